Background: an optimization exercise with open tools, aiming at a short achievable clock period and few clock cycles. Do not read the settings as production practice. Where RTL was checked, it was by simulation tests only, not by an equivalence proof against the original. Runs are listed by start time; runs that overlapped did not see each other's results, and the first one shown may already differ from the original design. The series may have gaps, and a smaller design here may also do less where the tests do not look. Function not checked in run 2: the RTL went through the layout flow alone.

<file path="run.sh">
#!/bin/bash
# synth_recipe.tcl (not shown) runs the flow's synth.tcl, then flattens the netlist and writes it again
# the make line also repeats each setting of config.mk as NAME=value (left out here)
make -C /OpenROAD-flow-scripts/flow DESIGN_CONFIG=/design/flow/config.mk WORK_HOME=/design/flow/orfs CLKGATE_MAP_FILE= SYNTH_SCRIPT=/design/flow/synth_recipe.tcl finish
</file>
<file path="config.mk">
export PLATFORM = sky130hd
export DESIGN_NAME = dio_core
export DESIGN_NICKNAME = dio_core
export VERILOG_FILES = /design/flow/design.v
export SDC_FILE = /design/flow/constraint.sdc
export NUM_CORES = 4
export LEC_CHECK = 0
export CAP_MARGIN = 20
export CORE_MARGIN = 2
export CORE_UTILIZATION = 40
export SLEW_MARGIN = 20
</file>
<file path="constraint.sdc">
create_clock -name core_clock -period 8.0 [get_ports {clk}]
set_input_delay 1.6000 -clock core_clock [delete_from_list [all_inputs] [get_ports {clk}]]
set_output_delay 1.6000 -clock core_clock [all_outputs]
set_load 0.01 [all_outputs]
</file>
<file path="design.v">
module dio_core (
    input             clk,
    input             rst,
    input             cmd_valid,
    output            cmd_ready,
    input      [63:0] cmd_data,
    output            rsp_valid,
    output     [31:0] rsp_result,
    output            rsp_err,
    input      [31:0] pad_in,
    output     [31:0] pad_out,
    output     [31:0] pad_oe,
    output            ie
);
    localparam [7:0] OP_NOP      = 8'h00, OP_STATRD   = 8'h01, OP_IESET    = 8'h02,
                     OP_IECLR    = 8'h03, OP_REGRD    = 8'h04, OP_REGWR    = 8'h05,
                     OP_PBIND    = 8'h10, OP_PENOUT   = 8'h11, OP_PENIN    = 8'h12,
                     OP_PREAD    = 8'h13, OP_PWRITE   = 8'h14,
                     OP_BINDIN   = 8'h20, OP_BINDOUT  = 8'h21, OP_PINRD    = 8'h22,
                     OP_PINWR    = 8'h23, OP_PINTGL   = 8'h24, OP_PINPLS   = 8'h25,
                     OP_SCFG     = 8'h30, OP_SIN      = 8'h31, OP_SOUT     = 8'h32,
                     OP_CCFG     = 8'h40, OP_CWRITE   = 8'h41, OP_CEN      = 8'h42,
                     OP_CDIS     = 8'h43;
    localparam [1:0] S_IDLE = 2'd0, S_DEC = 2'd1, S_EXEC = 2'd2, S_RESP = 2'd3;
    localparam [3:0] K_NONE  = 4'd0,   
                     K_HW    = 4'd1,   
                     K_RD    = 4'd2,   
                     K_DIRB  = 4'd3,   
                     K_PDIR  = 4'd4,   
                     K_PRD   = 4'd5,   
                     K_PWR   = 4'd6,   
                     K_RRD   = 4'd7,   
                     K_RWR   = 4'd8,   
                     K_IE    = 4'd9;   
    reg [7:0] out_r [0:3];
    reg [7:0] dir_r [0:3];
    reg       ie_r, ill_r, cfgerr_r, operr_r;
    reg [7:0]  ph_v;
    reg [15:0] ph_port;    
    reg [7:0]  ph_dirn;
    reg [23:0] ph_start;   
    reg [31:0] ph_nbits;   
    reg [7:0]  pn_v, pn_out, pn_nopin, pn_dyn, pn_inv;
    reg [15:0] pn_port;    
    reg [23:0] pn_bit;     
    reg [7:0]  sh_v, sh_mode, sh_ord;
    reg [23:0] sh_d, sh_c;
    reg [47:0] sh_n;       
    reg [7:0]  ch_v;
    reg [23:0] ch_sh, ch_l, ch_oe;
    reg [1:0]  state;
    reg [63:0] cmd;
    reg [31:0] res_r;
    reg        err_r;
    reg [2:0]  step;
    reg [1:0]  sub;
    reg [4:0]  idx;
    reg        saved_ie;
    reg [7:0]  tmp;
    reg        samp;       
    reg [1:0]  x_port;
    reg [7:0]  x_mask;
    reg [2:0]  x_start;
    reg        x_full;
    reg        x_dirn;
    reg [2:0]  x_hd, x_hc, x_hl;    
    reg [5:0]  x_n;
    reg        x_ord;
    reg [31:0] x_val;
    wire [7:0]  opc  = cmd[63:56];
    wire [7:0]  unit = cmd[55:48];
    wire [15:0] aux  = cmd[47:32];
    wire [31:0] data = cmd[31:0];
    wire [2:0]  u    = unit[2:0];
    wire        u_ok = (unit < 8'd8);
    assign pad_out = {out_r[3], out_r[2], out_r[1], out_r[0]};
    assign pad_oe  = {dir_r[3], dir_r[2], dir_r[1], dir_r[0]};
    function [7:0] pad_val(input [1:0] p);
        pad_val = (out_r[p] & dir_r[p]) | (pad_in[p*8 +: 8] & ~dir_r[p]);
    endfunction
    reg legal;
    always @(*) begin
        case (opc)
            OP_NOP, OP_STATRD, OP_IESET, OP_IECLR: legal = (cmd[55:0] == 56'd0);
            OP_REGRD:  legal = (cmd[55:42] == 14'd0) && (data == 32'd0);
            OP_REGWR:  legal = (cmd[55:42] == 14'd0);
            OP_PBIND:  legal = (aux[15:9] == 7'd0) && (data[31:14] == 18'd0) && (data[7:6] == 2'd0);
            OP_PENOUT, OP_PENIN, OP_PREAD, OP_PINRD, OP_PINTGL, OP_SIN, OP_CEN, OP_CDIS:
                       legal = (aux == 16'd0) && (data == 32'd0);
            OP_PWRITE, OP_SOUT, OP_CWRITE:
                       legal = (aux == 16'd0);
            OP_PINWR, OP_PINPLS:
                       legal = (aux == 16'd0) && (data[31:1] == 31'd0);
            OP_BINDIN: legal = (data[31:1] == 31'd0);
            OP_BINDOUT: legal = (data[31:3] == 29'd0);
            OP_SCFG:   legal = (data[31:10] == 22'd0) && (data[7:6] == 2'd0);
            OP_CCFG:   legal = (data[31:9] == 23'd0);
            default:   legal = 1'b0;
        endcase
    end
    wire [1:0] reg_sel   = aux[9:8];
    wire       pin_nopin = (aux == 16'hFFFF);
    wire       pin_ok    = pin_nopin || ((aux[15:8] < 8'd4) && (aux[7:0] < 8'd8));
    wire [7:0] datah = aux[7:0], clkh = aux[15:8];
    wire [7:0] shfh = aux[7:0], lath = aux[15:8], oeh = data[7:0];
    reg chk_ok;
    always @(*) begin
        case (opc)
            OP_REGRD:  chk_ok = (aux[7:0] < 8'd4) && (reg_sel != 2'd3);
            OP_REGWR:  chk_ok = (aux[7:0] < 8'd4) && (reg_sel == 2'd1 || reg_sel == 2'd2);
            OP_PBIND:  chk_ok = u_ok && !ph_v[u] && (aux[7:0] < 8'd4) && (data[13:8] != 6'd0)
                                && ({1'b0, data[5:0]} + {1'b0, data[13:8]} <= 7'd8);
            OP_PENOUT, OP_PENIN, OP_PREAD:
                       chk_ok = u_ok && ph_v[u];
            OP_PWRITE: chk_ok = u_ok && ph_v[u] && ph_dirn[u];
            OP_BINDIN, OP_BINDOUT:
                       chk_ok = u_ok && !pn_v[u] && pin_ok;
            OP_PINRD:  chk_ok = u_ok && pn_v[u];
            OP_PINWR, OP_PINTGL, OP_PINPLS:
                       chk_ok = u_ok && pn_v[u] && pn_out[u];
            OP_SCFG:   chk_ok = u_ok && !sh_v[u]
                                && (datah < 8'd8) && pn_v[datah[2:0]] && (pn_out[datah[2:0]] == data[9])
                                && (clkh < 8'd8) && pn_v[clkh[2:0]] && pn_out[clkh[2:0]]
                                && (data[5:0] != 6'd0) && (data[5:0] <= 6'd32);
            OP_SIN:    chk_ok = u_ok && sh_v[u] && !sh_mode[u];
            OP_SOUT:   chk_ok = u_ok && sh_v[u] && sh_mode[u];
            OP_CCFG:   chk_ok = u_ok && !ch_v[u]
                                && (shfh < 8'd8) && sh_v[shfh[2:0]] && sh_mode[shfh[2:0]]
                                && (lath < 8'd8) && pn_v[lath[2:0]] && pn_out[lath[2:0]]
                                && (oeh < 8'd8) && pn_v[oeh[2:0]] && pn_out[oeh[2:0]];
            OP_CWRITE, OP_CEN, OP_CDIS:
                       chk_ok = u_ok && ch_v[u];
            default:   chk_ok = 1'b1;
        endcase
    end
    wire is_cfg = (opc == OP_PBIND) || (opc == OP_BINDIN) || (opc == OP_BINDOUT) ||
                  (opc == OP_SCFG) || (opc == OP_CCFG);
    reg [3:0] k_kind;
    reg [2:0] k_h;       
    reg       k_v;       
    reg       k_last;    
    wire       x_last_bit = ({1'b0, idx} == x_n - 6'd1);
    wire [4:0] pos = x_ord ? (x_n[4:0] - 5'd1 - idx) : idx;
    always @(*) begin
        k_kind = K_NONE; k_h = u; k_v = 1'b0; k_last = 1'b1;
        case (opc)
            OP_IESET, OP_IECLR: k_kind = K_IE;
            OP_REGRD:  k_kind = K_RRD;
            OP_REGWR:  k_kind = K_RWR;
            OP_PBIND, OP_PENOUT, OP_PENIN: k_kind = K_PDIR;
            OP_PREAD:  k_kind = K_PRD;
            OP_PWRITE: k_kind = K_PWR;
            OP_BINDIN: k_kind = K_DIRB;
            OP_BINDOUT: begin
                if (step == 3'd0) begin k_kind = K_HW; k_v = data[0]; k_last = 1'b0; end
                else              begin k_kind = K_DIRB; end
            end
            OP_PINRD:  k_kind = K_RD;
            OP_PINWR:  begin k_kind = K_HW; k_v = data[0]; end
            OP_PINTGL: begin
                if (step == 3'd0) begin k_kind = K_RD; k_last = 1'b0; end
                else              begin k_kind = K_HW; k_v = ~samp; end
            end
            OP_PINPLS: begin
                k_kind = K_HW;
                if (step == 3'd0) begin k_v = data[0]; k_last = 1'b0; end
                else              begin k_v = ~data[0]; end
            end
            OP_SIN: begin
                k_last = 1'b0;
                case (step)
                    3'd0:    begin k_kind = K_HW; k_h = x_hc; k_v = 1'b1; end
                    3'd1:    begin k_kind = K_RD; k_h = x_hd; end
                    default: begin k_kind = K_HW; k_h = x_hc; k_v = 1'b0; k_last = x_last_bit; end
                endcase
            end
            OP_SOUT, OP_CWRITE: begin
                k_last = 1'b0;
                case (step)
                    3'd0:    begin k_kind = K_HW; k_h = x_hd; k_v = x_val[pos]; end
                    3'd1:    begin k_kind = K_HW; k_h = x_hc; k_v = 1'b1; end
                    3'd2:    begin k_kind = K_HW; k_h = x_hc; k_v = 1'b0;
                                   k_last = x_last_bit && (opc == OP_SOUT); end
                    3'd3:    begin k_kind = K_HW; k_h = x_hl; k_v = 1'b1; end
                    default: begin k_kind = K_HW; k_h = x_hl; k_v = 1'b0; k_last = 1'b1; end
                endcase
            end
            OP_CCFG:   begin k_kind = K_HW; k_h = x_hl; k_v = data[8]; end
            OP_CEN:    begin k_kind = K_HW; k_h = x_hl; k_v = 1'b1; end
            OP_CDIS:   begin k_kind = K_HW; k_h = x_hl; k_v = 1'b0; end
            default: ;
        endcase
    end
    wire       h_out   = pn_out[k_h];
    wire       h_nopin = pn_nopin[k_h];
    wire       h_dyn   = pn_dyn[k_h];
    wire       h_inv   = pn_inv[k_h];
    wire [1:0] h_port  = pn_port[k_h*2 +: 2];
    wire [2:0] h_bit   = pn_bit[k_h*3 +: 3];
    wire [7:0] h_m     = 8'd1 << h_bit;
    wire       h_e     = k_v ^ h_inv;
    wire [7:0] h_inreg = pad_val(h_port);
    wire [7:0] h_outreg = out_r[h_port];
    wire       h_rd = h_nopin ? 1'b0 : (h_out ? (h_outreg[h_bit] ^ h_inv) : h_inreg[h_bit]);
    reg k_rmw;
    always @(*) begin
        case (k_kind)
            K_HW:         k_rmw = !h_nopin && h_dyn;
            K_PDIR, K_PWR: k_rmw = !x_full;
            default:      k_rmw = 1'b0;
        endcase
    end
    wire k_done = !k_rmw || (sub == 2'd3);
    wire [7:0] p_shifted = x_val[7:0] << x_start;
    wire       pdir_set  = (opc == OP_PENOUT) || (opc == OP_PBIND && x_dirn);
    assign cmd_ready  = (state == S_IDLE);
    assign rsp_valid  = (state == S_RESP);
    assign rsp_result = res_r;
    assign rsp_err    = err_r;
    assign ie         = ie_r;
    integer i;
    always @(posedge clk) begin
        if (rst) begin
            state    <= S_IDLE;
            ie_r     <= 1'b0;
            ill_r    <= 1'b0;
            cfgerr_r <= 1'b0;
            operr_r  <= 1'b0;
            ph_v     <= 8'd0;
            pn_v     <= 8'd0;
            sh_v     <= 8'd0;
            ch_v     <= 8'd0;
            for (i = 0; i < 4; i = i + 1) begin
                out_r[i] <= 8'd0;
                dir_r[i] <= 8'd0;
            end
        end else begin
            case (state)
            S_IDLE: begin
                if (cmd_valid) begin
                    cmd   <= cmd_data;
                    state <= S_DEC;
                end
            end
            S_DEC: begin
                res_r <= 32'd0;
                err_r <= 1'b0;
                step  <= 3'd0;
                sub   <= 2'd0;
                idx   <= 5'd0;
                if (!legal) begin
                    ill_r <= 1'b1;
                    err_r <= 1'b1;
                    state <= S_RESP;
                end else if (!chk_ok) begin
                    if (is_cfg) cfgerr_r <= 1'b1;
                    else        operr_r  <= 1'b1;
                    err_r <= 1'b1;
                    state <= S_RESP;
                end else begin
                    state <= S_EXEC;
                    x_val <= data;
                    case (opc)
                        OP_PBIND: begin
                            x_port  <= aux[1:0];
                            x_start <= data[2:0];
                            x_mask  <= ((8'd1 << data[13:8]) - 8'd1) << data[2:0];
                            x_full  <= (data[13:8] == 6'd8);
                            x_dirn  <= aux[8];
                        end
                        default: begin
                            x_port  <= ph_port[u*2 +: 2];
                            x_start <= ph_start[u*3 +: 3];
                            x_mask  <= ((8'd1 << ph_nbits[u*4 +: 4]) - 8'd1) << ph_start[u*3 +: 3];
                            x_full  <= (ph_nbits[u*4 +: 4] == 4'd8);
                            x_dirn  <= ph_dirn[u];
                        end
                    endcase
                    if (opc == OP_CWRITE) begin
                        x_hd  <= sh_d[ch_sh[u*3 +: 3]*3 +: 3];
                        x_hc  <= sh_c[ch_sh[u*3 +: 3]*3 +: 3];
                        x_n   <= sh_n[ch_sh[u*3 +: 3]*6 +: 6];
                        x_ord <= sh_ord[ch_sh[u*3 +: 3]];
                        x_hl  <= ch_l[u*3 +: 3];
                    end else if (opc == OP_CCFG) begin
                        x_hl  <= oeh[2:0];
                    end else if (opc == OP_CEN || opc == OP_CDIS) begin
                        x_hl  <= ch_oe[u*3 +: 3];
                    end else begin
                        x_hd  <= sh_d[u*3 +: 3];
                        x_hc  <= sh_c[u*3 +: 3];
                        x_n   <= sh_n[u*6 +: 6];
                        x_ord <= sh_ord[u];
                    end
                    case (opc)
                        OP_NOP, OP_SCFG: state <= S_RESP;
                        OP_STATRD: begin
                            res_r <= {21'd0, operr_r, cfgerr_r, ill_r, 7'd0, ie_r};
                            state <= S_RESP;
                        end
                        default: ;
                    endcase
                    case (opc)
                        OP_PBIND: begin
                            ph_v[u]            <= 1'b1;
                            ph_port[u*2 +: 2]  <= aux[1:0];
                            ph_dirn[u]         <= aux[8];
                            ph_start[u*3 +: 3] <= data[2:0];
                            ph_nbits[u*4 +: 4] <= data[11:8];
                        end
                        OP_BINDIN, OP_BINDOUT: begin
                            pn_v[u]           <= 1'b1;
                            pn_out[u]         <= (opc == OP_BINDOUT);
                            pn_nopin[u]       <= pin_nopin;
                            pn_port[u*2 +: 2] <= aux[9:8];
                            pn_bit[u*3 +: 3]  <= aux[2:0];
                            pn_dyn[u]         <= (opc == OP_BINDOUT) && data[1];
                            pn_inv[u]         <= (opc == OP_BINDOUT) && data[2];
                        end
                        OP_SCFG: begin
                            sh_v[u]         <= 1'b1;
                            sh_mode[u]      <= data[9];
                            sh_d[u*3 +: 3]  <= datah[2:0];
                            sh_c[u*3 +: 3]  <= clkh[2:0];
                            sh_n[u*6 +: 6]  <= data[5:0];
                            sh_ord[u]       <= data[8];
                        end
                        OP_CCFG: begin
                            ch_v[u]         <= 1'b1;
                            ch_sh[u*3 +: 3] <= shfh[2:0];
                            ch_l[u*3 +: 3]  <= lath[2:0];
                            ch_oe[u*3 +: 3] <= oeh[2:0];
                        end
                        default: ;
                    endcase
                end
            end
            S_EXEC: begin
                case (k_kind)
                    K_IE:  ie_r <= (opc == OP_IESET);
                    K_RRD: case (reg_sel)
                               2'd0:    res_r <= {24'd0, pad_val(aux[1:0])};
                               2'd1:    res_r <= {24'd0, out_r[aux[1:0]]};
                               default: res_r <= {24'd0, dir_r[aux[1:0]]};
                           endcase
                    K_RWR: if (reg_sel == 2'd1) out_r[aux[1:0]] <= data[7:0];
                           else                 dir_r[aux[1:0]] <= data[7:0];
                    K_PRD: res_r <= {24'd0, ((x_dirn ? out_r[x_port] : pad_val(x_port)) & x_mask) >> x_start};
                    K_RD: begin
                        samp <= h_rd;
                        if (opc == OP_PINRD) res_r <= {31'd0, h_rd};
                        if (opc == OP_SIN && h_rd) res_r[pos] <= 1'b1;
                    end
                    K_DIRB: if (!h_nopin) dir_r[h_port][h_bit] <= (opc == OP_BINDOUT);
                    K_HW: if (!h_nopin) begin
                        if (!h_dyn) out_r[h_port][h_bit] <= h_e;
                        else case (sub)
                            2'd0: begin saved_ie <= ie_r; ie_r <= 1'b0; end
                            2'd1: tmp <= out_r[h_port];
                            2'd2: out_r[h_port] <= h_e ? (tmp | h_m) : (tmp & ~h_m);
                            default: ie_r <= saved_ie;
                        endcase
                    end
                    K_PDIR: begin
                        if (x_full) dir_r[x_port] <= pdir_set ? 8'hFF : 8'h00;
                        else case (sub)
                            2'd0: begin saved_ie <= ie_r; ie_r <= 1'b0; end
                            2'd1: tmp <= dir_r[x_port];
                            2'd2: dir_r[x_port] <= pdir_set ? (tmp | x_mask) : (tmp & ~x_mask);
                            default: ie_r <= saved_ie;
                        endcase
                    end
                    K_PWR: begin
                        if (x_full) out_r[x_port] <= x_val[7:0];
                        else case (sub)
                            2'd0: begin saved_ie <= ie_r; ie_r <= 1'b0; end
                            2'd1: tmp <= out_r[x_port];
                            2'd2: out_r[x_port] <= ((tmp | (p_shifted & x_mask)) & (p_shifted | ~x_mask));
                            default: ie_r <= saved_ie;
                        endcase
                    end
                    default: ;
                endcase
                if (!k_done) begin
                    sub <= sub + 2'd1;
                end else begin
                    sub <= 2'd0;
                    if (k_last) begin
                        state <= S_RESP;
                    end else if ((opc == OP_SIN || opc == OP_SOUT || opc == OP_CWRITE) && step == 3'd2) begin
                        if (x_last_bit) begin
                            step <= 3'd3;
                        end else begin
                            step <= 3'd0;
                            idx  <= idx + 5'd1;
                        end
                    end else begin
                        step <= step + 3'd1;
                    end
                end
            end
            default: begin    
                state <= S_IDLE;
            end
            endcase
        end
    end
endmodule
</file>
==> summary.txt, run 1 <==
* DRC at 0
* Placed Cells at around 4400
* Status: no timing/DRC/antenna violations
* Async set or reset register ratio after synthesis at 0
* Crit end category: flip-flop
* GP Congestion at 0.954
* Post-DP Area at approximately 39000 sq um
* Syn Area/Cell at 11.2 sq um
* CTS tree: done
* Core ar. at 89700 sq um
* Max-Cap Viols at 0
* Syn Inst Count at roughly 3200
* Area Overhead vs Synth at 15.1%
* Final core utilization at 0.462
* Worst slew pin tran at roughly 1200 ps
* Std-Cell Rows at 110
* Die Area at ~93000 sq um
* Cell area after layout at 41500 sq um
* Antenna violations before repair at 2
* Unique cell type count in the Yosys netlist at 83
* Critical R2R Capture: res_r[2]$_SDFFCE_PN0P_
* Fin. Hold Viols at 0
* Fin Clk Skew at approximately 28 ps
* Number of diodes at 0
* Reg2reg setup slack at 1350 ps
* Hold buffers post-CTS at 0
* H-tree depth at 3
* DR pass1 iterations at 6
* Multi-input gate area at about 17000 sq um
* Hpwl dp at between 80 and 90 mm
* Final wirelength at approximately 120 mm
* Fin crit period at 6650 ps
* Launch point of the worst reg-to-reg path: step[1]$_SDFFCE_PN0P_
* Most used flip-flop cell after synthesis: edfxtp_1
* Syn nets at 3382
* HP Start: cmd[16]$_DFFE_PP_
* Final ANT Viol Nets at 0
* Post_cts resized at 0
* First-pass GRT wire length at around 180 mm
* Worst setup path class: flip-flop to flip-flop
* CTS Buf Count at between 70 and 80
* Commonest non-fill, non-tap cell in the layout: edfxtp_1
* Final Instance Count excl. Fillers at 4575
* Slew HR at 0.216
* DR iter-0 viols at ~2900
* Vias at around 28000
* Max frequency at ~0.15 GHz
* RSZ-0062 raised after global routing: false
* Root Buffer: clkbuf_16
* Post-CTS setup buffer count at 0
* Most frequent cells in the layout: edfxtp_1, nand2_1, nor2_1, a22o_1, clkdlybuf4s50_1
* Fraction of layout cells with a size suffix above 1 at 0.124
* Worst R2R Path Depth at 19
* Clock latency (worst-skew pair) at between 600 and 700 ps
* Worst min path class: flip-flop to flip-flop
* Register area share after synthesis at 0.506
* CP required at approximately 8400 ps
* Crit Path Max Fanout at 33
* Crit path DAT at between 7000 and 8000 ps
* CTS Sinks at just over 600
* Die H at just over 300 um
* Period utilization at 0.832
* # setup viols final at 0
* Syn. warnings at 1
* Hold path cells at 0
* Vias in the first global route at roughly 28000
* Wire length per cell at roughly 27 um
* Hold EP: x_val[16]$_DFFE_PP_
* Clock Path Buffers at 3
* Nature of the critical path startpoint: flip-flop
* Clk slew on worst S/H paths at about 60 ps
* Post-synthesis register bit count at slightly above 600
* # fillers at around 8000
* Starting Density at 0.402
* Avg Vias per Cell at about 6.2
* Synth Cell Area at between 30000 and 40000 sq um
* Ports at approximately 200
* Total gr overflow at 0
* GRT Overall Usage at 0.257
* Fin Setup TNS at 0 ps
* Die span in x at 304 um
* Largest net degree at the start of global routing at 93
* Post-synth EDFFs at 580
* Register area at between 15000 and 20000 sq um
* PortBufs at slightly below 200
* Final #Nets at around 3500
* Pins Over Slew Limit at 0
area by class of cell:
cell class | instances | area share
Clock buffer | 87 | 0.0455
Inverter | 108 | 0.00983
Multi-Input combinational cell | 2268 | 0.399
Clock inverter | 42 | 0.00865
Tap cell | 1176 | 0.0355
Timing Repair Buffer | 272 | 0.0618
Sequential cell | 622 | 0.440
registers in the layout (all words and copies together), names as in the netlist, 32 cells and up, named ones only:
register	count
x_val	32
cmd	64
res_r	32
dir_r	32
ph_nbits	32
sh_n	48
out_r	32
worst max-delay path, cell delays in order, from the launching register on:
cell and delay (ps):
edfxtp_1 420, inv_1 110, ha_1 220, nor2b_1 480
mux2_2 400, a32o_1 230, o41ai_2 350, buf_4 460
mux2_1 360, mux4_2 760, buf_4 390, and2_1 220
a211oi_1 210, a211oi_1 80, a21oi_1 160, o21ai_0 110
or4_4 510, a32oi_4 180, buf_4 510, o21ai_1 150
logic make-up (layout without fill, tap and decap cells):
| kind of cell | after synthesis | after routing | synth area share |
|---|---|---|---|
| DFF | 622 | 622 | 0.506 |
| xor gates and xnor gates | 30 | 30 | 0.00729 |
| and+or+nand+nor | 976 | 976 | 0.120 |
| buffers and inverters | 343 | 509 | 0.0386 |
| muxes | 360 | 360 | 0.141 |
| adders and majority gates | 50 | 50 | 0.0180 |
| AOI/OAI and AO/OA | 852 | 852 | 0.169 |
stage by stage:
step	worst slack (ps)	hold slack, ps
2_1_floorplan	152	417
3_3_place_gp	1430	434
3_5_place_dp	1350	432
4_1_cts	1320	449
5_1_grt	1060	469
6_report	1350	447
Yosys cell counts (9+ instances only):
| master | n | area [sq um] |
|---|---|---|
| edfxtp_1 | 580 | 17400 |
| nand2_1 | 461 | 1730 |
| nor2_1 | 228 | 856 |
| a22o_1 | 221 | 1940 |
| clkbuf_1 | 190 | 713 |
| mux2i_1 | 188 | 1880 |
| o21ai_0 | 148 | 741 |
| a21oi_1 | 116 | 581 |
| mux4_2 | 112 | 2520 |
| inv_1 | 101 | 379 |
| o22ai_1 | 65 | 407 |
| mux2_2 | 56 | 631 |
| nand3_1 | 52 | 260 |
| ha_1 | 47 | 588 |
| nor3_1 | 45 | 225 |
| dfxtp_1 | 42 | 841 |
| o21bai_1 | 37 | 278 |
| o211ai_1 | 34 | 255 |
| nor2b_1 | 31 | 194 |
| and2_1 | 30 | 188 |
| o21ai_2 | 30 | 263 |
| a22oi_1 | 28 | 210 |
| nand2b_1 | 25 | 156 |
| a21o_1 | 22 | 165 |
| a31oi_1 | 22 | 138 |
| a211oi_1 | 20 | 150 |
| a32o_1 | 20 | 200 |
| and3_1 | 17 | 106 |
| xnor2_1 | 17 | 149 |
| buf_1 | 16 | 60.1 |
| nand4_1 | 14 | 87.6 |
| a221oi_1 | 13 | 114 |
| buf_2 | 13 | 65.1 |
| nor4_1 | 13 | 81.3 |
| xor2_1 | 13 | 114 |
| or3_1 | 10 | 62.6 |
| o21a_1 | 9 | 67.6 |
how the worst max path moves through the flow:
stage	startpoint	endpoint	cells after the start
2_1_floorplan	cmd[48]$_DFFE_PP_	sh_c[0]$_DFFE_PP_	13
3_3_place_gp	step[1]$_SDFFCE_PN0P_	res_r[31]$_SDFFCE_PN0P_	19
3_5_place_dp	step[1]$_SDFFCE_PN0P_	res_r[2]$_SDFFCE_PN0P_	19
4_1_cts	step[1]$_SDFFCE_PN0P_	res_r[2]$_SDFFCE_PN0P_	19
5_1_grt	step[1]$_SDFFCE_PN0P_	res_r[31]$_SDFFCE_PN0P_	19
6_report	step[1]$_SDFFCE_PN0P_	res_r[2]$_SDFFCE_PN0P_	19
layer usage:
metal  part of all wire  up-vias  global-route usage
li1                   -    12572                   -
met1               0.41    14078               0.343
met2               0.47     1416               0.418
met3              0.078      264              0.0418
met4              0.043        4               0.108
met5            0.00018        -                   0
Testbench counts, summed over its fixed seeds: cycles 82,837.
Power of run 1 is not shown: the default activity estimate is doubtful for this run.
==> run 2: changes to the inputs <==
==> design.v (replaced) <==
module dio_core (
    input             clk,
    input             rst,
    input             cmd_valid,
    output            cmd_ready,
    input      [63:0] cmd_data,
    output            rsp_valid,
    output     [31:0] rsp_result,
    output            rsp_err,
    input      [31:0] pad_in,
    output     [31:0] pad_out,
    output     [31:0] pad_oe,
    output            ie
);
    localparam [7:0] OP_NOP      = 8'h00, OP_STATRD   = 8'h01, OP_IESET    = 8'h02,
                     OP_IECLR    = 8'h03, OP_REGRD    = 8'h04, OP_REGWR    = 8'h05,
                     OP_PBIND    = 8'h10, OP_PENOUT   = 8'h11, OP_PENIN    = 8'h12,
                     OP_PREAD    = 8'h13, OP_PWRITE   = 8'h14,
                     OP_BINDIN   = 8'h20, OP_BINDOUT  = 8'h21, OP_PINRD    = 8'h22,
                     OP_PINWR    = 8'h23, OP_PINTGL   = 8'h24, OP_PINPLS   = 8'h25,
                     OP_SCFG     = 8'h30, OP_SIN      = 8'h31, OP_SOUT     = 8'h32,
                     OP_CCFG     = 8'h40, OP_CWRITE   = 8'h41, OP_CEN      = 8'h42,
                     OP_CDIS     = 8'h43;
    localparam PW = 8;
    reg [31:0] out_r, dir_r;
    reg        ie_r, ill_r, cfgerr_r, operr_r;
    reg        ie_o;
    reg [7:0]  ph_v, ph_dirn, ph_full;
    reg [15:0] ph_port;     
    reg [23:0] ph_start;    
    reg [63:0] ph_mask;     
    reg [7:0]  pn_v, pn_out;
    reg [63:0] pn_d;        
    reg [7:0]  sh_v, sh_mode;
    reg [7:0]  sh_ord;
    reg [47:0] sh_n;
    reg [63:0] sh_dp, sh_cp;
    reg [7:0]  ch_v, ch_ord;
    reg [47:0] ch_n;
    reg [63:0] ch_dp, ch_cp, ch_lp, ch_op;
    localparam [1:0] S_IDLE = 2'd0, S_DEC = 2'd1, S_ENG = 2'd2;
    reg [1:0]  state;
    reg        rdy_r, rsp_r, err_r;
    reg [31:0] res_r;
    reg [63:0] cmd;
    reg        u_pn_v, u_pn_out;  reg [PW-1:0] u_pn_d;
    reg        u_ph_v, u_ph_dirn, u_ph_full; reg [1:0] u_ph_port; reg [2:0] u_ph_start; reg [7:0] u_ph_mask;
    reg        u_sh_v, u_sh_mode, u_sh_ord; reg [5:0] u_sh_n; reg [PW-1:0] u_sh_dp, u_sh_cp;
    reg        u_ch_v, u_ch_ord; reg [5:0] u_ch_n; reg [PW-1:0] u_ch_dp, u_ch_cp, u_ch_lp, u_ch_op;
    reg        a_pn_v, a_pn_out; reg [PW-1:0] a_pn_d;     
    reg        b_pn_v, b_pn_out; reg [PW-1:0] b_pn_d;     
    reg        c_pn_v, c_pn_out; reg [PW-1:0] c_pn_d;     
    reg        a_sh_v, a_sh_mode, a_sh_ord; reg [5:0] a_sh_n; reg [PW-1:0] a_sh_dp, a_sh_cp;  
    localparam integer P_G1 = 0, P_G2 = 1, P_D = 2, P_C1 = 3, P_C0 = 4, P_L1 = 5, P_L0 = 6, P_W = 7;
    reg [7:0]  ph;           
    reg        e_si, e_cw, e_g2;
    reg [31:0] mD, mC, mL;
    reg        iD, iC, iL, yD, yC, yL;
    reg        g1_sel, g1_lock, g2_sel, g2_lock;
    reg [31:0] g1_M, g1_V, g2_M, g2_V;
    reg [31:0] sval, pos;
    reg        dbit, lastb, e_ord;
    reg [5:0]  cnt;
    wire [2:0] in_u = cmd_data[50:48];
    wire [2:0] in_a = cmd_data[34:32];
    wire [2:0] in_b = cmd_data[42:40];
    wire [2:0] in_c = cmd_data[2:0];
    wire [7:0]  opc  = cmd[63:56];
    wire [7:0]  unit = cmd[55:48];
    wire [15:0] aux  = cmd[47:32];
    wire [31:0] data = cmd[31:0];
    wire        u_ok = (unit < 8'd8);
    assign pad_out    = out_r;
    assign pad_oe     = dir_r;
    assign ie         = ie_o;
    assign cmd_ready  = rdy_r;
    assign rsp_valid  = rsp_r;
    assign rsp_result = res_r;
    assign rsp_err    = err_r;
    wire [31:0] padv = (out_r & dir_r) | (pad_in & ~dir_r);
    function [31:0] onehot(input [4:0] k);
        onehot = 32'd1 << k;
    endfunction
    function [31:0] pmask(input [PW-1:0] d);
        pmask = d[7] ? 32'd0 : (32'd1 << d[4:0]);
    endfunction
    reg legal;
    always @(*) begin
        case (opc)
            OP_NOP, OP_STATRD, OP_IESET, OP_IECLR: legal = (cmd[55:0] == 56'd0);
            OP_REGRD:  legal = (cmd[55:42] == 14'd0) && (data == 32'd0);
            OP_REGWR:  legal = (cmd[55:42] == 14'd0);
            OP_PBIND:  legal = (aux[15:9] == 7'd0) && (data[31:14] == 18'd0) && (data[7:6] == 2'd0);
            OP_PENOUT, OP_PENIN, OP_PREAD, OP_PINRD, OP_PINTGL, OP_SIN, OP_CEN, OP_CDIS:
                       legal = (aux == 16'd0) && (data == 32'd0);
            OP_PWRITE, OP_SOUT, OP_CWRITE:
                       legal = (aux == 16'd0);
            OP_PINWR, OP_PINPLS:
                       legal = (aux == 16'd0) && (data[31:1] == 31'd0);
            OP_BINDIN: legal = (data[31:1] == 31'd0);
            OP_BINDOUT: legal = (data[31:3] == 29'd0);
            OP_SCFG:   legal = (data[31:10] == 22'd0) && (data[7:6] == 2'd0);
            OP_CCFG:   legal = (data[31:9] == 23'd0);
            default:   legal = 1'b0;
        endcase
    end
    wire [1:0] reg_sel   = aux[9:8];
    wire       pin_nopin = (aux == 16'hFFFF);
    wire       pin_ok    = pin_nopin || ((aux[15:8] < 8'd4) && (aux[7:0] < 8'd8));
    wire [7:0] datah = aux[7:0], clkh = aux[15:8];
    wire [7:0] shfh = aux[7:0], lath = aux[15:8], oeh = data[7:0];
    reg chk_ok;
    always @(*) begin
        case (opc)
            OP_REGRD:  chk_ok = (aux[7:0] < 8'd4) && (reg_sel != 2'd3);
            OP_REGWR:  chk_ok = (aux[7:0] < 8'd4) && (reg_sel == 2'd1 || reg_sel == 2'd2);
            OP_PBIND:  chk_ok = u_ok && !u_ph_v && (aux[7:0] < 8'd4) && (data[13:8] != 6'd0)
                                && ({1'b0, data[5:0]} + {1'b0, data[13:8]} <= 7'd8);
            OP_PENOUT, OP_PENIN, OP_PREAD:
                       chk_ok = u_ok && u_ph_v;
            OP_PWRITE: chk_ok = u_ok && u_ph_v && u_ph_dirn;
            OP_BINDIN, OP_BINDOUT:
                       chk_ok = u_ok && !u_pn_v && pin_ok;
            OP_PINRD:  chk_ok = u_ok && u_pn_v;
            OP_PINWR, OP_PINTGL, OP_PINPLS:
                       chk_ok = u_ok && u_pn_v && u_pn_out;
            OP_SCFG:   chk_ok = u_ok && !u_sh_v
                                && (datah < 8'd8) && a_pn_v && (a_pn_out == data[9])
                                && (clkh < 8'd8) && b_pn_v && b_pn_out
                                && (data[5:0] != 6'd0) && (data[5:0] <= 6'd32);
            OP_SIN:    chk_ok = u_ok && u_sh_v && !u_sh_mode;
            OP_SOUT:   chk_ok = u_ok && u_sh_v && u_sh_mode;
            OP_CCFG:   chk_ok = u_ok && !u_ch_v
                                && (shfh < 8'd8) && a_sh_v && a_sh_mode
                                && (lath < 8'd8) && b_pn_v && b_pn_out
                                && (oeh < 8'd8) && c_pn_v && c_pn_out;
            OP_CWRITE, OP_CEN, OP_CDIS:
                       chk_ok = u_ok && u_ch_v;
            default:   chk_ok = 1'b1;
        endcase
    end
    wire is_cfg = (opc == OP_PBIND) || (opc == OP_BINDIN) || (opc == OP_BINDOUT) ||
                  (opc == OP_SCFG) || (opc == OP_CCFG);
    wire [1:0] d_port  = (opc == OP_PBIND) ? aux[1:0] : u_ph_port;
    wire [2:0] d_start = (opc == OP_PBIND) ? data[2:0] : u_ph_start;
    wire [7:0] bind_mask = ((8'd1 << data[13:8]) - 8'd1) << data[2:0];
    wire [7:0] d_mask  = (opc == OP_PBIND) ? bind_mask : u_ph_mask;
    wire       d_full  = (opc == OP_PBIND) ? (data[13:8] == 6'd8) : u_ph_full;
    wire       d_set   = (opc == OP_PENOUT) || (opc == OP_PBIND && aux[8]);
    wire [31:0] d_pm   = {24'd0, d_mask} << {d_port, 3'd0};
    wire [7:0]  d_pwv  = data[7:0] << d_start;
    wire [31:0] d_pwv32 = {4{d_pwv}};
    wire [PW-1:0] bind_d = {pin_nopin, (opc == OP_BINDOUT) && data[2], (opc == OP_BINDOUT) && data[1],
                            aux[9:8], aux[2:0]};
    wire [31:0] bind_m = pmask(bind_d);
    wire        s_ord = (opc == OP_CWRITE) ? u_ch_ord : u_sh_ord;
    wire [5:0]  s_n   = (opc == OP_CWRITE) ? u_ch_n : u_sh_n;
    wire [PW-1:0] s_dp = (opc == OP_CWRITE) ? u_ch_dp : u_sh_dp;
    wire [PW-1:0] s_cp = (opc == OP_CWRITE) ? u_ch_cp : u_sh_cp;
    wire [31:0] s_pos0 = s_ord ? onehot(s_n[4:0] - 5'd1) : 32'd1;
    wire [31:0] u_pm    = pmask(u_pn_d);
    wire        u_pn_rd = ~u_pn_d[7] & (u_pn_out ? ((|(out_r & u_pm)) ^ u_pn_d[6]) : (|(padv & u_pm)));
    wire [7:0] port_rd = (u_ph_dirn ? out_r : padv) >> {u_ph_port, 3'd0};
    wire [7:0] reg_rd  = ((reg_sel == 2'd0) ? padv : (reg_sel == 2'd1) ? out_r : dir_r) >> {aux[1:0], 3'd0};
    reg        c_sel, c_lock, n_sel, n_lock;
    reg [31:0] c_M, c_V, n_M, n_V;
    always @(*) begin
        c_sel = 1'b0; c_lock = 1'b0; c_M = 32'd0; c_V = 32'd0;
        if (ph[P_G1]) begin c_sel = g1_sel; c_lock = g1_lock; c_M = g1_M; c_V = g1_V; end
        if (ph[P_G2]) begin c_sel = g2_sel; c_lock = g2_lock; c_M = g2_M; c_V = g2_V; end
        if (ph[P_D])  begin c_lock = yD; c_M = mD; c_V = {32{dbit ^ iD}}; end
        if (ph[P_C1]) begin c_lock = yC; c_M = mC; c_V = {32{~iC}}; end
        if (ph[P_C0]) begin c_lock = yC; c_M = mC; c_V = {32{iC}}; end
        if (ph[P_L1]) begin c_lock = yL; c_M = mL; c_V = {32{~iL}}; end
        if (ph[P_L0]) begin c_lock = yL; c_M = mL; c_V = {32{iL}}; end
        n_sel = 1'b0; n_lock = 1'b0; n_M = 32'd0; n_V = 32'd0;
        if (ph[P_G1]) begin n_sel = g2_sel; n_lock = g2_lock; n_M = g2_M; n_V = g2_V; end
        if (ph[P_D])  begin n_lock = yC; n_M = mC; n_V = {32{~iC}}; end
        if (ph[P_C1]) begin n_lock = yC; n_M = mC; n_V = {32{iC}}; end
    end
    wire [31:0] c_R   = c_sel ? dir_r : out_r;
    wire [31:0] n_R   = n_sel ? dir_r : out_r;
    wire        c_chg = |((c_R ^ c_V) & c_M);
    wire        n_chg = |((n_R ^ n_V) & n_M);
    wire        can_merge = (ph[P_G1] & e_g2) | ph[P_D] | (ph[P_C1] & e_si);
    wire        merge = can_merge & ~c_chg;
    wire        a_sel  = merge ? n_sel  : c_sel;
    wire        a_lock = merge ? n_lock : c_lock;
    wire [31:0] a_M    = merge ? n_M    : c_M;
    wire [31:0] a_V    = merge ? n_V    : c_V;
    wire        a_chg  = merge ? n_chg  : c_chg;
    wire [7:0]  eph    = merge ? {ph[6:0], 1'b0} : ph;
    wire        samp   = |(mD & padv);
    wire        a_end  = (eph[P_G1] & ~e_g2) | eph[P_G2] | eph[P_L0] |
                         (eph[P_C0] & lastb & ~e_cw);
    integer i;
    always @(posedge clk) begin
        rsp_r <= 1'b0;
        if (rst) begin
            state    <= S_IDLE;
            rdy_r    <= 1'b1;
            ie_r     <= 1'b0;
            ie_o     <= 1'b0;
            ill_r    <= 1'b0;
            cfgerr_r <= 1'b0;
            operr_r  <= 1'b0;
            ph_v     <= 8'd0;
            pn_v     <= 8'd0;
            sh_v     <= 8'd0;
            ch_v     <= 8'd0;
            out_r    <= 32'd0;
            dir_r    <= 32'd0;
            ph       <= 8'd0;
        end else begin
            case (state)
            S_IDLE: begin
                ie_o <= ie_r;
                cmd  <= cmd_data;
                u_pn_v <= pn_v[in_u]; u_pn_out <= pn_out[in_u]; u_pn_d <= pn_d[in_u*PW +: PW];
                u_ph_v <= ph_v[in_u]; u_ph_dirn <= ph_dirn[in_u]; u_ph_full <= ph_full[in_u];
                u_ph_port <= ph_port[in_u*2 +: 2]; u_ph_start <= ph_start[in_u*3 +: 3];
                u_ph_mask <= ph_mask[in_u*8 +: 8];
                u_sh_v <= sh_v[in_u]; u_sh_mode <= sh_mode[in_u]; u_sh_ord <= sh_ord[in_u];
                u_sh_n <= sh_n[in_u*6 +: 6]; u_sh_dp <= sh_dp[in_u*PW +: PW]; u_sh_cp <= sh_cp[in_u*PW +: PW];
                u_ch_v <= ch_v[in_u]; u_ch_ord <= ch_ord[in_u]; u_ch_n <= ch_n[in_u*6 +: 6];
                u_ch_dp <= ch_dp[in_u*PW +: PW]; u_ch_cp <= ch_cp[in_u*PW +: PW];
                u_ch_lp <= ch_lp[in_u*PW +: PW]; u_ch_op <= ch_op[in_u*PW +: PW];
                a_pn_v <= pn_v[in_a]; a_pn_out <= pn_out[in_a]; a_pn_d <= pn_d[in_a*PW +: PW];
                b_pn_v <= pn_v[in_b]; b_pn_out <= pn_out[in_b]; b_pn_d <= pn_d[in_b*PW +: PW];
                c_pn_v <= pn_v[in_c]; c_pn_out <= pn_out[in_c]; c_pn_d <= pn_d[in_c*PW +: PW];
                a_sh_v <= sh_v[in_a]; a_sh_mode <= sh_mode[in_a]; a_sh_ord <= sh_ord[in_a];
                a_sh_n <= sh_n[in_a*6 +: 6]; a_sh_dp <= sh_dp[in_a*PW +: PW]; a_sh_cp <= sh_cp[in_a*PW +: PW];
                if (cmd_valid) begin
                    state <= S_DEC;
                    rdy_r <= 1'b0;
                end
            end
            S_DEC: begin
                res_r <= 32'd0;
                err_r <= 1'b0;
                ph    <= 8'd0;
                e_si  <= 1'b0;
                e_cw  <= 1'b0;
                e_g2  <= 1'b0;
                state <= S_IDLE;    
                mD <= pmask(s_dp); iD <= s_dp[6]; yD <= s_dp[5];
                mC <= pmask(s_cp); iC <= s_cp[6]; yC <= s_cp[5];
                sval  <= data;
                pos   <= s_pos0;
                e_ord <= s_ord;
                dbit  <= |(data & s_pos0);
                cnt   <= s_n;
                lastb <= (s_n == 6'd1);
                mL <= pmask(u_ch_lp); iL <= u_ch_lp[6]; yL <= u_ch_lp[5];
                g1_sel <= 1'b0; g1_lock <= 1'b0; g1_M <= 32'd0; g1_V <= 32'd0;
                g2_sel <= 1'b1; g2_lock <= 1'b0; g2_M <= bind_m; g2_V <= 32'hFFFFFFFF;
                case (opc)
                    OP_REGWR: begin
                        g1_sel <= (reg_sel == 2'd2); g1_M <= 32'hFF << {aux[1:0], 3'd0};
                        g1_V <= {4{data[7:0]}};
                    end
                    OP_PBIND, OP_PENOUT, OP_PENIN: begin
                        g1_sel <= 1'b1; g1_lock <= !d_full; g1_M <= d_pm;
                        g1_V <= {32{d_set}};
                    end
                    OP_PWRITE: begin
                        g1_sel <= 1'b0; g1_lock <= !d_full; g1_M <= d_pm; g1_V <= d_pwv32;
                    end
                    OP_BINDIN: begin
                        g1_sel <= 1'b1; g1_M <= bind_m; g1_V <= 32'd0;
                    end
                    OP_BINDOUT: begin
                        g1_sel <= 1'b0; g1_lock <= data[1]; g1_M <= bind_m;
                        g1_V <= {32{data[0] ^ data[2]}};
                    end
                    OP_PINWR, OP_PINPLS: begin
                        g1_lock <= u_pn_d[5]; g1_M <= u_pm; g1_V <= {32{data[0] ^ u_pn_d[6]}};
                        g2_sel <= 1'b0; g2_lock <= u_pn_d[5]; g2_M <= u_pm; g2_V <= {32{~data[0] ^ u_pn_d[6]}};
                    end
                    OP_PINTGL: begin
                        g1_lock <= u_pn_d[5]; g1_M <= u_pm; g1_V <= ~out_r;
                    end
                    OP_CCFG: begin
                        g1_lock <= c_pn_d[5]; g1_M <= pmask(c_pn_d); g1_V <= {32{data[8] ^ c_pn_d[6]}};
                    end
                    OP_CEN, OP_CDIS: begin
                        g1_lock <= u_ch_op[5]; g1_M <= pmask(u_ch_op);
                        g1_V <= {32{(opc == OP_CEN) ^ u_ch_op[6]}};
                    end
                    default: ;
                endcase
                if (!legal) begin
                    ill_r <= 1'b1;
                    err_r <= 1'b1;
                    rsp_r <= 1'b1;
                    rdy_r <= 1'b1;
                end else if (!chk_ok) begin
                    if (is_cfg) cfgerr_r <= 1'b1;
                    else        operr_r  <= 1'b1;
                    err_r <= 1'b1;
                    rsp_r <= 1'b1;
                    rdy_r <= 1'b1;
                end else begin
                    case (opc)
                        OP_STATRD: res_r <= {21'd0, operr_r, cfgerr_r, ill_r, 7'd0, ie_r};
                        OP_REGRD:  res_r <= {24'd0, reg_rd};
                        OP_PREAD:  res_r <= {24'd0, (port_rd & u_ph_mask) >> u_ph_start};
                        OP_PINRD:  res_r <= {31'd0, u_pn_rd};
                        default: ;
                    endcase
                    if (opc == OP_IESET) begin ie_r <= 1'b1; ie_o <= 1'b1; end
                    if (opc == OP_IECLR) begin ie_r <= 1'b0; ie_o <= 1'b0; end
                    case (opc)
                        OP_PBIND: begin
                            ph_v[unit[2:0]]            <= 1'b1;
                            ph_port[unit[2:0]*2 +: 2]  <= aux[1:0];
                            ph_dirn[unit[2:0]]         <= aux[8];
                            ph_start[unit[2:0]*3 +: 3] <= data[2:0];
                            ph_mask[unit[2:0]*8 +: 8]  <= bind_mask;
                            ph_full[unit[2:0]]         <= (data[13:8] == 6'd8);
                        end
                        OP_BINDIN, OP_BINDOUT: begin
                            pn_v[unit[2:0]]            <= 1'b1;
                            pn_out[unit[2:0]]          <= (opc == OP_BINDOUT);
                            pn_d[unit[2:0]*PW +: PW]   <= bind_d;
                        end
                        OP_SCFG: begin
                            sh_v[unit[2:0]]            <= 1'b1;
                            sh_mode[unit[2:0]]         <= data[9];
                            sh_ord[unit[2:0]]          <= data[8];
                            sh_n[unit[2:0]*6 +: 6]     <= data[5:0];
                            sh_dp[unit[2:0]*PW +: PW]  <= a_pn_d;
                            sh_cp[unit[2:0]*PW +: PW]  <= b_pn_d;
                        end
                        OP_CCFG: begin
                            ch_v[unit[2:0]]            <= 1'b1;
                            ch_ord[unit[2:0]]          <= a_sh_ord;
                            ch_n[unit[2:0]*6 +: 6]     <= a_sh_n;
                            ch_dp[unit[2:0]*PW +: PW]  <= a_sh_dp;
                            ch_cp[unit[2:0]*PW +: PW]  <= a_sh_cp;
                            ch_lp[unit[2:0]*PW +: PW]  <= b_pn_d;
                            ch_op[unit[2:0]*PW +: PW]  <= c_pn_d;
                        end
                        default: ;
                    endcase
                    case (opc)
                        OP_REGWR, OP_PBIND, OP_PENOUT, OP_PENIN, OP_PWRITE, OP_BINDIN,
                        OP_PINWR, OP_PINTGL, OP_CCFG, OP_CEN, OP_CDIS: begin
                            ph <= 8'd1 << P_G1; state <= S_ENG;
                        end
                        OP_BINDOUT, OP_PINPLS: begin
                            ph <= 8'd1 << P_G1; e_g2 <= 1'b1; state <= S_ENG;
                        end
                        OP_SOUT: begin
                            ph <= 8'd1 << P_D; state <= S_ENG;
                        end
                        OP_CWRITE: begin
                            ph <= 8'd1 << P_D; e_cw <= 1'b1; state <= S_ENG;
                        end
                        OP_SIN: begin
                            ph <= 8'd1 << P_C1; e_si <= 1'b1; state <= S_ENG;
                        end
                        default: begin
                            rsp_r <= 1'b1;
                            rdy_r <= 1'b1;
                        end
                    endcase
                end
            end
            default: begin    
                if (ph[P_W]) begin
                    ie_o  <= ie_r;
                    rsp_r <= 1'b1;
                    rdy_r <= 1'b1;
                    state <= S_IDLE;
                    ph    <= 8'd0;
                end else begin
                    if (!a_sel) out_r <= (out_r & ~a_M) | (a_V & a_M);
                    else        dir_r <= (dir_r & ~a_M) | (a_V & a_M);
                    ie_o <= (a_chg & a_lock) ? 1'b0 : ie_r;
                    if (eph[P_C0]) begin
                        if (e_si && samp) res_r <= res_r | pos;
                        pos   <= e_ord ? (pos >> 1) : (pos << 1);
                        dbit  <= |(sval & (e_ord ? (pos >> 1) : (pos << 1)));
                        cnt   <= cnt - 6'd1;
                        lastb <= (cnt == 6'd2);
                    end
                    if (a_end) begin
                        ph <= 8'd0;
                        if (a_chg && a_lock && ie_r) begin
                            ph <= 8'd1 << P_W;
                        end else begin
                            rsp_r <= 1'b1;
                            rdy_r <= 1'b1;
                            state <= S_IDLE;
                        end
                    end else begin
                        ph <= 8'd0;
                        if (eph[P_G1]) ph[P_G2] <= 1'b1;
                        if (eph[P_D])  ph[P_C1] <= 1'b1;
                        if (eph[P_C1]) ph[P_C0] <= 1'b1;
                        if (eph[P_C0]) begin
                            if (!lastb) ph[e_si ? P_C1 : P_D] <= 1'b1;
                            else        ph[P_L1] <= 1'b1;
                        end
                        if (eph[P_L1]) ph[P_L0] <= 1'b1;
                    end
                end
            end
            endcase
        end
    end
endmodule
--- a/config.mk
+++ b/config.mk
@@ -5,7 +5,9 @@
 export SDC_FILE = /design/flow/constraint.sdc
 export NUM_CORES = 4
 export LEC_CHECK = 0
+export ABC_CLOCK_PERIOD_IN_PS = 3000
 export CAP_MARGIN = 20
 export CORE_MARGIN = 2
 export CORE_UTILIZATION = 40
+export SETUP_SLACK_MARGIN = 4.5
 export SLEW_MARGIN = 20
==> summary.txt, run 2 <==
* Cell mode on critical path: buf_6 (was buf_4)
* Avg Vias per Cell at 6.69 (was 6.19)
* Syn. warnings at 1 (unchanged)
* Die Area at 185000 sq um (was 92600 sq um)
* Worst slew pin tran at 1180 ps (about the same)
* Vias in the first global route at 57734 (was 27548)
* # setup viols final at 0 (unchanged)
* Vias at 61297 (was 28334)
* Hpwl dp at 192 mm (was 84.5 mm)
* DR iter-0 viols at 10268 (was 2891)
* Fin Clk Skew at 46.6 ps (was 27.9 ps)
* Post-synthesis register bit count at 1331 (was 622)
* Final wirelength at 316 mm (was 122 mm)
* Ports at 199 (unchanged)
* Crit end category: flip-flop (unchanged)
* Crit Path Max Fanout at 8 (was 33)
* Register area share after synthesis at 0.536 (was 0.506)
* Commonest non-fill, non-tap cell in the layout: edfxtp_1 (unchanged)
* Nature of the critical path startpoint: flip-flop (unchanged)
* Synth Cell Area at 72500 sq um (was 36100 sq um)
* Std-Cell Rows at 156 (was 110)
* Most frequent cells in the layout: edfxtp_1, nand2_1, o21ai_0, nor2_1, mux4_2 (was edfxtp_1, nand2_1, nor2_1, a22o_1, clkdlybuf4s50_1)
* CTS tree: done (unchanged)
* PortBufs at 198 (unchanged)
* Yosys top cell area share at 0.504 (was 0.483)
* GRT Overall Usage at 0.326 (was 0.257)
* Unique cell type count in the Yosys netlist at 89 (was 83)
* Fin Setup TNS at 0 ps (unchanged)
* Slew HR at 0.192 (was 0.216)
* Top layer in use: met5 (unchanged)
* CTS Buf Count at 149 (was 72)
* Total gr overflow at 0 (unchanged)
* Max-Cap Viols at 0 (unchanged)
* CP required at 8690 ps (was 8360 ps)
* Crit path largest cell delay at 550 ps (was 760 ps)
* Post-synth EDFFs at 1218 (was 580)
* Syn Inst Count at 6159 (was 3233)
* M1 WL at 119 mm (was 49.9 mm)
* Period utilization at 0.510 (was 0.832)
* DR pass1 iterations at 10 (was 6)
* Final ANT Viol Nets at 0 (unchanged)
* Synth top area cells: edfxtp_1, mux4_2, o21ai_0 (was edfxtp_1, mux4_2, a22o_1)
* Worst setup path class: flip-flop to flip-flop (unchanged)
* Fin. Hold Viols at 0 (unchanged)
* Fraction of layout cells with a size suffix above 1 at 0.275 (was 0.124)
* First-pass GRT wire length at 437 mm (was 181 mm)
* Commonest cells in the netlist: edfxtp_1, nand2_1, o21ai_0, nor2_1, clkbuf_1 (was edfxtp_1, nand2_1, nor2_1, a22o_1, clkbuf_1)
* DRC at 0 (unchanged)
* Die span in x at 430 um (was 304 um)
* Max frequency at 0.245 GHz (was 0.150 GHz)
* Core ar. at 181000 sq um (was 89700 sq um)
* Slowest stage cell, crit path: edfxtp_1 (was mux4_2)
* Clk slew on worst S/H paths at 70 ps (was 60 ps)
* # fillers at 15401 (was 8232)
* Async set or reset register ratio after synthesis at 0 (unchanged)
* Final #Nets at 6799 (was 3493)
* Area Overhead vs Synth at 27.2% (was 15.1%)
* H-tree depth at 4 (was 3)
* Most frequent cell after synthesis: edfxtp_1 (unchanged)
* Largest area contributor in the netlist: edfxtp_1 (unchanged)
* Status: no timing/DRC/antenna violations (unchanged)
* GP Congestion at 0.986 (was 0.954)
* Worst min path class: flip-flop to flip-flop (unchanged)
* Antenna violations before repair at 10 (was 2)
* Wire length per cell at 34.5 um (was 26.7 um)
* Pins Over Slew Limit at 0 (unchanged)
* Crit path DAT at 4780 ps (was 7010 ps)
* Most used flip-flop cell after synthesis: edfxtp_1 (unchanged)
* Syn Area/Cell at 11.8 sq um (was 11.2 sq um)
* Starting Density at 0.402 (about the same)
* Die H at 430 um (was 304 um)
* Worst path cell trace: or3b_4 -> o311ai_4 -> buf_6 -> buf_8 -> o21ai_4 -> xnor2_2 -> o22ai_2 -> a211oi_2 -> nand4_4 -> nor3_4 -> buf_6 -> mux2_8 -> buf_12 -> nand2_8 -> clkbuf_16 -> o21ai_1 (was inv_1 -> ha_1 -> nor2b_1 -> mux2_2 -> a32o_1 -> o41ai_2 -> buf_4 -> mux2_1 -> mux4_2 -> buf_4 -> and2_1 -> a211oi_1 -> a211oi_1 -> a21oi_1 -> o21ai_0 -> or4_4 -> a32oi_4 -> buf_4 -> o21ai_1)
* Routed length on met2 at 140 mm (was 57.4 mm)
* Fin crit period at 4080 ps (was 6650 ps)
* CTS Sinks at 1331 (was 622)
* Syn nets at 6284 (was 3382)
* Met3 WL at 35.5 mm (was 9.50 mm)
* Clock Path Buffers at 3 (unchanged)
* RSZ-0062 raised after global routing: true (was false)
* Largest net degree at the start of global routing at 111 (was 93)
* Root Buffer: clkbuf_16 (unchanged)
* Clock latency (worst-skew pair) at 830 ps (was 650 ps)
-- run 2: logic make-up after synthesis --
kind of cell / count (synthesis) / synth area share
AOI/OAI and AO/OA: 1721 / 0.153
xor gates and xnor gates: 56 / 0.00676
adders and majority gates: 27 / 0.00483
buffers and inverters: 539 / 0.0292
DFF: 1331 / 0.536
muxes: 714 / 0.160
and+or+nand+nor: 1771 / 0.111
-- run 2: what timing repair did --
| action | in CTS | in global routing |
|---|---|---|
| resized for setup | 772 | 352 |
| hold buffers | 0 | 0 |
| pin swaps | 76 | 84 |
| gates cloned | 89 | 38 |
| setup endpoints to repair | 1791 | 1421 |
| setup buffers | 271 | 83 |
-- run 2: through the flow --
stage	hold WS, ps	setup slack [ps]	util	instances	area, sq um
floorplan	400	709	-	6159	72700
global placement	441	2320	0.427	8410	77200
detailed placement	443	2230	0.427	8411	77200
CTS	462	4110	0.494	9041	89100
global route	483	3870	0.511	9163	92200
finish	462	3920	0.511	9165	92200
-- run 2: worst max-delay path, delay by kind of cell, from the launching register on --
family	cells	cell delay [ps]
mux	1	440
simple gates	4	1070
compound gates	5	690
xor+xnor	1	270
buf+inv	5	940
flops	1	550
-- run 2: layout make-up --
class                   count  area [sq um]  area share
diodes                      2          5.00   0.0000543
clock buffers             190          4000      0.0433
clock inverters            80           779     0.00845
inverters                  73           370     0.00401
multi-input cells        4299         34400       0.373
flip-flops and latches   1331         39000       0.423
well taps                2370          2970      0.0321
repair buffers            810         10500       0.114
repair inverters           10           163     0.00176
-- run 2: final timing paths --
check | from | endpoint | slack [ps] | cells after the start
hold / removal | ch_v[1]$_SDFFE_PP0P_ | ch_v[1]$_SDFFE_PP0P_ | 460 | 1
setup / recovery | iL$_DFFE_PP_ | flip-flop | 3920 | 16
hold reg to reg | ch_v[1]$_SDFFE_PP0P_ | ch_v[1]$_SDFFE_PP0P_ | 460 | 1
setup reg to reg | iL$_DFFE_PP_ | flip-flop | 3920 | 16
-- run 2: layer usage --
layer	GRT usage	up-vias
li1	-	25180
met1	0.437	30643
met2	0.493	4554
met3	0.0692	918
met4	0.182	2
met5	0	-
Power of run 2 is not shown: the default activity estimate is doubtful for this run.
==> run 3: changes to the inputs <==
==> design.v (replaced) <==
module dio_core (
    input             clk,
    input             rst,
    input             cmd_valid,
    output            cmd_ready,
    input      [63:0] cmd_data,
    output            rsp_valid,
    output     [31:0] rsp_result,
    output            rsp_err,
    input      [31:0] pad_in,
    output     [31:0] pad_out,
    output     [31:0] pad_oe,
    output            ie
);
    localparam [7:0] OP_NOP      = 8'h00, OP_STATRD   = 8'h01, OP_IESET    = 8'h02,
                     OP_IECLR    = 8'h03, OP_REGRD    = 8'h04, OP_REGWR    = 8'h05,
                     OP_PBIND    = 8'h10, OP_PENOUT   = 8'h11, OP_PENIN    = 8'h12,
                     OP_PREAD    = 8'h13, OP_PWRITE   = 8'h14,
                     OP_BINDIN   = 8'h20, OP_BINDOUT  = 8'h21, OP_PINRD    = 8'h22,
                     OP_PINWR    = 8'h23, OP_PINTGL   = 8'h24, OP_PINPLS   = 8'h25,
                     OP_SCFG     = 8'h30, OP_SIN      = 8'h31, OP_SOUT     = 8'h32,
                     OP_CCFG     = 8'h40, OP_CWRITE   = 8'h41, OP_CEN      = 8'h42,
                     OP_CDIS     = 8'h43;
    localparam PW = 8;
    reg [31:0] out_r, dir_r;
    reg        ie_r, ill_r, cfgerr_r, operr_r;
    reg        ie_o;
    reg [7:0]  ph_v, ph_dirn;
    reg [15:0] ph_port;
    reg [23:0] ph_start;
    reg [31:0] ph_nb;
    reg [7:0]  pn_v, pn_out;
    reg [63:0] pn_d;
    reg [7:0]  sh_v, sh_mode, sh_ord;
    reg [47:0] sh_n;
    reg [23:0] sh_di, sh_ci;
    reg [7:0]  ch_v, ch_ord;
    reg [47:0] ch_n;
    reg [23:0] ch_di, ch_ci, ch_li, ch_oi;
    reg        rdy_r, rsp_r, err_r, dec_r;
    reg [63:0] cmd;
    reg [31:0] res_r;
    localparam integer P_G1 = 0, P_G2 = 1, P_D = 2, P_C1 = 3, P_C0 = 4, P_L1 = 5, P_L0 = 6, P_W = 7;
    reg [7:0]  ph;                      
    reg        cm_r;                    
    reg        e_si, e_cw, e_g2;
    reg [31:0] cMo, cMd, cV;            
    reg        cL;                      
    reg [31:0] nM;                      
    reg        nS, nE, nL;              
    reg [PW-1:0] dD, dC, dL;            
    reg [31:0] sval, pos;
    reg        lastb, e_ord;
    reg [5:0]  cnt;
    reg        w_ph, w_pn, w_sh, w_ch;
    reg [2:0]  w_u;
    reg        w_dirn, w_out, w_mode, w_ord;
    reg [1:0]  w_port;
    reg [2:0]  w_start;
    reg [3:0]  w_nb;
    reg [5:0]  w_n;
    reg [PW-1:0] w_d0;
    reg [2:0]  w_i0, w_i1, w_i2, w_i3;
    assign pad_out    = out_r;
    assign pad_oe     = dir_r;
    assign ie         = ie_o;
    assign cmd_ready  = rdy_r;
    assign rsp_valid  = rsp_r;
    assign rsp_result = res_r;
    assign rsp_err    = err_r;
    wire [31:0] padv = (out_r & dir_r) | (pad_in & ~dir_r);
    function [31:0] onehot(input [4:0] k);
        onehot = 32'd1 << k;
    endfunction
    function [31:0] pmask(input [PW-1:0] d);
        pmask = d[7] ? 32'd0 : (32'd1 << d[4:0]);
    endfunction
    wire [7:0]  opc  = cmd[63:56];
    wire [7:0]  unit = cmd[55:48];
    wire [15:0] aux  = cmd[47:32];
    wire [31:0] data = cmd[31:0];
    wire [2:0]  in_u = cmd_data[50:48];
    wire [2:0]  in_a = cmd_data[34:32];
    wire [2:0]  in_b = cmd_data[42:40];
    wire [2:0]  in_c = cmd_data[2:0];
    wire        in_cw = (cmd_data[63:56] == OP_CWRITE);
    wire [2:0]  u    = unit[2:0];
    wire        u_ok = (unit < 8'd8);
    reg           u_pn_v, u_pn_out;
    reg [PW-1:0]  u_pn_d;
    reg           u_ph_v, u_ph_dirn;
    reg [1:0]     u_ph_port;
    reg [2:0]     u_ph_start;
    reg [3:0]     u_ph_nb;
    reg           u_sh_v, u_sh_mode, u_ch_v;
    reg           a_pn_v, a_pn_out, b_pn_v, b_pn_out, c_pn_v, c_pn_out;
    reg [PW-1:0]  a_pn_d, b_pn_d, c_pn_d;
    reg           a_sh_v, a_sh_mode, a_sh_ord;
    reg [5:0]     a_sh_n;
    reg [2:0]     a_sh_di, a_sh_ci;
    reg [PW-1:0]  s_dp, s_cp, u_ch_lp, u_ch_op;
    reg [5:0]     s_n;
    reg           s_ord;
    wire [2:0]    in_di = in_cw ? ch_di[in_u*3 +: 3] : sh_di[in_u*3 +: 3];
    wire [2:0]    in_ci = in_cw ? ch_ci[in_u*3 +: 3] : sh_ci[in_u*3 +: 3];
    wire [2:0]    in_li = ch_li[in_u*3 +: 3];
    wire [2:0]    in_oi = ch_oi[in_u*3 +: 3];
    wire          is_cw   = (opc == OP_CWRITE);
    wire [31:0]   u_pn_m  = pmask(u_pn_d);
    wire          u_pn_rd = ~u_pn_d[7] & (u_pn_out ? ((|(out_r & u_pn_m)) ^ u_pn_d[6]) : (|(padv & u_pn_m)));
    wire          u_ph_full = (u_ph_nb == 4'd8);
    wire [7:0]    u_ph_mask = ((8'd1 << u_ph_nb) - 8'd1) << u_ph_start;
    wire [31:0]   u_ph_pm = {24'd0, u_ph_mask} << {u_ph_port, 3'd0};
    wire [31:0]   u_ph_src = (u_ph_dirn ? out_r : padv) >> {u_ph_port, 3'd0};
    wire [7:0]    u_ph_rd = (u_ph_src[7:0] & u_ph_mask) >> u_ph_start;
    wire [7:0]    u_ph_w8 = data[7:0] << u_ph_start;
    wire [31:0]   u_ph_wv = {4{u_ph_w8}};
    wire [31:0]   c_pn_m  = pmask(c_pn_d);
    wire [31:0]   s_dm    = pmask(s_dp);
    wire [31:0]   s_cm    = pmask(s_cp);
    wire [4:0]    s_n1    = s_n[4:0] - 5'd1;
    wire [31:0]   s_pos   = s_ord ? onehot(s_n1) : 32'd1;
    wire          s_b0    = |(data & s_pos);
    wire [31:0]   u_ch_lm = pmask(u_ch_lp);
    wire [31:0]   u_ch_om = pmask(u_ch_op);
    wire [2:0]    xa = aux[2:0];
    reg legal;
    always @(*) begin
        case (opc)
            OP_NOP, OP_STATRD, OP_IESET, OP_IECLR: legal = (cmd_data[55:0] == 56'd0);
            OP_REGRD:  legal = (cmd_data[55:42] == 14'd0) && (data == 32'd0);
            OP_REGWR:  legal = (cmd_data[55:42] == 14'd0);
            OP_PBIND:  legal = (aux[15:9] == 7'd0) && (data[31:14] == 18'd0) && (data[7:6] == 2'd0);
            OP_PENOUT, OP_PENIN, OP_PREAD, OP_PINRD, OP_PINTGL, OP_SIN, OP_CEN, OP_CDIS:
                       legal = (aux == 16'd0) && (data == 32'd0);
            OP_PWRITE, OP_SOUT, OP_CWRITE:
                       legal = (aux == 16'd0);
            OP_PINWR, OP_PINPLS:
                       legal = (aux == 16'd0) && (data[31:1] == 31'd0);
            OP_BINDIN: legal = (data[31:1] == 31'd0);
            OP_BINDOUT: legal = (data[31:3] == 29'd0);
            OP_SCFG:   legal = (data[31:10] == 22'd0) && (data[7:6] == 2'd0);
            OP_CCFG:   legal = (data[31:9] == 23'd0);
            default:   legal = 1'b0;
        endcase
    end
    wire [1:0] reg_sel   = aux[9:8];
    wire       pin_nopin = (aux == 16'hFFFF);
    wire       pin_ok    = pin_nopin || ((aux[15:8] < 8'd4) && (aux[7:0] < 8'd8));
    reg chk_ok;
    always @(*) begin
        case (opc)
            OP_REGRD:  chk_ok = (aux[7:0] < 8'd4) && (reg_sel != 2'd3);
            OP_REGWR:  chk_ok = (aux[7:0] < 8'd4) && (reg_sel == 2'd1 || reg_sel == 2'd2);
            OP_PBIND:  chk_ok = u_ok && !u_ph_v && (aux[7:0] < 8'd4) && (data[13:8] != 6'd0)
                                && ({1'b0, data[5:0]} + {1'b0, data[13:8]} <= 7'd8);
            OP_PENOUT, OP_PENIN, OP_PREAD:
                       chk_ok = u_ok && u_ph_v;
            OP_PWRITE: chk_ok = u_ok && u_ph_v && u_ph_dirn;
            OP_BINDIN, OP_BINDOUT:
                       chk_ok = u_ok && !u_pn_v && pin_ok;
            OP_PINRD:  chk_ok = u_ok && u_pn_v;
            OP_PINWR, OP_PINTGL, OP_PINPLS:
                       chk_ok = u_ok && u_pn_v && u_pn_out;
            OP_SCFG:   chk_ok = u_ok && !u_sh_v
                                && (aux[7:0] < 8'd8) && a_pn_v && (a_pn_out == data[9])
                                && (aux[15:8] < 8'd8) && b_pn_v && b_pn_out
                                && (data[5:0] != 6'd0) && (data[5:0] <= 6'd32);
            OP_SIN:    chk_ok = u_ok && u_sh_v && !u_sh_mode;
            OP_SOUT:   chk_ok = u_ok && u_sh_v && u_sh_mode;
            OP_CCFG:   chk_ok = u_ok && !u_ch_v
                                && (aux[7:0] < 8'd8) && a_sh_v && a_sh_mode
                                && (aux[15:8] < 8'd8) && b_pn_v && b_pn_out
                                && (data[7:0] < 8'd8) && c_pn_v && c_pn_out;
            OP_CWRITE, OP_CEN, OP_CDIS:
                       chk_ok = u_ok && u_ch_v;
            default:   chk_ok = 1'b1;
        endcase
    end
    wire is_cfg = (opc == OP_PBIND) || (opc == OP_BINDIN) || (opc == OP_BINDOUT) ||
                  (opc == OP_SCFG) || (opc == OP_CCFG);
    wire ok = legal && chk_ok;
    wire [7:0]  bind_mask = ((8'd1 << data[13:8]) - 8'd1) << data[2:0];
    wire [31:0] bind_pm   = {24'd0, bind_mask} << {aux[1:0], 3'd0};
    wire [PW-1:0] bind_d  = {pin_nopin, (opc == OP_BINDOUT) && data[2], (opc == OP_BINDOUT) && data[1],
                             aux[9:8], aux[2:0]};
    wire [31:0] bind_m    = pin_nopin ? 32'd0 : onehot({aux[9:8], aux[2:0]});
    wire [31:0] reg_src = (reg_sel == 2'd0) ? padv : (reg_sel == 2'd1) ? out_r : dir_r;
    wire [31:0] reg_sh  = reg_src >> {aux[1:0], 3'd0};
    wire [7:0]  reg_rd  = reg_sh[7:0];
    reg         f_run, f_g2, f_si, f_cw;
    reg [7:0]   f_ph;
    reg         f_cm;
    reg [31:0]  f_cMo, f_cMd, f_cV, f_nM;
    reg         f_nS, f_nE;
    reg         f_cL, f_nL;
    always @(*) begin
        f_run = 1'b1; f_g2 = 1'b0; f_si = 1'b0; f_cw = 1'b0;
        f_ph = 8'd1 << P_G1; f_cm = 1'b0;
        f_cMo = 32'd0; f_cMd = 32'd0; f_cV = 32'd0; f_cL = 1'b0;
        f_nM = 32'd0; f_nS = 1'b0; f_nE = 1'b0; f_nL = 1'b0;
        case (opc)
            OP_REGWR: begin
                if (reg_sel == 2'd2) f_cMd = 32'hFF << {aux[1:0], 3'd0};
                else                 f_cMo = 32'hFF << {aux[1:0], 3'd0};
                f_cV = {4{data[7:0]}};
            end
            OP_PBIND: begin
                f_cMd = bind_pm; f_cV = {32{aux[8]}}; f_cL = (data[13:8] != 6'd8);
            end
            OP_PENOUT, OP_PENIN: begin
                f_cMd = u_ph_pm; f_cV = {32{opc == OP_PENOUT}}; f_cL = !u_ph_full;
            end
            OP_PWRITE: begin
                f_cMo = u_ph_pm; f_cV = u_ph_wv; f_cL = !u_ph_full;
            end
            OP_BINDIN: begin
                f_cMd = bind_m; f_cV = 32'd0;
            end
            OP_BINDOUT: begin
                f_cMo = bind_m; f_cV = {32{data[0] ^ data[2]}}; f_cL = data[1];
                f_nM = bind_m; f_nS = 1'b1; f_nE = 1'b1;
                f_g2 = 1'b1; f_cm = 1'b1;
            end
            OP_PINWR, OP_PINPLS: begin
                f_cMo = u_pn_m; f_cV = {32{data[0] ^ u_pn_d[6]}}; f_cL = u_pn_d[5];
                f_nM = u_pn_m; f_nE = ~data[0] ^ u_pn_d[6]; f_nL = u_pn_d[5];
                f_g2 = (opc == OP_PINPLS); f_cm = (opc == OP_PINPLS);
            end
            OP_PINTGL: begin
                f_cMo = u_pn_m; f_cV = ~out_r; f_cL = u_pn_d[5];
            end
            OP_CCFG: begin
                f_cMo = c_pn_m; f_cV = {32{data[8] ^ c_pn_d[6]}}; f_cL = c_pn_d[5];
            end
            OP_CEN, OP_CDIS: begin
                f_cMo = u_ch_om; f_cV = {32{(opc == OP_CEN) ^ u_ch_op[6]}}; f_cL = u_ch_op[5];
            end
            OP_SOUT, OP_CWRITE: begin
                f_ph = 8'd1 << P_D; f_cm = 1'b1; f_cw = is_cw;
                f_cMo = s_dm; f_cV = {32{s_b0 ^ s_dp[6]}}; f_cL = s_dp[5];
                f_nM = s_cm; f_nE = ~s_cp[6]; f_nL = s_cp[5];
            end
            OP_SIN: begin
                f_ph = 8'd1 << P_C1; f_cm = 1'b1; f_si = 1'b1;
                f_cMo = s_cm; f_cV = {32{~s_cp[6]}}; f_cL = s_cp[5];
                f_nM = s_cm; f_nE = s_cp[6]; f_nL = s_cp[5];
            end
            default: f_run = 1'b0;
        endcase
    end
    wire        c_chg = |(((out_r ^ cV) & cMo) | ((dir_r ^ cV) & cMd));
    wire [31:0] nMo = nS ? 32'd0 : nM;
    wire [31:0] nMd = nS ? nM : 32'd0;
    wire [31:0] nV  = {32{nE}};
    wire [31:0] mD  = pmask(dD);
    wire [31:0] mC  = pmask(dC);
    wire [31:0] mL  = pmask(dL);
    wire        iD = dD[6], yD = dD[5], iC = dC[6], yC = dC[5], iL = dL[6], yL = dL[5];
    wire        n_chg = |(((out_r ^ nV) & nMo) | ((dir_r ^ nV) & nMd));
    wire        merge = cm_r & ~c_chg;
    wire [31:0] out_c = (out_r & ~cMo) | (cV & cMo);
    wire [31:0] dir_c = (dir_r & ~cMd) | (cV & cMd);
    wire [31:0] out_n = (out_r & ~nMo) | (nV & nMo);
    wire [31:0] dir_n = (dir_r & ~nMd) | (nV & nMd);
    wire        a_chg  = merge ? n_chg : c_chg;
    wire        a_lock = merge ? nL : cL;
    wire [7:0]  eph    = merge ? {ph[6:0], 1'b0} : ph;
    wire        samp   = |(mD & padv);
    wire        a_end  = (eph[P_G1] & ~e_g2) | eph[P_G2] | eph[P_L0] | (eph[P_C0] & lastb & ~e_cw);
    wire [31:0] pos_nx = e_ord ? (pos >> 1) : (pos << 1);
    wire        d_nx   = |(sval & pos_nx);
    wire        to_G2 = eph[P_G1] & e_g2;
    wire        to_C1 = eph[P_D] | (eph[P_C0] & ~lastb & e_si);
    wire        to_C0 = eph[P_C1];
    wire        to_D  = eph[P_C0] & ~lastb & ~e_si;
    wire        to_L1 = eph[P_C0] & lastb & e_cw;
    wire        to_L0 = eph[P_L1];
    integer i;
    always @(posedge clk) begin
        rsp_r <= 1'b0;
        w_ph <= 1'b0; w_pn <= 1'b0; w_sh <= 1'b0; w_ch <= 1'b0;
        if (w_ph) begin
            ph_v[w_u] <= 1'b1; ph_dirn[w_u] <= w_dirn; ph_nb[w_u*4 +: 4] <= w_nb;
            ph_port[w_u*2 +: 2] <= w_port; ph_start[w_u*3 +: 3] <= w_start;
        end
        if (w_pn) begin
            pn_v[w_u] <= 1'b1; pn_out[w_u] <= w_out; pn_d[w_u*PW +: PW] <= w_d0;
        end
        if (w_sh) begin
            sh_v[w_u] <= 1'b1; sh_mode[w_u] <= w_mode; sh_ord[w_u] <= w_ord; sh_n[w_u*6 +: 6] <= w_n;
            sh_di[w_u*3 +: 3] <= w_i0; sh_ci[w_u*3 +: 3] <= w_i1;
        end
        if (w_ch) begin
            ch_v[w_u] <= 1'b1; ch_ord[w_u] <= w_ord; ch_n[w_u*6 +: 6] <= w_n;
            ch_di[w_u*3 +: 3] <= w_i0; ch_ci[w_u*3 +: 3] <= w_i1;
            ch_li[w_u*3 +: 3] <= w_i2; ch_oi[w_u*3 +: 3] <= w_i3;
        end
        out_r <= merge ? out_n : out_c;
        dir_r <= merge ? dir_n : dir_c;
        if (rst) begin
            rdy_r    <= 1'b1;
            dec_r    <= 1'b0;
            ie_r     <= 1'b0;
            ie_o     <= 1'b0;
            ill_r    <= 1'b0;
            cfgerr_r <= 1'b0;
            operr_r  <= 1'b0;
            ph_v     <= 8'd0;
            pn_v     <= 8'd0;
            sh_v     <= 8'd0;
            ch_v     <= 8'd0;
            out_r    <= 32'd0;
            dir_r    <= 32'd0;
            ph       <= 8'd0;
            cm_r     <= 1'b0;
            cMo <= 32'd0; cMd <= 32'd0; nM <= 32'd0;
        end else if (ph == 8'd0 && !dec_r) begin
            ie_o <= ie_r;
            cmd  <= cmd_data;
            u_pn_v <= pn_v[in_u]; u_pn_out <= pn_out[in_u]; u_pn_d <= pn_d[in_u*PW +: PW];
            u_ph_v <= ph_v[in_u]; u_ph_dirn <= ph_dirn[in_u]; u_ph_nb <= ph_nb[in_u*4 +: 4];
            u_ph_port <= ph_port[in_u*2 +: 2]; u_ph_start <= ph_start[in_u*3 +: 3];
            u_sh_v <= sh_v[in_u]; u_sh_mode <= sh_mode[in_u]; u_ch_v <= ch_v[in_u];
            a_pn_v <= pn_v[in_a]; a_pn_out <= pn_out[in_a]; a_pn_d <= pn_d[in_a*PW +: PW];
            b_pn_v <= pn_v[in_b]; b_pn_out <= pn_out[in_b]; b_pn_d <= pn_d[in_b*PW +: PW];
            c_pn_v <= pn_v[in_c]; c_pn_out <= pn_out[in_c]; c_pn_d <= pn_d[in_c*PW +: PW];
            a_sh_v <= sh_v[in_a]; a_sh_mode <= sh_mode[in_a]; a_sh_ord <= sh_ord[in_a];
            a_sh_n <= sh_n[in_a*6 +: 6]; a_sh_di <= sh_di[in_a*3 +: 3]; a_sh_ci <= sh_ci[in_a*3 +: 3];
            s_dp  <= pn_d[in_di*PW +: PW];
            s_cp  <= pn_d[in_ci*PW +: PW];
            s_n   <= in_cw ? ch_n[in_u*6 +: 6] : sh_n[in_u*6 +: 6];
            s_ord <= in_cw ? ch_ord[in_u] : sh_ord[in_u];
            u_ch_lp <= pn_d[in_li*PW +: PW]; u_ch_op <= pn_d[in_oi*PW +: PW];
            if (cmd_valid && rdy_r) begin
                dec_r <= 1'b1;
                rdy_r <= 1'b0;
            end
        end else if (dec_r) begin
            dec_r <= 1'b0;
            ie_o <= ie_r;
            e_g2 <= f_g2; e_si <= f_si; e_cw <= f_cw;
            cV <= f_cV; cL <= f_cL; nM <= f_nM; nS <= f_nS; nE <= f_nE; nL <= f_nL;
            dD <= s_dp; dC <= s_cp; dL <= u_ch_lp;
            sval <= data; pos <= s_pos; e_ord <= s_ord;
            cnt <= s_n; lastb <= (s_n == 6'd1);
            w_u <= u; w_dirn <= aux[8]; w_nb <= data[11:8];
            w_port <= aux[1:0]; w_start <= data[2:0];
            w_out <= (opc == OP_BINDOUT); w_mode <= data[9];
            w_ord <= (opc == OP_CCFG) ? a_sh_ord : data[8];
            w_n   <= (opc == OP_CCFG) ? a_sh_n : data[5:0];
            w_d0  <= bind_d;
            w_i0  <= (opc == OP_CCFG) ? a_sh_di : aux[2:0];
            w_i1  <= (opc == OP_CCFG) ? a_sh_ci : aux[10:8];
            w_i2  <= aux[10:8];
            w_i3  <= data[2:0];
            res_r <= 32'd0;
            if (ok) case (opc)
                OP_STATRD: res_r <= {21'd0, operr_r, cfgerr_r, ill_r, 7'd0, ie_r};
                OP_REGRD:  res_r <= {24'd0, reg_rd};
                OP_PREAD:  res_r <= {24'd0, u_ph_rd};
                OP_PINRD:  res_r <= {31'd0, u_pn_rd};
                default: ;
            endcase
            err_r <= !ok;
            begin
                if (!legal)       ill_r <= 1'b1;
                else if (!chk_ok) begin
                    if (is_cfg) cfgerr_r <= 1'b1;
                    else        operr_r  <= 1'b1;
                end
                if (ok) begin
                    if (opc == OP_IESET) begin ie_r <= 1'b1; ie_o <= 1'b1; end
                    if (opc == OP_IECLR) begin ie_r <= 1'b0; ie_o <= 1'b0; end
                    w_ph <= (opc == OP_PBIND);
                    w_pn <= (opc == OP_BINDIN) || (opc == OP_BINDOUT);
                    w_sh <= (opc == OP_SCFG);
                    w_ch <= (opc == OP_CCFG);
                end
                if (ok && f_run) begin
                    ph <= f_ph; cm_r <= f_cm;
                    cMo <= f_cMo; cMd <= f_cMd;
                end else begin
                    rsp_r <= 1'b1;
                    rdy_r <= 1'b1;
                end
            end
        end else if (ph[P_W]) begin
            ie_o  <= ie_r;
            rsp_r <= 1'b1;
            rdy_r <= 1'b1;
            ph    <= 8'd0;
        end else begin
            ie_o <= (a_chg & a_lock) ? 1'b0 : ie_r;
            if (eph[P_C0]) begin
                if (e_si && samp) res_r <= res_r | pos;
                pos   <= pos_nx;
                cnt   <= cnt - 6'd1;
                lastb <= (cnt == 6'd2);
            end
            cm_r <= to_C1 & e_si | to_D;
            cMo <= 32'd0; cMd <= 32'd0; cV <= 32'd0; cL <= 1'b0;
            if (to_G2) begin cMo <= nMo; cMd <= nMd; cV <= nV; cL <= nL; end
            if (to_C1) begin cMo <= mC; cV <= {32{~iC}}; cL <= yC; end
            if (to_C0) begin cMo <= mC; cV <= {32{iC}}; cL <= yC; end
            if (to_D)  begin cMo <= mD; cV <= {32{d_nx ^ iD}}; cL <= yD; end
            if (to_L1) begin cMo <= mL; cV <= {32{~iL}}; cL <= yL; end
            if (to_L0) begin cMo <= mL; cV <= {32{iL}}; cL <= yL; end
            nS <= 1'b0; nM <= mC; nE <= (to_C1 & e_si) ? iC : ~iC; nL <= yC;
            ph <= 8'd0;
            if (a_end) begin
                cm_r <= 1'b0;
                if (a_chg && a_lock && ie_r) begin
                    ph[P_W] <= 1'b1;
                end else begin
                    rsp_r <= 1'b1;
                    rdy_r <= 1'b1;
                end
            end else begin
                ph[P_G2] <= to_G2;
                ph[P_C1] <= to_C1;
                ph[P_C0] <= to_C0;
                ph[P_D]  <= to_D;
                ph[P_L1] <= to_L1;
                ph[P_L0] <= to_L0;
            end
        end
    end
endmodule
==> summary.txt, run 3 <==
* Most used flip-flop cell after synthesis: edfxtp_1 (unchanged)
* M1 WL at 107 mm (was 119 mm)
* Syn. warnings at 1 (unchanged)
* Max-Cap Viols at 0 (unchanged)
* Post-synth EDFFs at 766 (was 1218)
* DR iter-0 viols at 10125 (was 10268)
* Crit end category: flip-flop (unchanged)
* # fillers at 13250 (was 15401)
* Largest net degree at the start of global routing at 150 (was 111)
* Avg Vias per Cell at 7.04 (was 6.69)
* Unique cell type count in the Yosys netlist at 97 (was 89)
* Pins Over Slew Limit at 0 (unchanged)
* Crit path DAT at 4390 ps (was 4780 ps)
* Crit Path Max Fanout at 8 (unchanged)
* Wire length per cell at 36.1 um (was 34.5 um)
* Fin Clk Skew at 69.1 ps (was 46.6 ps)
* Synth top area cells: edfxtp_1, mux4_2, dfxtp_1 (was edfxtp_1, mux4_2, o21ai_0)
* Synth Cell Area at 60000 sq um (was 72500 sq um)
* CP required at 8500 ps (was 8690 ps)
* Die H at 391 um (was 430 um)
* Vias at 57186 (was 61297)
* Most frequent cell after synthesis: edfxtp_1 (unchanged)
* DR pass1 iterations at 15 (was 10)
* Slew HR at 0.168 (was 0.192)
* Syn Inst Count at 5670 (was 6159)
* Min setup slack post-route at 4110 ps (was 3920 ps)
* Async set or reset register ratio after synthesis at 0 (unchanged)
* Worst Setup SP: cmd_data[57] (was iL$_DFFE_PP_)
* Starting Density at 0.401 (was 0.402)
* Pre-CTS WS at 1750 ps (was 2230 ps)
* Largest area contributor in the netlist: edfxtp_1 (unchanged)
* Die Area at 153000 sq um (was 185000 sq um)
* Register area share after synthesis at 0.455 (was 0.536)
* Clock latency (worst-skew pair) at 780 ps (was 830 ps)
* Commonest non-fill, non-tap cell in the layout: edfxtp_1 (unchanged)
* Period utilization at 0.487 (was 0.510)
* Fin crit period at 3890 ps (was 4080 ps)
* Total gr overflow at 0 (unchanged)
* Ports at 199 (unchanged)
* Root Buffer: clkbuf_16 (unchanged)
* Nature of the critical path startpoint: input pin (was flip-flop)
* Std-Cell Rows at 142 (was 156)
* Syn nets at 5798 (was 6284)
* Most frequent cells in the layout: edfxtp_1, nand2_1, nor2_1, buf_4, a22o_1 (was edfxtp_1, nand2_1, o21ai_0, nor2_1, mux4_2)
* HP Start: cmd[49]$_DFFE_PP_ (was ch_v[1]$_SDFFE_PP0P_)
* RSZ-0062 raised after global routing: true (unchanged)
* Worst slew pin tran at 1240 ps (was 1180 ps)
* Fraction of layout cells with a size suffix above 1 at 0.258 (was 0.275)
* Clk slew on worst S/H paths at 60 ps (was 70 ps)
* Die span in x at 391 um (was 430 um)
* Fin. Hold Viols at 0 (unchanged)
* Final #Nets at 6132 (was 6799)
* Status: no timing/DRC/antenna violations (unchanged)
* Fin Setup TNS at 0 ps (unchanged)
* Yosys top cell area share at 0.384 (was 0.504)
* Syn Area/Cell at 10.6 sq um (was 11.8 sq um)
* Top layer in use: met5 (unchanged)
* Core ar. at 149000 sq um (was 181000 sq um)
* CTS Buf Count at 110 (was 149)
* Top Registers: cmd x64, pn_d x64
* CTS tree: done (unchanged)
* First-pass GRT wire length at 407 mm (was 437 mm)
* Max frequency at 0.257 GHz (was 0.245 GHz)
* Met3 WL at 40.2 mm (was 35.5 mm)
* DRC at 0 (unchanged)
* Worst setup path class: input pin to flip-flop (was flip-flop to flip-flop)
* Antenna violations before repair at 15 (was 10)
* Final wirelength at 293 mm (was 316 mm)
* Hpwl dp at 193 mm (was 192 mm)
* H-tree depth at 3 (was 4)
* # setup viols final at 0 (unchanged)
* Vias in the first global route at 52185 (was 57734)
* Hold buffers post-CTS at 0 (unchanged)
* Commonest cells in the netlist: edfxtp_1, nor2_1, nand2_1, clkbuf_1, a22o_1 (was edfxtp_1, nand2_1, o21ai_0, nor2_1, clkbuf_1)
* GRT Overall Usage at 0.369 (was 0.326)
* Worst min path class: flip-flop to flip-flop (unchanged)
* CTS Sinks at 979 (was 1331)
* Launch point of the worst reg-to-reg path: cmd[57]$_DFFE_PP_ (was iL$_DFFE_PP_)
* Final ANT Viol Nets at 0 (unchanged)
* GP Congestion at 1.10 (was 0.986)
* Routed length on met2 at 121 mm (was 140 mm)
* Clock Path Buffers at 3 (unchanged)
* Post-synthesis register bit count at 979 (was 1331)
* PortBufs at 198 (unchanged)
* Area Overhead vs Synth at 25.1% (was 27.2%)
[run 3: changes by cell type after synthesis, sizes merged, moves of 85 or more]
cell and delta:
nor4 +98, mux2 -100, a211oi +109, a22o +85, nor2 +171, nand2 -314
nor3 +90, edfxtp -452, dfxtp +100, o21ai -547
[run 3: metal layers]
layer,up-vias,GRT usage
li1,23010,-
met1,28219,0.483
met2,4735,0.526
met3,1206,0.119
met4,16,0.236
met5,-,0
[run 3: cell type report]
type                            count  area, sq um  share of cell area
Multi-Input combinational cell   4113        33300               0.444
Sequential cell                   979        27400               0.365
Timing Repair Buffer              701         7640               0.102
Clock buffer                      137         2960              0.0394
Tap cell                         2016         2520              0.0336
Clock inverter                     70          850              0.0113
Inverter                           99          384             0.00512
Antenna cell                        7         17.5            0.000233
[run 3: path summary, 6_finish.rpt]
| kind | end | slack (ps) | cells after the start |
|---|---|---|---|
| setup / recovery | s_cp[3]$_DFFE_PP_ | 4110 | 10 |
| hold / removal | w_u[1]$_DFFE_PP_ | 410 | 0 |
| setup reg to reg | cMo[11]$_SDFFE_PP0P_ | 4110 | 14 |
| hold reg to reg | w_u[1]$_DFFE_PP_ | 410 | 0 |
[run 3: repair_timing]
action,CTS,global route
setup endpoints to repair,851,484
setup buffers,239,64
pin swaps,102,102
resized for setup,702,274
gates cloned,28,6
[run 3: cells by family after synthesis]
| kind of cell | Yosys count | share of synthesized area |
|---|---|---|
| simple gates | 1926 | 0.155 |
| buf+inv | 585 | 0.0382 |
| mux | 558 | 0.148 |
| fa+ha+maj | 29 | 0.00630 |
| flops | 979 | 0.455 |
| xor+xnor | 101 | 0.0148 |
| compound gates | 1492 | 0.182 |
[run 3: through the flow]
| step | utilization | instances | instance area (sq um) | hold WS, ps |
|---|---|---|---|---|
| floorplan | - | 5670 | 60500 | 400 |
| global placement | 0.429 | 7568 | 64200 | 402 |
| detailed placement | 0.430 | 7569 | 64200 | 406 |
| CTS | 0.490 | 8043 | 73200 | 406 |
| global route | 0.502 | 8116 | 75000 | 416 |
| finish | 0.502 | 8122 | 75000 | 405 |
[run 3: critical path, cell delays in order]
cell and delay [ps]:
buf_6 90, and4bb_4 350, buf_12 110, nand2_8 120
buf_12 170, mux4_2 420, mux4_2 620, buf_12 210
mux4_2 420, mux2_4 270
Testbench counts for the RTL of run 3, summed over its fixed seeds: cycles 33,932.
Power of run 3 is not shown: the default activity estimate is doubtful for this run.
==> run 4: changes to the inputs <==
==> design.v (replaced) <==
module dio_core (
    input             clk,
    input             rst,
    input             cmd_valid,
    output            cmd_ready,
    input      [63:0] cmd_data,
    output            rsp_valid,
    output     [31:0] rsp_result,
    output            rsp_err,
    input      [31:0] pad_in,
    output     [31:0] pad_out,
    output     [31:0] pad_oe,
    output            ie
);
    localparam [7:0] OP_NOP      = 8'h00, OP_STATRD   = 8'h01, OP_IESET    = 8'h02,
                     OP_IECLR    = 8'h03, OP_REGRD    = 8'h04, OP_REGWR    = 8'h05,
                     OP_PBIND    = 8'h10, OP_PENOUT   = 8'h11, OP_PENIN    = 8'h12,
                     OP_PREAD    = 8'h13, OP_PWRITE   = 8'h14,
                     OP_BINDIN   = 8'h20, OP_BINDOUT  = 8'h21, OP_PINRD    = 8'h22,
                     OP_PINWR    = 8'h23, OP_PINTGL   = 8'h24, OP_PINPLS   = 8'h25,
                     OP_SCFG     = 8'h30, OP_SIN      = 8'h31, OP_SOUT     = 8'h32,
                     OP_CCFG     = 8'h40, OP_CWRITE   = 8'h41, OP_CEN      = 8'h42,
                     OP_CDIS     = 8'h43;
    localparam PW = 8;
    reg [31:0] out_r, dir_r;
    reg        ie_r, ill_r, cfgerr_r, operr_r;
    reg        ie_o;
    reg [7:0]  ph_v, ph_dirn;
    reg [15:0] ph_port;
    reg [23:0] ph_start;
    reg [31:0] ph_nb;
    reg [7:0]  pn_v, pn_out;
    reg [63:0] pn_d;
    reg [7:0]  sh_v, sh_mode, sh_ord;
    reg [47:0] sh_n;
    reg [63:0] sh_dp, sh_cp;
    reg [7:0]  ch_v, ch_ord;
    reg [47:0] ch_n;
    reg [63:0] ch_dp, ch_cp;
    reg [23:0] ch_li, ch_oi;
    reg        rdy_r, rsp_r, err_r, dec_r;
    reg [63:0] cmd;
    reg [31:0] res_r;
    localparam integer P_G1 = 0, P_G2 = 1, P_D = 2, P_C1 = 3, P_C0 = 4, P_L1 = 5, P_L0 = 6, P_W = 7;
    reg [7:0]  ph;                      
    reg        cm_r;                    
    reg        e_si, e_cw;
    reg [31:0] cMo, cMd;                
    reg        cE, cL;                  
    reg [31:0] nM;                      
    reg        nE, nL;                  
    reg [PW-1:0] dD, dC, dL;            
    reg [31:0] sval, pos;
    reg        lastb, e_ord;
    reg [5:0]  cnt;
    reg        w_ph, w_pn, w_sh, w_ch;
    reg [2:0]  w_u;
    reg        w_dirn, w_out, w_mode, w_ord;
    reg [1:0]  w_port;
    reg [2:0]  w_start;
    reg [3:0]  w_nb;
    reg [5:0]  w_n;
    reg [PW-1:0] w_d0, w_d1;
    reg [2:0]  w_i2, w_i3;
    assign pad_out    = out_r;
    assign pad_oe     = dir_r;
    assign ie         = ie_o;
    assign cmd_ready  = rdy_r;
    assign rsp_valid  = rsp_r;
    assign rsp_result = res_r;
    assign rsp_err    = err_r;
    wire [31:0] padv = (out_r & dir_r) | (pad_in & ~dir_r);
    function [31:0] onehot(input [4:0] k);
        onehot = 32'd1 << k;
    endfunction
    function [31:0] pmask(input [PW-1:0] d);
        pmask = d[7] ? 32'd0 : (32'd1 << d[4:0]);
    endfunction
    wire [7:0]  i_opc  = cmd_data[63:56];
    wire [7:0]  i_unit = cmd_data[55:48];
    wire [15:0] i_aux  = cmd_data[47:32];
    wire [31:0] i_data = cmd_data[31:0];
    wire [2:0]  in_u = i_unit[2:0];
    wire [2:0]  in_a = i_aux[2:0];
    wire [2:0]  in_b = i_aux[10:8];
    wire [2:0]  in_c = i_data[2:0];
    wire        i_uok = (i_unit < 8'd8);
    wire        in_cw = (i_opc == OP_CWRITE);
    reg i_legal;
    always @(*) begin
        case (i_opc)
            OP_NOP, OP_STATRD, OP_IESET, OP_IECLR: i_legal = (cmd_data[55:0] == 56'd0);
            OP_REGRD:  i_legal = (cmd_data[55:42] == 14'd0) && (i_data == 32'd0);
            OP_REGWR:  i_legal = (cmd_data[55:42] == 14'd0);
            OP_PBIND:  i_legal = (i_aux[15:9] == 7'd0) && (i_data[31:14] == 18'd0) && (i_data[7:6] == 2'd0);
            OP_PENOUT, OP_PENIN, OP_PREAD, OP_PINRD, OP_PINTGL, OP_SIN, OP_CEN, OP_CDIS:
                       i_legal = (i_aux == 16'd0) && (i_data == 32'd0);
            OP_PWRITE, OP_SOUT, OP_CWRITE:
                       i_legal = (i_aux == 16'd0);
            OP_PINWR, OP_PINPLS:
                       i_legal = (i_aux == 16'd0) && (i_data[31:1] == 31'd0);
            OP_BINDIN: i_legal = (i_data[31:1] == 31'd0);
            OP_BINDOUT: i_legal = (i_data[31:3] == 29'd0);
            OP_SCFG:   i_legal = (i_data[31:10] == 22'd0) && (i_data[7:6] == 2'd0);
            OP_CCFG:   i_legal = (i_data[31:9] == 23'd0);
            default:   i_legal = 1'b0;
        endcase
    end
    wire [1:0] i_rsel   = i_aux[9:8];
    wire       i_nopin  = (i_aux == 16'hFFFF);
    wire       i_pin_ok = i_nopin || ((i_aux[15:8] < 8'd4) && (i_aux[7:0] < 8'd8));
    reg i_chk;
    always @(*) begin
        case (i_opc)
            OP_REGRD:  i_chk = (i_aux[7:0] < 8'd4) && (i_rsel != 2'd3);
            OP_REGWR:  i_chk = (i_aux[7:0] < 8'd4) && (i_rsel == 2'd1 || i_rsel == 2'd2);
            OP_PBIND:  i_chk = i_uok && !ph_v[in_u] && (i_aux[7:0] < 8'd4) && (i_data[13:8] != 6'd0)
                               && ({1'b0, i_data[5:0]} + {1'b0, i_data[13:8]} <= 7'd8);
            OP_PENOUT, OP_PENIN, OP_PREAD:
                       i_chk = i_uok && ph_v[in_u];
            OP_PWRITE: i_chk = i_uok && ph_v[in_u] && ph_dirn[in_u];
            OP_BINDIN, OP_BINDOUT:
                       i_chk = i_uok && !pn_v[in_u] && i_pin_ok;
            OP_PINRD:  i_chk = i_uok && pn_v[in_u];
            OP_PINWR, OP_PINTGL, OP_PINPLS:
                       i_chk = i_uok && pn_v[in_u] && pn_out[in_u];
            OP_SCFG:   i_chk = i_uok && !sh_v[in_u]
                               && (i_aux[7:0] < 8'd8) && pn_v[in_a] && (pn_out[in_a] == i_data[9])
                               && (i_aux[15:8] < 8'd8) && pn_v[in_b] && pn_out[in_b]
                               && (i_data[5:0] != 6'd0) && (i_data[5:0] <= 6'd32);
            OP_SIN:    i_chk = i_uok && sh_v[in_u] && !sh_mode[in_u];
            OP_SOUT:   i_chk = i_uok && sh_v[in_u] && sh_mode[in_u];
            OP_CCFG:   i_chk = i_uok && !ch_v[in_u]
                               && (i_aux[7:0] < 8'd8) && sh_v[in_a] && sh_mode[in_a]
                               && (i_aux[15:8] < 8'd8) && pn_v[in_b] && pn_out[in_b]
                               && (i_data[7:0] < 8'd8) && pn_v[in_c] && pn_out[in_c];
            OP_CWRITE, OP_CEN, OP_CDIS:
                       i_chk = i_uok && ch_v[in_u];
            default:   i_chk = 1'b1;
        endcase
    end
    reg        o_statrd, o_ieset, o_ieclr, o_regrd, o_regwr, o_pbind, o_penout, o_penin,
               o_pread, o_pwrite, o_bindin, o_bindout, o_pinrd, o_pinwr, o_pintgl, o_pinpls,
               o_scfg, o_sin, o_sout, o_ccfg, o_cwrite, o_cen, o_cdis;
    reg        legal_r, ok_r, cfg_r, run_r, two_r;
    reg [7:0]  ph2_r;
    wire       i_cfg = (i_opc == OP_PBIND) || (i_opc == OP_BINDIN) || (i_opc == OP_BINDOUT) ||
                       (i_opc == OP_SCFG) || (i_opc == OP_CCFG);
    reg        i_run, i_two;
    reg [7:0]  i_ph2;
    always @(*) begin
        i_run = 1'b1; i_two = 1'b0; i_ph2 = 8'd1 << P_G2;
        case (i_opc)
            OP_REGWR, OP_PBIND, OP_PENOUT, OP_PENIN, OP_PWRITE, OP_BINDIN,
            OP_PINWR, OP_PINTGL, OP_CCFG, OP_CEN, OP_CDIS: ;
            OP_BINDOUT, OP_PINPLS: i_two = 1'b1;
            OP_SOUT, OP_CWRITE: begin i_two = 1'b1; i_ph2 = 8'd1 << P_C1; end
            OP_SIN:             begin i_two = 1'b1; i_ph2 = 8'd1 << P_C0; end
            default: i_run = 1'b0;
        endcase
    end
    reg           u_pn_out;
    reg [PW-1:0]  u_pn_d;
    reg           u_ph_dirn;
    reg [1:0]     u_ph_port;
    reg [2:0]     u_ph_start;
    reg [3:0]     u_ph_nb;
    reg [PW-1:0]  c_pn_d;
    reg [PW-1:0]  a_pn_d, b_pn_d;
    reg           a_sh_ord;
    reg [5:0]     a_sh_n;
    reg [PW-1:0]  a_sh_dp, a_sh_cp;
    reg [PW-1:0]  s_dp, s_cp, u_ch_lp, u_ch_op;
    reg [5:0]     s_n;
    reg           s_ord;
    reg [31:0]    s_pos;
    wire [5:0]    in_n   = in_cw ? ch_n[in_u*6 +: 6] : sh_n[in_u*6 +: 6];
    wire          in_ord = in_cw ? ch_ord[in_u] : sh_ord[in_u];
    wire [255:0]  sh_pos_all, ch_pos_all;
    genvar k;
    generate
        for (k = 0; k < 8; k = k + 1) begin : slot
            wire [4:0] sn1 = sh_n[k*6 +: 5] - 5'd1;
            wire [4:0] cn1 = ch_n[k*6 +: 5] - 5'd1;
            assign sh_pos_all[k*32 +: 32] = sh_ord[k] ? onehot(sn1) : 32'd1;
            assign ch_pos_all[k*32 +: 32] = ch_ord[k] ? onehot(cn1) : 32'd1;
        end
    endgenerate
    wire [2:0]    in_li  = ch_li[in_u*3 +: 3];
    wire [2:0]    in_oi  = ch_oi[in_u*3 +: 3];
    wire [15:0] aux  = cmd[47:32];
    wire [31:0] data = cmd[31:0];
    wire [2:0]  u    = cmd[50:48];
    wire [1:0]  reg_sel = aux[9:8];
    wire        pin_nopin = (aux == 16'hFFFF);
    wire [31:0]   u_pn_m  = pmask(u_pn_d);
    wire          u_pn_rd = ~u_pn_d[7] & (u_pn_out ? ((|(out_r & u_pn_m)) ^ u_pn_d[6]) : (|(padv & u_pn_m)));
    wire          u_ph_full = (u_ph_nb == 4'd8);
    wire [7:0]    u_ph_mask = ((8'd1 << u_ph_nb) - 8'd1) << u_ph_start;
    wire [31:0]   u_ph_pm = {24'd0, u_ph_mask} << {u_ph_port, 3'd0};
    wire [31:0]   u_ph_src = (u_ph_dirn ? out_r : padv) >> {u_ph_port, 3'd0};
    wire [7:0]    u_ph_rd = (u_ph_src[7:0] & u_ph_mask) >> u_ph_start;
    wire [7:0]    u_ph_w8 = data[7:0] << u_ph_start;
    wire [31:0]   u_ph_wv = {4{u_ph_w8}};
    wire [31:0]   c_pn_m  = pmask(c_pn_d);
    wire [31:0]   s_dm    = pmask(s_dp);
    wire [31:0]   s_cm    = pmask(s_cp);
    wire          s_b0    = |(data & s_pos);
    wire [31:0]   u_ch_om = pmask(u_ch_op);
    wire [7:0]  bind_mask = ((8'd1 << data[13:8]) - 8'd1) << data[2:0];
    wire [31:0] bind_pm   = {24'd0, bind_mask} << {aux[1:0], 3'd0};
    wire [PW-1:0] bind_d  = {pin_nopin, o_bindout && data[2], o_bindout && data[1], aux[9:8], aux[2:0]};
    wire [31:0] bind_m    = pin_nopin ? 32'd0 : onehot({aux[9:8], aux[2:0]});
    wire [31:0] byte_m    = 32'hFF << {aux[1:0], 3'd0};
    wire [31:0] reg_src = (reg_sel == 2'd0) ? padv : (reg_sel == 2'd1) ? out_r : dir_r;
    wire [31:0] reg_sh  = reg_src >> {aux[1:0], 3'd0};
    wire [7:0]  reg_rd  = reg_sh[7:0];
    wire        o_pinv  = o_pinwr | o_pinpls;
    wire        o_shout = o_sout | o_cwrite;
    wire [31:0] f_cMo = ({32{o_regwr & (reg_sel != 2'd2)}} & byte_m)
                      | ({32{o_pwrite}} & u_ph_pm)
                      | ({32{o_bindout}} & bind_m)
                      | ({32{o_pinv | o_pintgl}} & u_pn_m)
                      | ({32{o_ccfg}} & c_pn_m)
                      | ({32{o_cen | o_cdis}} & u_ch_om)
                      | ({32{o_shout}} & s_dm)
                      | ({32{o_sin}} & s_cm);
    wire [31:0] f_cMd = ({32{o_regwr & (reg_sel == 2'd2)}} & byte_m)
                      | ({32{o_pbind}} & bind_pm)
                      | ({32{o_penout | o_penin}} & u_ph_pm)
                      | ({32{o_bindin}} & bind_m);
    wire [31:0] f_cV  = ({32{o_regwr}} & {4{data[7:0]}})
                      | ({32{(o_pbind & aux[8]) | o_penout}})
                      | ({32{o_pwrite}} & u_ph_wv)
                      | ({32{o_bindout & (data[0] ^ data[2])}})
                      | ({32{o_pinv & (data[0] ^ u_pn_d[6])}})
                      | ({32{o_pintgl}} & ~out_r)
                      | ({32{o_ccfg & (data[8] ^ c_pn_d[6])}})
                      | ({32{(o_cen & ~u_ch_op[6]) | (o_cdis & u_ch_op[6])}})
                      | ({32{o_shout & (s_b0 ^ s_dp[6])}})
                      | ({32{o_sin & ~s_cp[6]}});
    wire        f_cL  = ((o_pbind | o_penout | o_penin | o_pwrite) & !((o_pbind) ? (data[13:8] == 6'd8) : u_ph_full))
                      | (o_bindout & data[1])
                      | ((o_pinv | o_pintgl) & u_pn_d[5])
                      | (o_ccfg & c_pn_d[5])
                      | ((o_cen | o_cdis) & u_ch_op[5])
                      | (o_shout & s_dp[5])
                      | (o_sin & s_cp[5]);
    wire [31:0] f_c2Mo = ({32{o_pinpls}} & u_pn_m) | ({32{o_shout | o_sin}} & s_cm);
    wire [31:0] f_c2Md = {32{o_bindout}} & bind_m;
    wire        f_c2E  = o_bindout | (o_pinpls & (~data[0] ^ u_pn_d[6])) | (o_shout & ~s_cp[6]) | (o_sin & s_cp[6]);
    wire        f_c2L  = (o_pinpls & u_pn_d[5]) | ((o_shout | o_sin) & s_cp[5]);
    wire        b_run = ok_r & run_r;
    wire [31:0] bMo   = b_run ? f_cMo : 32'd0;
    wire [31:0] bMd   = b_run ? f_cMd : 32'd0;
    wire [31:0] out_b = (out_r & ~bMo) | (f_cV & bMo);
    wire [31:0] dir_b = (dir_r & ~bMd) | (f_cV & bMd);
    wire [31:0] mD  = pmask(dD);
    wire [31:0] mC  = pmask(dC);
    wire [31:0] mL  = pmask(dL);
    wire        iD = dD[6], yD = dD[5], iC = dC[6], yC = dC[5], iL = dL[6], yL = dL[5];
    wire [31:0] cV  = {32{cE}};
    wire [31:0] nV  = {32{nE}};
    wire        c_chg = |(((out_r ^ cV) & cMo) | ((dir_r ^ cV) & cMd));
    wire        n_chg = |((out_r ^ nV) & nM);
    wire        merge = cm_r & ~c_chg;
    wire [31:0] out_c = (out_r & ~cMo) | (cV & cMo);
    wire [31:0] dir_c = (dir_r & ~cMd) | (cV & cMd);
    wire [31:0] out_e = (out_c & ~({32{merge}} & nM)) | ({32{merge}} & nM & nV);
    wire        a_chg  = merge ? n_chg : c_chg;
    wire        a_lock = merge ? nL : cL;
    wire        samp   = |(mD & padv);
    wire        a_end  = ph[P_G2] | ph[P_L0] | (ph[P_C0] & lastb & ~e_cw);
    wire [31:0] pos_nx = e_ord ? (pos >> 1) : (pos << 1);
    wire        d_nx   = |(sval & pos_nx);
    wire        nx_C  = ph[P_D] | ph[P_C1] | (ph[P_C0] & ~lastb & e_si);
    wire        nx_D  = ph[P_C0] & ~lastb & ~e_si;
    wire        nx_L  = (ph[P_C0] & lastb & e_cw) | ph[P_L1];
    wire        to_C1 = (ph[P_D] & ~merge) | (ph[P_C0] & ~lastb & e_si);
    wire        to_C0 = ph[P_C1] | (ph[P_D] & merge);
    wire        to_L1 = ph[P_C0] & lastb & e_cw;
    wire        to_L0 = ph[P_L1];
    always @(posedge clk) begin
        rsp_r <= 1'b0;
        w_ph <= 1'b0; w_pn <= 1'b0; w_sh <= 1'b0; w_ch <= 1'b0;
        if (w_ph) begin
            ph_v[w_u] <= 1'b1; ph_dirn[w_u] <= w_dirn; ph_nb[w_u*4 +: 4] <= w_nb;
            ph_port[w_u*2 +: 2] <= w_port; ph_start[w_u*3 +: 3] <= w_start;
        end
        if (w_pn) begin
            pn_v[w_u] <= 1'b1; pn_out[w_u] <= w_out; pn_d[w_u*PW +: PW] <= w_d0;
        end
        if (w_sh) begin
            sh_v[w_u] <= 1'b1; sh_mode[w_u] <= w_mode; sh_ord[w_u] <= w_ord; sh_n[w_u*6 +: 6] <= w_n;
            sh_dp[w_u*PW +: PW] <= w_d0; sh_cp[w_u*PW +: PW] <= w_d1;
        end
        if (w_ch) begin
            ch_v[w_u] <= 1'b1; ch_ord[w_u] <= w_ord; ch_n[w_u*6 +: 6] <= w_n;
            ch_dp[w_u*PW +: PW] <= w_d0; ch_cp[w_u*PW +: PW] <= w_d1;
            ch_li[w_u*3 +: 3] <= w_i2; ch_oi[w_u*3 +: 3] <= w_i3;
        end
        cmd  <= cmd_data;
        legal_r <= i_legal;
        ok_r    <= i_legal && i_chk;
        cfg_r   <= i_cfg;
        run_r   <= i_run;
        two_r   <= i_two;
        ph2_r   <= i_ph2;
        o_statrd <= (i_opc == OP_STATRD); o_ieset  <= (i_opc == OP_IESET);
        o_ieclr  <= (i_opc == OP_IECLR);  o_regrd  <= (i_opc == OP_REGRD);
        o_regwr  <= (i_opc == OP_REGWR);  o_pbind  <= (i_opc == OP_PBIND);
        o_penout <= (i_opc == OP_PENOUT); o_penin  <= (i_opc == OP_PENIN);
        o_pread  <= (i_opc == OP_PREAD);  o_pwrite <= (i_opc == OP_PWRITE);
        o_bindin <= (i_opc == OP_BINDIN); o_bindout <= (i_opc == OP_BINDOUT);
        o_pinrd  <= (i_opc == OP_PINRD);  o_pinwr  <= (i_opc == OP_PINWR);
        o_pintgl <= (i_opc == OP_PINTGL); o_pinpls <= (i_opc == OP_PINPLS);
        o_scfg   <= (i_opc == OP_SCFG);   o_sin    <= (i_opc == OP_SIN);
        o_sout   <= (i_opc == OP_SOUT);   o_ccfg   <= (i_opc == OP_CCFG);
        o_cwrite <= (i_opc == OP_CWRITE); o_cen    <= (i_opc == OP_CEN);
        o_cdis   <= (i_opc == OP_CDIS);
        u_pn_out <= pn_out[in_u]; u_pn_d <= pn_d[in_u*PW +: PW];
        u_ph_dirn <= ph_dirn[in_u]; u_ph_nb <= ph_nb[in_u*4 +: 4];
        u_ph_port <= ph_port[in_u*2 +: 2]; u_ph_start <= ph_start[in_u*3 +: 3];
        a_pn_d <= pn_d[in_a*PW +: PW];
        b_pn_d <= pn_d[in_b*PW +: PW];
        c_pn_d <= pn_d[in_c*PW +: PW];
        a_sh_ord <= sh_ord[in_a]; a_sh_n <= sh_n[in_a*6 +: 6];
        a_sh_dp <= sh_dp[in_a*PW +: PW]; a_sh_cp <= sh_cp[in_a*PW +: PW];
        s_dp  <= in_cw ? ch_dp[in_u*PW +: PW] : sh_dp[in_u*PW +: PW];
        s_cp  <= in_cw ? ch_cp[in_u*PW +: PW] : sh_cp[in_u*PW +: PW];
        s_n   <= in_n;
        s_ord <= in_ord;
        s_pos <= in_cw ? ch_pos_all[in_u*32 +: 32] : sh_pos_all[in_u*32 +: 32];
        u_ch_lp <= pn_d[in_li*PW +: PW]; u_ch_op <= pn_d[in_oi*PW +: PW];
        ph   <= 8'd0;
        cm_r <= 1'b0;
        cMo  <= 32'd0;
        cMd  <= 32'd0;
        cE   <= 1'b0;
        cL   <= 1'b0;
        if (dec_r) begin
            out_r <= out_b;
            dir_r <= dir_b;
        end else begin
            out_r <= out_e;
            dir_r <= dir_c;
        end
        if (rst) begin
            rdy_r    <= 1'b1;
            dec_r    <= 1'b0;
            ie_r     <= 1'b0;
            ie_o     <= 1'b0;
            ill_r    <= 1'b0;
            cfgerr_r <= 1'b0;
            operr_r  <= 1'b0;
            ph_v     <= 8'd0;
            pn_v     <= 8'd0;
            sh_v     <= 8'd0;
            ch_v     <= 8'd0;
            out_r    <= 32'd0;
            dir_r    <= 32'd0;
        end else if (ph == 8'd0 && !dec_r) begin
            ie_o <= ie_r;
            if (cmd_valid && rdy_r) begin
                dec_r <= 1'b1;
                rdy_r <= 1'b0;
            end
        end else if (dec_r) begin
            dec_r <= 1'b0;
            ie_o  <= (b_run & f_cL) ? 1'b0 : ie_r;
            e_si <= o_sin; e_cw <= o_cwrite;
            dD <= s_dp; dC <= s_cp; dL <= u_ch_lp;
            sval <= data; pos <= s_pos; e_ord <= s_ord;
            cnt <= s_n; lastb <= (s_n == 6'd1);
            cE   <= f_c2E;
            cL   <= f_c2L;
            nM   <= s_cm; nE <= ~s_cp[6]; nL <= s_cp[5];
            w_u <= u; w_dirn <= aux[8]; w_nb <= data[11:8];
            w_port <= aux[1:0]; w_start <= data[2:0];
            w_out <= o_bindout; w_mode <= data[9];
            w_ord <= o_ccfg ? a_sh_ord : data[8];
            w_n   <= o_ccfg ? a_sh_n : data[5:0];
            w_d0  <= o_ccfg ? a_sh_dp : o_scfg ? a_pn_d : bind_d;
            w_d1  <= o_ccfg ? a_sh_cp : b_pn_d;
            w_i2  <= aux[10:8];
            w_i3  <= data[2:0];
            res_r <= ({32{ok_r & o_statrd}} & {21'd0, operr_r, cfgerr_r, ill_r, 7'd0, ie_r})
                   | ({32{ok_r & o_regrd}}  & {24'd0, reg_rd})
                   | ({32{ok_r & o_pread}}  & {24'd0, u_ph_rd})
                   | ({32{ok_r & o_pinrd}}  & {31'd0, u_pn_rd});
            err_r <= !ok_r;
            if (!legal_r)   ill_r <= 1'b1;
            else if (!ok_r) begin
                if (cfg_r) cfgerr_r <= 1'b1;
                else       operr_r  <= 1'b1;
            end
            if (ok_r) begin
                if (o_ieset) begin ie_r <= 1'b1; ie_o <= 1'b1; end
                if (o_ieclr) begin ie_r <= 1'b0; ie_o <= 1'b0; end
                w_ph <= o_pbind;
                w_pn <= o_bindin | o_bindout;
                w_sh <= o_scfg;
                w_ch <= o_ccfg;
            end
            if (b_run && two_r) begin
                ph  <= ph2_r;
                cMo <= f_c2Mo; cMd <= f_c2Md;
            end else if (b_run && f_cL && ie_r) begin
                ph  <= 8'd1 << P_W;
            end else begin
                rsp_r <= 1'b1;
                rdy_r <= 1'b1;
            end
        end else if (ph[P_W]) begin
            ie_o  <= ie_r;
            rsp_r <= 1'b1;
            rdy_r <= 1'b1;
        end else begin
            ie_o <= (a_chg & a_lock) ? 1'b0 : ie_r;
            if (ph[P_C0]) begin
                if (e_si && samp) res_r <= res_r | pos;
                pos   <= pos_nx;
                cnt   <= cnt - 6'd1;
                lastb <= (cnt == 6'd2);
            end
            cm_r <= nx_D;
            cMo  <= ({32{nx_C}} & mC) | ({32{nx_D}} & mD) | ({32{nx_L}} & mL);
            cL   <= (nx_C & yC) | (nx_D & yD) | (nx_L & yL);
            cE   <= (to_C1 & ~iC) | (to_C0 & iC) | (nx_D & (d_nx ^ iD)) | (to_L1 & ~iL) | (to_L0 & iL);
            if (a_end) begin
                cm_r <= 1'b0;
                cMo  <= 32'd0;
                if (a_chg && a_lock && ie_r) begin
                    ph[P_W] <= 1'b1;
                end else begin
                    rsp_r <= 1'b1;
                    rdy_r <= 1'b1;
                end
            end else begin
                ph[P_C1] <= to_C1;
                ph[P_C0] <= to_C0;
                ph[P_D]  <= nx_D;
                ph[P_L1] <= to_L1;
                ph[P_L0] <= to_L0;
            end
        end
    end
endmodule
--- a/config.mk
+++ b/config.mk
@@ -9,5 +9,5 @@
 export CAP_MARGIN = 20
 export CORE_MARGIN = 2
 export CORE_UTILIZATION = 40
-export SETUP_SLACK_MARGIN = 4.5
+export SETUP_SLACK_MARGIN = 5
 export SLEW_MARGIN = 20
==> summary.txt, run 4 <==
* Max-Cap Viols at 0 (unchanged)
* Most frequent cells in the layout: edfxtp_1, nand2_1, nor2_1, buf_4, a22o_1 (unchanged)
* WP buf/inv at 3 (was 4)
* Register area share after synthesis at 0.442 (was 0.455)
* Final #Nets at 7435 (was 6132)
* Vias in the first global route at 63852 (was 52185)
* Std-Cell Rows at 154 (was 142)
* Syn nets at 7097 (was 5798)
* Clk slew on worst S/H paths at 60 ps (about the same)
* Yosys top cell area share at 0.329 (was 0.384)
* Crit path largest cell delay at 550 ps (was 620 ps)
* Largest net degree at the start of global routing at 170 (was 150)
* Vias at 69952 (was 57186)
* Post-synthesis register bit count at 1172 (was 979)
* CTS Sinks at 1172 (was 979)
* Fin Clk Skew at 50.6 ps (was 69.1 ps)
* Fraction of layout cells with a size suffix above 1 at 0.311 (was 0.258)
* Syn. warnings at 1 (unchanged)
* H-tree depth at 4 (was 3)
* Largest area contributor in the netlist: edfxtp_1 (unchanged)
* Ports at 199 (unchanged)
* DR pass1 iterations at 9 (was 15)
* Unique cell type count in the Yosys netlist at 107 (was 97)
* # fillers at 15535 (was 13250)
* Most used flip-flop cell after synthesis: edfxtp_1 (unchanged)
* Final wirelength at 388 mm (was 293 mm)
* Period utilization at 0.421 (was 0.487)
* Slowest stage cell, crit path: or4b_4 (was mux4_2)
* Die H at 424 um (was 391 um)
* Worst setup path class: flip-flop to flip-flop (was input pin to flip-flop)
* Syn Inst Count at 6971 (was 5670)
* Crit end category: flip-flop (unchanged)
* Most frequent cell after synthesis: edfxtp_1 (unchanged)
* Commonest cells in the netlist: edfxtp_1, nand2_1, nor2_1, clkbuf_1, dfxtp_1 (was edfxtp_1, nor2_1, nand2_1, clkbuf_1, a22o_1)
* Register area at 31500 sq um (was 27400 sq um)
* Clock Path Buffers at 3 (unchanged)
* Root Buffer: clkbuf_16 (unchanged)
* Nature of the critical path startpoint: flip-flop (was input pin)
* Clock latency (worst-skew pair) at 840 ps (was 780 ps)
* Final ANT Viol Nets at 0 (unchanged)
* CTS Buf Count at 142 (was 110)
* Synth top area cells: edfxtp_1, dfxtp_1, mux4_2 (was edfxtp_1, mux4_2, dfxtp_1)
* Core ar. at 176000 sq um (was 149000 sq um)
* Commonest non-fill, non-tap cell in the layout: edfxtp_1 (unchanged)
* Pins Over Slew Limit at 0 (unchanged)
* Total gr overflow at 0 (unchanged)
* Die span in x at 424 um (was 391 um)
* Post-synth EDFFs at 772 (was 766)
* Syn Area/Cell at 10.1 sq um (was 10.6 sq um)
* Hpwl dp at 256 mm (was 193 mm)
* Cell mode on critical path: buf_12
* DRC at 0 (unchanged)
* Hold buffers post-CTS at 0 (unchanged)
* Synth Cell Area at 70500 sq um (was 60000 sq um)
* Antenna violations before repair at 18 (was 15)
* First-pass GRT wire length at 522 mm (was 407 mm)
* Avg Vias per Cell at 7.15 (was 7.04)
* Final Instance Count excl. Fillers at 9780 (was 8122)
* Wire length per cell at 39.7 um (was 36.1 um)
* CTS tree: done (unchanged)
* Multi-input gate area at 42100 sq um (was 33300 sq um)
* Starting Density at 0.401 (about the same)
* Fin Setup TNS at 0 ps (unchanged)
* Placed Cells at 9050 (was 7569)
* DR iter-0 viols at 11382 (was 10125)
* # setup viols final at 0 (unchanged)
* PortBufs at 198 (unchanged)
* Status: no timing/DRC/antenna violations (unchanged)
* Area Overhead vs Synth at 28.3% (was 25.1%)
* CP required at 8710 ps (was 8500 ps)
* GP Congestion at 1.06 (was 1.10)
* GRT Overall Usage at 0.410 (was 0.369)
* CP top delay family: compound AO/OA/AOI/OAI gates (was multiplexers)
* Post-DP Area at 75100 sq um (was 64200 sq um)
* Async set or reset register ratio after synthesis at 0 (unchanged)
* Slew HR at 0.146 (was 0.168)
* Worst slew pin tran at 1270 ps (was 1240 ps)
* Die Area at 180000 sq um (was 153000 sq um)
* Worst path cell trace: buf_12 -> or4b_4 -> ha_4 -> buf_6 -> xnor2_2 -> a311o_1 -> a21oi_4 -> a211oi_4 -> buf_12 -> and3_4 -> o41ai_4 -> mux2i_1 -> o211ai_1 (was buf_6 -> and4bb_4 -> buf_12 -> nand2_8 -> buf_12 -> mux4_2 -> mux4_2 -> buf_12 -> mux4_2 -> mux2_4)
* Crit path DAT at 4070 ps (was 4390 ps)
* Worst min path class: flip-flop to flip-flop (unchanged)
* Fin crit period at 3360 ps (was 3890 ps)
* Cell area after layout at 90500 sq um (was 75000 sq um)
* RSZ-0062 raised after global routing: true (unchanged)
* Max frequency at 0.297 GHz (was 0.257 GHz)
* Crit Path Max Fanout at 7 (was 8)
* Fin. Hold Viols at 0 (unchanged)
-- run 4: worst paths after layout --
check | startpoint | to | slack (ps) | cells past startpoint
hold / removal | cmd[48]$_DFF_P_ | w_u[0]$_DFFE_PP_ | 400 | 0
setup / recovery | u_ph_nb[1]$_DFF_P_ | flip-flop | 4640 | 13
hold reg to reg | cmd[48]$_DFF_P_ | w_u[0]$_DFFE_PP_ | 400 | 0
setup reg to reg | u_ph_nb[1]$_DFF_P_ | flip-flop | 4640 | 13
-- run 4: area by class of cell --
cell class / count / area share
Clock inverter: 65 / 0.00744
Multi-Input combinational cell: 5088 / 0.466
Timing Repair Buffer: 805 / 0.0964
Inverter: 96 / 0.00456
Tap cell: 2340 / 0.0324
Clock buffer: 200 / 0.0446
Timing Repair inverter: 4 / 0.000636
Antenna cell: 10 / 0.000277
Sequential cell: 1172 / 0.348
-- run 4: routing by layer --
| metal | up-vias | routed length [um] | GRT usage |
|---|---|---|---|
| met5 | - | 48 | 0 |
| met4 | 8 | 32000 | 0.264 |
| met3 | 1309 | 49100 | 0.127 |
| met2 | 5522 | 161000 | 0.587 |
| met1 | 35043 | 146000 | 0.536 |
| li1 | 28070 | - | - |
-- run 4: kinds of logic (layout without fill, tap and decap cells) --
| kind of cell | Yosys count | after routing | share of synthesized area |
|---|---|---|---|
| multiplexers | 624 | 624 | 0.129 |
| flip-flops | 1172 | 1172 | 0.442 |
| AO/OA/AOI/OAI | 2188 | 2188 | 0.225 |
| buffers and inverters | 713 | 1170 | 0.0404 |
| AND/OR/NAND/NOR | 2175 | 2177 | 0.149 |
| XOR/XNOR | 72 | 72 | 0.00894 |
| adder cells (fa/ha/maj) | 27 | 27 | 0.00500 |
| other | 0 | 10 | 0 |
-- run 4: repair_timing --
item / CTS / global route
setup buffers: 264 / 140
setup endpoints to repair: 1063 / 609
pin swaps: 180 / 270
cloned: 32 / 19
gates resized for setup: 1425 / 574
-- run 4: worst reg2reg max path, delay by kind of cell, from the launching register on --
kind	cells	cell delay, ps
xor gates and xnor gates	1	120
buffers and inverters	3	470
AOI/OAI and AO/OA	5	1120
and+or+nand+nor	2	760
adders and majority gates	1	210
muxes	1	240
DFF	1	330
-- run 4: stage by stage --
step	hold WS, ps	util	worst slack, ps
after floorplan	386	-	3960
after global placement	386	0.427	2350
after detailed placement	389	0.427	2540
after CTS	397	0.490	4730
after global routing	404	0.515	4610
final	396	0.515	4640
Testbench counts for the RTL of run 4, summed over its fixed seeds: cycles 32,757.
Power of run 4 is not shown: the default activity estimate is doubtful for this run.
==> run 5: changes to the inputs <==
--- a/design.v
+++ b/design.v
@@ -25,10 +25,10 @@
     reg [31:0] out_r, dir_r;
     reg        ie_r, ill_r, cfgerr_r, operr_r;
     reg        ie_o;
-    reg [7:0]  ph_v, ph_dirn;
+    reg [7:0]  ph_v, ph_dirn, ph_full;
     reg [15:0] ph_port;
     reg [23:0] ph_start;
-    reg [31:0] ph_nb;
+    reg [63:0] ph_mask;
     reg [7:0]  pn_v, pn_out;
     reg [63:0] pn_d;
     reg [7:0]  sh_v, sh_mode, sh_ord;
@@ -58,7 +58,8 @@
     reg        w_dirn, w_out, w_mode, w_ord;
     reg [1:0]  w_port;
     reg [2:0]  w_start;
-    reg [3:0]  w_nb;
+    reg        w_full;
+    reg [7:0]  w_mask;
     reg [5:0]  w_n;
     reg [PW-1:0] w_d0, w_d1;
     reg [2:0]  w_i2, w_i3;
@@ -76,6 +77,22 @@
     function [31:0] pmask(input [PW-1:0] d);
         pmask = d[7] ? 32'd0 : (32'd1 << d[4:0]);
     endfunction
+    function [2:0] sel3(input [23:0] v, input [2:0] i);
+        integer j;
+        begin
+            sel3 = 3'd0;
+            for (j = 0; j < 8; j = j + 1)
+                sel3 = sel3 | ({3{i == j}} & v[j*3 +: 3]);
+        end
+    endfunction
+    function [5:0] sel6(input [47:0] v, input [2:0] i);
+        integer j;
+        begin
+            sel6 = 6'd0;
+            for (j = 0; j < 8; j = j + 1)
+                sel6 = sel6 | ({6{i == j}} & v[j*6 +: 6]);
+        end
+    endfunction
     wire [7:0]  i_opc  = cmd_data[63:56];
     wire [7:0]  i_unit = cmd_data[55:48];
     wire [15:0] i_aux  = cmd_data[47:32];
@@ -85,7 +102,6 @@
     wire [2:0]  in_b = i_aux[10:8];
     wire [2:0]  in_c = i_data[2:0];
     wire        i_uok = (i_unit < 8'd8);
-    wire        in_cw = (i_opc == OP_CWRITE);
     reg i_legal;
     always @(*) begin
         case (i_opc)
@@ -164,18 +180,19 @@
     reg           u_ph_dirn;
     reg [1:0]     u_ph_port;
     reg [2:0]     u_ph_start;
-    reg [3:0]     u_ph_nb;
+    reg           u_ph_full;
+    reg [7:0]     u_ph_mask;
+    reg [31:0]    u_ph_pm;
     reg [PW-1:0]  c_pn_d;
     reg [PW-1:0]  a_pn_d, b_pn_d;
     reg           a_sh_ord;
     reg [5:0]     a_sh_n;
     reg [PW-1:0]  a_sh_dp, a_sh_cp;
-    reg [PW-1:0]  s_dp, s_cp, u_ch_lp, u_ch_op;
-    reg [5:0]     s_n;
-    reg           s_ord;
-    reg [31:0]    s_pos;
-    wire [5:0]    in_n   = in_cw ? ch_n[in_u*6 +: 6] : sh_n[in_u*6 +: 6];
-    wire          in_ord = in_cw ? ch_ord[in_u] : sh_ord[in_u];
+    reg [PW-1:0]  u_ch_lp, u_ch_op;
+    reg [PW-1:0]  us_dp, us_cp, uc_dp, uc_cp;
+    reg [5:0]     us_n, uc_n;
+    reg           us_ord, uc_ord;
+    reg [31:0]    us_pos, uc_pos;
     wire [255:0]  sh_pos_all, ch_pos_all;
     genvar k;
     generate
@@ -186,8 +203,14 @@
             assign ch_pos_all[k*32 +: 32] = ch_ord[k] ? onehot(cn1) : 32'd1;
         end
     endgenerate
-    wire [2:0]    in_li  = ch_li[in_u*3 +: 3];
-    wire [2:0]    in_oi  = ch_oi[in_u*3 +: 3];
+    wire [2:0]    in_li  = sel3(ch_li, in_u);
+    wire [2:0]    in_oi  = sel3(ch_oi, in_u);
+    wire [255:0]  ph_pm_all;
+    generate
+        for (k = 0; k < 8; k = k + 1) begin : pslot
+            assign ph_pm_all[k*32 +: 32] = {24'd0, ph_mask[k*8 +: 8]} << {ph_port[k*2 +: 2], 3'd0};
+        end
+    endgenerate
     wire [15:0] aux  = cmd[47:32];
     wire [31:0] data = cmd[31:0];
     wire [2:0]  u    = cmd[50:48];
@@ -195,14 +218,16 @@
     wire        pin_nopin = (aux == 16'hFFFF);
     wire [31:0]   u_pn_m  = pmask(u_pn_d);
     wire          u_pn_rd = ~u_pn_d[7] & (u_pn_out ? ((|(out_r & u_pn_m)) ^ u_pn_d[6]) : (|(padv & u_pn_m)));
-    wire          u_ph_full = (u_ph_nb == 4'd8);
-    wire [7:0]    u_ph_mask = ((8'd1 << u_ph_nb) - 8'd1) << u_ph_start;
-    wire [31:0]   u_ph_pm = {24'd0, u_ph_mask} << {u_ph_port, 3'd0};
     wire [31:0]   u_ph_src = (u_ph_dirn ? out_r : padv) >> {u_ph_port, 3'd0};
     wire [7:0]    u_ph_rd = (u_ph_src[7:0] & u_ph_mask) >> u_ph_start;
     wire [7:0]    u_ph_w8 = data[7:0] << u_ph_start;
     wire [31:0]   u_ph_wv = {4{u_ph_w8}};
     wire [31:0]   c_pn_m  = pmask(c_pn_d);
+    wire [PW-1:0] s_dp    = o_cwrite ? uc_dp : us_dp;
+    wire [PW-1:0] s_cp    = o_cwrite ? uc_cp : us_cp;
+    wire [5:0]    s_n     = o_cwrite ? uc_n : us_n;
+    wire          s_ord   = o_cwrite ? uc_ord : us_ord;
+    wire [31:0]   s_pos   = o_cwrite ? uc_pos : us_pos;
     wire [31:0]   s_dm    = pmask(s_dp);
     wire [31:0]   s_cm    = pmask(s_cp);
     wire          s_b0    = |(data & s_pos);
@@ -280,24 +305,27 @@
     wire        to_C0 = ph[P_C1] | (ph[P_D] & merge);
     wire        to_L1 = ph[P_C0] & lastb & e_cw;
     wire        to_L0 = ph[P_L1];
+    integer j;
     always @(posedge clk) begin
         rsp_r <= 1'b0;
         w_ph <= 1'b0; w_pn <= 1'b0; w_sh <= 1'b0; w_ch <= 1'b0;
-        if (w_ph) begin
-            ph_v[w_u] <= 1'b1; ph_dirn[w_u] <= w_dirn; ph_nb[w_u*4 +: 4] <= w_nb;
-            ph_port[w_u*2 +: 2] <= w_port; ph_start[w_u*3 +: 3] <= w_start;
-        end
-        if (w_pn) begin
-            pn_v[w_u] <= 1'b1; pn_out[w_u] <= w_out; pn_d[w_u*PW +: PW] <= w_d0;
-        end
-        if (w_sh) begin
-            sh_v[w_u] <= 1'b1; sh_mode[w_u] <= w_mode; sh_ord[w_u] <= w_ord; sh_n[w_u*6 +: 6] <= w_n;
-            sh_dp[w_u*PW +: PW] <= w_d0; sh_cp[w_u*PW +: PW] <= w_d1;
-        end
-        if (w_ch) begin
-            ch_v[w_u] <= 1'b1; ch_ord[w_u] <= w_ord; ch_n[w_u*6 +: 6] <= w_n;
-            ch_dp[w_u*PW +: PW] <= w_d0; ch_cp[w_u*PW +: PW] <= w_d1;
-            ch_li[w_u*3 +: 3] <= w_i2; ch_oi[w_u*3 +: 3] <= w_i3;
+        for (j = 0; j < 8; j = j + 1) begin
+            if (w_ph && w_u == j) begin
+                ph_v[j] <= 1'b1; ph_dirn[j] <= w_dirn; ph_full[j] <= w_full;
+                ph_port[j*2 +: 2] <= w_port; ph_start[j*3 +: 3] <= w_start; ph_mask[j*8 +: 8] <= w_mask;
+            end
+            if (w_pn && w_u == j) begin
+                pn_v[j] <= 1'b1; pn_out[j] <= w_out; pn_d[j*PW +: PW] <= w_d0;
+            end
+            if (w_sh && w_u == j) begin
+                sh_v[j] <= 1'b1; sh_mode[j] <= w_mode; sh_ord[j] <= w_ord; sh_n[j*6 +: 6] <= w_n;
+                sh_dp[j*PW +: PW] <= w_d0; sh_cp[j*PW +: PW] <= w_d1;
+            end
+            if (w_ch && w_u == j) begin
+                ch_v[j] <= 1'b1; ch_ord[j] <= w_ord; ch_n[j*6 +: 6] <= w_n;
+                ch_dp[j*PW +: PW] <= w_d0; ch_cp[j*PW +: PW] <= w_d1;
+                ch_li[j*3 +: 3] <= w_i2; ch_oi[j*3 +: 3] <= w_i3;
+            end
         end
         cmd  <= cmd_data;
         legal_r <= i_legal;
@@ -319,18 +347,19 @@
         o_cwrite <= (i_opc == OP_CWRITE); o_cen    <= (i_opc == OP_CEN);
         o_cdis   <= (i_opc == OP_CDIS);
         u_pn_out <= pn_out[in_u]; u_pn_d <= pn_d[in_u*PW +: PW];
-        u_ph_dirn <= ph_dirn[in_u]; u_ph_nb <= ph_nb[in_u*4 +: 4];
-        u_ph_port <= ph_port[in_u*2 +: 2]; u_ph_start <= ph_start[in_u*3 +: 3];
+        u_ph_dirn <= ph_dirn[in_u]; u_ph_full <= ph_full[in_u];
+        u_ph_mask <= ph_mask[in_u*8 +: 8]; u_ph_pm <= ph_pm_all[in_u*32 +: 32];
+        u_ph_port <= ph_port[in_u*2 +: 2]; u_ph_start <= sel3(ph_start, in_u);
         a_pn_d <= pn_d[in_a*PW +: PW];
         b_pn_d <= pn_d[in_b*PW +: PW];
         c_pn_d <= pn_d[in_c*PW +: PW];
-        a_sh_ord <= sh_ord[in_a]; a_sh_n <= sh_n[in_a*6 +: 6];
+        a_sh_ord <= sh_ord[in_a]; a_sh_n <= sel6(sh_n, in_a);
         a_sh_dp <= sh_dp[in_a*PW +: PW]; a_sh_cp <= sh_cp[in_a*PW +: PW];
-        s_dp  <= in_cw ? ch_dp[in_u*PW +: PW] : sh_dp[in_u*PW +: PW];
-        s_cp  <= in_cw ? ch_cp[in_u*PW +: PW] : sh_cp[in_u*PW +: PW];
-        s_n   <= in_n;
-        s_ord <= in_ord;
-        s_pos <= in_cw ? ch_pos_all[in_u*32 +: 32] : sh_pos_all[in_u*32 +: 32];
+        us_dp <= sh_dp[in_u*PW +: PW]; uc_dp <= ch_dp[in_u*PW +: PW];
+        us_cp <= sh_cp[in_u*PW +: PW]; uc_cp <= ch_cp[in_u*PW +: PW];
+        us_n  <= sel6(sh_n, in_u);     uc_n  <= sel6(ch_n, in_u);
+        us_ord <= sh_ord[in_u];        uc_ord <= ch_ord[in_u];
+        us_pos <= sh_pos_all[in_u*32 +: 32]; uc_pos <= ch_pos_all[in_u*32 +: 32];
         u_ch_lp <= pn_d[in_li*PW +: PW]; u_ch_op <= pn_d[in_oi*PW +: PW];
         ph   <= 8'd0;
         cm_r <= 1'b0;
@@ -375,7 +404,7 @@
             cE   <= f_c2E;
             cL   <= f_c2L;
             nM   <= s_cm; nE <= ~s_cp[6]; nL <= s_cp[5];
-            w_u <= u; w_dirn <= aux[8]; w_nb <= data[11:8];
+            w_u <= u; w_dirn <= aux[8]; w_full <= (data[13:8] == 6'd8); w_mask <= bind_mask;
             w_port <= aux[1:0]; w_start <= data[2:0];
             w_out <= o_bindout; w_mode <= data[9];
             w_ord <= o_ccfg ? a_sh_ord : data[8];
==> summary.txt, run 5 <==
* First-pass GRT wire length at 473 mm (was 522 mm)
* # setup viols final at 0 (unchanged)
* CP top delay family: compound AO/OA/AOI/OAI gates (unchanged)
* # fillers at 15122 (was 15535)
* GP Congestion at 1.06 (about the same)
* Crit path DAT at 4260 ps (was 4070 ps)
* Ports at 199 (unchanged)
* Most frequent cells in the layout: edfxtp_1, nand2_1, nor2_1, dfxtp_1, buf_4 (was edfxtp_1, nand2_1, nor2_1, buf_4, a22o_1)
* Total gr overflow at 0 (unchanged)
* Area Overhead vs Synth at 25.9% (was 28.3%)
* Syn. warnings at 1 (unchanged)
* Period utilization at 0.443 (was 0.421)
* Unique cell type count in the Yosys netlist at 92 (was 107)
* Synth top area cells: edfxtp_1, dfxtp_1, mux4_2 (unchanged)
* Most used flip-flop cell after synthesis: edfxtp_1 (unchanged)
* Largest net degree at the start of global routing at 111 (was 170)
* Crit path largest cell delay at 650 ps (was 550 ps)
* DR pass1 iterations at 10 (was 9)
* Commonest non-fill, non-tap cell in the layout: edfxtp_1 (unchanged)
* Fin Setup TNS at 0 ps (unchanged)
* Worst slew pin tran at 1100 ps (was 1270 ps)
* GRT Overall Usage at 0.383 (was 0.410)
* Final wirelength at 350 mm (was 388 mm)
* Final #Nets at 6794 (was 7435)
* Clock Path Buffers at 3 (unchanged)
* Status: no timing/DRC/antenna violations (unchanged)
* Nature of the critical path startpoint: flip-flop (unchanged)
* Pins Over Slew Limit at 0 (unchanged)
* CTS Sinks at 1312 (was 1172)
* Hold buffers post-CTS at 0 (unchanged)
* PortBufs at 198 (unchanged)
* Cell area after layout at 86900 sq um (was 90500 sq um)
* Syn nets at 6423 (was 7097)
* Slew HR at 0.247 (was 0.146)
* Die span in x at 419 um (was 424 um)
* Die H at 419 um (was 424 um)
* Syn Area/Cell at 10.9 sq um (was 10.1 sq um)
* Root Buffer: clkbuf_16 (unchanged)
* Fin crit period at 3540 ps (was 3360 ps)
* Vias at 63450 (was 69952)
* Clock latency (worst-skew pair) at 850 ps (was 840 ps)
* Fin. Hold Viols at 0 (unchanged)
* CTS Buf Count at 147 (was 142)
* Core ar. at 172000 sq um (was 176000 sq um)
* WP buf/inv at 6 (was 3)
* Register area share after synthesis at 0.500 (was 0.442)
* Syn Inst Count at 6312 (was 6971)
* Post-synthesis register bit count at 1312 (was 1172)
* Clk slew on worst S/H paths at 70 ps (was 60 ps)
* Post-DP Area at 74200 sq um (was 75100 sq um)
* Std-Cell Rows at 152 (was 154)
* Largest area contributor in the netlist: edfxtp_1 (unchanged)
* Final ANT Viol Nets at 0 (unchanged)
* Crit Path Max Fanout at 8 (was 7)
* Most frequent cell after synthesis: edfxtp_1 (unchanged)
* Synth Cell Area at 69000 sq um (was 70500 sq um)
* Worst path cell trace: buf_4 -> buf_4 -> xor2_1 -> a22o_1 -> a221oi_2 -> nand4_1 -> nor4b_4 -> buf_4 -> buf_12 -> and2_4 -> buf_12 -> buf_16 -> a311o_1 -> o221ai_2 (was buf_12 -> or4b_4 -> ha_4 -> buf_6 -> xnor2_2 -> a311o_1 -> a21oi_4 -> a211oi_4 -> buf_12 -> and3_4 -> o41ai_4 -> mux2i_1 -> o211ai_1)
* CP required at 8720 ps (was 8710 ps)
* DRC at 0 (unchanged)
* CTS tree: done (unchanged)
* Yosys top cell area share at 0.357 (was 0.329)
* Starting Density at 0.402 (was 0.401)
* Fraction of layout cells with a size suffix above 1 at 0.285 (was 0.311)
* Die Area at 176000 sq um (was 180000 sq um)
* Async set or reset register ratio after synthesis at 0 (unchanged)
* Antenna violations before repair at 35 (was 18)
* Crit end category: flip-flop (unchanged)
* Cell mode on critical path: buf_4 (was buf_12)
* Vias in the first global route at 58635 (was 63852)
* Max-Cap Viols at 0 (unchanged)
* Max frequency at 0.282 GHz (was 0.297 GHz)
* Wire length per cell at 38.3 um (was 39.7 um)
* RSZ-0062 raised after global routing: true (unchanged)
* Commonest cells in the netlist: edfxtp_1, nand2_1, nor2_1, dfxtp_1, clkbuf_1 (was edfxtp_1, nand2_1, nor2_1, clkbuf_1, dfxtp_1)
* Avg Vias per Cell at 6.95 (was 7.15)
* Hpwl dp at 235 mm (was 256 mm)
* Fin Clk Skew at 65.5 ps (was 50.6 ps)
* Worst setup path class: flip-flop to flip-flop (unchanged)
* DR iter-0 viols at 10572 (was 11382)
* Post-synth EDFFs at 821 (was 772)
* Worst min path class: flip-flop to flip-flop (unchanged)
* Slowest stage cell, crit path: a221oi_2 (was or4b_4)
* H-tree depth at 4 (unchanged)
-- run 5: cell types whose count changed after synthesis, moves of 49 or more --
cell	delta
nand3_1	-67
o22ai_1	-93
a221oi_1	+116
nor2_1	-59
a22oi_1	+55
a22o_1	-273
a21o_1	-217
edfxtp_1	+49
inv_1	+53
clkbuf_1	-81
nand2_1	-100
dfxtp_1	+91
-- run 5: area by class of cell --
class	count	area (sq um)	area share
multi-input cells	4353	35600	0.410
clock inverters	78	973	0.0112
well taps	2310	2890	0.0333
clock buffers	195	4090	0.0471
inverters	145	609	0.00701
repair buffers	723	7900	0.0909
flip-flops and latches	1312	34700	0.400
repair inverters	1	5.00	0.0000576
diodes	14	35.0	0.000403
-- run 5: metal layers --
| layer | up-vias | GRT usage | wire length, um |
|---|---|---|---|
| li1 | 25658 | - | - |
| met5 | - | 0 | 163 |
| met2 | 4993 | 0.561 | 148000 |
| met4 | 24 | 0.253 | 29300 |
| met3 | 1257 | 0.127 | 44700 |
| met1 | 31518 | 0.482 | 127000 |
-- run 5: stage by stage --
step            util  setup slack [ps]  cells  hold slack, ps
2_1_floorplan      -              3500   6312             386
3_3_place_gp   0.432              3000   8475             387
3_5_place_dp   0.433              2970   8479             389
4_1_cts        0.490              4620   8993             405
5_1_grt        0.506              4500   9120             412
6_report       0.506              4460   9131             408
-- run 5: what timing repair did --
action                                  in CTS  in global routing
endpoints found under the hold margin        0                  0
endpoints found under the setup margin     535                243
setup buffers                              213                104
gates resized for setup                   1132                301
pin swaps                                   99                130
cloned                                      28                 16
-- run 5: cell families (layout without fill, tap and decap cells) --
logic type               after synthesis  in the layout  share of synthesized area
multiplexers                         614            614                      0.136
XOR/XNOR                              85             85                     0.0108
AND/OR/NAND/NOR                     1865           1865                      0.129
adder cells (fa/ha/maj)               12             12                    0.00229
other                                  0             14                          0
buffers and inverters                648           1142                     0.0366
flip-flops                          1312           1312                      0.500
AO/OA/AOI/OAI                       1776           1777                      0.185
-- run 5: final timing paths --
path,start,endpoint,slack (ps),depth (start not counted)
setup reg to reg,cE$_SDFF_PP0_,flip-flop,4460,14
hold / removal,cmd[50]$_DFF_P_,w_u[2]$_DFFE_PP_,410,0
setup / recovery,cE$_SDFF_PP0_,flip-flop,4460,14
hold reg to reg,cmd[50]$_DFF_P_,w_u[2]$_DFFE_PP_,410,0
Testbench counts for the RTL of run 5, summed over its fixed seeds: cycles 32,757.
Power of run 5 is not shown: the default activity estimate is doubtful for this run.
==> run 6: changes to the inputs <==
--- a/design.v
+++ b/design.v
@@ -44,6 +44,7 @@
     localparam integer P_G1 = 0, P_G2 = 1, P_D = 2, P_C1 = 3, P_C0 = 4, P_L1 = 5, P_L0 = 6, P_W = 7;
     reg [7:0]  ph;                      
     reg        cm_r;                    
+    reg        dc_same;                 
     reg        e_si, e_cw;
     reg [31:0] cMo, cMd;                
     reg        cE, cL;                  
@@ -288,7 +289,7 @@
     wire [31:0] nV  = {32{nE}};
     wire        c_chg = |(((out_r ^ cV) & cMo) | ((dir_r ^ cV) & cMd));
     wire        n_chg = |((out_r ^ nV) & nM);
-    wire        merge = cm_r & ~c_chg;
+    wire        merge = cm_r;
     wire [31:0] out_c = (out_r & ~cMo) | (cV & cMo);
     wire [31:0] dir_c = (dir_r & ~cMd) | (cV & cMd);
     wire [31:0] out_e = (out_c & ~({32{merge}} & nM)) | ({32{merge}} & nM & nV);
@@ -402,6 +403,7 @@
             sval <= data; pos <= s_pos; e_ord <= s_ord;
             cnt <= s_n; lastb <= (s_n == 6'd1);
             cE   <= f_c2E;
+            dc_same <= (s_dp[4:0] == s_cp[4:0]) & ~s_dp[7] & ~s_cp[7];
             cL   <= f_c2L;
             nM   <= s_cm; nE <= ~s_cp[6]; nL <= s_cp[5];
             w_u <= u; w_dirn <= aux[8]; w_full <= (data[13:8] == 6'd8); w_mask <= bind_mask;
@@ -452,7 +454,7 @@
                 cnt   <= cnt - 6'd1;
                 lastb <= (cnt == 6'd2);
             end
-            cm_r <= nx_D;
+            cm_r <= nx_D & (dD[7] | ~((dc_same ? iC : |(out_r & mD)) ^ (d_nx ^ iD)));
             cMo  <= ({32{nx_C}} & mC) | ({32{nx_D}} & mD) | ({32{nx_L}} & mL);
             cL   <= (nx_C & yC) | (nx_D & yD) | (nx_L & yL);
             cE   <= (to_C1 & ~iC) | (to_C0 & iC) | (nx_D & (d_nx ^ iD)) | (to_L1 & ~iL) | (to_L0 & iL);
==> summary.txt, run 6 <==
* Worst setup path class: flip-flop to flip-flop (unchanged)
* Starting Density at 0.403 (was 0.402)
* Fin Clk Skew at 42.7 ps (was 65.5 ps)
* # setup viols final at 0 (unchanged)
* Final core utilization at 0.494 (was 0.506)
* Most frequent cells in the layout: edfxtp_1, nor2_1, dfxtp_1, nand2_1, buf_4 (was edfxtp_1, nand2_1, nor2_1, dfxtp_1, buf_4)
* Reg2reg setup slack at 4460 ps (about the same)
* Max frequency at 0.283 GHz (was 0.282 GHz)
* Most used flip-flop cell after synthesis: edfxtp_1 (unchanged)
* Ports at 199 (unchanged)
* Vias at 62054 (was 63450)
* DR iter-0 viols at 10438 (was 10572)
* Status: no timing/DRC/antenna violations (unchanged)
* Clock Path Buffers at 3 (unchanged)
* Std-Cell Rows at 152 (unchanged)
* Syn Inst Count at 6254 (was 6312)
* Largest net degree at the start of global routing at 100 (was 111)
* Launch point of the worst reg-to-reg path: o_cwrite$_DFF_P_ (was cE$_SDFF_PP0_)
* Syn Area/Cell at 11.0 sq um (was 10.9 sq um)
* Final Instance Count excl. Fillers at 8941 (was 9131)
* Fin crit period at 3540 ps (about the same)
* DRC at 0 (unchanged)
* Die span in x at 420 um (was 419 um)
* Pins Over Slew Limit at 0 (unchanged)
* Worst min path class: flip-flop to flip-flop (unchanged)
* Most frequent cell after synthesis: edfxtp_1 (unchanged)
* DR pass1 iterations at 9 (was 10)
* H-tree depth at 4 (unchanged)
* CP required at 8650 ps (was 8720 ps)
* Area Overhead vs Synth at 22.7% (was 25.9%)
* Antenna violations before repair at 21 (was 35)
* RSZ-0062 raised after global routing: true (unchanged)
* Register area share after synthesis at 0.500 (about the same)
* Worst R2R Path Depth at 13 (was 14)
* Worst Setup SP: o_cwrite$_DFF_P_ (was cE$_SDFF_PP0_)
* Clock latency (worst-skew pair) at 820 ps (was 850 ps)
* Slew HR at 0.0489 (was 0.247)
* Period utilization at 0.442 (was 0.443)
* Unique cell type count in the Yosys netlist at 92 (unchanged)
* Post-synthesis register bit count at 1314 (was 1312)
* Wire length per cell at 36.3 um (was 38.3 um)
* Die Area at 176000 sq um (about the same)
* Crit path DAT at 4190 ps (was 4260 ps)
* CTS tree: done (unchanged)
* Hold WS at 406 ps (was 408 ps)
* GP Congestion at 1.05 (was 1.06)
* Avg Vias per Cell at 6.94 (was 6.95)
* Final wirelength at 324 mm (was 350 mm)
* Grt met1 use at 0.456 (was 0.482)
* Hold buffers post-CTS at 0 (unchanged)
* Synth Cell Area at 69100 sq um (was 69000 sq um)
* Placed Cells at 8386 (was 8479)
* Yosys top cell area share at 0.357 (about the same)
* Nature of the critical path startpoint: flip-flop (unchanged)
* Final ANT Viol Nets at 0 (unchanged)
* Total gr overflow at 0 (unchanged)
* Vias in the first global route at 56940 (was 58635)
* Commonest non-fill, non-tap cell in the layout: edfxtp_1 (unchanged)
* Commonest cells in the netlist: edfxtp_1, nor2_1, dfxtp_1, clkbuf_1, nand2_1 (was edfxtp_1, nand2_1, nor2_1, dfxtp_1, clkbuf_1)
* Worst slew pin tran at 1430 ps (was 1100 ps)
* Largest area contributor in the netlist: edfxtp_1 (unchanged)
* GRT Overall Usage at 0.354 (was 0.383)
* Crit end category: flip-flop (unchanged)
* CTS Sinks at 1314 (was 1312)
* First-pass GRT wire length at 443 mm (was 473 mm)
* Crit Path Max Fanout at 7 (was 8)
* Post-synth EDFFs at 822 (was 821)
* Synth top area cells: edfxtp_1, dfxtp_1, mux4_2 (unchanged)
* Fin Setup TNS at 0 ps (unchanged)
* Hpwl dp at 221 mm (was 235 mm)
* Die H at 420 um (was 419 um)
* Syn nets at 6365 (was 6423)
* GRT met3 Usage at 0.105 (was 0.127)
* Busiest grt layer: met2 (unchanged)
* Fraction of layout cells with a size suffix above 1 at 0.269 (was 0.285)
* PortBufs at 198 (unchanged)
* Core ar. at 172000 sq um (unchanged)
* Syn. warnings at 1 (unchanged)
* Async set or reset register ratio after synthesis at 0 (unchanged)
* Clk slew on worst S/H paths at 60 ps (was 70 ps)
* CTS Buf Count at 144 (was 147)
* Max-Cap Viols at 0 (unchanged)
* Met2 usage in global routing at 0.525 (was 0.561)
* Fin. Hold Viols at 0 (unchanged)
* Root Buffer: clkbuf_16 (unchanged)
* Final #Nets at 6606 (was 6794)
* # fillers at 15254 (was 15122)
==> run 6: changes by cell type after synthesis, sizes merged, moves of 40 or more <==
cell   previous run  this run
nand2           555       394
o21ai           301       352
o22ai            91       134
a21oi           188       228
a22oi           197       255
a31oi           127        87
==> run 6: what timing repair did <==
| action | in CTS | in global routing |
|---|---|---|
| pin swaps | 140 | 112 |
| gates resized for setup | 1155 | 230 |
| hold endpoints to repair | 0 | 0 |
| setup endpoints to repair | 452 | 228 |
| setup buffers | 190 | 63 |
| gates cloned | 11 | 8 |
==> run 6: kinds of logic (layout without fill, tap and decap cells) <==
group | count (synthesis) | in the layout | synth area share
multiplexers | 636 | 636 | 0.139
other | 0 | 14 | 0
adder cells (fa/ha/maj) | 12 | 12 | 0.00228
AO/OA/AOI/OAI | 1856 | 1857 | 0.189
flip-flops | 1314 | 1314 | 0.500
AND/OR/NAND/NOR | 1669 | 1669 | 0.120
XOR/XNOR | 95 | 95 | 0.0120
buffers and inverters | 672 | 1034 | 0.0378
==> run 6: per-layer routing <==
layer	routed length, um	vias to the layer above
met1	121000	30920
met2	139000	4754
met4	23900	20
met3	40300	1147
li1	-	25213
met5	144	-
==> run 6: worst min-delay path by stage <==
stage                             from          endpoint  slack (ps)  depth (start not counted)
CTS                    cmd[49]$_DFF_P_  w_u[1]$_DFFE_PP_         410                          0
global placement       cmd[48]$_DFF_P_  w_u[0]$_DFFE_PP_         390                          0
floorplan           u_ch_lp[0]$_DFF_P_   dL[0]$_DFFE_PP_         390                          0
global route           cmd[49]$_DFF_P_  w_u[1]$_DFFE_PP_         410                          0
finish                 cmd[49]$_DFF_P_  w_u[1]$_DFFE_PP_         410                          0
detailed placement     cmd[49]$_DFF_P_  w_u[1]$_DFFE_PP_         390                          0
==> run 6: layout make-up <==
cell class / instances / area (sq um) / area share
flip-flops and latches: 1314 / 34800 / 0.411
diodes: 14 / 35.0 / 0.000413
multi-input cells: 4269 / 35300 / 0.416
clock buffers: 199 / 4100 / 0.0484
clock inverters: 69 / 900 / 0.0106
inverters: 151 / 617 / 0.00728
well taps: 2310 / 2890 / 0.0341
repair buffers: 615 / 6130 / 0.0724
==> run 6: critical path, stage by stage (launching register included) <==
cell       delay [ps]
dfxtp_4           370
buf_12            160
buf_16            180
mux2i_2           360
a2bb2oi_1         190
nand4_1           200
nor4b_4           660
xnor2_1           130
buf_4             190
a21o_4            260
buf_4             150
buf_6             110
o31ai_4           290
a21oi_2           120
==> run 6: metrics by stage <==
stage	cell area [sq um]	setup slack, ps
after floorplan	70100	3680
after global placement	73600	3200
after detailed placement	73600	3160
after CTS	83000	4660
after global routing	84800	4520
final	84800	4460
Testbench counts for the RTL of run 6, summed over its fixed seeds: cycles 32,757.
Power of run 6 is not shown: the default activity estimate is doubtful for this run.
==> run 7: changes to the inputs <==
--- a/design.v
+++ b/design.v
@@ -164,6 +164,9 @@
     wire       i_cfg = (i_opc == OP_PBIND) || (i_opc == OP_BINDIN) || (i_opc == OP_BINDOUT) ||
                        (i_opc == OP_SCFG) || (i_opc == OP_CCFG);
     reg        i_run, i_two;
+    wire       i_ok   = i_legal && i_chk;
+    wire       i_fast = !i_ok || (i_opc == OP_NOP) || (i_opc == OP_STATRD) || (i_opc == OP_IESET) ||
+                        (i_opc == OP_IECLR) || (i_opc == OP_SCFG);
     reg [7:0]  i_ph2;
     always @(*) begin
         i_run = 1'b1; i_two = 1'b0; i_ph2 = 8'd1 << P_G2;
@@ -231,7 +234,12 @@
     wire [31:0]   s_pos   = o_cwrite ? uc_pos : us_pos;
     wire [31:0]   s_dm    = pmask(s_dp);
     wire [31:0]   s_cm    = pmask(s_cp);
-    wire          s_b0    = |(data & s_pos);
+    wire          b0s     = |(data & us_pos);
+    wire          b0c     = |(data & uc_pos);
+    wire [31:0]   us_dm   = pmask(us_dp);
+    wire [31:0]   uc_dm   = pmask(uc_dp);
+    wire [31:0]   us_cm   = pmask(us_cp);
+    wire [31:0]   uc_cm   = pmask(uc_cp);
     wire [31:0]   u_ch_om = pmask(u_ch_op);
     wire [7:0]  bind_mask = ((8'd1 << data[13:8]) - 8'd1) << data[2:0];
     wire [31:0] bind_pm   = {24'd0, bind_mask} << {aux[1:0], 3'd0};
@@ -249,8 +257,9 @@
                       | ({32{o_pinv | o_pintgl}} & u_pn_m)
                       | ({32{o_ccfg}} & c_pn_m)
                       | ({32{o_cen | o_cdis}} & u_ch_om)
-                      | ({32{o_shout}} & s_dm)
-                      | ({32{o_sin}} & s_cm);
+                      | ({32{o_sout}} & us_dm)
+                      | ({32{o_cwrite}} & uc_dm)
+                      | ({32{o_sin}} & us_cm);
     wire [31:0] f_cMd = ({32{o_regwr & (reg_sel == 2'd2)}} & byte_m)
                       | ({32{o_pbind}} & bind_pm)
                       | ({32{o_penout | o_penin}} & u_ph_pm)
@@ -263,19 +272,19 @@
                       | ({32{o_pintgl}} & ~out_r)
                       | ({32{o_ccfg & (data[8] ^ c_pn_d[6])}})
                       | ({32{(o_cen & ~u_ch_op[6]) | (o_cdis & u_ch_op[6])}})
-                      | ({32{o_shout & (s_b0 ^ s_dp[6])}})
-                      | ({32{o_sin & ~s_cp[6]}});
+                      | ({32{(o_sout & (b0s ^ us_dp[6])) | (o_cwrite & (b0c ^ uc_dp[6]))}})
+                      | ({32{o_sin & ~us_cp[6]}});
     wire        f_cL  = ((o_pbind | o_penout | o_penin | o_pwrite) & !((o_pbind) ? (data[13:8] == 6'd8) : u_ph_full))
                       | (o_bindout & data[1])
                       | ((o_pinv | o_pintgl) & u_pn_d[5])
                       | (o_ccfg & c_pn_d[5])
                       | ((o_cen | o_cdis) & u_ch_op[5])
-                      | (o_shout & s_dp[5])
-                      | (o_sin & s_cp[5]);
-    wire [31:0] f_c2Mo = ({32{o_pinpls}} & u_pn_m) | ({32{o_shout | o_sin}} & s_cm);
+                      | (o_sout & us_dp[5]) | (o_cwrite & uc_dp[5])
+                      | (o_sin & us_cp[5]);
+    wire [31:0] f_c2Mo = ({32{o_pinpls}} & u_pn_m) | ({32{o_sout | o_sin}} & us_cm) | ({32{o_cwrite}} & uc_cm);
     wire [31:0] f_c2Md = {32{o_bindout}} & bind_m;
-    wire        f_c2E  = o_bindout | (o_pinpls & (~data[0] ^ u_pn_d[6])) | (o_shout & ~s_cp[6]) | (o_sin & s_cp[6]);
-    wire        f_c2L  = (o_pinpls & u_pn_d[5]) | ((o_shout | o_sin) & s_cp[5]);
+    wire        f_c2E  = o_bindout | (o_pinpls & (~data[0] ^ u_pn_d[6])) | (o_sout & ~us_cp[6]) | (o_cwrite & ~uc_cp[6]) | (o_sin & us_cp[6]);
+    wire        f_c2L  = (o_pinpls & u_pn_d[5]) | ((o_sout | o_sin) & us_cp[5]) | (o_cwrite & uc_cp[5]);
     wire        b_run = ok_r & run_r;
     wire [31:0] bMo   = b_run ? f_cMo : 32'd0;
     wire [31:0] bMd   = b_run ? f_cMd : 32'd0;
@@ -318,9 +327,9 @@
             if (w_pn && w_u == j) begin
                 pn_v[j] <= 1'b1; pn_out[j] <= w_out; pn_d[j*PW +: PW] <= w_d0;
             end
-            if (w_sh && w_u == j) begin
-                sh_v[j] <= 1'b1; sh_mode[j] <= w_mode; sh_ord[j] <= w_ord; sh_n[j*6 +: 6] <= w_n;
-                sh_dp[j*PW +: PW] <= w_d0; sh_cp[j*PW +: PW] <= w_d1;
+            if (w_sh && u == j) begin
+                sh_v[j] <= 1'b1; sh_mode[j] <= data[9]; sh_ord[j] <= data[8]; sh_n[j*6 +: 6] <= data[5:0];
+                sh_dp[j*PW +: PW] <= a_pn_d; sh_cp[j*PW +: PW] <= b_pn_d;
             end
             if (w_ch && w_u == j) begin
                 ch_v[j] <= 1'b1; ch_ord[j] <= w_ord; ch_n[j*6 +: 6] <= w_n;
@@ -362,6 +371,9 @@
         us_ord <= sh_ord[in_u];        uc_ord <= ch_ord[in_u];
         us_pos <= sh_pos_all[in_u*32 +: 32]; uc_pos <= ch_pos_all[in_u*32 +: 32];
         u_ch_lp <= pn_d[in_li*PW +: PW]; u_ch_op <= pn_d[in_oi*PW +: PW];
+        err_r <= 1'b0;
+        if (ph == 8'd0) res_r <= 32'd0;
+        else            res_r <= res_r | ({32{ph[P_C0] & e_si & samp}} & pos);
         ph   <= 8'd0;
         cm_r <= 1'b0;
         cMo  <= 32'd0;
@@ -392,8 +404,23 @@
         end else if (ph == 8'd0 && !dec_r) begin
             ie_o <= ie_r;
             if (cmd_valid && rdy_r) begin
-                dec_r <= 1'b1;
-                rdy_r <= 1'b0;
+                if (i_fast) begin
+                    rsp_r <= 1'b1;
+                    err_r <= !i_ok;
+                    if (i_ok && i_opc == OP_STATRD)
+                        res_r <= {21'd0, operr_r, cfgerr_r, ill_r, 7'd0, ie_r};
+                    if (!i_legal)     ill_r <= 1'b1;
+                    else if (!i_chk) begin
+                        if (i_cfg) cfgerr_r <= 1'b1;
+                        else       operr_r  <= 1'b1;
+                    end
+                    if (i_ok && i_opc == OP_IESET) begin ie_r <= 1'b1; ie_o <= 1'b1; end
+                    if (i_ok && i_opc == OP_IECLR) begin ie_r <= 1'b0; ie_o <= 1'b0; end
+                    w_sh <= i_ok && (i_opc == OP_SCFG);
+                end else begin
+                    dec_r <= 1'b1;
+                    rdy_r <= 1'b0;
+                end
             end
         end else if (dec_r) begin
             dec_r <= 1'b0;
@@ -430,7 +457,6 @@
                 if (o_ieclr) begin ie_r <= 1'b0; ie_o <= 1'b0; end
                 w_ph <= o_pbind;
                 w_pn <= o_bindin | o_bindout;
-                w_sh <= o_scfg;
                 w_ch <= o_ccfg;
             end
             if (b_run && two_r) begin
@@ -449,7 +475,6 @@
         end else begin
             ie_o <= (a_chg & a_lock) ? 1'b0 : ie_r;
             if (ph[P_C0]) begin
-                if (e_si && samp) res_r <= res_r | pos;
                 pos   <= pos_nx;
                 cnt   <= cnt - 6'd1;
                 lastb <= (cnt == 6'd2);
==> summary.txt, run 7 <==
* Status: no timing/DRC/antenna violations (unchanged)
* # setup viols final at 0 (unchanged)
* Register area share after synthesis at 0.487 (was 0.500)
* CTS Sinks at 1315 (was 1314)
* Unique cell type count in the Yosys netlist at 99 (was 92)
* Crit end category: flip-flop (unchanged)
* Fin. Hold Viols at 0 (unchanged)
* Max-Cap Viols at 0 (unchanged)
* Ports at 199 (unchanged)
* Reg2reg setup slack at 4540 ps (was 4460 ps)
* Die Area at 179000 sq um (was 176000 sq um)
* CTS tree: done (unchanged)
* Post-synthesis register bit count at 1315 (was 1314)
* Commonest cells in the netlist: edfxtp_1, dfxtp_1, nor2_1, nand2_1, clkbuf_1 (was edfxtp_1, nor2_1, dfxtp_1, clkbuf_1, nand2_1)
* GRT Overall Usage at 0.378 (was 0.354)
* Largest net degree at the start of global routing at 105 (was 100)
* DRC at 0 (unchanged)
* Clk slew on worst S/H paths at 60 ps (about the same)
* PortBufs at 198 (unchanged)
* Slew HR at 0.152 (was 0.0489)
* Syn Area/Cell at 10.7 sq um (was 11.0 sq um)
* H-tree depth at 4 (unchanged)
* Most frequent cells in the layout: edfxtp_1, nor2_1, dfxtp_1, nand2_1, buf_4 (unchanged)
* Final ANT Viol Nets at 0 (unchanged)
* Syn nets at 6647 (was 6365)
* Nature of the critical path startpoint: input pin (was flip-flop)
* DR pass1 iterations at 12 (was 9)
* Async set or reset register ratio after synthesis at 0 (unchanged)
* Die H at 423 um (was 420 um)
* Largest area contributor in the netlist: edfxtp_1 (unchanged)
* Starting Density at 0.403 (about the same)
* # fillers at 15516 (was 15254)
* Core ar. at 174000 sq um (was 172000 sq um)
* Wire length per cell at 38.3 um (was 36.3 um)
* Fin Clk Skew at 72.9 ps (was 42.7 ps)
* Fraction of layout cells with a size suffix above 1 at 0.274 (was 0.269)
* Root Buffer: clkbuf_16 (unchanged)
* Vias at 64571 (was 62054)
* Clock latency (worst-skew pair) at 830 ps (was 820 ps)
* Syn. warnings at 1 (unchanged)
* Total gr overflow at 0 (unchanged)
* Final #Nets at 6909 (was 6606)
* CP required at 8690 ps (was 8650 ps)
* Crit path DAT at 4170 ps (was 4190 ps)
* Antenna violations before repair at 16 (was 21)
* Post-synth EDFFs at 789 (was 822)
* Crit Path Max Fanout at 3 (was 7)
* Max frequency at 0.287 GHz (was 0.283 GHz)
* Synth Cell Area at 70200 sq um (was 69100 sq um)
* Worst slew pin tran at 1260 ps (was 1430 ps)
* Fin Setup TNS at 0 ps (unchanged)
* Syn Inst Count at 6536 (was 6254)
* Hpwl dp at 248 mm (was 221 mm)
* Worst setup path class: input pin to flip-flop (was flip-flop to flip-flop)
* Period utilization at 0.436 (was 0.442)
* CTS Buf Count at 148 (was 144)
* GP Congestion at 1.05 (about the same)
* Die span in x at 423 um (was 420 um)
* First-pass GRT wire length at 478 mm (was 443 mm)
* Most frequent cell after synthesis: edfxtp_1 (unchanged)
* Clock Path Buffers at 3 (unchanged)
* Std-Cell Rows at 153 (was 152)
* Avg Vias per Cell at 6.98 (was 6.94)
* RSZ-0062 raised after global routing: true (unchanged)
* DR iter-0 viols at 10724 (was 10438)
* Commonest non-fill, non-tap cell in the layout: edfxtp_1 (unchanged)
* Most used flip-flop cell after synthesis: edfxtp_1 (unchanged)
* Worst min path class: flip-flop to flip-flop (unchanged)
* Yosys top cell area share at 0.337 (was 0.357)
* Area Overhead vs Synth at 22.9% (was 22.7%)
* Vias in the first global route at 58851 (was 56940)
* Fin crit period at 3490 ps (was 3540 ps)
* Synth top area cells: edfxtp_1, dfxtp_1, mux4_2 (unchanged)
* Final wirelength at 354 mm (was 324 mm)
* Pins Over Slew Limit at 0 (unchanged)
==> run 7: changes by cell type in the layout (fill, tap and decap cells not counted), moves of 25 or more <==
cell,delta
inv_1,-31
nand2b_1,+25
nor3_1,+27
o22ai_1,+40
buf_4,+36
a221oi_1,-61
o221ai_1,+27
nand2_1,+32
nand3_1,+40
dlygate4sd2_1,-30
a22oi_1,-106
a21oi_1,+120
edfxtp_1,-33
mux2i_1,+69
==> run 7: area by class of cell <==
| class | instances | area, sq um | share of cell area |
|---|---|---|---|
| multi-input combinational | 4574 | 37100 | 0.429 |
| antenna | 4 | 10.0 | 0.000116 |
| clock buffer | 214 | 4190 | 0.0485 |
| timing repair buffer | 632 | 6370 | 0.0737 |
| sequential | 1315 | 34600 | 0.400 |
| inverter | 126 | 547 | 0.00633 |
| timing repair inverter | 1 | 11.3 | 0.000130 |
| tap | 2325 | 2910 | 0.0337 |
| clock inverter | 63 | 684 | 0.00793 |
==> run 7: kinds of logic after synthesis <==
group,Yosys count,share of synthesized area
compound gates,1967,0.192
xor+xnor,76,0.00948
fa+ha+maj,12,0.00224
buf+inv,647,0.0355
flops,1315,0.487
mux,671,0.141
simple gates,1848,0.132
==> run 7: path summary, 6_finish.rpt <==
path                           start            endpoint  depth (start not counted)
setup reg to reg     cmd[12]$_DFF_P_           flip-flop                         11
setup / recovery         cmd_data[8]  rdy_r$_SDFFE_PP1P_                         14
hold / removal    u_ch_lp[7]$_DFF_P_     dL[7]$_DFFE_PP_                          0
hold reg to reg   u_ch_lp[7]$_DFF_P_     dL[7]$_DFFE_PP_                          0
==> run 7: metrics by stage <==
stage	cells	setup slack, ps	util	hold slack, ps	cell area (sq um)
final	9254	4510	0.496	407	86300
after global routing	9252	4450	0.496	408	86300
after CTS	9147	4510	0.483	403	84100
after detailed placement	8680	2590	0.433	389	75400
after global placement	8678	1260	0.433	388	75400
after floorplan	6536	4260	-	386	72400
==> run 7: routing by layer <==
layer / global-route usage / wire (um) / vias to the layer above
li1: - / - / 26380
met1: 0.501 / 135000 / 32247
met2: 0.553 / 150000 / 4901
met3: 0.108 / 43800 / 1037
met4: 0.210 / 25100 / 6
met5: 0.00296 / 112 / -
==> run 7: critical path: stages <==
cell and delay (ps):
buf_6 70, buf_12 140, ha_4 150, inv_2 30
fa_2 340, nand2b_4 160, a21boi_2 130, a2bb2oi_2 190
o2111ai_2 170, o41ai_4 430, a211oi_4 90, buf_4 160
a2111oi_4 380, a31oi_1 120
==> run 7: repair_timing <==
item,4_1_cts,5_1_grt
gates resized for setup,1076,301
endpoints found under the setup margin,395,221
pin swaps,81,90
cloned,17,8
setup buffers,173,95
hold buffers,0,0
Testbench counts for the RTL of run 7, summed over its fixed seeds: cycles 32,506.
Power of run 7 is not shown: the default activity estimate is doubtful for this run.
==> run 8: changes to the inputs <==
--- a/design.v
+++ b/design.v
@@ -126,6 +126,10 @@
     wire [1:0] i_rsel   = i_aux[9:8];
     wire       i_nopin  = (i_aux == 16'hFFFF);
     wire       i_pin_ok = i_nopin || ((i_aux[15:8] < 8'd4) && (i_aux[7:0] < 8'd8));
+    wire i_chk_scfg = i_uok && !sh_v[in_u]
+                      && (i_aux[7:0] < 8'd8) && pn_v[in_a] && (pn_out[in_a] == i_data[9])
+                      && (i_aux[15:8] < 8'd8) && pn_v[in_b] && pn_out[in_b]
+                      && (i_data[5:0] != 6'd0) && (i_data[5:0] <= 6'd32);
     reg i_chk;
     always @(*) begin
         case (i_opc)
@@ -141,10 +145,7 @@
             OP_PINRD:  i_chk = i_uok && pn_v[in_u];
             OP_PINWR, OP_PINTGL, OP_PINPLS:
                        i_chk = i_uok && pn_v[in_u] && pn_out[in_u];
-            OP_SCFG:   i_chk = i_uok && !sh_v[in_u]
-                               && (i_aux[7:0] < 8'd8) && pn_v[in_a] && (pn_out[in_a] == i_data[9])
-                               && (i_aux[15:8] < 8'd8) && pn_v[in_b] && pn_out[in_b]
-                               && (i_data[5:0] != 6'd0) && (i_data[5:0] <= 6'd32);
+            OP_SCFG:   i_chk = i_chk_scfg;
             OP_SIN:    i_chk = i_uok && sh_v[in_u] && !sh_mode[in_u];
             OP_SOUT:   i_chk = i_uok && sh_v[in_u] && sh_mode[in_u];
             OP_CCFG:   i_chk = i_uok && !ch_v[in_u]
@@ -165,8 +166,23 @@
                        (i_opc == OP_SCFG) || (i_opc == OP_CCFG);
     reg        i_run, i_two;
     wire       i_ok   = i_legal && i_chk;
-    wire       i_fast = !i_ok || (i_opc == OP_NOP) || (i_opc == OP_STATRD) || (i_opc == OP_IESET) ||
+    wire       i_z56     = (cmd_data[55:0] == 56'd0);
+    wire       i_is_nop  = (i_opc == OP_NOP);
+    wire       i_is_stat = (i_opc == OP_STATRD);
+    wire       i_is_ies  = (i_opc == OP_IESET);
+    wire       i_is_iec  = (i_opc == OP_IECLR);
+    wire       i_is_scfg = (i_opc == OP_SCFG);
+    wire       i_leg_scfg = (i_data[31:10] == 22'd0) && (i_data[7:6] == 2'd0);
+    wire       i_fleg = ((i_is_nop | i_is_stat | i_is_ies | i_is_iec) & i_z56) | (i_is_scfg & i_leg_scfg);
+    wire       i_fok  = ((i_is_nop | i_is_stat | i_is_ies | i_is_iec) & i_z56) |
+                        (i_is_scfg & i_leg_scfg & i_chk_scfg);
+    wire       i_fast = (i_opc == OP_NOP) || (i_opc == OP_STATRD) || (i_opc == OP_IESET) ||
                         (i_opc == OP_IECLR) || (i_opc == OP_SCFG);
+    wire [7:0]  i_bind_mask = ((8'd1 << i_data[13:8]) - 8'd1) << i_data[2:0];
+    wire [31:0] i_bind_pm   = {24'd0, i_bind_mask} << {i_aux[1:0], 3'd0};
+    wire [31:0] i_bind_m    = i_nopin ? 32'd0 : onehot({i_aux[9:8], i_aux[2:0]});
+    reg  [7:0]  bind_mask;
+    reg  [31:0] bind_pm, bind_m;
     reg [7:0]  i_ph2;
     always @(*) begin
         i_run = 1'b1; i_two = 1'b0; i_ph2 = 8'd1 << P_G2;
@@ -241,10 +257,7 @@
     wire [31:0]   us_cm   = pmask(us_cp);
     wire [31:0]   uc_cm   = pmask(uc_cp);
     wire [31:0]   u_ch_om = pmask(u_ch_op);
-    wire [7:0]  bind_mask = ((8'd1 << data[13:8]) - 8'd1) << data[2:0];
-    wire [31:0] bind_pm   = {24'd0, bind_mask} << {aux[1:0], 3'd0};
     wire [PW-1:0] bind_d  = {pin_nopin, o_bindout && data[2], o_bindout && data[1], aux[9:8], aux[2:0]};
-    wire [31:0] bind_m    = pin_nopin ? 32'd0 : onehot({aux[9:8], aux[2:0]});
     wire [31:0] byte_m    = 32'hFF << {aux[1:0], 3'd0};
     wire [31:0] reg_src = (reg_sel == 2'd0) ? padv : (reg_sel == 2'd1) ? out_r : dir_r;
     wire [31:0] reg_sh  = reg_src >> {aux[1:0], 3'd0};
@@ -338,6 +351,9 @@
             end
         end
         cmd  <= cmd_data;
+        bind_mask <= i_bind_mask;
+        bind_pm   <= i_bind_pm;
+        bind_m    <= i_bind_m;
         legal_r <= i_legal;
         ok_r    <= i_legal && i_chk;
         cfg_r   <= i_cfg;
@@ -406,17 +422,13 @@
             if (cmd_valid && rdy_r) begin
                 if (i_fast) begin
                     rsp_r <= 1'b1;
-                    err_r <= !i_ok;
-                    if (i_ok && i_opc == OP_STATRD)
-                        res_r <= {21'd0, operr_r, cfgerr_r, ill_r, 7'd0, ie_r};
-                    if (!i_legal)     ill_r <= 1'b1;
-                    else if (!i_chk) begin
-                        if (i_cfg) cfgerr_r <= 1'b1;
-                        else       operr_r  <= 1'b1;
-                    end
-                    if (i_ok && i_opc == OP_IESET) begin ie_r <= 1'b1; ie_o <= 1'b1; end
-                    if (i_ok && i_opc == OP_IECLR) begin ie_r <= 1'b0; ie_o <= 1'b0; end
-                    w_sh <= i_ok && (i_opc == OP_SCFG);
+                    err_r <= !i_fok;
+                    res_r <= {32{i_is_stat & i_z56}} & {21'd0, operr_r, cfgerr_r, ill_r, 7'd0, ie_r};
+                    if (!i_fleg) ill_r <= 1'b1;
+                    if (i_is_scfg & i_leg_scfg & !i_chk_scfg) cfgerr_r <= 1'b1;
+                    if (i_is_ies & i_z56) begin ie_r <= 1'b1; ie_o <= 1'b1; end
+                    if (i_is_iec & i_z56) begin ie_r <= 1'b0; ie_o <= 1'b0; end
+                    w_sh <= i_is_scfg & i_leg_scfg & i_chk_scfg;
                 end else begin
                     dec_r <= 1'b1;
                     rdy_r <= 1'b0;
==> summary.txt, run 8 <==
* Register area share after synthesis at 0.499 (was 0.487)
* H-tree depth at 4 (unchanged)
* DR pass1 iterations at 13 (was 12)
* First-pass GRT wire length at 464 mm (was 478 mm)
* DR iter-0 viols at 10712 (was 10724)
* Max frequency at 0.316 GHz (was 0.287 GHz)
* Crit end category: flip-flop (unchanged)
* Wire length per cell at 36.3 um (was 38.3 um)
* Area Overhead vs Synth at 19.6% (was 22.9%)
* Worst min path class: flip-flop to flip-flop (unchanged)
* Hpwl dp at 239 mm (was 248 mm)
* Fin. Hold Viols at 0 (unchanged)
* Pins Over Slew Limit at 0 (unchanged)
* Final Instance Count excl. Fillers at 9360 (was 9254)
* RSZ-0062 raised after global routing: true (unchanged)
* Period utilization at 0.396 (was 0.436)
* Vias in the first global route at 58773 (was 58851)
* Die H at 427 um (was 423 um)
* Async set or reset register ratio after synthesis at 0 (unchanged)
* Yosys top cell area share at 0.331 (was 0.337)
* CTS Buf Count at 149 (was 148)
* Ports at 199 (unchanged)
* Slew HR at 0.232 (was 0.152)
* Min setup slack post-route at 4830 ps (was 4510 ps)
* Crit path DAT at 3860 ps (was 4170 ps)
* Status: no timing/DRC/antenna violations (unchanged)
* Synth Cell Area at 71500 sq um (was 70200 sq um)
* Post-synthesis register bit count at 1387 (was 1315)
* Largest area contributor in the netlist: edfxtp_1 (unchanged)
* Root Buffer: clkbuf_16 (unchanged)
* Placed Cells at 8895 (was 8680)
* Std-Cell Rows at 155 (was 153)
* Worst slew pin tran at 1150 ps (was 1260 ps)
* Vias at 63895 (was 64571)
* Most frequent cell after synthesis: edfxtp_1 (unchanged)
* Clk slew on worst S/H paths at 70 ps (was 60 ps)
* Commonest cells in the netlist: edfxtp_1, nand2_1, dfxtp_1, nor2_1, clkbuf_1 (was edfxtp_1, dfxtp_1, nor2_1, nand2_1, clkbuf_1)
* Syn. warnings at 1 (unchanged)
* Fraction of layout cells with a size suffix above 1 at 0.236 (was 0.274)
* Commonest non-fill, non-tap cell in the layout: edfxtp_1 (unchanged)
* Final ANT Viol Nets at 0 (unchanged)
* # setup viols final at 0 (unchanged)
* Most frequent cells in the layout: edfxtp_1, nand2_1, dfxtp_1, nor2_1, o21ai_0 (was edfxtp_1, nor2_1, dfxtp_1, nand2_1, buf_4)
* Crit Path Max Fanout at 43 (was 3)
* Syn Inst Count at 6732 (was 6536)
* Max-Cap Viols at 0 (unchanged)
* Synth top area cells: edfxtp_1, dfxtp_1, mux4_2 (unchanged)
* PortBufs at 198 (unchanged)
* Post-synth EDFFs at 789 (unchanged)
* Die span in x at 427 um (was 423 um)
* Most used flip-flop cell after synthesis: edfxtp_1 (unchanged)
* Avg Vias per Cell at 6.83 (was 6.98)
* Unique cell type count in the Yosys netlist at 91 (was 99)
* CP required at 8690 ps (about the same)
* GP Congestion at 1.04 (was 1.05)
* Core ar. at 178000 sq um (was 174000 sq um)
* CTS tree: done (unchanged)
* Total gr overflow at 0 (unchanged)
* Starting Density at 0.402 (was 0.403)
* Fin crit period at 3170 ps (was 3490 ps)
* Final #Nets at 6980 (was 6909)
* Worst setup path class: flip-flop to flip-flop (was input pin to flip-flop)
* Nature of the critical path startpoint: flip-flop (was input pin)
* Antenna violations before repair at 29 (was 16)
* Largest net degree at the start of global routing at 96 (was 105)
* GRT Overall Usage at 0.360 (was 0.378)
* DRC at 0 (unchanged)
* Pre-CTS WS at 3180 ps (was 2590 ps)
* Fin Setup TNS at 0 ps (unchanged)
* Final wirelength at 340 mm (was 354 mm)
* Syn nets at 6843 (was 6647)
* Fin Clk Skew at 80.0 ps (was 72.9 ps)
* Die Area at 182000 sq um (was 179000 sq um)
* Syn Area/Cell at 10.6 sq um (was 10.7 sq um)
* Clock latency (worst-skew pair) at 870 ps (was 830 ps)
* Hold WS at 397 ps (was 407 ps)
* Clock Path Buffers at 3 (unchanged)
* CTS Sinks at 1387 (was 1315)
==> run 8: critical path, cell delays in order, from the launching register on <==
cell,delay (ps)
dfxtp_1,660
buf_4,360
and3_1,560
buf_6,470
nand2_1,380
a2111oi_4,460
nor3_1,90
==> run 8: layer usage <==
layer | wire, um | track usage | vias up | share of wire
met3 | 36700 | 0.0713 | 981 | 0.11
met4 | 23600 | 0.201 | 10 | 0.069
met2 | 149000 | 0.549 | 4630 | 0.44
met5 | 66 | 0 | - | 0.00019
met1 | 131000 | 0.480 | 31718 | 0.38
li1 | - | - | 26556 | -
==> run 8: worst paths after layout <==
check                            start                   to  slack (ps)  depth (start not counted)
setup reg to reg          ok_r$_DFF_P_            flip-flop        4830                          6
hold reg to reg   bind_mask[2]$_DFF_P_  w_mask[2]$_DFFE_PP_         400                          0
hold / removal    bind_mask[2]$_DFF_P_  w_mask[2]$_DFFE_PP_         400                          0
setup / recovery          ok_r$_DFF_P_            flip-flop        4830                          6
==> run 8: area by class of cell <==
class,instances,area (sq um)
repair buffers,522,4980
clock buffers,193,4100
fillers,16195,92500
repair inverters,1,16.3
flip-flops and latches,1387,36000
diodes,7,17.5
inverters,119,503
multi-input cells,4689,35800
clock inverters,87,1150
well taps,2355,2950
==> run 8: kinds of logic (layout without fill, tap and decap cells) <==
| family | after synthesis | count (layout) | synth area share |
|---|---|---|---|
| muxes | 575 | 575 | 0.125 |
| AOI/OAI and AO/OA | 1855 | 1855 | 0.179 |
| buffers and inverters | 656 | 922 | 0.0364 |
| other | 0 | 7 | 0 |
| DFF | 1387 | 1387 | 0.499 |
| xor gates and xnor gates | 82 | 82 | 0.0100 |
| adders and majority gates | 12 | 12 | 0.00220 |
| and+or+nand+nor | 2165 | 2165 | 0.149 |
==> run 8: metrics by stage <==
| step | instance area, sq um | utilization |
|---|---|---|
| 2_1_floorplan | 73000 | - |
| 3_3_place_gp | 76400 | 0.429 |
| 3_5_place_dp | 76500 | 0.430 |
| 4_1_cts | 84300 | 0.474 |
| 5_1_grt | 85600 | 0.481 |
| 6_report | 85600 | 0.481 |
==> run 8: what timing repair did <==
action,CTS,global route
cloned,11,6
setup buffers,121,40
endpoints found under the setup margin,572,315
hold buffers,0,0
pin swaps,55,55
gates resized for setup,992,226
Testbench counts for the RTL of run 8, summed over its fixed seeds: cycles 32,600.
Power of run 8 is not shown: the default activity estimate is doubtful for this run.

==> afterwards: timing with drivers on the ports <==
The flow's constraints put no driver on any port. The routed layouts listed below were extracted and timed again, unchanged, in two steps.
Step 1: set_driving_cell puts a clkbuf_16 on clk and a buf_2 on each other input, an assumption about the parent block.
Step 2, shift: input delay + t, output delay - t, t = (earliest + latest rising clock arrival at the registers) / 2. This alone moves slack from input paths to output paths.
a / b / c = no drivers / after step 1 / after step 2; a / b = the first two.
run | t (ns) | setup WS [ns] | worst data-port slew with drivers (ns)
run 1 | 0.703 | 1.345 / 1.345 / 1.345 | 0.07
run 2 | 0.902 | 3.916 / 3.916 / 3.359 | 0.07
run 3 | 0.830 | 4.106 / 4.115 / 3.318 | 0.24
run 4 | 0.907 | 4.635 / 4.635 / 3.890 | 0.34
run 5 | 0.911 | 4.457 / 4.457 / 3.926 | 0.32
run 6 | 0.881 | 4.464 / 4.464 / 3.996 | 0.27
run 7 | 0.875 | 4.515 / 4.470 / 3.595 | 0.25
run 8 | 0.924 | 4.832 / 4.832 / 3.931 | 0.32
After both steps setup and hold are still met in every run listed. The setup slack of run 7, which loses most, moves by -0.045 ns with the drivers and by -0.920 ns with both steps.
